What follows belongs to an exercise in optimizing a design on an open flow for a short achievable clock period; a production flow would make more cautious choices.
Function was checked by simulation only, so behaviour that the tests miss may differ from the original.
Order is by start time. A run may have started before the one above it ended, and the first run may already hold edits.
Some runs may be left out. An edit can pass the tests and still lose a function that they never use.
The clock cells of runs 4 to 13 come from the design's own scripts or RTL, not from TritonCTS.
The clock port is modelled as an ideal driver, which makes a skipped or thinned clock tree look cheaper than it is; a real chip needs a root buffer or a tree.

[constraint.sdc]
create_clock -name core_clock -period 18.0 [get_ports {clk}]
set_input_delay 3.6000 -clock core_clock [delete_from_list [all_inputs] [get_ports {clk}]]
set_output_delay 3.6000 -clock core_clock [all_outputs]
set_load 0.01 [all_outputs]
[run.sh]
#!/bin/bash
# synth_recipe.tcl (not shown) runs the flow's synth.tcl, then flattens the netlist and writes it again
# the make line also repeats each setting of config.mk as NAME=value (left out here)
make -C /OpenROAD-flow-scripts/flow DESIGN_CONFIG=/design/flow/config.mk WORK_HOME=/design/flow/orfs CLKGATE_MAP_FILE= SYNTH_SCRIPT=/design/flow/synth_recipe.tcl finish
[config.mk]
export PLATFORM = sky130hd
export DESIGN_NAME = mapic_acq
export DESIGN_NICKNAME = mapic_acq
export VERILOG_FILES = /design/flow/design.v
export SDC_FILE = /design/flow/constraint.sdc
export NUM_CORES = 4
export LEC_CHECK = 0
export CAP_MARGIN = 20
export CORE_MARGIN = 2
export CORE_UTILIZATION = 40
export SLEW_MARGIN = 20
[design.v]
module mapic_acq (
    input  wire        clk,
    input  wire        rst,
    input  wire        us_tick,
    input  wire        cin_valid,
    input  wire [7:0]  cin_data,
    input  wire        cin_last,
    output wire        cin_ready,
    output wire        cout_valid,
    output wire [7:0]  cout_data,
    output wire        cout_last,
    input  wire        cout_ready,
    output wire        sout_valid,
    output wire [7:0]  sout_data,
    output wire        sout_last,
    input  wire [11:0] adc_data,
    input  wire        trig_in,
    input  wire        rate_in,
    output wire        bus_req,
    output wire [1:0]  bus_op,
    output wire [6:0]  bus_addr,
    output wire [7:0]  bus_wdata,
    input  wire        bus_ack,
    input  wire        bus_present,
    input  wire [7:0]  bus_rdata,
    output wire        pol_out,
    output wire        tp_out,
    output wire        clr_out,
    output wire        idle,
    output wire [2:0]  fault_code,
    output wire [7:0]  bus_err_cnt
);
    localparam [6:0]  GAIN_ADDR        = 7'h2D;
    localparam [6:0]  THR_ADDR         = 7'h2C;
    localparam [17:0] SETTLE_US        = 18'd2000;
    localparam [21:0] RATE_WINDOW_US   = 22'd3000;       
    localparam [1:0]  CLR_PULSE_US     = 2'd2;
    localparam [1:0]  STREAM_PERIOD_US = 2'd3;
    localparam [1:0]  DEFER_DEPTH      = 2'd2;
    localparam [3:0]  LABEL_LEN        = 4'd8;
    localparam [1:0] BUS_PROBE = 2'd0, BUS_READ = 2'd1, BUS_WRITE = 2'd2;
    localparam [2:0] F_NONE = 3'd0, F_UNKNOWN = 3'd1, F_SHORT = 3'd5, F_OVERFLOW = 3'd6;
    localparam [3:0] OP_POTRD = 4'd0,  OP_SCAN  = 4'd1,  OP_WRG   = 4'd2,  OP_WRT   = 4'd3,
                     OP_STRM  = 4'd4,  OP_BURST = 4'd5,  OP_POLLO = 4'd6,  OP_POLHI = 4'd7,
                     OP_RATE  = 4'd8,  OP_TPOFF = 4'd9,  OP_TPON  = 4'd10, OP_LGET  = 4'd11,
                     OP_LSET  = 4'd12, OP_BAD   = 4'd15;
    localparam [4:0] S_IDLE     = 5'd0,
                     S_DECODE   = 5'd1,
                     S_RXPAY    = 5'd2,
                     S_PAYDONE  = 5'd3,
                     S_DRAIN    = 5'd4,
                     S_RD_GAIN  = 5'd5,
                     S_RD_THR   = 5'd6,
                     S_SCAN     = 5'd7,
                     S_WRITE    = 5'd8,
                     S_SETTLE   = 5'd9,
                     S_TXWAIT   = 5'd10,
                     S_STR_NEXT = 5'd11,
                     S_STR_FILL = 5'd12,
                     S_STR_SEND = 5'd13,
                     S_BURST    = 5'd14,
                     S_BURST_Q  = 5'd15,
                     S_RATE     = 5'd16,
                     S_RATE_END = 5'd17,
                     S_HALT     = 5'd18;
    localparam [1:0] TX_P2 = 2'd0, TX_P4 = 2'd1, TX_PL = 2'd2, TX_PB = 2'd3;
    reg  [4:0]  state;
    reg  [4:0]  after_drain;       
    reg  [3:0]  op;
    reg  [2:0]  fault;
    reg  [7:0]  buserr;
    reg  [3:0]  rx_cnt;            
    reg  [3:0]  rx_len;            
    reg  [63:0] rx_buf;            
    reg         drain_mid;         
    reg         pol;
    reg         tpen;
    reg  [63:0] label;
    reg  [31:0] resp;              
    reg  [1:0]  tx_kind;
    reg  [5:0]  tx_idx;
    reg         tx_busy;
    reg         breq;
    reg  [1:0]  bop;
    reg  [6:0]  baddr;
    reg  [7:0]  bwdata;
    reg  [7:0]  scan_r0, scan_r1;
    reg  [1:0]  scan_found;
    reg  [17:0] settle_cnt;
    reg  [31:0] tsec;
    reg  [19:0] tusec;
    reg  [31:0] starget;
    reg  [31:0] sdone;
    reg  [63:0] chunk0, chunk1;    
    reg         fill_m2;           
    reg  [1:0]  due_cnt;
    reg  [3:0]  sidx;
    reg  [63:0] btarget;
    reg  [63:0] pcount;
    reg         t_armed, t_insvc, t_pend, trig_q;
    reg  [1:0]  t_cnt;
    reg  [11:0] sb0, sb1, sb2, sb3;
    reg  [1:0]  dq;
    reg  [11:0] bb [0:15];
    reg  [31:0] rcount;
    reg  [21:0] win_cnt;
    reg         r_armed, r_insvc, r_pend, rate_q;
    reg  [1:0]  clr_cnt;
    integer k;
    wire halted = (fault != F_NONE);
    wire rx_state  = (state == S_IDLE) || (state == S_RXPAY) || (state == S_DRAIN);
    assign cin_ready = rx_state;
    wire rx_fire   = cin_valid && rx_state;
    wire rx_end    = rx_fire && cin_last;
    wire [3:0] rx_len_now = (rx_cnt == 4'd15) ? 4'd15 : rx_cnt + 4'd1;
    wire [7:0] cat = rx_buf[7:0];
    wire [7:0] sub = rx_buf[15:8];
    reg  [3:0] dec_op;
    always @(*) begin
        dec_op = OP_BAD;
        case ({cat, sub})
            16'h0000: dec_op = OP_POTRD;
            16'h0002: dec_op = OP_SCAN;
            16'h0100: dec_op = OP_WRG;
            16'h0101: dec_op = OP_WRT;
            16'h0200: dec_op = OP_STRM;
            16'h0201: dec_op = OP_BURST;
            16'h0400: dec_op = OP_POLLO;
            16'h0401: dec_op = OP_POLHI;
            16'h0501: dec_op = OP_RATE;
            16'h0600: dec_op = OP_TPOFF;
            16'h0601: dec_op = OP_TPON;
            16'h0700: dec_op = OP_LGET;
            16'h0701: dec_op = OP_LSET;
            default:  dec_op = OP_BAD;
        endcase
    end
    reg [3:0] pay_need;
    always @(*) begin
        case (op)
            OP_WRG, OP_WRT: pay_need = 4'd1;
            OP_STRM:        pay_need = 4'd4;
            OP_LSET:        pay_need = LABEL_LEN;
            default:        pay_need = 4'd8;
        endcase
    end
    wire        str_start   = (state == S_STR_NEXT);
    wire        str_first   = str_start && (sdone == 32'd0) && (starget != 32'd0);
    wire [31:0] tsec_inc    = (tusec == 20'd999999) ? tsec + 32'd1 : tsec;
    wire [19:0] tusec_inc   = (tusec == 20'd999999) ? 20'd0 : tusec + 20'd1;
    wire [31:0] tsec_next   = str_first ? 32'd0 : (us_tick ? tsec_inc  : tsec);
    wire [19:0] tusec_next  = str_first ? 20'd0 : (us_tick ? tusec_inc : tusec);
    wire [63:0] tsample      = {tusec_next, adc_data, tsec_next};
    wire [31:0] s_left      = starget - sdone;
    wire        fill_take1  = (state == S_STR_FILL) && us_tick && (due_cnt == 2'd1);
    wire t_edge   = trig_in && !trig_q;
    wire t_entry  = t_armed && !t_insvc && (t_edge || t_pend) && !halted;
    wire t_ovf    = t_entry && (dq == DEFER_DEPTH);
    wire in_burst = (state == S_BURST) || (state == S_BURST_Q);
    wire defer_go = in_burst && (dq != 2'd0) && !t_insvc && !tx_busy && !halted;
    wire [3:0] defer_p = {pcount[1:0], 2'b00};
    wire burst_reached = (pcount >= btarget);
    wire r_edge  = rate_in && !rate_q;
    wire r_entry = r_armed && !r_insvc && (r_edge || r_pend) && !halted;
    wire [31:0] rate_q3   = rcount / 32'd3;
    wire [31:0] rate_r3   = rcount - rate_q3 * 32'd3;
    wire [31:0] rate_val  = rate_q3 + ((rate_r3 == 32'd2) ? 32'd1 : 32'd0);
    always @(posedge clk) begin
        if (rst) begin
            state       <= S_IDLE;
            after_drain <= S_IDLE;
            op          <= OP_POTRD;
            fault       <= F_NONE;
            buserr      <= 8'd0;
            rx_cnt      <= 4'd0;
            rx_len      <= 4'd0;
            rx_buf      <= 64'd0;
            drain_mid   <= 1'b0;
            pol         <= 1'b0;
            tpen        <= 1'b0;
            label       <= 64'd0;
            resp        <= 32'd0;
            tx_kind     <= TX_P2;
            tx_idx      <= 6'd0;
            tx_busy     <= 1'b0;
            breq        <= 1'b0;
            bop         <= BUS_PROBE;
            baddr       <= 7'd0;
            bwdata      <= 8'd0;
            scan_r0     <= 8'd0;
            scan_r1     <= 8'd0;
            scan_found  <= 2'd0;
            settle_cnt  <= 18'd0;
            tsec        <= 32'd0;
            tusec       <= 20'd0;
            starget     <= 32'd0;
            sdone       <= 32'd0;
            chunk0      <= 64'd0;
            chunk1      <= 64'd0;
            fill_m2     <= 1'b0;
            due_cnt     <= 2'd0;
            sidx        <= 4'd0;
            btarget     <= 64'd0;
            pcount      <= 64'd0;
            t_armed     <= 1'b0;
            t_insvc     <= 1'b0;
            t_pend      <= 1'b0;
            trig_q      <= 1'b0;
            t_cnt       <= 2'd0;
            sb0         <= 12'd0;
            sb1         <= 12'd0;
            sb2         <= 12'd0;
            sb3         <= 12'd0;
            dq          <= 2'd0;
            for (k = 0; k < 16; k = k + 1) bb[k] <= 12'd0;
            rcount      <= 32'd0;
            win_cnt     <= 22'd0;
            r_armed     <= 1'b0;
            r_insvc     <= 1'b0;
            r_pend      <= 1'b0;
            rate_q      <= 1'b0;
            clr_cnt     <= 2'd0;
        end else begin
            trig_q <= trig_in;
            rate_q <= rate_in;
            tsec  <= tsec_next;
            tusec <= tusec_next;
            if (rx_fire) begin
                if (rx_cnt < 4'd8)
                    rx_buf[rx_cnt*8 +: 8] <= cin_data;
                if (cin_last) begin
                    rx_cnt <= 4'd0;
                    rx_len <= rx_len_now;
                end else begin
                    rx_cnt <= rx_len_now;
                end
            end
            if (tx_busy && cout_ready) begin
                if (cout_last) begin
                    tx_busy <= 1'b0;
                    tx_idx  <= 6'd0;
                end else begin
                    tx_idx  <= tx_idx + 6'd1;
                end
            end
            if (breq && bus_ack)
                breq <= 1'b0;
            if (t_entry) begin
                t_armed <= 1'b0;
                t_insvc <= 1'b1;
                t_pend  <= 1'b0;
                t_cnt   <= 2'd1;
                sb0     <= adc_data;
                pcount  <= pcount + 64'd1;
            end else if (t_insvc) begin
                if (t_edge)
                    t_pend <= 1'b1;
                case (t_cnt)
                    2'd1: sb1 <= adc_data;
                    2'd2: sb2 <= adc_data;
                    default: sb3 <= adc_data;
                endcase
                t_cnt <= t_cnt + 2'd1;
                if (t_cnt == 2'd3) begin
                    t_insvc <= 1'b0;
                    t_armed <= 1'b1;
                end
            end
            if (defer_go) begin
                bb[defer_p + 4'd0] <= sb0;
                bb[defer_p + 4'd1] <= sb1;
                bb[defer_p + 4'd2] <= sb2;
                bb[defer_p + 4'd3] <= sb3;
                if (defer_p == 4'd8) begin
                    tx_busy <= 1'b1;
                    tx_kind <= TX_PB;
                    tx_idx  <= 6'd0;
                end
            end
            case ({t_entry, defer_go})
                2'b10:   dq <= dq + 2'd1;
                2'b01:   dq <= dq - 2'd1;
                default: dq <= dq;
            endcase
            if (r_entry) begin
                r_armed <= 1'b0;
                r_insvc <= 1'b1;
                r_pend  <= 1'b0;
                clr_cnt <= CLR_PULSE_US;
                rcount  <= rcount + 32'd1;
            end else if (r_insvc) begin
                if (r_edge)
                    r_pend <= 1'b1;
                if (us_tick) begin
                    clr_cnt <= clr_cnt - 2'd1;
                    if (clr_cnt == 2'd1) begin
                        r_insvc <= 1'b0;
                        r_armed <= 1'b1;
                    end
                end
            end
            if (fill_take1) begin
                chunk1 <= tsample;
            end else if (state == S_STR_FILL && us_tick) begin
                due_cnt <= due_cnt - 2'd1;
            end
            case (state)
            S_IDLE: begin
                if (rx_end)
                    state <= S_DECODE;
            end
            S_DECODE: begin
                op <= dec_op;
                if (rx_len < 4'd2) begin
                    fault <= F_SHORT;
                    state <= S_HALT;
                end else begin
                    case (dec_op)
                    OP_POTRD: begin
                        breq  <= 1'b1;
                        bop   <= BUS_READ;
                        baddr <= GAIN_ADDR;
                        state <= S_RD_GAIN;
                    end
                    OP_SCAN: begin
                        breq       <= 1'b1;
                        bop        <= BUS_PROBE;
                        baddr      <= 7'h7F;
                        scan_found <= 2'd0;
                        scan_r0    <= 8'd0;
                        scan_r1    <= 8'd0;
                        state      <= S_SCAN;
                    end
                    OP_WRG, OP_WRT, OP_STRM, OP_BURST, OP_LSET:
                        state <= S_RXPAY;
                    OP_POLLO: begin pol  <= 1'b0; state <= S_IDLE; end
                    OP_POLHI: begin pol  <= 1'b1; state <= S_IDLE; end
                    OP_TPOFF: begin tpen <= 1'b0; state <= S_IDLE; end
                    OP_TPON:  begin tpen <= 1'b1; state <= S_IDLE; end
                    OP_RATE: begin
                        rcount  <= 32'd0;
                        win_cnt <= RATE_WINDOW_US;
                        r_armed <= 1'b1;
                        state   <= S_RATE;
                    end
                    OP_LGET: begin
                        tx_busy <= 1'b1;
                        tx_kind <= TX_PL;
                        tx_idx  <= 6'd0;
                        state   <= S_TXWAIT;
                    end
                    default: begin
                        fault <= F_UNKNOWN;
                        state <= S_HALT;
                    end
                    endcase
                end
            end
            S_RXPAY: begin
                if (rx_end)
                    state <= S_PAYDONE;
            end
            S_PAYDONE: begin
                if (rx_len < pay_need) begin
                    fault <= F_SHORT;
                    state <= S_HALT;
                end else begin
                    case (op)
                    OP_WRG, OP_WRT: begin
                        breq   <= 1'b1;
                        bop    <= BUS_WRITE;
                        baddr  <= (op == OP_WRG) ? GAIN_ADDR : THR_ADDR;
                        bwdata <= rx_buf[7:0];
                        state  <= S_WRITE;
                    end
                    OP_STRM: begin
                        starget     <= rx_buf[31:0];
                        sdone       <= 32'd0;
                        after_drain <= S_STR_NEXT;
                        drain_mid   <= 1'b0;
                        state       <= S_DRAIN;
                    end
                    OP_BURST: begin
                        btarget     <= rx_buf;
                        after_drain <= S_BURST;
                        drain_mid   <= 1'b0;
                        state       <= S_DRAIN;
                    end
                    default: begin    
                        label <= rx_buf;
                        state <= S_IDLE;
                    end
                    endcase
                end
            end
            S_DRAIN: begin
                if (rx_fire) begin
                    drain_mid <= !cin_last;
                end else if (!drain_mid) begin
                    state <= after_drain;
                    if (after_drain == S_BURST) begin
                        pcount  <= 64'd0;
                        t_armed <= 1'b1;
                    end
                end
            end
            S_RD_GAIN: begin
                if (bus_ack) begin
                    if (!bus_present) begin
                        buserr <= buserr + 8'd1;
                        state  <= S_IDLE;
                    end else begin
                        resp[7:0] <= bus_rdata;
                        breq      <= 1'b1;
                        bop       <= BUS_READ;
                        baddr     <= THR_ADDR;
                        state     <= S_RD_THR;
                    end
                end
            end
            S_RD_THR: begin
                if (bus_ack) begin
                    if (!bus_present) begin
                        buserr <= buserr + 8'd1;
                        state  <= S_IDLE;
                    end else begin
                        resp[15:8] <= bus_rdata;
                        tx_busy    <= 1'b1;
                        tx_kind    <= TX_P2;
                        tx_idx     <= 6'd0;
                        state      <= S_TXWAIT;
                    end
                end
            end
            S_SCAN: begin
                if (bus_ack) begin
                    if (bus_present) begin
                        if (scan_found == 2'd0) scan_r0 <= {1'b0, baddr};
                        if (scan_found == 2'd1) scan_r1 <= {1'b0, baddr};
                        if (scan_found != 2'd2) scan_found <= scan_found + 2'd1;
                    end
                    if (baddr == 7'h01) begin
                        state <= S_TXWAIT;
                        tx_busy <= 1'b1;
                        tx_kind <= TX_P2;
                        tx_idx  <= 6'd0;
                        resp[7:0]  <= (bus_present && scan_found == 2'd0) ? {1'b0, baddr} : scan_r0;
                        resp[15:8] <= (bus_present && scan_found == 2'd1) ? {1'b0, baddr} : scan_r1;
                    end else begin
                        breq  <= 1'b1;
                        bop   <= BUS_PROBE;
                        baddr <= baddr - 7'd1;
                    end
                end
            end
            S_WRITE: begin
                if (bus_ack) begin
                    if (!bus_present) begin
                        buserr <= buserr + 8'd1;
                        state  <= S_IDLE;
                    end else begin
                        settle_cnt <= SETTLE_US;
                        state      <= S_SETTLE;
                    end
                end
            end
            S_SETTLE: begin
                if (us_tick) begin
                    settle_cnt <= settle_cnt - 18'd1;
                    if (settle_cnt == 18'd1)
                        state <= S_IDLE;
                end
            end
            S_TXWAIT: begin
                if (!tx_busy)
                    state <= S_IDLE;
            end
            S_STR_NEXT: begin
                if (sdone == starget) begin
                    state <= S_IDLE;
                end else begin
                    chunk0  <= tsample;
                    chunk1  <= 64'd0;
                    fill_m2 <= (s_left != 32'd1);
                    due_cnt <= STREAM_PERIOD_US;
                    state   <= (s_left != 32'd1) ? S_STR_FILL : S_STR_SEND;
                    sidx    <= 4'd0;
                end
            end
            S_STR_FILL: begin
                if (fill_take1)
                    state <= S_STR_SEND;
            end
            S_STR_SEND: begin
                sidx <= sidx + 4'd1;
                if (sidx == 4'd15) begin
                    sdone <= sdone + (fill_m2 ? 32'd2 : 32'd1);
                    state <= S_STR_NEXT;
                end
            end
            S_BURST: begin
                if (burst_reached && !t_insvc && !t_entry && !defer_go && !tx_busy) begin
                    t_armed <= 1'b0;
                    state   <= S_BURST_Q;
                end
            end
            S_BURST_Q: begin
                if (dq == 2'd0 && !tx_busy && !defer_go) begin
                    after_drain <= S_IDLE;
                    drain_mid   <= 1'b0;
                    state       <= S_DRAIN;
                end
            end
            S_RATE: begin
                if (win_cnt == 22'd0) begin
                    if (!r_insvc && !r_entry) begin
                        r_armed <= 1'b0;
                        state   <= S_RATE_END;
                    end
                end else if (us_tick) begin
                    win_cnt <= win_cnt - 22'd1;
                end
            end
            S_RATE_END: begin
                resp    <= rate_val;
                tx_busy <= 1'b1;
                tx_kind <= TX_P4;
                tx_idx  <= 6'd0;
                state   <= S_TXWAIT;
            end
            default: begin    
                state <= S_HALT;
            end
            endcase
            if (t_ovf) begin
                fault <= F_OVERFLOW;
                state <= S_HALT;
            end
            if (halted || t_ovf) begin
                t_armed <= 1'b0;
                t_insvc <= 1'b0;
                t_pend  <= 1'b0;
                r_armed <= 1'b0;
                r_insvc <= 1'b0;
                r_pend  <= 1'b0;
                tx_busy <= 1'b0;
                breq    <= 1'b0;
            end
        end
    end
    reg [7:0] tx_byte;
    reg [5:0] tx_len;
    always @(*) begin
        case (tx_kind)
            TX_P2:   begin tx_len = 6'd2;  tx_byte = resp[tx_idx[1:0]*8 +: 8]; end
            TX_P4:   begin tx_len = 6'd4;  tx_byte = resp[tx_idx[1:0]*8 +: 8]; end
            TX_PL:   begin tx_len = 6'd8;  tx_byte = label[tx_idx[2:0]*8 +: 8]; end
            default: begin
                tx_len  = 6'd32;
                tx_byte = tx_idx[0] ? {4'd0, bb[tx_idx[4:1]][11:8]} : bb[tx_idx[4:1]][7:0];
            end
        endcase
    end
    assign cout_valid = tx_busy;
    assign cout_data  = tx_busy ? tx_byte : 8'd0;
    assign cout_last  = tx_busy && (tx_idx == tx_len - 6'd1);
    wire [63:0] spair = sidx[3] ? chunk1 : chunk0;
    assign sout_valid = (state == S_STR_SEND);
    assign sout_data  = (state == S_STR_SEND) ? spair[sidx[2:0]*8 +: 8] : 8'd0;
    assign sout_last  = (state == S_STR_SEND) && (sidx == 4'd15);
    assign bus_req    = breq;
    assign bus_op     = bop;
    assign bus_addr   = baddr;
    assign bus_wdata  = bwdata;
    assign pol_out    = pol;
    assign tp_out     = tpen;
    assign clr_out    = r_insvc;
    assign idle       = (state == S_IDLE) && !halted;
    assign fault_code = fault;
    assign bus_err_cnt = buserr;
endmodule
==> flow_summary.json, run 1 <==
{
  "status": "timing/DRC/antenna clean",
  "drcViolationCount": 0,
  "endpoint_kind": "register",
  "yosys.area.top_type_share_pct": 29.82,
  "cp-startpoint": "rcount[29]",
  "layout-drive-gt1-share_pct": 7.558,
  "fmax_mhz": 60.70,
  "grt_antenna_before_repair": 6,
  "r2r_slack_ps": 1520,
  "max_slew.worst_pin.slew_ps": 1175,
  "regToRegEndpoint": "resp[29]",
  "critPathKind": "reg -> reg",
  "path_clk_slew_ps": 60,
  "finalWirelength_um": 140300,
  "clock_latency_ps": 720,
  "hold_viol_final": 0,
  "grt_max_degree": 236,
  "clockBufferDepth": 3,
  "worstPathRequired_ps": 18610,
  "synth_edf_count": 192,
  "synth_top_area_cell": "dfxtp_1",
  "numCtsBuffers": 101,
  "dpl.cell_count": 7239,
  "slowest_delay_ps": 550,
  "root_buffer": "clkbuf_16",
  "syn_inst": 5807,
  "gp_congestion": 0.8771,
  "drtPass1Iterations": 6,
  "fin_crit_ps": 16480,
  "start_kind": "register",
  "fin_cells": 7433,
  "hold_path.class": "reg -> reg",
  "grt_pass1_vias": 38750,
  "area_delta_synth_final_pct": 11.27,
  "slew_headroom_pct": 21.69,
  "antenna_left": 0,
  "reg2reg_from": "rcount[29]",
  "critPathMostFrequentCell": "o21ai_0",
  "ys_seq_area_share_pct": 41.27,
  "syn_area_per_cell_um2": 8.671,
  "synthTopCellsByArea": "dfxtp_1 30%, edfxtp_1 11%, nand2_1 6.9%",
  "cp_slowest_cell": "or4b_1",
  "fin_crit_sh_pct": 91.53,
  "vias": 41170,
  "core_um2": 125200,
  "final_util_pct": 44.74,
  "portBuffers": 91,
  "synthArstFlopShare_pct": 0,
  "grt_pass1_wl_um": 220800,
  "crit_fanout": 26,
  "rows": 130,
  "synth_ff_type": "dfxtp_1",
  "critPathCapture": "resp[29]",
  "fin_skew_ps": 52.06,
  "die_area_um2": 128700,
  "slew_violations": 0,
  "synth_commonest_cells": "921 x nand2_1, 750 x dfxtp_1, 623 x nor2_1",
  "synth.most_common_cell": "nand2_1",
  "cts_sinks": 942,
  "cts_max_level": 3,
  "die_h_um": 358.8,
  "synth-seq-cells": 942,
  "dp_hpwl_um": 93970,
  "reg2reg_depth": 76,
  "start_util_pct": 40.20,
  "num_io_pins": 92,
  "drt-initial-drc-count": 3897,
  "cts_tree": "done",
  "routed_via_density": 5.539,
  "setup-violations-final": 0,
  "finalSetupTns_ps": 0,
  "gr-total-overflow": 0,
  "synth_warnings": 1,
  "track_usage_pct": 21.19,
  "nets": 5960,
  "ys_types": 108,
  "wl_per_cell_um": 18.87,
  "cp.arrival_ps": 17080,
  "max_cap_viol_count": 0,
  "netlist_area_um2": 50350,
  "die_w_um": 358.8
}
-- registers in the layout (all words and copies together) (netlist names), 18 cells and up --
| register | cells |
|---|---|
| win_cnt | 22 |
| tsec | 32 |
| chunk0 | 64 |
| btarget | 64 |
| sdone | 32 |
| resp | 32 |
| settle_cnt | 18 |
| pcount | 64 |
| rcount | 32 |
| tusec | 20 |
| label | 64 |
| rx_buf | 64 |
| bb | 192 |
| starget | 32 |
| chunk1 | 64 |
-- metrics by stage --
step / hold slack, ps / cell area [um^2] / worst slack, ps
floorplan: 428.7 / 50350 / 3703
detailed placement: 443.5 / 52410 / 526.2
global placement: 434.8 / 52400 / 854.1
finish: 450.6 / 56030 / 1524
CTS: 451.7 / 55900 / 505.2
global route: 466.0 / 56030 / -31.34
-- metal layers --
metal / share of wire (%) / track usage [%] / wire [um] / up-vias
met2: 45 / 33.11 / 62640 / 1073
met3: 7.2 / 4.325 / 10100 / 190
met4: 2.0 / 5.386 / 2848 / 8
met5: 0.035 / 0 / 49 / -
met1: 46 / 29.84 / 64660 / 19780
li1: - / - / - / 20110
-- layout by cell type (no fill, tap or decap), types with 151 or more instances in the layout --
| master | count |
|---|---|
| xnor2_1 | 161 |
| and3_1 | 196 |
| nand3_1 | 151 |
| inv_1 | 228 |
| ha_1 | 194 |
| dfxtp_1 | 739 |
| nor2_1 | 621 |
| a21oi_1 | 556 |
| edfxtp_1 | 192 |
| nand2_1 | 921 |
| o21ai_0 | 158 |
-- layout make-up --
class,count,area (um^2)
diodes,1,2.502
clock buffers,134,2844
repair buffers,143,1323
multi-input cells,4268,27430
clock inverters,55,651.9
inverters,240,909.6
flip-flops and latches,942,20810
fillers,12240,69220
well taps,1650,2064
-- critical path: cells and delay by family (launching register included) --
family | cells | cell delay (ps)
buffers and inverters | 8 | 1100
xor gates and xnor gates | 2 | 340
DFF | 1 | 430
muxes | 1 | 380
adders and majority gates | 5 | 1350
AOI/OAI and AO/OA | 40 | 8600
and+or+nand+nor | 20 | 4130
-- repair_timing --
item / in CTS / in global routing
setup buffers: 0 / 3
resized for setup: 0 / 25
hold buffers: 0 / 0
setup endpoints to repair: 0 / 26
-- logic make-up after synthesis --
kind of cell | Yosys count | share of synthesized area [%]
AO/OA/AOI/OAI | 1107 | 13.48
XOR/XNOR | 282 | 4.932
adder cells (fa/ha/maj) | 228 | 6.133
buffers and inverters | 598 | 4.607
flip-flops | 942 | 41.27
multiplexers | 210 | 7.293
AND/OR/NAND/NOR | 2440 | 22.29
-- how the worst min path moves through the flow --
stage	to	slack (ps)	cells past startpoint	start
5_1_grt	btarget[2]	470	2	btarget[2]
3_5_place_dp	chunk1[8]	440	2	chunk1[8]
4_1_cts	chunk1[8]	450	2	chunk1[8]
2_1_floorplan	resp[25]	430	2	resp[25]
6_report	chunk1[8]	450	2	chunk1[8]
3_3_place_gp	resp[17]	430	2	resp[17]
Power of run 1 is not shown: the default activity estimate is doubtful for this run.
==> inputs of run 2 (changes only) <==
==> design.v (replaced) <==
module mapic_acq (
    input  wire        clk,
    input  wire        rst,
    input  wire        us_tick,
    input  wire        cin_valid,
    input  wire [7:0]  cin_data,
    input  wire        cin_last,
    output wire        cin_ready,
    output wire        cout_valid,
    output wire [7:0]  cout_data,
    output wire        cout_last,
    input  wire        cout_ready,
    output wire        sout_valid,
    output wire [7:0]  sout_data,
    output wire        sout_last,
    input  wire [11:0] adc_data,
    input  wire        trig_in,
    input  wire        rate_in,
    output wire        bus_req,
    output wire [1:0]  bus_op,
    output wire [6:0]  bus_addr,
    output wire [7:0]  bus_wdata,
    input  wire        bus_ack,
    input  wire        bus_present,
    input  wire [7:0]  bus_rdata,
    output wire        pol_out,
    output wire        tp_out,
    output wire        clr_out,
    output wire        idle,
    output wire [2:0]  fault_code,
    output wire [7:0]  bus_err_cnt
);
    localparam [6:0]  GAIN_ADDR        = 7'h2D;
    localparam [6:0]  THR_ADDR         = 7'h2C;
    localparam [10:0] SETTLE_US        = 11'd2000;
    localparam [11:0] RATE_WINDOW_US   = 12'd3000;       
    localparam [1:0]  CLR_PULSE_US     = 2'd2;
    localparam [1:0]  STREAM_PERIOD_US = 2'd3;
    localparam [1:0] BUS_PROBE = 2'd0, BUS_READ = 2'd1, BUS_WRITE = 2'd2;
    localparam [2:0] F_NONE = 3'd0, F_UNKNOWN = 3'd1, F_SHORT = 3'd5, F_OVERFLOW = 3'd6;
    localparam [2:0] PO_WRG = 3'd0, PO_WRT = 3'd1, PO_STRM = 3'd2, PO_BURST = 3'd3, PO_LSET = 3'd4;
    localparam [1:0] TX_P2 = 2'd0, TX_P4 = 2'd1, TX_PL = 2'd2, TX_PB = 2'd3;
    reg s_idle, s_decode, s_rxpay, s_paydone, s_drain, s_rdg, s_rdt, s_scan,
        s_write, s_settle, s_txwait, s_next, s_fill, s_send, s_burst, s_burstq,
        s_rate, s_rend, s_halt;
    reg         rdy;               
    reg         ad_str, ad_burst;  
    reg  [2:0]  pop;               
    reg  [2:0]  fault;
    reg  [7:0]  buserr;
    reg  [3:0]  rx_cnt;
    reg  [3:0]  rx_len;
    reg  [63:0] rx_buf;
    reg         drain_mid;
    reg         pol;
    reg         tpen;
    reg  [63:0] label;
    reg  [31:0] resp;
    reg  [1:0]  tx_kind;
    reg  [5:0]  tx_idx;
    reg         tx_busy;
    reg  [7:0]  cd;                
    reg         cl;                
    reg         breq;
    reg  [1:0]  bop;
    reg  [6:0]  baddr;
    reg  [7:0]  bwdata;
    reg  [7:0]  scan_r0, scan_r1;
    reg  [1:0]  scan_found;
    reg  [10:0] settle_cnt;
    reg  [31:0] tsec;
    reg  [19:0] tusec;
    reg  [31:0] srem;              
    reg         sfirst;            
    reg  [127:0] sh;               
    reg         fill_m2;
    reg  [1:0]  due_cnt;
    reg  [3:0]  sidx;
    reg         sl;                
    reg  [63:0] btarget;
    reg  [63:0] pcount;
    reg         reached;           
    reg         t_armed, t_insvc, t_pend, trig_q;
    reg  [1:0]  t_cnt;
    reg  [11:0] sb0, sb1, sb2, sb3;
    reg  [1:0]  dq;
    reg  [191:0] bb;               
    reg  [31:0] rval;              
    reg  [1:0]  rmod;              
    reg         r_inc;             
    reg  [11:0] win_cnt;
    reg         r_armed, r_insvc, r_pend, rate_q;
    reg  [1:0]  clr_cnt;
    wire rx_fire = cin_valid && rdy;
    wire [3:0] rx_len_now = (rx_cnt == 4'd15) ? 4'd15 : rx_cnt + 4'd1;
    wire [7:0] cat = rx_buf[7:0];
    wire [7:0] sub = rx_buf[15:8];
    wire d_potrd = (cat == 8'h00) && (sub == 8'h00);
    wire d_scan  = (cat == 8'h00) && (sub == 8'h02);
    wire d_wrg   = (cat == 8'h01) && (sub == 8'h00);
    wire d_wrt   = (cat == 8'h01) && (sub == 8'h01);
    wire d_strm  = (cat == 8'h02) && (sub == 8'h00);
    wire d_burst = (cat == 8'h02) && (sub == 8'h01);
    wire d_pollo = (cat == 8'h04) && (sub == 8'h00);
    wire d_polhi = (cat == 8'h04) && (sub == 8'h01);
    wire d_rate  = (cat == 8'h05) && (sub == 8'h01);
    wire d_tpoff = (cat == 8'h06) && (sub == 8'h00);
    wire d_tpon  = (cat == 8'h06) && (sub == 8'h01);
    wire d_lget  = (cat == 8'h07) && (sub == 8'h00);
    wire d_lset  = (cat == 8'h07) && (sub == 8'h01);
    wire d_pay   = d_wrg || d_wrt || d_strm || d_burst || d_lset;
    wire d_flag  = d_pollo || d_polhi || d_tpoff || d_tpon;
    wire d_bad   = !(d_potrd || d_scan || d_pay || d_flag || d_rate || d_lget);
    wire d_short = (rx_len < 4'd2);
    wire dec_ok  = s_decode && !d_short;
    reg [3:0] pay_need;
    always @(*) begin
        case (pop)
            PO_WRG, PO_WRT: pay_need = 4'd1;
            PO_STRM:        pay_need = 4'd4;
            default:        pay_need = 4'd8;
        endcase
    end
    wire p_short = (rx_len < pay_need);
    wire pay_ok  = s_paydone && !p_short;
    wire p_wr    = (pop == PO_WRG) || (pop == PO_WRT);
    wire p_strm  = (pop == PO_STRM);
    wire p_burst = (pop == PO_BURST);
    wire p_lset  = (pop == PO_LSET);
    wire drain_exit = !cin_valid && !drain_mid;
    wire        rem_z      = (srem == 32'd0);
    wire        rem_1      = (srem == 32'd1);
    wire        str_go     = s_next && !rem_z;
    wire        str_first  = str_go && sfirst;
    wire        us_wrap    = (tusec == 20'd999999);
    wire [31:0] tsec_inc   = us_wrap ? tsec + 32'd1 : tsec;
    wire [19:0] tusec_inc  = us_wrap ? 20'd0 : tusec + 20'd1;
    wire [31:0] tsec_next  = str_first ? 32'd0 : (us_tick ? tsec_inc  : tsec);
    wire [19:0] tusec_next = str_first ? 20'd0 : (us_tick ? tusec_inc : tusec);
    wire        fill_due   = (due_cnt == 2'd1);
    wire        fill_take  = s_fill && us_tick && fill_due;
    wire        send_end   = s_send && (sidx == 4'd15);
    wire t_edge   = trig_in && !trig_q;
    wire t_entry  = t_armed && (t_edge || t_pend);
    wire dq_full  = (dq == 2'd2);
    wire t_ovf    = t_entry && dq_full;
    wire defer_go = (s_burst || s_burstq) && (dq != 2'd0) && !t_insvc && !tx_busy;
    wire defer_fl = defer_go && (pcount[1:0] == 2'd2);
    wire burst_exit_r = reached && !t_insvc && !defer_go && !tx_busy;
    wire burst_exit   = burst_exit_r && !t_entry;
    wire bq_exit  = (dq == 2'd0) && !tx_busy;
    wire r_edge    = rate_in && !rate_q;
    wire r_entry   = r_armed && (r_edge || r_pend);
    wire win_z     = (win_cnt == 12'd0);
    wire rate_exit = win_z && !r_insvc && !r_entry;
    wire r_wrap    = (rmod == 2'd0) && (rval == 32'h55555555);
    wire ack_ok   = bus_ack && bus_present;
    wire ack_miss = bus_ack && !bus_present;
    wire scan_last = (baddr == 7'h01);
    wire scan_end = s_scan && bus_ack && scan_last;
    wire [7:0] scan_b0 = (bus_present && scan_found == 2'd0) ? {1'b0, baddr} : scan_r0;
    wire [7:0] scan_b1 = (bus_present && scan_found == 2'd1) ? {1'b0, baddr} : scan_r1;
    wire settle_1 = (settle_cnt == 11'd1);
    wire n_idle    = (s_idle && !(cin_valid && cin_last))
                   || (dec_ok && d_flag)
                   || (pay_ok && p_lset)
                   || (s_drain && drain_exit && !ad_str && !ad_burst)
                   || ((s_rdg || s_rdt || s_write) && ack_miss)
                   || (s_settle && us_tick && settle_1)
                   || (s_txwait && !tx_busy)
                   || (s_next && rem_z);
    wire n_decode  = s_idle && cin_valid && cin_last;
    wire n_rxpay   = (dec_ok && d_pay) || (s_rxpay && !(cin_valid && cin_last));
    wire n_paydone = s_rxpay && cin_valid && cin_last;
    wire n_drain   = (pay_ok && (p_strm || p_burst)) || (s_drain && !drain_exit)
                   || (s_burstq && bq_exit);
    wire n_rdg     = (dec_ok && d_potrd) || (s_rdg && !bus_ack);
    wire n_rdt     = (s_rdg && ack_ok) || (s_rdt && !bus_ack);
    wire n_scan    = (dec_ok && d_scan) || (s_scan && !(bus_ack && scan_last));
    wire n_write   = (pay_ok && p_wr) || (s_write && !bus_ack);
    wire n_settle  = (s_write && ack_ok) || (s_settle && !(us_tick && settle_1));
    wire n_txwait  = (dec_ok && d_lget) || (s_rdt && ack_ok) || scan_end || s_rend
                   || (s_txwait && tx_busy);
    wire n_next    = (s_drain && drain_exit && ad_str) || send_end;
    wire n_fill    = (str_go && !rem_1) || (s_fill && !(us_tick && fill_due));
    wire n_send    = (str_go && rem_1) || fill_take || (s_send && (sidx != 4'd15));
    wire n_burst   = ((s_drain && drain_exit && ad_burst) || (s_burst && !burst_exit)) && !t_ovf;
    wire n_burstq  = (s_burst && burst_exit) || (s_burstq && !bq_exit);
    wire n_rate    = (dec_ok && d_rate) || (s_rate && !rate_exit);
    wire n_rend    = s_rate && rate_exit;
    wire n_halt    = s_halt || (s_decode && (d_short || d_bad)) || (s_paydone && p_short) || t_ovf;
    wire tx_start_p2 = (s_rdt && ack_ok) || scan_end;
    wire tx_start    = tx_start_p2 || (dec_ok && d_lget) || s_rend || defer_fl;
    wire tx_adv      = tx_busy && cout_ready;
    reg [5:0] tx_len;
    always @(*) begin
        case (tx_kind)
            TX_P2:   tx_len = 6'd2;
            TX_P4:   tx_len = 6'd4;
            TX_PL:   tx_len = 6'd8;
            default: tx_len = 6'd32;
        endcase
    end
    wire [5:0] tx_k = tx_idx + 6'd1;
    reg  [7:0] tx_nbyte;           
    always @(*) begin
        case (tx_kind)
            TX_P2, TX_P4: tx_nbyte = resp[tx_k[1:0]*8 +: 8];
            TX_PL:        tx_nbyte = label[tx_k[2:0]*8 +: 8];
            default:      tx_nbyte = tx_k[0] ? {4'd0, bb[tx_k[4:1]*12 + 8 +: 4]}
                                             : bb[tx_k[4:1]*12 +: 8];
        endcase
    end
    reg [7:0] tx_fbyte;            
    always @(*) begin
        if (s_rdt)        tx_fbyte = resp[7:0];
        else if (s_scan)  tx_fbyte = scan_b0;
        else if (s_rend)  tx_fbyte = rval[7:0];
        else if (s_decode) tx_fbyte = label[7:0];
        else              tx_fbyte = bb[7:0];
    end
    always @(posedge clk) begin
        if (rst) begin
            s_idle <= 1'b1; s_decode <= 1'b0; s_rxpay <= 1'b0; s_paydone <= 1'b0;
            s_drain <= 1'b0; s_rdg <= 1'b0; s_rdt <= 1'b0; s_scan <= 1'b0;
            s_write <= 1'b0; s_settle <= 1'b0; s_txwait <= 1'b0; s_next <= 1'b0;
            s_fill <= 1'b0; s_send <= 1'b0; s_burst <= 1'b0; s_burstq <= 1'b0;
            s_rate <= 1'b0; s_rend <= 1'b0; s_halt <= 1'b0;
            rdy         <= 1'b1;
            ad_str      <= 1'b0;
            ad_burst    <= 1'b0;
            pop         <= 3'd0;
            fault       <= F_NONE;
            buserr      <= 8'd0;
            rx_cnt      <= 4'd0;
            rx_len      <= 4'd0;
            rx_buf      <= 64'd0;
            drain_mid   <= 1'b0;
            pol         <= 1'b0;
            tpen        <= 1'b0;
            label       <= 64'd0;
            resp        <= 32'd0;
            tx_kind     <= TX_P2;
            tx_idx      <= 6'd0;
            tx_busy     <= 1'b0;
            cd          <= 8'd0;
            cl          <= 1'b0;
            breq        <= 1'b0;
            bop         <= BUS_PROBE;
            baddr       <= 7'd0;
            bwdata      <= 8'd0;
            scan_r0     <= 8'd0;
            scan_r1     <= 8'd0;
            scan_found  <= 2'd0;
            settle_cnt  <= 11'd0;
            tsec        <= 32'd0;
            tusec       <= 20'd0;
            srem        <= 32'd0;
            sfirst      <= 1'b0;
            sh          <= 128'd0;
            fill_m2     <= 1'b0;
            due_cnt     <= 2'd0;
            sidx        <= 4'd0;
            sl          <= 1'b0;
            btarget     <= 64'd0;
            pcount      <= 64'd0;
            reached     <= 1'b0;
            t_armed     <= 1'b0;
            t_insvc     <= 1'b0;
            t_pend      <= 1'b0;
            trig_q      <= 1'b0;
            t_cnt       <= 2'd0;
            sb0         <= 12'd0;
            sb1         <= 12'd0;
            sb2         <= 12'd0;
            sb3         <= 12'd0;
            dq          <= 2'd0;
            bb          <= 192'd0;
            rval        <= 32'd0;
            rmod        <= 2'd0;
            r_inc       <= 1'b0;
            win_cnt     <= 12'd0;
            r_armed     <= 1'b0;
            r_insvc     <= 1'b0;
            r_pend      <= 1'b0;
            rate_q      <= 1'b0;
            clr_cnt     <= 2'd0;
        end else begin
            s_idle <= n_idle; s_decode <= n_decode; s_rxpay <= n_rxpay; s_paydone <= n_paydone;
            s_drain <= n_drain; s_rdg <= n_rdg; s_rdt <= n_rdt; s_scan <= n_scan;
            s_write <= n_write; s_settle <= n_settle; s_txwait <= n_txwait; s_next <= n_next;
            s_fill <= n_fill; s_send <= n_send; s_burst <= n_burst; s_burstq <= n_burstq;
            s_rate <= n_rate; s_rend <= n_rend; s_halt <= n_halt;
            rdy <= n_idle || n_rxpay || n_drain;
            trig_q <= trig_in;
            rate_q <= rate_in;
            if (rdy && !rx_cnt[3])
                rx_buf[rx_cnt[2:0]*8 +: 8] <= cin_data;
            if (rx_fire) begin
                if (cin_last) begin
                    rx_cnt <= 4'd0;
                    rx_len <= rx_len_now;
                end else begin
                    rx_cnt <= rx_len_now;
                end
            end
            if (s_decode) begin
                if (d_wrg)   pop <= PO_WRG;
                if (d_wrt)   pop <= PO_WRT;
                if (d_strm)  pop <= PO_STRM;
                if (d_burst) pop <= PO_BURST;
                if (d_lset)  pop <= PO_LSET;
            end
            if (dec_ok && d_pollo) pol  <= 1'b0;
            if (dec_ok && d_polhi) pol  <= 1'b1;
            if (dec_ok && d_tpoff) tpen <= 1'b0;
            if (dec_ok && d_tpon)  tpen <= 1'b1;
            if (s_decode && d_short)
                fault <= F_SHORT;
            else if (s_decode && d_bad)
                fault <= F_UNKNOWN;
            if (s_paydone && p_short)
                fault <= F_SHORT;
            if (t_ovf)
                fault <= F_OVERFLOW;
            if (pay_ok && p_wr)
                bwdata <= rx_buf[7:0];
            if (pay_ok && p_lset)
                label <= rx_buf;
            if (pay_ok && p_strm) begin
                srem   <= rx_buf[31:0];
                sfirst <= 1'b1;
            end
            if (pay_ok && p_burst)
                btarget <= rx_buf;
            if (pay_ok && p_strm) begin
                ad_str   <= 1'b1;
                ad_burst <= 1'b0;
            end
            if (pay_ok && p_burst) begin
                ad_str   <= 1'b0;
                ad_burst <= 1'b1;
            end
            if (s_burstq && bq_exit) begin
                ad_str   <= 1'b0;
                ad_burst <= 1'b0;
            end
            if (s_drain && rx_fire)
                drain_mid <= !cin_last;
            else if (s_paydone || s_burstq)
                drain_mid <= 1'b0;
            if (dec_ok && d_potrd) begin
                bop   <= BUS_READ;
                baddr <= GAIN_ADDR;
            end
            if (dec_ok && d_scan) begin
                bop   <= BUS_PROBE;
                baddr <= 7'h7F;
            end
            if (pay_ok && p_wr) begin
                bop   <= BUS_WRITE;
                baddr <= (pop == PO_WRG) ? GAIN_ADDR : THR_ADDR;
            end
            if (s_rdg && ack_ok) begin
                bop   <= BUS_READ;
                baddr <= THR_ADDR;
            end
            if (s_scan && bus_ack && !scan_last)
                baddr <= baddr - 7'd1;
            if (t_ovf)
                breq <= 1'b0;
            else if ((dec_ok && (d_potrd || d_scan)) || (pay_ok && p_wr) || (s_rdg && ack_ok)
                     || (s_scan && bus_ack && !scan_last))
                breq <= 1'b1;
            else if (bus_ack)
                breq <= 1'b0;
            if ((s_rdg || s_rdt || s_write) && ack_miss)
                buserr <= buserr + 8'd1;
            if (dec_ok && d_scan) begin
                scan_found <= 2'd0;
                scan_r0    <= 8'd0;
                scan_r1    <= 8'd0;
            end
            if (s_scan && bus_ack && bus_present) begin
                if (scan_found == 2'd0) scan_r0 <= {1'b0, baddr};
                if (scan_found == 2'd1) scan_r1 <= {1'b0, baddr};
                if (scan_found != 2'd2) scan_found <= scan_found + 2'd1;
            end
            if (s_rdg && ack_ok)
                resp[7:0] <= bus_rdata;
            if (s_rdt && ack_ok)
                resp[15:8] <= bus_rdata;
            if (scan_end) begin
                resp[7:0]  <= scan_b0;
                resp[15:8] <= scan_b1;
            end
            if (s_rend)
                resp <= rval;
            if (s_write && ack_ok)
                settle_cnt <= SETTLE_US;
            else if (s_settle && us_tick)
                settle_cnt <= settle_cnt - 11'd1;
            if (t_ovf) begin
                tx_busy <= 1'b0;
            end else if (tx_start) begin
                tx_busy <= 1'b1;
            end else if (tx_adv && cl) begin
                tx_busy <= 1'b0;
            end
            if (tx_start) begin
                tx_idx <= 6'd0;
                cd     <= tx_fbyte;
            end else if (tx_adv) begin
                tx_idx <= cl ? 6'd0 : tx_k;
                cd     <= tx_nbyte;
            end
            if (tx_start_p2)       tx_kind <= TX_P2;
            if (dec_ok && d_lget)  tx_kind <= TX_PL;
            if (s_rend)            tx_kind <= TX_P4;
            if (defer_fl)          tx_kind <= TX_PB;
            if (!tx_busy)
                cl <= 1'b0;
            else if (cout_ready)
                cl <= (tx_idx == tx_len - 6'd2);
            tsec  <= tsec_next;
            tusec <= tusec_next;
            if (str_go) begin
                sh      <= {64'd0, tusec_next, adc_data, tsec_next};
                fill_m2 <= !rem_1;
                due_cnt <= STREAM_PERIOD_US;
                sidx    <= 4'd0;
            end else begin
                if (fill_take)
                    sh[127:64] <= {tusec_inc, adc_data, tsec_inc};
                else if (s_send)
                    sh <= {8'd0, sh[127:8]};
                if (s_fill && us_tick && !fill_due)
                    due_cnt <= due_cnt - 2'd1;
                if (s_send)
                    sidx <= sidx + 4'd1;
            end
            sl <= s_send && (sidx == 4'd14);
            if (send_end) begin
                srem   <= srem - (fill_m2 ? 32'd2 : 32'd1);
                sfirst <= 1'b0;
            end
            if (t_entry) begin
                t_armed <= 1'b0;
                t_insvc <= 1'b1;
                t_pend  <= 1'b0;
                t_cnt   <= 2'd1;
                sb0     <= adc_data;
            end else if (t_insvc) begin
                if (t_edge)
                    t_pend <= 1'b1;
                case (t_cnt)
                    2'd1: sb1 <= adc_data;
                    2'd2: sb2 <= adc_data;
                    default: sb3 <= adc_data;
                endcase
                t_cnt <= t_cnt + 2'd1;
                if (t_cnt == 2'd3) begin
                    t_insvc <= 1'b0;
                    t_armed <= 1'b1;
                end
            end
            if (s_drain && drain_exit && ad_burst)
                t_armed <= 1'b1;
            if (s_burst && burst_exit)
                t_armed <= 1'b0;
            if (t_ovf) begin
                t_armed <= 1'b0;
                t_insvc <= 1'b0;
                t_pend  <= 1'b0;
            end
            if (s_drain && drain_exit && ad_burst)
                pcount <= 64'd0;
            else if (t_insvc && t_cnt == 2'd1)
                pcount <= pcount + 64'd1;
            if (s_drain && drain_exit && ad_burst)
                reached <= (btarget == 64'd0);
            else
                reached <= (pcount >= btarget);
            if (defer_go) begin
                case (pcount[1:0])
                    2'd0: bb[  0 +: 48] <= {sb3, sb2, sb1, sb0};
                    2'd1: bb[ 48 +: 48] <= {sb3, sb2, sb1, sb0};
                    2'd2: bb[ 96 +: 48] <= {sb3, sb2, sb1, sb0};
                    default: bb[144 +: 48] <= {sb3, sb2, sb1, sb0};
                endcase
            end
            case ({t_entry, defer_go})
                2'b10:   dq <= dq + 2'd1;
                2'b01:   dq <= dq - 2'd1;
                default: dq <= dq;
            endcase
            r_inc <= r_entry;
            if (r_entry) begin
                r_armed <= 1'b0;
                r_insvc <= 1'b1;
                r_pend  <= 1'b0;
                clr_cnt <= CLR_PULSE_US;
            end else if (r_insvc) begin
                if (r_edge)
                    r_pend <= 1'b1;
                if (us_tick) begin
                    clr_cnt <= clr_cnt - 2'd1;
                    if (clr_cnt == 2'd1) begin
                        r_insvc <= 1'b0;
                        r_armed <= 1'b1;
                    end
                end
            end
            if (dec_ok && d_rate) begin
                win_cnt <= RATE_WINDOW_US;
                r_armed <= 1'b1;
            end else if (s_rate && !win_z && us_tick) begin
                win_cnt <= win_cnt - 12'd1;
            end
            if (s_rate && rate_exit)
                r_armed <= 1'b0;
            if (t_ovf) begin
                r_armed <= 1'b0;
                r_insvc <= 1'b0;
                r_pend  <= 1'b0;
            end
            if (dec_ok && d_rate) begin
                rval <= 32'd0;
                rmod <= 2'd0;
            end else if (r_inc) begin
                if (r_wrap) begin
                    rval <= 32'd0;
                    rmod <= 2'd0;
                end else begin
                    if (rmod == 2'd1)
                        rval <= rval + 32'd1;
                    rmod <= (rmod == 2'd2) ? 2'd0 : rmod + 2'd1;
                end
            end
        end
    end
    assign cin_ready  = rdy;
    assign cout_valid = tx_busy;
    assign cout_data  = cd;
    assign cout_last  = cl;
    assign sout_valid = s_send;
    assign sout_data  = sh[7:0];
    assign sout_last  = sl;
    assign bus_req    = breq;
    assign bus_op     = bop;
    assign bus_addr   = baddr;
    assign bus_wdata  = bwdata;
    assign pol_out    = pol;
    assign tp_out     = tpen;
    assign clr_out    = r_insvc;
    assign idle       = s_idle;
    assign fault_code = fault;
    assign bus_err_cnt = buserr;
endmodule
==> run 2 against run 1 <==
  * Still clean on timing, DRC and antenna
  * First-iteration DRC count is 10% lower
  * Clock-buffer cell count is 5 higher
  * Sequential share of layout area is 0.93 points higher
  * Worst setup slack better by 10000 ps
  * Register-to-register slack better by 11000 ps
  * Global-route usage is 1.8 points higher
  * Non-clock buffer count is 4 lower
  * Design area is 13% lower
  * Via count is 11% lower
  * Worst hold slack worse by 1.1 ps
  * Critical path type is now in -> reg
==> flow_summary.json, run 2 <==
{
  "status": "timing/DRC/antenna clean",
  "grt_pass1_vias": 33940,
  "wl_per_cell_um": 20.18,
  "die_h_um": 333.7,
  "synth_edf_count": 0,
  "yosys.area.top_type_share_pct": 42.45,
  "fin_skew_ps": 24.54,
  "cts_max_level": 3,
  "largest_reg_flops": 192,
  "path_clk_slew_ps": 60,
  "r2r_slack_ps": 12860,
  "numCtsBuffers": 98,
  "cts_setup_buffers": 0,
  "dpl.cell_count": 6325,
  "area_delta_synth_final_pct": 11.57,
  "hold_start": "label[32]",
  "routed_via_density": 5.624,
  "ys_types": 85,
  "clock_latency_ps": 670,
  "finalWirelength_um": 131300,
  "synth-seq-cells": 922,
  "netlist_area_um2": 43480,
  "finalSetupTns_ps": 0,
  "syn_area_per_cell_um2": 8.469,
  "dp_slack_ps": 10990,
  "synthArstFlopShare_pct": 0,
  "cp.arrival_ps": 6910,
  "setup_ws_ps": 11640,
  "syn_inst": 5134,
  "hold_viol_final": 0,
  "gr-total-overflow": 0,
  "core_um2": 107500,
  "grt_max_degree": 104,
  "synth.most_common_cell": "nand2_1",
  "synth_warnings": 1,
  "antenna_left": 0,
  "endpoint_kind": "register",
  "grt_pass1_wl_um": 204000,
  "cts_tree": "done",
  "num_io_pins": 92,
  "final_common_cell": "nand2_1",
  "die_w_um": 333.7,
  "layout-drive-gt1-share_pct": 7.778,
  "holdWs_ps": 449.5,
  "nets": 5168,
  "max_cap_viol_count": 0,
  "drcViolationCount": 0,
  "fin_crit_sh_pct": 35.32,
  "track_usage_pct": 22.96,
  "fin_cells": 6507,
  "setup-violations-final": 0,
  "drt-initial-drc-count": 3496,
  "reg2reg_depth": 16,
  "cts_sinks": 922,
  "fmax_mhz": 157.3,
  "cts_resized": 0,
  "grt_antenna_before_repair": 3,
  "synth_commonest_cells": "973 x nand2_1, 922 x dfxtp_1, 567 x a21oi_1",
  "rsz0062_at_grt": "no",
  "start_util_pct": 40.44,
  "max_slew.worst_pin.slew_ps": 1235,
  "worst_hold_path.endpoint": "label[32]",
  "start_kind": "input pin",
  "ys_seq_area_share_pct": 42.45,
  "root_buffer": "clkbuf_16",
  "clockBufferDepth": 3,
  "drtPass1Iterations": 6,
  "final.fill_count": 10570,
  "worstPathRequired_ps": 18550,
  "slew_headroom_pct": 17.08,
  "crit_fanout": 22,
  "slew_violations": 0,
  "hold_buffers": 0,
  "reg2reg_from": "tx_idx[0]",
  "critPathKind": "in -> reg",
  "regMostFlops": "bb",
  "regToRegEndpoint": "cd[0]",
  "die_area_um2": 111300,
  "reg_top3": "bb x192, sh x128",
  "gp_congestion": 0.8783,
  "final_cell_mix": "971 x nand2_1, 919 x dfxtp_1, 567 x a21oi_1",
  "synth_top_area_cell": "dfxtp_1",
  "fin_crit_ps": 6357,
  "synthTopCellsByArea": "dfxtp_1 42%, nand2_1 8.4%, a21oi_1 6.5%",
  "hold_path.class": "reg -> reg",
  "min_path_cells": 2,
  "num_antenna_cells": 0,
  "rows": 120,
  "portBuffers": 91,
  "synth_ff_type": "dfxtp_1",
  "vias": 36600,
  "dp_hpwl_um": 90050
}
-- run 2: cell families after synthesis --
logic type	synth area share, %
and+or+nand+nor	21.62
DFF	42.45
AOI/OAI and AO/OA	13.85
muxes	10.08
buffers and inverters	4.466
adders and majority gates	3.143
xor gates and xnor gates	4.380
-- run 2: layer usage --
| layer | GRT usage, % | vias to the layer above | share of wire [%] |
|---|---|---|---|
| li1 | - | 17690 | - |
| met1 | 34.81 | 17610 | 48 |
| met2 | 34.11 | 1110 | 43 |
| met3 | 3.033 | 184 | 6.6 |
| met4 | 5.856 | 4 | 2.1 |
| met5 | 0 | - | 0.021 |
-- run 2: layout make-up --
| class | count | area (um^2) | area share [%] |
|---|---|---|---|
| sequential | 922 | 18460 | 38.07 |
| tap | 1403 | 1755 | 3.619 |
| timing repair buffer | 139 | 1271 | 2.621 |
| clock buffer | 139 | 2850 | 5.876 |
| clock inverter | 43 | 483.0 | 0.9957 |
| inverter | 132 | 495.5 | 1.021 |
| multi-input combinational | 3729 | 23190 | 47.80 |
-- run 2: stage by stage --
stage,instance area [um^2],utilization [%]
after CTS,48500,45.12
after floorplan,43480,-
final,48510,45.12
after global placement,45170,42.01
after detailed placement,45170,42.01
after global routing,48510,45.12
-- run 2: worst max-delay path, cell delays in order --
cell	delay (ps)
clkdlybuf4s50_1	460
nor2b_1	560
o21a_1	570
inv_1	520
nor3b_1	640
or2_2	350
and3b_1	200
-- run 2: worst max-delay path by stage --
stage / from / to / slack [ps] / cells past startpoint
2_1_floorplan: trig_in / dq[1] / 12550 / 8
3_3_place_gp: rst / t_armed / 10980 / 6
3_5_place_dp: rst / t_armed / 10990 / 6
4_1_cts: rst / t_armed / 11700 / 6
5_1_grt: rst / cd[3] / 11430 / 7
6_report: trig_in / t_armed / 11640 / 7
Power of run 2 is not shown: the default activity estimate is doubtful for this run.
==> inputs of run 3 (changes only) <==
--- a/design.v
+++ b/design.v
@@ -58,5 +58,5 @@
     reg  [31:0] resp;
     reg  [1:0]  tx_kind;
-    reg  [5:0]  tx_idx;
+    reg  [5:0]  tx_k;              
     reg         tx_busy;
     reg  [7:0]  cd;                
@@ -202,12 +202,36 @@
         endcase
     end
-    wire [5:0] tx_k = tx_idx + 6'd1;
+    wire [11:0] bbw [0:15];
+    genvar gi;
+    generate
+        for (gi = 0; gi < 16; gi = gi + 1) begin : g_bbw
+            assign bbw[gi] = bb[gi*12 +: 12];
+        end
+    endgenerate
+    wire [11:0] pb_word = bbw[tx_k[4:1]];
     reg  [7:0] tx_nbyte;           
     always @(*) begin
         case (tx_kind)
-            TX_P2, TX_P4: tx_nbyte = resp[tx_k[1:0]*8 +: 8];
-            TX_PL:        tx_nbyte = label[tx_k[2:0]*8 +: 8];
-            default:      tx_nbyte = tx_k[0] ? {4'd0, bb[tx_k[4:1]*12 + 8 +: 4]}
-                                             : bb[tx_k[4:1]*12 +: 8];
+            TX_P2, TX_P4: begin
+                case (tx_k[1:0])
+                    2'd0: tx_nbyte = resp[7:0];
+                    2'd1: tx_nbyte = resp[15:8];
+                    2'd2: tx_nbyte = resp[23:16];
+                    default: tx_nbyte = resp[31:24];
+                endcase
+            end
+            TX_PL: begin
+                case (tx_k[2:0])
+                    3'd0: tx_nbyte = label[7:0];
+                    3'd1: tx_nbyte = label[15:8];
+                    3'd2: tx_nbyte = label[23:16];
+                    3'd3: tx_nbyte = label[31:24];
+                    3'd4: tx_nbyte = label[39:32];
+                    3'd5: tx_nbyte = label[47:40];
+                    3'd6: tx_nbyte = label[55:48];
+                    default: tx_nbyte = label[63:56];
+                endcase
+            end
+            default: tx_nbyte = tx_k[0] ? {4'd0, pb_word[11:8]} : pb_word[7:0];
         endcase
     end
@@ -242,5 +266,5 @@
             resp        <= 32'd0;
             tx_kind     <= TX_P2;
-            tx_idx      <= 6'd0;
+            tx_k        <= 6'd1;
             tx_busy     <= 1'b0;
             cd          <= 8'd0;
@@ -409,8 +433,8 @@
             end
             if (tx_start) begin
-                tx_idx <= 6'd0;
+                tx_k   <= 6'd1;
                 cd     <= tx_fbyte;
             end else if (tx_adv) begin
-                tx_idx <= cl ? 6'd0 : tx_k;
+                tx_k   <= cl ? 6'd1 : tx_k + 6'd1;
                 cd     <= tx_nbyte;
             end
@@ -422,5 +446,5 @@
                 cl <= 1'b0;
             else if (cout_ready)
-                cl <= (tx_idx == tx_len - 6'd2);
+                cl <= (tx_k == tx_len - 6'd1);
             tsec  <= tsec_next;
             tusec <= tusec_next;
==> flow/run.sh (new file) <==
#!/bin/bash
set -euo pipefail
W=$(pwd)
MARGIN=$(cat "$W/flow/margin")
export SETUP_SLACK_MARGIN=$MARGIN
export PRE_REPAIR_TIMING_POST_PLACE_TCL=$W/flow/post_place.tcl
bash "$W/standard.sh" synth > "$W/flow_synth.log" 2>&1
bash "$W/standard.sh" > "$W/flow_layout.log" 2>&1
==> flow/margin (new file) <==
13.6
==> flow/post_place.tcl (new file) <==
# Before the post-placement repair: repair setup with the margin the flow asks for.
estimate_parasitics -placement
repair_timing -setup -setup_margin $::env(SETUP_SLACK_MARGIN) -repair_tns 100 -verbose
==> standard.sh (new file) <==
#!/bin/bash
# synth_recipe.tcl (not shown) runs the flow's synth.tcl, then flattens the netlist and writes it again
# the make line also repeats each setting of config.mk as NAME=value (left out here)
make -C /OpenROAD-flow-scripts/flow DESIGN_CONFIG=/design/flow/config.mk WORK_HOME=/design/flow/orfs CLKGATE_MAP_FILE= SYNTH_SCRIPT=/design/flow/synth_recipe.tcl "${@:-finish}"
removed: run.sh
==> run 3 against run 2 <==
  * Synthesized area shrank 1.4%
  * Via count grew 7.2%
  * Clock-buffer cell count grew 23
  * First-iteration DRC count grew 15%
  * Clock skew grew 14 ps
  * Die area shrank 1.4%
  * Design area grew 5.7%
  * Critical path depth shrank 6
  * Sequential cell count is the same
  * Synthesized cell count grew 2.9%
  * Global-route usage grew 2.9 points
  * Critical path type is now reg -> out
==> flow_summary.json, run 3 <==
{
  "hold_viol_final": 0,
  "hold_buffers": 0,
  "start_kind": "register",
  "layout-drive-gt1-share_pct": 14.01,
  "r2r_slack_ps": 13930,
  "fin_skew_ps": 38.75,
  "die_area_um2": 109800,
  "grt_pass1_vias": 36440,
  "regToRegEndpoint": "cd[0]",
  "largest_reg_flops": 192,
  "gr-total-overflow": 0,
  "critPathKind": "reg -> out",
  "vias": 39220,
  "fin_area_um2": 51260,
  "synthTopCellsByArea": "dfxtp_1 43%, nand2_1 8.6%, a21oi_1 6.8%",
  "final_common_cell": "nand2_1",
  "max_cap_viol_count": 0,
  "min_path_cells": 1,
  "synthArstFlopShare_pct": 0,
  "hold_path.class": "reg -> reg",
  "ys_seq_area_share_pct": 43.06,
  "drcViolationCount": 0,
  "grt_max_degree": 88,
  "reg2reg_from": "tx_k[2]",
  "fin_crit_sh_pct": 26.98,
  "synth_ff_type": "dfxtp_1",
  "syn_inst": 5284,
  "numCtsBuffers": 105,
  "rsz0062_at_grt": "yes",
  "gp_congestion": 0.8737,
  "yosys.area.top_type_share_pct": 43.06,
  "area_delta_synth_final_pct": 19.58,
  "start_util_pct": 40.16,
  "grt_antenna_before_repair": 3,
  "cts_sinks": 922,
  "slowest_delay_ps": 420,
  "status": "timing/DRC/antenna clean",
  "finalWirelength_um": 147000,
  "rows": 120,
  "drt-initial-drc-count": 4024,
  "setup-violations-final": 0,
  "slew_headroom_pct": 21.42,
  "holdWs_ps": 450.8,
  "core_um2": 106800,
  "regMostFlops": "bb",
  "worstPathRequired_ps": 14400,
  "slew_violations": 0,
  "dp_hpwl_um": 92740,
  "finalSetupTns_ps": 0,
  "worst_hold_path.endpoint": "s_paydone",
  "die_h_um": 331.4,
  "die_w_um": 331.4,
  "timing.critical_path.max_delay_family": "flip-flops",
  "cts_tree": "done",
  "synth_top_area_cell": "dfxtp_1",
  "hold_start": "s_rxpay",
  "synth_commonest_cells": "980 x nand2_1, 922 x dfxtp_1, 586 x a21oi_1",
  "clock_latency_ps": 710,
  "drtPass1Iterations": 8,
  "fmax_mhz": 205.9,
  "cp.arrival_ps": 1260,
  "antenna_left": 0,
  "synth_edf_count": 0,
  "syn_area_per_cell_um2": 8.113,
  "portBuffers": 91,
  "max_slew.worst_pin.slew_ps": 1176,
  "nets": 5411,
  "grt_pass1_wl_um": 224700,
  "ys_types": 92,
  "root_buffer": "clkbuf_16",
  "routed_via_density": 5.798,
  "crit_fanout": 2,
  "synth.most_common_cell": "nand2_1",
  "track_usage_pct": 25.81,
  "wl_per_cell_um": 21.73,
  "synth_warnings": 1,
  "reg_top3": "bb x192, sh x128",
  "reg2reg_depth": 8,
  "crit_chain": "buf_6",
  "clockBufferDepth": 3,
  "num_io_pins": 92,
  "place_area_um2": 45680,
  "fin_crit_ps": 4857,
  "final_cell_mix": "962 x nand2_1, 864 x dfxtp_1, 561 x a21oi_1",
  "path_clk_slew_ps": 60,
  "endpoint_kind": "output pin",
  "synth-seq-cells": 922,
  "cp_slowest_cell": "dfxtp_4",
  "netlist_area_um2": 42870,
  "cts_max_level": 3,
  "critical_path_buf_inv_count": 1
}
==> run 3: final cells by class <==
class | count | area [um^2]
inverters | 130 | 508.0
well taps | 1403 | 1755
clock buffers | 162 | 3216
flip-flops and latches | 922 | 18570
repair buffers | 244 | 2771
multi-input cells | 3865 | 23960
clock inverters | 36 | 465.4
repair inverters | 1 | 8.758
fillers | 10210 | 55490
diodes | 1 | 2.502
==> run 3: logic make-up (layout without fill, tap and decap cells) <==
group	Yosys count	after routing	synth area share (%)
flip-flops	922	922	43.06
XOR/XNOR	177	177	3.616
AO/OA/AOI/OAI	1237	1237	18.09
AND/OR/NAND/NOR	2165	2171	23.35
other	0	1	0
buffers and inverters	503	573	4.568
adder cells (fa/ha/maj)	104	104	3.053
multiplexers	176	176	4.261
==> run 3: layer usage <==
layer	track usage, %	part of all wire, %
met5	0	0.014
met4	8.394	3.4
met3	4.239	6.6
met2	41.48	46
met1	35.26	44
==> run 3: worst max-delay path by stage <==
stage / slack (ps) / from / endpoint / cells after the start
2_1_floorplan: 12810 / bus_present / cd[1] / 8
3_3_place_gp: 11060 / rst / bb[135] / 5
3_5_place_dp: 11050 / rst / bb[54] / 5
4_1_cts: 13130 / cd[1] / cout_data[1] / 1
5_1_grt: 13130 / cd[1] / cout_data[1] / 1
6_report: 13140 / cd[1] / cout_data[1] / 1
==> run 3: stage by stage <==
| step | cells | setup WS, ps | utilization, % |
|---|---|---|---|
| 6_report | 6764 | 13140 | 48.02 |
| 5_1_grt | 6763 | 13130 | 48.02 |
| 4_1_cts | 6745 | 13130 | 47.68 |
| 3_5_place_dp | 6465 | 11050 | 42.79 |
| 3_3_place_gp | 6465 | 11060 | 42.79 |
| 2_1_floorplan | 5284 | 12810 | - |
==> run 3: what timing repair did <==
action / 4_1_cts / 5_1_grt
pin swaps: 23 / 24
endpoints found under the setup margin: 895 / 284
setup buffers: 63 / 18
resized for setup: 466 / 50
cloned: 19 / 0
Power of run 3 is not shown: the default activity estimate is doubtful for this run.
==> inputs of run 4 (changes only) <==
==> design.v (replaced) <==
module mapic_acq (
    input  wire        clk,
    input  wire        rst,
    input  wire        us_tick,
    input  wire        cin_valid,
    input  wire [7:0]  cin_data,
    input  wire        cin_last,
    output wire        cin_ready,
    output wire        cout_valid,
    output wire [7:0]  cout_data,
    output wire        cout_last,
    input  wire        cout_ready,
    output wire        sout_valid,
    output wire [7:0]  sout_data,
    output wire        sout_last,
    input  wire [11:0] adc_data,
    input  wire        trig_in,
    input  wire        rate_in,
    output wire        bus_req,
    output wire [1:0]  bus_op,
    output wire [6:0]  bus_addr,
    output wire [7:0]  bus_wdata,
    input  wire        bus_ack,
    input  wire        bus_present,
    input  wire [7:0]  bus_rdata,
    output wire        pol_out,
    output wire        tp_out,
    output wire        clr_out,
    output wire        idle,
    output wire [2:0]  fault_code,
    output wire [7:0]  bus_err_cnt
);
    localparam [6:0]  GAIN_ADDR        = 7'h2D;
    localparam [6:0]  THR_ADDR         = 7'h2C;
    localparam [10:0] SETTLE_US        = 11'd2000;
    localparam [11:0] RATE_WINDOW_US   = 12'd3000;       
    localparam [1:0]  CLR_PULSE_US     = 2'd2;
    localparam [1:0]  STREAM_PERIOD_US = 2'd3;
    localparam [1:0] BUS_PROBE = 2'd0, BUS_READ = 2'd1, BUS_WRITE = 2'd2;
    localparam [2:0] F_NONE = 3'd0, F_OVERFLOW = 3'd6;
    localparam [1:0] TX_P2 = 2'd0;
    reg s_idle, s_decode, s_rxpay, s_paydone, s_drain, s_rdg, s_rdt, s_scan,
        s_write, s_settle, s_txwait, s_next, s_fill, s_send, s_burst, s_burstq,
        s_rate, s_rend, s_halt;
    reg         rdy;               
    reg         ad_str, ad_burst;  
    reg  [2:0]  pop;               
    reg  [2:0]  fault;
    reg  [7:0]  buserr;
    reg  [3:0]  rx_cnt;
    reg  [3:0]  rx_len;
    reg  [63:0] rx_buf;
    reg         drain_mid;
    reg         pol;
    reg         tpen;
    reg  [63:0] label;
    reg  [31:0] resp;
    reg  [1:0]  tx_kind;
    reg  [5:0]  tx_k;              
    reg         tx_busy;
    reg  [7:0]  cd;                
    reg         cl;                
    reg         breq;
    reg  [1:0]  bop;
    reg  [6:0]  baddr;
    reg  [7:0]  bwdata;
    reg  [7:0]  scan_r0, scan_r1;
    reg  [1:0]  scan_found;
    reg  [10:0] settle_cnt;
    reg  [31:0] tsec;
    reg  [19:0] tusec;
    reg  [31:0] srem;              
    reg         sfirst;            
    reg  [127:0] sh;               
    reg         fill_m2;
    reg  [1:0]  due_cnt;
    reg  [3:0]  sidx;
    reg         sl;                
    reg  [63:0] btarget;
    reg  [63:0] pcount;
    reg         reached;           
    reg         t_armed, t_insvc, t_pend, trig_q;
    reg  [1:0]  t_cnt;
    reg  [11:0] sb0, sb1, sb2, sb3;
    reg  [1:0]  dq;
    reg  [191:0] bb;               
    reg  [31:0] rval;              
    reg  [1:0]  rmod;              
    reg         r_inc;             
    reg  [11:0] win_cnt;
    reg         r_armed, r_insvc, r_pend, rate_q;
    reg  [1:0]  clr_cnt;
    wire [3:0]  e_rx_len_now;
    wire [7:0]  e_wr;
    wire e_idle0, e_dx_idle, e_dx_str, e_dx_burst, e_bus3, e_settle_go, e_rxpay0,
         e_drain0, e_drain_stay, e_rdg0, e_scan0, e_scan_last, e_scan_more, e_write0,
         e_txw0, e_send_end, e_str_single, e_str_pair, e_fill_due, e_fill_wait,
         e_send_more, e_burst_stay, e_burst_exit_r, e_burst_nf, e_burstq_stay,
         e_rate0, e_rate_z, e_rate_stay, e_halt0, e_settle_wait;
    wire e_ta_nq, e_ta_p, e_ta_nqf, e_ta_pf, e_ra_nq, e_ra_p;
    wire [2:0]  e_pop_n, e_fault_n;
    wire        e_pol_n, e_tp_n;
    wire [63:0] e_label_n, e_btarget_n;
    wire [31:0] e_srem_n;
    wire        e_sfirst_n, e_ad_str_n, e_ad_burst_n, e_dmid_clr;
    wire [7:0]  e_bwdata_n;
    wire        e_bus_ld;
    wire [1:0]  e_bop_ld;
    wire [6:0]  e_baddr_ld, e_baddr_dec;
    wire [7:0]  e_buserr_inc;
    wire        e_sf0, e_sf1;
    wire [1:0]  e_sf_inc;
    wire [7:0]  e_baddr8;
    wire [31:0] e_resp_n;
    wire [10:0] e_settle_dec;
    wire        e_start_early;
    wire [1:0]  e_kind_early;
    wire [7:0]  e_fbyte_early, e_nbyte;
    wire        e_klast;
    wire [5:0]  e_k_inc;
    wire        e_str_first, e_str_go;
    wire [31:0] e_tsec_inc;
    wire [19:0] e_tusec_inc;
    wire [1:0]  e_due_dec;
    wire        e_sl_n, e_fill_m2_n;
    wire [3:0]  e_sidx_n;
    wire [127:0] e_sh_n;
    wire        e_defer_go;
    wire [191:0] e_bb_n;
    wire        e_tx_defer;
    wire [63:0] e_pcount_n;
    wire        e_reached_n, e_bt_zero;
    wire        e_tcnt3, e_sb1_en, e_sb2_en, e_sb3_en;
    wire [1:0]  e_tcnt_inc;
    wire [11:0] e_win_dec;
    wire        e_win_go;
    wire [1:0]  e_clr_dec;
    wire        e_clr1;
    wire [31:0] e_rval_n;
    wire [1:0]  e_rmod_n;
    mapic_acq_early u_early (
        .s_idle(s_idle), .s_decode(s_decode), .s_rxpay(s_rxpay), .s_paydone(s_paydone),
        .s_drain(s_drain), .s_rdg(s_rdg), .s_rdt(s_rdt), .s_scan(s_scan), .s_write(s_write),
        .s_settle(s_settle), .s_txwait(s_txwait), .s_next(s_next), .s_fill(s_fill),
        .s_send(s_send), .s_burst(s_burst), .s_burstq(s_burstq), .s_rate(s_rate),
        .s_rend(s_rend), .s_halt(s_halt),
        .rdy(rdy), .ad_str(ad_str), .ad_burst(ad_burst), .pop(pop), .fault(fault),
        .buserr(buserr), .rx_cnt(rx_cnt), .rx_len(rx_len), .rx_buf(rx_buf),
        .drain_mid(drain_mid), .pol(pol), .tpen(tpen), .label(label), .resp(resp),
        .tx_kind(tx_kind), .tx_k(tx_k), .tx_busy(tx_busy), .baddr(baddr), .bwdata(bwdata),
        .scan_r0(scan_r0), .scan_found(scan_found), .settle_cnt(settle_cnt),
        .tsec(tsec), .tusec(tusec), .srem(srem), .sfirst(sfirst), .sh(sh),
        .fill_m2(fill_m2), .due_cnt(due_cnt), .sidx(sidx), .btarget(btarget),
        .pcount(pcount), .reached(reached), .t_armed(t_armed), .t_insvc(t_insvc),
        .t_pend(t_pend), .trig_q(trig_q), .t_cnt(t_cnt), .sb0(sb0), .sb1(sb1),
        .sb2(sb2), .sb3(sb3), .dq(dq), .bb(bb), .rval(rval), .rmod(rmod),
        .r_inc(r_inc), .win_cnt(win_cnt), .r_armed(r_armed), .r_insvc(r_insvc),
        .r_pend(r_pend), .rate_q(rate_q), .clr_cnt(clr_cnt),
        .e_rx_len_now(e_rx_len_now), .e_wr(e_wr),
        .e_idle0(e_idle0), .e_dx_idle(e_dx_idle), .e_dx_str(e_dx_str),
        .e_dx_burst(e_dx_burst), .e_bus3(e_bus3), .e_settle_go(e_settle_go),
        .e_settle_wait(e_settle_wait),
        .e_rxpay0(e_rxpay0), .e_drain0(e_drain0), .e_drain_stay(e_drain_stay),
        .e_rdg0(e_rdg0), .e_scan0(e_scan0), .e_scan_last(e_scan_last),
        .e_scan_more(e_scan_more), .e_write0(e_write0), .e_txw0(e_txw0),
        .e_send_end(e_send_end), .e_str_single(e_str_single), .e_str_pair(e_str_pair),
        .e_fill_due(e_fill_due), .e_fill_wait(e_fill_wait), .e_send_more(e_send_more),
        .e_burst_stay(e_burst_stay), .e_burst_exit_r(e_burst_exit_r),
        .e_burst_nf(e_burst_nf), .e_burstq_stay(e_burstq_stay), .e_rate0(e_rate0),
        .e_rate_z(e_rate_z), .e_rate_stay(e_rate_stay), .e_halt0(e_halt0),
        .e_ta_nq(e_ta_nq), .e_ta_p(e_ta_p), .e_ta_nqf(e_ta_nqf), .e_ta_pf(e_ta_pf),
        .e_ra_nq(e_ra_nq), .e_ra_p(e_ra_p),
        .e_pop_n(e_pop_n), .e_fault_n(e_fault_n), .e_pol_n(e_pol_n), .e_tp_n(e_tp_n),
        .e_label_n(e_label_n), .e_btarget_n(e_btarget_n), .e_srem_n(e_srem_n),
        .e_sfirst_n(e_sfirst_n), .e_ad_str_n(e_ad_str_n), .e_ad_burst_n(e_ad_burst_n),
        .e_dmid_clr(e_dmid_clr), .e_bwdata_n(e_bwdata_n),
        .e_bus_ld(e_bus_ld), .e_bop_ld(e_bop_ld), .e_baddr_ld(e_baddr_ld),
        .e_baddr_dec(e_baddr_dec), .e_buserr_inc(e_buserr_inc),
        .e_sf0(e_sf0), .e_sf1(e_sf1), .e_sf_inc(e_sf_inc), .e_baddr8(e_baddr8),
        .e_resp_n(e_resp_n), .e_settle_dec(e_settle_dec),
        .e_start_early(e_start_early), .e_kind_early(e_kind_early),
        .e_fbyte_early(e_fbyte_early), .e_nbyte(e_nbyte), .e_klast(e_klast),
        .e_k_inc(e_k_inc),
        .e_str_first(e_str_first), .e_str_go(e_str_go), .e_tsec_inc(e_tsec_inc),
        .e_tusec_inc(e_tusec_inc), .e_due_dec(e_due_dec), .e_sl_n(e_sl_n),
        .e_fill_m2_n(e_fill_m2_n), .e_sidx_n(e_sidx_n), .e_sh_n(e_sh_n),
        .e_defer_go(e_defer_go), .e_bb_n(e_bb_n), .e_tx_defer(e_tx_defer),
        .e_pcount_n(e_pcount_n), .e_reached_n(e_reached_n), .e_bt_zero(e_bt_zero),
        .e_tcnt3(e_tcnt3), .e_tcnt_inc(e_tcnt_inc),
        .e_sb1_en(e_sb1_en), .e_sb2_en(e_sb2_en), .e_sb3_en(e_sb3_en),
        .e_win_dec(e_win_dec), .e_win_go(e_win_go), .e_clr_dec(e_clr_dec),
        .e_clr1(e_clr1), .e_rval_n(e_rval_n), .e_rmod_n(e_rmod_n)
    );
    wire vl       = cin_valid && cin_last;
    wire t_entry  = (trig_in && e_ta_nq) || e_ta_p;
    wire t_ovf    = (trig_in && e_ta_nqf) || e_ta_pf;
    wire r_entry  = (rate_in && e_ra_nq) || e_ra_p;
    wire ack_ok   = bus_ack && bus_present;
    wire ack_miss = bus_ack && !bus_present;
    wire rdt_ok   = s_rdt && ack_ok;
    wire scan_end = e_scan_last && bus_ack;
    wire n_idle    = e_idle0 || (s_idle && !vl) || (e_dx_idle && !cin_valid)
                   || (e_bus3 && ack_miss) || (e_settle_go && us_tick);
    wire n_decode  = s_idle && vl;
    wire n_rxpay   = e_rxpay0 || (s_rxpay && !vl);
    wire n_paydone = s_rxpay && vl;
    wire n_drain   = e_drain0 || e_drain_stay || (s_drain && cin_valid);
    wire n_rdg     = e_rdg0 || (s_rdg && !bus_ack);
    wire n_rdt     = (s_rdg && ack_ok) || (s_rdt && !bus_ack);
    wire n_scan    = e_scan0 || e_scan_more || (s_scan && !bus_ack);
    wire n_write   = e_write0 || (s_write && !bus_ack);
    wire n_settle  = (s_write && ack_ok) || e_settle_wait || (s_settle && !us_tick);
    wire n_txwait  = e_txw0 || rdt_ok || scan_end;
    wire n_next    = (e_dx_str && !cin_valid) || e_send_end;
    wire n_fill    = e_str_pair || e_fill_wait || (s_fill && !us_tick);
    wire n_send    = e_str_single || (e_fill_due && us_tick) || e_send_more;
    wire n_burst   = (e_dx_burst && !cin_valid) || (e_burst_stay && !t_ovf)
                   || (e_burst_nf && t_entry);
    wire n_burstq  = (e_burst_exit_r && !t_entry) || e_burstq_stay;
    wire n_rate    = e_rate0 || e_rate_stay || (e_rate_z && r_entry);
    wire n_rend    = e_rate_z && !r_entry;
    wire n_halt    = e_halt0 || t_ovf;
    wire tx_start  = e_start_early || rdt_ok || scan_end;
    wire tx_adv    = tx_busy && cout_ready;
    wire [7:0] scan_b0 = (bus_present && e_sf0) ? e_baddr8 : scan_r0;
    wire [7:0] scan_b1 = (bus_present && e_sf1) ? e_baddr8 : scan_r1;
    wire [31:0] tsec_next  = e_str_first ? 32'd0 : (us_tick ? e_tsec_inc  : tsec);
    wire [19:0] tusec_next = e_str_first ? 20'd0 : (us_tick ? e_tusec_inc : tusec);
    wire dx_burst = e_dx_burst && !cin_valid;
    always @(posedge clk) begin
        if (rst) begin
            s_idle <= 1'b1; s_decode <= 1'b0; s_rxpay <= 1'b0; s_paydone <= 1'b0;
            s_drain <= 1'b0; s_rdg <= 1'b0; s_rdt <= 1'b0; s_scan <= 1'b0;
            s_write <= 1'b0; s_settle <= 1'b0; s_txwait <= 1'b0; s_next <= 1'b0;
            s_fill <= 1'b0; s_send <= 1'b0; s_burst <= 1'b0; s_burstq <= 1'b0;
            s_rate <= 1'b0; s_rend <= 1'b0; s_halt <= 1'b0;
            rdy         <= 1'b1;
            ad_str      <= 1'b0;
            ad_burst    <= 1'b0;
            pop         <= 3'd0;
            fault       <= F_NONE;
            buserr      <= 8'd0;
            rx_cnt      <= 4'd0;
            rx_len      <= 4'd0;
            rx_buf      <= 64'd0;
            drain_mid   <= 1'b0;
            pol         <= 1'b0;
            tpen        <= 1'b0;
            label       <= 64'd0;
            resp        <= 32'd0;
            tx_kind     <= TX_P2;
            tx_k        <= 6'd1;
            tx_busy     <= 1'b0;
            cd          <= 8'd0;
            cl          <= 1'b0;
            breq        <= 1'b0;
            bop         <= BUS_PROBE;
            baddr       <= 7'd0;
            bwdata      <= 8'd0;
            scan_r0     <= 8'd0;
            scan_r1     <= 8'd0;
            scan_found  <= 2'd0;
            settle_cnt  <= 11'd0;
            tsec        <= 32'd0;
            tusec       <= 20'd0;
            srem        <= 32'd0;
            sfirst      <= 1'b0;
            sh          <= 128'd0;
            fill_m2     <= 1'b0;
            due_cnt     <= 2'd0;
            sidx        <= 4'd0;
            sl          <= 1'b0;
            btarget     <= 64'd0;
            pcount      <= 64'd0;
            reached     <= 1'b0;
            t_armed     <= 1'b0;
            t_insvc     <= 1'b0;
            t_pend      <= 1'b0;
            trig_q      <= 1'b0;
            t_cnt       <= 2'd0;
            sb0         <= 12'd0;
            sb1         <= 12'd0;
            sb2         <= 12'd0;
            sb3         <= 12'd0;
            dq          <= 2'd0;
            bb          <= 192'd0;
            rval        <= 32'd0;
            rmod        <= 2'd0;
            r_inc       <= 1'b0;
            win_cnt     <= 12'd0;
            r_armed     <= 1'b0;
            r_insvc     <= 1'b0;
            r_pend      <= 1'b0;
            rate_q      <= 1'b0;
            clr_cnt     <= 2'd0;
        end else begin
            s_idle <= n_idle; s_decode <= n_decode; s_rxpay <= n_rxpay; s_paydone <= n_paydone;
            s_drain <= n_drain; s_rdg <= n_rdg; s_rdt <= n_rdt; s_scan <= n_scan;
            s_write <= n_write; s_settle <= n_settle; s_txwait <= n_txwait; s_next <= n_next;
            s_fill <= n_fill; s_send <= n_send; s_burst <= n_burst; s_burstq <= n_burstq;
            s_rate <= n_rate; s_rend <= n_rend; s_halt <= n_halt;
            rdy <= n_idle || n_rxpay || n_drain;
            trig_q <= trig_in;
            rate_q <= rate_in;
            if (e_wr[0]) rx_buf[ 7: 0] <= cin_data;
            if (e_wr[1]) rx_buf[15: 8] <= cin_data;
            if (e_wr[2]) rx_buf[23:16] <= cin_data;
            if (e_wr[3]) rx_buf[31:24] <= cin_data;
            if (e_wr[4]) rx_buf[39:32] <= cin_data;
            if (e_wr[5]) rx_buf[47:40] <= cin_data;
            if (e_wr[6]) rx_buf[55:48] <= cin_data;
            if (e_wr[7]) rx_buf[63:56] <= cin_data;
            if (rdy && cin_valid)
                rx_cnt <= cin_last ? 4'd0 : e_rx_len_now;
            if (rdy && vl)
                rx_len <= e_rx_len_now;
            if (s_drain && cin_valid)
                drain_mid <= !cin_last;
            else if (e_dmid_clr)
                drain_mid <= 1'b0;
            pop      <= e_pop_n;
            pol      <= e_pol_n;
            tpen     <= e_tp_n;
            fault    <= t_ovf ? F_OVERFLOW : e_fault_n;
            label    <= e_label_n;
            btarget  <= e_btarget_n;
            bwdata   <= e_bwdata_n;
            ad_str   <= e_ad_str_n;
            ad_burst <= e_ad_burst_n;
            if (e_bus_ld) begin
                bop   <= e_bop_ld;
                baddr <= e_baddr_ld;
            end else if (s_rdg && ack_ok) begin
                bop   <= BUS_READ;
                baddr <= THR_ADDR;
            end else if (e_scan_more && bus_ack) begin
                baddr <= e_baddr_dec;
            end
            if (t_ovf)
                breq <= 1'b0;
            else if (e_bus_ld || (s_rdg && ack_ok) || (e_scan_more && bus_ack))
                breq <= 1'b1;
            else if (bus_ack)
                breq <= 1'b0;
            if (e_bus3 && ack_miss)
                buserr <= e_buserr_inc;
            if (e_scan0) begin
                scan_found <= 2'd0;
                scan_r0    <= 8'd0;
                scan_r1    <= 8'd0;
            end else if (s_scan && ack_ok) begin
                if (e_sf0) scan_r0 <= e_baddr8;
                if (e_sf1) scan_r1 <= e_baddr8;
                scan_found <= e_sf_inc;
            end
            if (s_rdg && ack_ok)
                resp[7:0] <= bus_rdata;
            else if (scan_end)
                resp[7:0] <= scan_b0;
            else
                resp[7:0] <= e_resp_n[7:0];
            if (rdt_ok)
                resp[15:8] <= bus_rdata;
            else if (scan_end)
                resp[15:8] <= scan_b1;
            else
                resp[15:8] <= e_resp_n[15:8];
            resp[31:16] <= e_resp_n[31:16];
            if (s_write && ack_ok)
                settle_cnt <= SETTLE_US;
            else if (s_settle && us_tick)
                settle_cnt <= e_settle_dec;
            if (t_ovf)
                tx_busy <= 1'b0;
            else if (tx_start)
                tx_busy <= 1'b1;
            else if (tx_adv && cl)
                tx_busy <= 1'b0;
            if (e_start_early) begin
                tx_k    <= 6'd1;
                cd      <= e_fbyte_early;
                tx_kind <= e_kind_early;
            end else if (rdt_ok) begin
                tx_k    <= 6'd1;
                cd      <= resp[7:0];
                tx_kind <= TX_P2;
            end else if (scan_end) begin
                tx_k    <= 6'd1;
                cd      <= scan_b0;
                tx_kind <= TX_P2;
            end else if (tx_adv) begin
                tx_k    <= e_k_inc;
                cd      <= e_nbyte;
            end
            if (!tx_busy)
                cl <= 1'b0;
            else if (cout_ready)
                cl <= e_klast;
            tsec  <= tsec_next;
            tusec <= tusec_next;
            if (e_str_go)
                sh[63:0] <= {tusec_next, adc_data, tsec_next};
            else
                sh[63:0] <= e_sh_n[63:0];
            if (e_fill_due && us_tick)
                sh[127:64] <= {e_tusec_inc, adc_data, e_tsec_inc};
            else
                sh[127:64] <= e_sh_n[127:64];
            if (e_str_go)
                due_cnt <= STREAM_PERIOD_US;
            else if (e_fill_wait && us_tick)
                due_cnt <= e_due_dec;
            fill_m2 <= e_fill_m2_n;
            sidx    <= e_sidx_n;
            sl      <= e_sl_n;
            srem    <= e_srem_n;
            sfirst  <= e_sfirst_n;
            if (t_entry) begin
                t_armed <= 1'b0;
                t_insvc <= !t_ovf;
                t_pend  <= 1'b0;
                t_cnt   <= 2'd1;
                sb0     <= adc_data;
            end else begin
                if (t_insvc) begin
                    if (trig_in && !trig_q)
                        t_pend <= 1'b1;
                    t_cnt <= e_tcnt_inc;
                    if (e_tcnt3) begin
                        t_insvc <= 1'b0;
                        t_armed <= 1'b1;
                    end
                end
                if (dx_burst)
                    t_armed <= 1'b1;
                if (e_burst_exit_r)
                    t_armed <= 1'b0;
            end
            if (e_sb1_en) sb1 <= adc_data;
            if (e_sb2_en) sb2 <= adc_data;
            if (e_sb3_en) sb3 <= adc_data;
            if (dx_burst)
                pcount <= 64'd0;
            else
                pcount <= e_pcount_n;
            if (dx_burst)
                reached <= e_bt_zero;
            else
                reached <= e_reached_n;
            bb <= e_bb_n;
            if (t_entry && !e_defer_go)
                dq <= dq + 2'd1;
            else if (!t_entry && e_defer_go)
                dq <= dq - 2'd1;
            r_inc <= r_entry;
            if (r_entry) begin
                r_armed <= 1'b0;
                r_insvc <= 1'b1;
                r_pend  <= 1'b0;
                clr_cnt <= CLR_PULSE_US;
            end else begin
                if (r_insvc) begin
                    if (rate_in && !rate_q)
                        r_pend <= 1'b1;
                    if (us_tick) begin
                        clr_cnt <= e_clr_dec;
                        if (e_clr1) begin
                            r_insvc <= 1'b0;
                            r_armed <= 1'b1;
                        end
                    end
                end
                if (e_rate0)
                    r_armed <= 1'b1;
                if (e_rate_z)
                    r_armed <= 1'b0;
            end
            if (e_rate0)
                win_cnt <= RATE_WINDOW_US;
            else if (e_win_go && us_tick)
                win_cnt <= e_win_dec;
            rval <= e_rval_n;
            rmod <= e_rmod_n;
        end
    end
    assign cin_ready  = rdy;
    assign cout_valid = tx_busy;
    assign cout_data  = cd;
    assign cout_last  = cl;
    assign sout_valid = s_send;
    assign sout_data  = sh[7:0];
    assign sout_last  = sl;
    assign bus_req    = breq;
    assign bus_op     = bop;
    assign bus_addr   = baddr;
    assign bus_wdata  = bwdata;
    assign pol_out    = pol;
    assign tp_out     = tpen;
    assign clr_out    = r_insvc;
    assign idle       = s_idle;
    assign fault_code = fault;
    assign bus_err_cnt = buserr;
endmodule
module mapic_acq_early (
    input  wire s_idle, s_decode, s_rxpay, s_paydone, s_drain, s_rdg, s_rdt, s_scan,
                s_write, s_settle, s_txwait, s_next, s_fill, s_send, s_burst, s_burstq,
                s_rate, s_rend, s_halt,
    input  wire         rdy, ad_str, ad_burst,
    input  wire [2:0]   pop, fault,
    input  wire [7:0]   buserr,
    input  wire [3:0]   rx_cnt, rx_len,
    input  wire [63:0]  rx_buf,
    input  wire         drain_mid, pol, tpen,
    input  wire [63:0]  label,
    input  wire [31:0]  resp,
    input  wire [1:0]   tx_kind,
    input  wire [5:0]   tx_k,
    input  wire         tx_busy,
    input  wire [6:0]   baddr,
    input  wire [7:0]   bwdata,
    input  wire [7:0]   scan_r0,
    input  wire [1:0]   scan_found,
    input  wire [10:0]  settle_cnt,
    input  wire [31:0]  tsec,
    input  wire [19:0]  tusec,
    input  wire [31:0]  srem,
    input  wire         sfirst,
    input  wire [127:0] sh,
    input  wire         fill_m2,
    input  wire [1:0]   due_cnt,
    input  wire [3:0]   sidx,
    input  wire [63:0]  btarget, pcount,
    input  wire         reached, t_armed, t_insvc, t_pend, trig_q,
    input  wire [1:0]   t_cnt,
    input  wire [11:0]  sb0, sb1, sb2, sb3,
    input  wire [1:0]   dq,
    input  wire [191:0] bb,
    input  wire [31:0]  rval,
    input  wire [1:0]   rmod,
    input  wire         r_inc,
    input  wire [11:0]  win_cnt,
    input  wire         r_armed, r_insvc, r_pend, rate_q,
    input  wire [1:0]   clr_cnt,
    output wire [3:0]   e_rx_len_now,
    output wire [7:0]   e_wr,
    output wire e_idle0, e_dx_idle, e_dx_str, e_dx_burst, e_bus3, e_settle_go,
                e_settle_wait, e_rxpay0, e_drain0, e_drain_stay, e_rdg0, e_scan0,
                e_scan_last, e_scan_more, e_write0, e_txw0, e_send_end, e_str_single,
                e_str_pair, e_fill_due, e_fill_wait, e_send_more, e_burst_stay,
                e_burst_exit_r, e_burst_nf, e_burstq_stay, e_rate0, e_rate_z,
                e_rate_stay, e_halt0,
    output wire e_ta_nq, e_ta_p, e_ta_nqf, e_ta_pf, e_ra_nq, e_ra_p,
    output wire [2:0]   e_pop_n, e_fault_n,
    output wire         e_pol_n, e_tp_n,
    output wire [63:0]  e_label_n, e_btarget_n,
    output wire [31:0]  e_srem_n,
    output wire         e_sfirst_n, e_ad_str_n, e_ad_burst_n, e_dmid_clr,
    output wire [7:0]   e_bwdata_n,
    output wire         e_bus_ld,
    output wire [1:0]   e_bop_ld,
    output wire [6:0]   e_baddr_ld, e_baddr_dec,
    output wire [7:0]   e_buserr_inc,
    output wire         e_sf0, e_sf1,
    output wire [1:0]   e_sf_inc,
    output wire [7:0]   e_baddr8,
    output wire [31:0]  e_resp_n,
    output wire [10:0]  e_settle_dec,
    output wire         e_start_early,
    output wire [1:0]   e_kind_early,
    output wire [7:0]   e_fbyte_early, e_nbyte,
    output wire         e_klast,
    output wire [5:0]   e_k_inc,
    output wire         e_str_first, e_str_go,
    output wire [31:0]  e_tsec_inc,
    output wire [19:0]  e_tusec_inc,
    output wire [1:0]   e_due_dec,
    output wire         e_sl_n, e_fill_m2_n,
    output wire [3:0]   e_sidx_n,
    output wire [127:0] e_sh_n,
    output wire         e_defer_go,
    output wire [191:0] e_bb_n,
    output wire         e_tx_defer,
    output wire [63:0]  e_pcount_n,
    output wire         e_reached_n, e_bt_zero,
    output wire         e_tcnt3, e_sb1_en, e_sb2_en, e_sb3_en,
    output wire [1:0]   e_tcnt_inc,
    output wire [11:0]  e_win_dec,
    output wire         e_win_go,
    output wire [1:0]   e_clr_dec,
    output wire         e_clr1,
    output wire [31:0]  e_rval_n,
    output wire [1:0]   e_rmod_n
);
    localparam [6:0] GAIN_ADDR = 7'h2D;
    localparam [6:0] THR_ADDR  = 7'h2C;
    localparam [1:0] BUS_PROBE = 2'd0, BUS_READ = 2'd1, BUS_WRITE = 2'd2;
    localparam [2:0] F_UNKNOWN = 3'd1, F_SHORT = 3'd5;
    localparam [2:0] PO_WRG = 3'd0, PO_WRT = 3'd1, PO_STRM = 3'd2, PO_BURST = 3'd3, PO_LSET = 3'd4;
    localparam [1:0] TX_P2 = 2'd0, TX_P4 = 2'd1, TX_PL = 2'd2, TX_PB = 2'd3;
    assign e_rx_len_now = (rx_cnt == 4'd15) ? 4'd15 : rx_cnt + 4'd1;
    genvar gi;
    generate
        for (gi = 0; gi < 8; gi = gi + 1) begin : g_wr
            assign e_wr[gi] = rdy && (rx_cnt == gi);
        end
    endgenerate
    wire [7:0] cat = rx_buf[7:0];
    wire [7:0] sub = rx_buf[15:8];
    wire d_potrd = (cat == 8'h00) && (sub == 8'h00);
    wire d_scan  = (cat == 8'h00) && (sub == 8'h02);
    wire d_wrg   = (cat == 8'h01) && (sub == 8'h00);
    wire d_wrt   = (cat == 8'h01) && (sub == 8'h01);
    wire d_strm  = (cat == 8'h02) && (sub == 8'h00);
    wire d_burst = (cat == 8'h02) && (sub == 8'h01);
    wire d_pollo = (cat == 8'h04) && (sub == 8'h00);
    wire d_polhi = (cat == 8'h04) && (sub == 8'h01);
    wire d_rate  = (cat == 8'h05) && (sub == 8'h01);
    wire d_tpoff = (cat == 8'h06) && (sub == 8'h00);
    wire d_tpon  = (cat == 8'h06) && (sub == 8'h01);
    wire d_lget  = (cat == 8'h07) && (sub == 8'h00);
    wire d_lset  = (cat == 8'h07) && (sub == 8'h01);
    wire d_pay   = d_wrg || d_wrt || d_strm || d_burst || d_lset;
    wire d_flag  = d_pollo || d_polhi || d_tpoff || d_tpon;
    wire d_bad   = !(d_potrd || d_scan || d_pay || d_flag || d_rate || d_lget);
    wire d_short = (rx_len < 4'd2);
    wire dec_ok  = s_decode && !d_short;
    reg [3:0] pay_need;
    always @(*) begin
        case (pop)
            PO_WRG, PO_WRT: pay_need = 4'd1;
            PO_STRM:        pay_need = 4'd4;
            default:        pay_need = 4'd8;
        endcase
    end
    wire p_short = (rx_len < pay_need);
    wire pay_ok  = s_paydone && !p_short;
    wire p_wr    = (pop == PO_WRG) || (pop == PO_WRT);
    wire p_strm  = (pop == PO_STRM);
    wire p_burst = (pop == PO_BURST);
    wire p_lset  = (pop == PO_LSET);
    assign e_pop_n = !s_decode ? pop :
                     d_wrg   ? PO_WRG :
                     d_wrt   ? PO_WRT :
                     d_strm  ? PO_STRM :
                     d_burst ? PO_BURST :
                     d_lset  ? PO_LSET : pop;
    assign e_pol_n = (dec_ok && d_pollo) ? 1'b0 : (dec_ok && d_polhi) ? 1'b1 : pol;
    assign e_tp_n  = (dec_ok && d_tpoff) ? 1'b0 : (dec_ok && d_tpon) ? 1'b1 : tpen;
    assign e_fault_n = (s_decode && d_short) ? F_SHORT :
                       (s_decode && d_bad)   ? F_UNKNOWN :
                       (s_paydone && p_short) ? F_SHORT : fault;
    assign e_label_n   = (pay_ok && p_lset) ? rx_buf : label;
    assign e_btarget_n = (pay_ok && p_burst) ? rx_buf : btarget;
    assign e_bwdata_n  = (pay_ok && p_wr) ? rx_buf[7:0] : bwdata;
    assign e_ad_str_n   = (pay_ok && p_strm) ? 1'b1 :
                          ((pay_ok && p_burst) || (s_burstq && bq_exit)) ? 1'b0 : ad_str;
    assign e_ad_burst_n = (pay_ok && p_burst) ? 1'b1 :
                          ((pay_ok && p_strm) || (s_burstq && bq_exit)) ? 1'b0 : ad_burst;
    assign e_dmid_clr = s_paydone || s_burstq;
    wire rem_z   = (srem == 32'd0);
    wire rem_1   = (srem == 32'd1);
    wire str_go  = s_next && !rem_z;
    wire dq_full = (dq == 2'd2);
    wire defer_go = (s_burst || s_burstq) && (dq != 2'd0) && !t_insvc && !tx_busy;
    wire defer_fl = defer_go && (pcount[1:0] == 2'd2);
    wire burst_exit_r = reached && !t_insvc && !defer_go && !tx_busy;
    wire bq_exit  = (dq == 2'd0) && !tx_busy;
    wire win_z    = (win_cnt == 12'd0);
    wire scan_last = (baddr == 7'h01);
    wire settle_1 = (settle_cnt == 11'd1);
    wire fill_due = (due_cnt == 2'd1);
    assign e_idle0      = (dec_ok && d_flag) || (pay_ok && p_lset) || (s_txwait && !tx_busy)
                        || (s_next && rem_z);
    assign e_dx_idle    = s_drain && !drain_mid && !ad_str && !ad_burst;
    assign e_dx_str     = s_drain && !drain_mid && ad_str;
    assign e_dx_burst   = s_drain && !drain_mid && ad_burst;
    assign e_bus3       = s_rdg || s_rdt || s_write;
    assign e_settle_go  = s_settle && settle_1;
    assign e_settle_wait = s_settle && !settle_1;
    assign e_rxpay0     = dec_ok && d_pay;
    assign e_drain0     = (pay_ok && (p_strm || p_burst)) || (s_burstq && bq_exit);
    assign e_drain_stay = s_drain && drain_mid;
    assign e_rdg0       = dec_ok && d_potrd;
    assign e_scan0      = dec_ok && d_scan;
    assign e_scan_last  = s_scan && scan_last;
    assign e_scan_more  = s_scan && !scan_last;
    assign e_write0     = pay_ok && p_wr;
    assign e_txw0       = (dec_ok && d_lget) || s_rend || (s_txwait && tx_busy);
    assign e_send_end   = s_send && (sidx == 4'd15);
    assign e_str_single = str_go && rem_1;
    assign e_str_pair   = str_go && !rem_1;
    assign e_fill_due   = s_fill && fill_due;
    assign e_fill_wait  = s_fill && !fill_due;
    assign e_send_more  = s_send && (sidx != 4'd15);
    assign e_burst_stay = s_burst && !burst_exit_r;
    assign e_burst_exit_r = s_burst && burst_exit_r;
    assign e_burst_nf   = s_burst && !dq_full;
    assign e_burstq_stay = s_burstq && !bq_exit;
    assign e_rate0      = dec_ok && d_rate;
    assign e_rate_z     = s_rate && win_z && !r_insvc;
    assign e_rate_stay  = s_rate && !(win_z && !r_insvc);
    assign e_halt0      = s_halt || (s_decode && (d_short || d_bad)) || (s_paydone && p_short);
    assign e_ta_nq  = t_armed && !trig_q;
    assign e_ta_p   = t_armed && t_pend;
    assign e_ta_nqf = t_armed && !trig_q && dq_full;
    assign e_ta_pf  = t_armed && t_pend && dq_full;
    assign e_ra_nq  = r_armed && !rate_q;
    assign e_ra_p   = r_armed && r_pend;
    assign e_bus_ld   = (dec_ok && (d_potrd || d_scan)) || (pay_ok && p_wr);
    assign e_bop_ld   = (dec_ok && d_potrd) ? BUS_READ : (dec_ok && d_scan) ? BUS_PROBE : BUS_WRITE;
    assign e_baddr_ld = (dec_ok && d_potrd) ? GAIN_ADDR : (dec_ok && d_scan) ? 7'h7F :
                        (pop == PO_WRG) ? GAIN_ADDR : THR_ADDR;
    assign e_baddr_dec  = baddr - 7'd1;
    assign e_buserr_inc = buserr + 8'd1;
    assign e_sf0    = (scan_found == 2'd0);
    assign e_sf1    = (scan_found == 2'd1);
    assign e_sf_inc = (scan_found != 2'd2) ? scan_found + 2'd1 : scan_found;
    assign e_baddr8 = {1'b0, baddr};
    assign e_resp_n = s_rend ? rval : resp;
    assign e_settle_dec = settle_cnt - 11'd1;
    assign e_start_early = (dec_ok && d_lget) || s_rend || defer_fl;
    assign e_kind_early  = (dec_ok && d_lget) ? TX_PL : s_rend ? TX_P4 : TX_PB;
    assign e_fbyte_early = (dec_ok && d_lget) ? label[7:0] : s_rend ? rval[7:0] : bb[7:0];
    assign e_tx_defer = defer_fl;
    reg [5:0] tx_len;
    always @(*) begin
        case (tx_kind)
            TX_P2:   tx_len = 6'd2;
            TX_P4:   tx_len = 6'd4;
            TX_PL:   tx_len = 6'd8;
            default: tx_len = 6'd32;
        endcase
    end
    wire klast_cur = (tx_k == tx_len);
    assign e_klast = (tx_k == tx_len - 6'd1);
    assign e_k_inc = klast_cur ? 6'd1 : tx_k + 6'd1;
    wire [11:0] bbw [0:15];
    generate
        for (gi = 0; gi < 16; gi = gi + 1) begin : g_bbw
            assign bbw[gi] = bb[gi*12 +: 12];
        end
    endgenerate
    wire [11:0] pb_word = bbw[tx_k[4:1]];
    reg  [7:0] nbyte;
    always @(*) begin
        case (tx_kind)
            TX_P2, TX_P4: begin
                case (tx_k[1:0])
                    2'd0: nbyte = resp[7:0];
                    2'd1: nbyte = resp[15:8];
                    2'd2: nbyte = resp[23:16];
                    default: nbyte = resp[31:24];
                endcase
            end
            TX_PL: begin
                case (tx_k[2:0])
                    3'd0: nbyte = label[7:0];
                    3'd1: nbyte = label[15:8];
                    3'd2: nbyte = label[23:16];
                    3'd3: nbyte = label[31:24];
                    3'd4: nbyte = label[39:32];
                    3'd5: nbyte = label[47:40];
                    3'd6: nbyte = label[55:48];
                    default: nbyte = label[63:56];
                endcase
            end
            default: nbyte = tx_k[0] ? {4'd0, pb_word[11:8]} : pb_word[7:0];
        endcase
    end
    assign e_nbyte = nbyte;
    wire us_wrap = (tusec == 20'd999999);
    assign e_str_go     = str_go;
    assign e_str_first  = str_go && sfirst;
    assign e_tsec_inc   = us_wrap ? tsec + 32'd1 : tsec;
    assign e_tusec_inc  = us_wrap ? 20'd0 : tusec + 20'd1;
    assign e_due_dec    = due_cnt - 2'd1;
    assign e_fill_m2_n  = str_go ? !rem_1 : fill_m2;
    assign e_sidx_n     = str_go ? 4'd0 : s_send ? sidx + 4'd1 : sidx;
    assign e_sl_n       = s_send && (sidx == 4'd14);
    assign e_sh_n[63:0]   = s_send ? sh[71:8] : sh[63:0];
    assign e_sh_n[127:64] = str_go ? 64'd0 : s_send ? {8'd0, sh[127:72]} : sh[127:64];
    assign e_srem_n   = (pay_ok && p_strm) ? rx_buf[31:0] :
                        (s_send && sidx == 4'd15) ? srem - (fill_m2 ? 32'd2 : 32'd1) : srem;
    assign e_sfirst_n = (pay_ok && p_strm) ? 1'b1 : (s_send && sidx == 4'd15) ? 1'b0 : sfirst;
    assign e_defer_go = defer_go;
    assign e_bb_n[  0 +: 48] = (defer_go && pcount[1:0] == 2'd0) ? {sb3, sb2, sb1, sb0} : bb[  0 +: 48];
    assign e_bb_n[ 48 +: 48] = (defer_go && pcount[1:0] == 2'd1) ? {sb3, sb2, sb1, sb0} : bb[ 48 +: 48];
    assign e_bb_n[ 96 +: 48] = (defer_go && pcount[1:0] == 2'd2) ? {sb3, sb2, sb1, sb0} : bb[ 96 +: 48];
    assign e_bb_n[144 +: 48] = (defer_go && pcount[1:0] == 2'd3) ? {sb3, sb2, sb1, sb0} : bb[144 +: 48];
    assign e_pcount_n  = (t_insvc && t_cnt == 2'd1) ? pcount + 64'd1 : pcount;
    assign e_reached_n = (pcount >= btarget);
    assign e_bt_zero   = (btarget == 64'd0);
    assign e_tcnt3     = (t_cnt == 2'd3);
    assign e_tcnt_inc  = t_cnt + 2'd1;
    assign e_sb1_en    = t_insvc && (t_cnt == 2'd1);
    assign e_sb2_en    = t_insvc && (t_cnt == 2'd2);
    assign e_sb3_en    = t_insvc && (t_cnt != 2'd1) && (t_cnt != 2'd2);
    wire r_wrap = (rmod == 2'd0) && (rval == 32'h55555555);
    assign e_win_dec = win_cnt - 12'd1;
    assign e_win_go  = s_rate && !win_z;
    assign e_clr_dec = clr_cnt - 2'd1;
    assign e_clr1    = (clr_cnt == 2'd1);
    assign e_rval_n = (dec_ok && d_rate) ? 32'd0 :
                      !r_inc ? rval :
                      r_wrap ? 32'd0 :
                      (rmod == 2'd1) ? rval + 32'd1 : rval;
    assign e_rmod_n = (dec_ok && d_rate) ? 2'd0 :
                      !r_inc ? rmod :
                      r_wrap ? 2'd0 :
                      (rmod == 2'd2) ? 2'd0 : rmod + 2'd1;
endmodule
==> flow/run.sh (replaced) <==
#!/bin/bash
set -euo pipefail
W=$(pwd)
R=$W/orfs/results/sky130hd/mapic_acq/base
export SETUP_SLACK_MARGIN=$(cat "$W/flow/margin")
export PRE_REPAIR_TIMING_POST_PLACE_TCL=$W/flow/post_place.tcl
export MYCTS_LEAVES=64
export MYCTS_ROOTS=4
export MYCTS_LEAFBUF=sky130_fd_sc_hd__clkbuf_16
export MYCTS_ROOTBUF=sky130_fd_sc_hd__clkbuf_16
bash "$W/standard.sh" synth > "$W/flow_synth.log" 2>&1
bash "$W/standard.sh" place > "$W/flow_place.log" 2>&1
bash "$W/standard.sh" run RUN_SCRIPT="$W/flow/mycts.tcl" RUN_LOG_NAME_STEM=4_1_mycts > "$W/flow_cts.log" 2>&1
test -s "$R/4_1_cts.odb" && test -s "$R/4_cts.sdc"
cp "$R/4_1_cts.odb" "$R/4_cts.odb"
touch "$R/4_cts.sdc"
bash "$W/standard.sh" > "$W/flow_finish.log" 2>&1
==> flow/margin (replaced) <==
13.8
==> flow/mycts.tcl (new file) <==
# Clock tree for this design, in place of TritonCTS: two buffer levels.
# The clock port drives MYCTS_ROOTS root buffers; each drives the leaf
# buffers of its region; each leaf drives the flip-flops of one cluster.
# Clusters come from k-means on the placed flip-flops, so every flip-flop
# sees the same two buffer stages and a short leaf net.
source $::env(SCRIPTS_DIR)/load.tcl
erase_non_stage_variables cts
load_design 3_place.odb 3_place.sdc

set nleaf $::env(MYCTS_LEAVES)
set nroot $::env(MYCTS_ROOTS)
set leafbuf $::env(MYCTS_LEAFBUF)
set rootbuf $::env(MYCTS_ROOTBUF)

set db [ord::get_db]
set block [ord::get_db_block]
set clknet [[$block findBTerm clk] getNet]

proc kmeans {xs ys k iters} {
  set n [llength $xs]
  set xmin [tcl::mathfunc::min {*}$xs]; set xmax [tcl::mathfunc::max {*}$xs]
  set ymin [tcl::mathfunc::min {*}$ys]; set ymax [tcl::mathfunc::max {*}$ys]
  # grid start: cols x rows close to the region's shape
  set best 1
  for {set c 1} {$c <= $k} {incr c} {
    if {$k % $c == 0} {
      set r [expr {$k / $c}]
      set ar [expr {double($xmax - $xmin + 1) / ($ymax - $ymin + 1)}]
      if {abs(double($c)/$r - $ar) < abs(double($best)/($k/$best) - $ar)} { set best $c }
    }
  }
  set cols $best; set rows [expr {$k / $cols}]
  set cx {}; set cy {}
  for {set j 0} {$j < $rows} {incr j} {
    for {set i 0} {$i < $cols} {incr i} {
      lappend cx [expr {$xmin + ($i + 0.5) * ($xmax - $xmin) / $cols}]
      lappend cy [expr {$ymin + ($j + 0.5) * ($ymax - $ymin) / $rows}]
    }
  }
  set asg [lrepeat $n 0]
  for {set it 0} {$it < $iters} {incr it} {
    for {set p 0} {$p < $n} {incr p} {
      set x [lindex $xs $p]; set y [lindex $ys $p]
      set bd 1e30; set bc 0
      for {set c 0} {$c < $k} {incr c} {
        set d [expr {abs($x - [lindex $cx $c]) + abs($y - [lindex $cy $c])}]
        if {$d < $bd} { set bd $d; set bc $c }
      }
      lset asg $p $bc
    }
    set sx [lrepeat $k 0.0]; set sy [lrepeat $k 0.0]; set sn [lrepeat $k 0]
    for {set p 0} {$p < $n} {incr p} {
      set c [lindex $asg $p]
      lset sx $c [expr {[lindex $sx $c] + [lindex $xs $p]}]
      lset sy $c [expr {[lindex $sy $c] + [lindex $ys $p]}]
      lset sn $c [expr {[lindex $sn $c] + 1}]
    }
    for {set c 0} {$c < $k} {incr c} {
      if {[lindex $sn $c] > 0} {
        lset cx $c [expr {[lindex $sx $c] / [lindex $sn $c]}]
        lset cy $c [expr {[lindex $sy $c] / [lindex $sn $c]}]
      }
    }
  }
  return [list $asg $cx $cy]
}

# Final assignment with a size cap: closest (point, centre) pairs first.
proc cap_assign {xs ys cx cy cap} {
  set n [llength $xs]
  set k [llength $cx]
  set pairs {}
  for {set p 0} {$p < $n} {incr p} {
    set x [lindex $xs $p]; set y [lindex $ys $p]
    for {set c 0} {$c < $k} {incr c} {
      lappend pairs [list [expr {abs($x - [lindex $cx $c]) + abs($y - [lindex $cy $c])}] $p $c]
    }
  }
  set pairs [lsort -real -index 0 $pairs]
  set asg [lrepeat $n -1]
  set cnt [lrepeat $k 0]
  set left $n
  foreach pr $pairs {
    lassign $pr d p c
    if {[lindex $asg $p] >= 0 || [lindex $cnt $c] >= $cap} continue
    lset asg $p $c
    lset cnt $c [expr {[lindex $cnt $c] + 1}]
    incr left -1
    if {$left == 0} break
  }
  # centres of the capped clusters
  set sx [lrepeat $k 0.0]; set sy [lrepeat $k 0.0]
  for {set p 0} {$p < $n} {incr p} {
    set c [lindex $asg $p]
    lset sx $c [expr {[lindex $sx $c] + [lindex $xs $p]}]
    lset sy $c [expr {[lindex $sy $c] + [lindex $ys $p]}]
  }
  set ncx {}; set ncy {}
  for {set c 0} {$c < $k} {incr c} {
    set m [lindex $cnt $c]
    if {$m > 0} {
      lappend ncx [expr {[lindex $sx $c] / $m}]; lappend ncy [expr {[lindex $sy $c] / $m}]
    } else {
      lappend ncx [lindex $cx $c]; lappend ncy [lindex $cy $c]
    }
  }
  return [list $asg $ncx $ncy]
}

# the flip-flop clock pins on the clock port's net
set sinks {}
set xs {}
set ys {}
foreach it [$clknet getITerms] {
  if {[$it getIoType] eq "INPUT"} {
    set bb [[$it getInst] getBBox]
    lappend sinks $it
    lappend xs [expr {([$bb xMin] + [$bb xMax]) / 2.0}]
    lappend ys [expr {([$bb yMin] + [$bb yMax]) / 2.0}]
  }
}
puts "mycts: [llength $sinks] sinks, $nleaf leaves, $nroot roots"

lassign [kmeans $xs $ys $nleaf 40] asg lx ly
set cap [expr {int(ceil(1.08 * [llength $sinks] / $nleaf))}]
lassign [cap_assign $xs $ys $lx $ly $cap] asg lx ly
lassign [kmeans $lx $ly $nroot 40] rasg rx ry
lassign [cap_assign $lx $ly $rx $ry [expr {int(ceil(double($nleaf) / $nroot))}]] rasg rx ry

set lmaster [$db findMaster $leafbuf]
set rmaster [$db findMaster $rootbuf]
set rnets {}
for {set r 0} {$r < $nroot} {incr r} {
  set inst [odb::dbInst_create $block $rmaster "mycts_root_$r"]
  $inst setLocation [expr {int([lindex $rx $r])}] [expr {int([lindex $ry $r])}]
  $inst setPlacementStatus PLACED
  set net [odb::dbNet_create $block "mycts_rnet_$r"]
  $net setSigType CLOCK
  [$inst findITerm A] connect $clknet
  [$inst findITerm X] connect $net
  lappend rnets $net
}
set lnets {}
for {set l 0} {$l < $nleaf} {incr l} {
  set inst [odb::dbInst_create $block $lmaster "mycts_leaf_$l"]
  $inst setLocation [expr {int([lindex $lx $l])}] [expr {int([lindex $ly $l])}]
  $inst setPlacementStatus PLACED
  set net [odb::dbNet_create $block "mycts_lnet_$l"]
  $net setSigType CLOCK
  [$inst findITerm A] connect [lindex $rnets [lindex $rasg $l]]
  [$inst findITerm X] connect $net
  lappend lnets $net
}
set sizes [lrepeat $nleaf 0]
for {set p 0} {$p < [llength $sinks]} {incr p} {
  set it [lindex $sinks $p]
  set l [lindex $asg $p]
  $it disconnect
  $it connect [lindex $lnets $l]
  lset sizes $l [expr {[lindex $sizes $l] + 1}]
}
$clknet setSigType CLOCK
puts "mycts: leaf sizes $sizes"
puts "mycts: root of each leaf $rasg"
global_connect

set_propagated_clock [all_clocks]
set_dont_use $::env(DONT_USE_CELLS)

set_placement_padding -global \
  -left $::env(CELL_PAD_IN_SITES_DETAIL_PLACEMENT) \
  -right $::env(CELL_PAD_IN_SITES_DETAIL_PLACEMENT)
detailed_placement
estimate_parasitics -placement
report_clock_skew
report_worst_slack -max

repair_timing_helper
detailed_placement
check_placement -verbose
estimate_parasitics -placement
report_clock_skew
report_worst_slack -max
report_worst_slack -min
report_checks -path_delay max -format full_clock_expanded
set m 0
foreach pin [all_registers -clock_pins -edge_triggered] {
  foreach e {rise fall} { set v [get_property $pin slew_max_$e]; if {$v > $m} { set m $v } }
}
puts "mycts: max flip-flop clock pin slew $m"

write_db $::env(RESULTS_DIR)/4_1_cts.odb
write_sdc -no_timestamp $::env(RESULTS_DIR)/4_cts.sdc
--- a/config.mk
+++ b/config.mk
@@ -10,2 +10,4 @@
 export CORE_UTILIZATION = 40
 export SLEW_MARGIN = 20
+export SYNTH_HIERARCHICAL = 1
+export SYNTH_MINIMUM_KEEP_SIZE = 0
==> run 4 against run 3 <==
  * Design area up 1.9%
  * First-iteration DRC count down 22%
  * Routed wire length down 5.2%
  * Synthesized area up 6.2%
  * Critical path depth unchanged
  * Die area up 6.1%
  * Sequential share of layout area down 0.63 points
  * Worst hold slack better by 21 ps
  * Cell count down 2.0%
  * Register-to-register slack worse by 130 ps
  * Synthesized cell count down 2.4%
  * Global-route usage down 3.0 points
  * Highest routed layer unchanged
==> flow_summary.json, run 4 <==
{
  "num_io_pins": 92,
  "final_cell_mix": "863 x dfxtp_1, 481 x nor2_1, 477 x nand2_1",
  "slew_headroom_pct": 22.97,
  "finalSetupTns_ps": 0,
  "crit_fanout": 2,
  "grt_pass1_wl_um": 209900,
  "holdWs_ps": 471.4,
  "drt-initial-drc-count": 3149,
  "crit_chain": "buf_6",
  "hold_path.class": "reg -> reg",
  "drcViolationCount": 0,
  "fin_crit_sh_pct": 25.84,
  "area_delta_synth_final_pct": 14.75,
  "hold_viol_final": 0,
  "reg2reg_from": "tx_k[1]",
  "antenna_left": 0,
  "syn_inst": 5155,
  "rows": 123,
  "max_cap_viol_count": 0,
  "path_clk_slew_ps": 70,
  "final_common_cell": "dfxtp_1",
  "multi_input_area_um2": 26250,
  "layout-drive-gt1-share_pct": 19.11,
  "finalWirelength_um": 139300,
  "worstPathRequired_ps": 14400,
  "die_h_um": 341.3,
  "critPathKind": "reg -> out",
  "grt_max_degree": 126,
  "hold_start": "settle_cnt[1]",
  "grt_antenna_before_repair": 5,
  "min_path_cells": 2,
  "final.fill_count": 10810,
  "dp_hpwl_um": 86510,
  "routed_via_density": 5.515,
  "cp.arrival_ps": 1050,
  "start_util_pct": 40.41,
  "clock_latency_ps": 520,
  "start_kind": "register",
  "rsz0062_at_grt": "yes",
  "regMostFlops": "bb",
  "die_w_um": 341.3,
  "reg2reg_depth": 13,
  "critical_path_buf_inv_count": 1,
  "netlist_area_um2": 45520,
  "nets": 5272,
  "r2r_slack_ps": 13800,
  "regToRegEndpoint": "cd[2]",
  "track_usage_pct": 22.81,
  "reg_top3": "bb x192, sh x128",
  "fin_crit_ps": 4650,
  "gr-total-overflow": 0,
  "die_area_um2": 116500,
  "final_util_pct": 46.37,
  "max_slew.worst_pin.slew_ps": 1145,
  "slew_violations": 0,
  "worst_hold_path.endpoint": "settle_cnt[1]",
  "grt_pass1_vias": 34360,
  "gp_congestion": 0.8639,
  "synth_warnings": 8,
  "drtPass1Iterations": 7,
  "portBuffers": 91,
  "fin_skew_ps": 81.18,
  "setup-violations-final": 0,
  "regArea_um2": 18600,
  "core_um2": 112700,
  "slowest_delay_ps": 420,
  "cp_slowest_cell": "dfxtp_4",
  "fmax_mhz": 215.0,
  "syn_area_per_cell_um2": 8.830,
  "vias": 36570,
  "wl_per_cell_um": 21.01,
  "endpoint_kind": "output pin",
  "largest_reg_flops": 192,
  "status": "timing/DRC/antenna clean",
  "timing.critical_path.max_delay_family": "flip-flops"
}
[run 4: metal layers]
layer / global-route usage (%) / vias up / share of wire (%)
met2: 36.10 / 1023 / 45
met4: 6.158 / 2 / 3.0
met5: 0 / - / 0.0079
li1: - / 17610 / -
met1: 32.15 / 17740 / 46
met3: 3.561 / 205 / 6.7
[run 4: per-stage QoR]
step / std cells / setup slack, ps / instance area (um^2)
6_report: 6631 / 13350 / 52230
3_5_place_dp: 6439 / 11540 / 48010
3_3_place_gp: 6439 / 11570 / 48010
2_1_floorplan: 5157 / 13180 / 47500
5_1_grt: 6629 / 13320 / 52230
[run 4: how the worst max path moves through the flow]
stage          startpoint        end  slack (ps)  cells after the start
2_1_floorplan     trig_in      dq[1]       13180                      7
3_3_place_gp          rst    resp[1]       11570                      6
3_5_place_dp          rst    resp[2]       11540                      6
5_1_grt               rdy  cin_ready       13320                      1
6_report              rdy  cin_ready       13350                      1
[run 4: cell type report]
type                       instances  area share, %
timing repair buffer             250          6.175
antenna                            2       0.009582
multi-input combinational       3746          50.25
buffer                            68          3.258
timing repair inverter             2        0.03354
inverter                         141          1.080
sequential                       922          35.60
tap                             1500          3.593
Power of run 4 is not shown: the default activity estimate is doubtful for this run.
==> inputs of run 5 (changes only) <==
--- a/design.v
+++ b/design.v
@@ -91,4 +91,13 @@
     reg         r_armed, r_insvc, r_pend, rate_q;
     reg  [1:0]  clr_cnt;
+    reg         s_idle_b, s_send_b, tx_free, r_insvc_b;
+    reg  [6:0]  baddr_b;
+    reg  [7:0]  buserr_b;
+    wire        s_idle_i  = !s_idle_b;
+    wire        s_send_i  = !s_send_b;
+    wire        tx_busy_i = !tx_free;
+    wire        r_insvc_i = !r_insvc_b;
+    wire [6:0]  baddr_i   = ~baddr_b;
+    wire [7:0]  buserr_i  = ~buserr_b;
     wire [3:0]  e_rx_len_now;
     wire [7:0]  e_wr;
@@ -139,14 +148,17 @@
     wire [31:0] e_rval_n;
     wire [1:0]  e_rmod_n;
+    wire        e_rdy_i, e_cd_sel, e_klast_cur;
+    wire [7:0]  e_cd_v0, e_cd_v1;
+    wire [1:0]  e_tx_kind_n;
     mapic_acq_early u_early (
-        .s_idle(s_idle), .s_decode(s_decode), .s_rxpay(s_rxpay), .s_paydone(s_paydone),
+        .s_idle(s_idle_i), .s_decode(s_decode), .s_rxpay(s_rxpay), .s_paydone(s_paydone),
         .s_drain(s_drain), .s_rdg(s_rdg), .s_rdt(s_rdt), .s_scan(s_scan), .s_write(s_write),
         .s_settle(s_settle), .s_txwait(s_txwait), .s_next(s_next), .s_fill(s_fill),
-        .s_send(s_send), .s_burst(s_burst), .s_burstq(s_burstq), .s_rate(s_rate),
+        .s_send(s_send_i), .s_burst(s_burst), .s_burstq(s_burstq), .s_rate(s_rate),
         .s_rend(s_rend), .s_halt(s_halt),
-        .rdy(rdy), .ad_str(ad_str), .ad_burst(ad_burst), .pop(pop), .fault(fault),
-        .buserr(buserr), .rx_cnt(rx_cnt), .rx_len(rx_len), .rx_buf(rx_buf),
+        .ad_str(ad_str), .ad_burst(ad_burst), .pop(pop), .fault(fault),
+        .buserr(buserr_i), .rx_cnt(rx_cnt), .rx_len(rx_len), .rx_buf(rx_buf),
         .drain_mid(drain_mid), .pol(pol), .tpen(tpen), .label(label), .resp(resp),
-        .tx_kind(tx_kind), .tx_k(tx_k), .tx_busy(tx_busy), .baddr(baddr), .bwdata(bwdata),
+        .tx_kind(tx_kind), .tx_k(tx_k), .tx_busy(tx_busy_i), .baddr(baddr_i), .bwdata(bwdata),
         .scan_r0(scan_r0), .scan_found(scan_found), .settle_cnt(settle_cnt),
         .tsec(tsec), .tusec(tusec), .srem(srem), .sfirst(sfirst), .sh(sh),
@@ -155,5 +167,5 @@
         .t_pend(t_pend), .trig_q(trig_q), .t_cnt(t_cnt), .sb0(sb0), .sb1(sb1),
         .sb2(sb2), .sb3(sb3), .dq(dq), .bb(bb), .rval(rval), .rmod(rmod),
-        .r_inc(r_inc), .win_cnt(win_cnt), .r_armed(r_armed), .r_insvc(r_insvc),
+        .r_inc(r_inc), .win_cnt(win_cnt), .r_armed(r_armed), .r_insvc(r_insvc_i),
         .r_pend(r_pend), .rate_q(rate_q), .clr_cnt(clr_cnt),
         .e_rx_len_now(e_rx_len_now), .e_wr(e_wr),
@@ -190,5 +202,7 @@
         .e_sb1_en(e_sb1_en), .e_sb2_en(e_sb2_en), .e_sb3_en(e_sb3_en),
         .e_win_dec(e_win_dec), .e_win_go(e_win_go), .e_clr_dec(e_clr_dec),
-        .e_clr1(e_clr1), .e_rval_n(e_rval_n), .e_rmod_n(e_rmod_n)
+        .e_clr1(e_clr1), .e_rval_n(e_rval_n), .e_rmod_n(e_rmod_n),
+        .e_rdy_i(e_rdy_i), .e_cd_sel(e_cd_sel), .e_klast_cur(e_klast_cur),
+        .e_cd_v0(e_cd_v0), .e_cd_v1(e_cd_v1), .e_tx_kind_n(e_tx_kind_n)
     );
     wire vl       = cin_valid && cin_last;
@@ -200,7 +214,7 @@
     wire rdt_ok   = s_rdt && ack_ok;
     wire scan_end = e_scan_last && bus_ack;
-    wire n_idle    = e_idle0 || (s_idle && !vl) || (e_dx_idle && !cin_valid)
+    wire n_idle    = e_idle0 || (s_idle_i && !vl) || (e_dx_idle && !cin_valid)
                    || (e_bus3 && ack_miss) || (e_settle_go && us_tick);
-    wire n_decode  = s_idle && vl;
+    wire n_decode  = s_idle_i && vl;
     wire n_rxpay   = e_rxpay0 || (s_rxpay && !vl);
     wire n_paydone = s_rxpay && vl;
@@ -222,5 +236,11 @@
     wire n_halt    = e_halt0 || t_ovf;
     wire tx_start  = e_start_early || rdt_ok || scan_end;
-    wire tx_adv    = tx_busy && cout_ready;
+    wire tx_busy_n = t_ovf ? 1'b0 : tx_start ? 1'b1 :
+                     (tx_busy_i && cout_ready && e_klast_cur) ? 1'b0 : tx_busy_i;
+    wire [6:0] baddr_n = e_bus_ld ? e_baddr_ld :
+                         (s_rdg && ack_ok) ? THR_ADDR :
+                         (e_scan_more && bus_ack) ? e_baddr_dec : baddr_i;
+    wire [7:0] buserr_n = (e_bus3 && ack_miss) ? e_buserr_inc : buserr_i;
+    wire r_insvc_n = r_entry ? 1'b1 : (r_insvc_i && us_tick && e_clr1) ? 1'b0 : r_insvc_i;
     wire [7:0] scan_b0 = (bus_present && e_sf0) ? e_baddr8 : scan_r0;
     wire [7:0] scan_b1 = (bus_present && e_sf1) ? e_baddr8 : scan_r1;
@@ -294,4 +314,10 @@
             rate_q      <= 1'b0;
             clr_cnt     <= 2'd0;
+            s_idle_b    <= 1'b0;
+            s_send_b    <= 1'b1;
+            tx_free     <= 1'b1;
+            r_insvc_b   <= 1'b1;
+            baddr_b     <= 7'h7F;
+            buserr_b    <= 8'hFF;
         end else begin
             s_idle <= n_idle; s_decode <= n_decode; s_rxpay <= n_rxpay; s_paydone <= n_paydone;
@@ -301,4 +327,6 @@
             s_rate <= n_rate; s_rend <= n_rend; s_halt <= n_halt;
             rdy <= n_idle || n_rxpay || n_drain;
+            s_idle_b <= !n_idle;
+            s_send_b <= !n_send;
             trig_q <= trig_in;
             rate_q <= rate_in;
@@ -311,7 +339,7 @@
             if (e_wr[6]) rx_buf[55:48] <= cin_data;
             if (e_wr[7]) rx_buf[63:56] <= cin_data;
-            if (rdy && cin_valid)
+            if (e_rdy_i && cin_valid)
                 rx_cnt <= cin_last ? 4'd0 : e_rx_len_now;
-            if (rdy && vl)
+            if (e_rdy_i && vl)
                 rx_len <= e_rx_len_now;
             if (s_drain && cin_valid)
@@ -328,13 +356,10 @@
             ad_str   <= e_ad_str_n;
             ad_burst <= e_ad_burst_n;
-            if (e_bus_ld) begin
-                bop   <= e_bop_ld;
-                baddr <= e_baddr_ld;
-            end else if (s_rdg && ack_ok) begin
-                bop   <= BUS_READ;
-                baddr <= THR_ADDR;
-            end else if (e_scan_more && bus_ack) begin
-                baddr <= e_baddr_dec;
-            end
+            if (e_bus_ld)
+                bop <= e_bop_ld;
+            else if (s_rdg && ack_ok)
+                bop <= BUS_READ;
+            baddr   <= baddr_n;
+            baddr_b <= ~baddr_n;
             if (t_ovf)
                 breq <= 1'b0;
@@ -343,6 +368,6 @@
             else if (bus_ack)
                 breq <= 1'b0;
-            if (e_bus3 && ack_miss)
-                buserr <= e_buserr_inc;
+            buserr   <= buserr_n;
+            buserr_b <= ~buserr_n;
             if (e_scan0) begin
                 scan_found <= 2'd0;
@@ -354,47 +379,33 @@
                 scan_found <= e_sf_inc;
             end
-            if (s_rdg && ack_ok)
+            if (s_rdg)
                 resp[7:0] <= bus_rdata;
-            else if (scan_end)
+            else if (s_scan)
                 resp[7:0] <= scan_b0;
             else
                 resp[7:0] <= e_resp_n[7:0];
-            if (rdt_ok)
+            if (s_rdt)
                 resp[15:8] <= bus_rdata;
-            else if (scan_end)
+            else if (s_scan)
                 resp[15:8] <= scan_b1;
             else
                 resp[15:8] <= e_resp_n[15:8];
             resp[31:16] <= e_resp_n[31:16];
-            if (s_write && ack_ok)
+            if (s_write)
                 settle_cnt <= SETTLE_US;
             else if (s_settle && us_tick)
                 settle_cnt <= e_settle_dec;
-            if (t_ovf)
-                tx_busy <= 1'b0;
-            else if (tx_start)
-                tx_busy <= 1'b1;
-            else if (tx_adv && cl)
-                tx_busy <= 1'b0;
-            if (e_start_early) begin
-                tx_k    <= 6'd1;
-                cd      <= e_fbyte_early;
-                tx_kind <= e_kind_early;
-            end else if (rdt_ok) begin
-                tx_k    <= 6'd1;
-                cd      <= resp[7:0];
-                tx_kind <= TX_P2;
-            end else if (scan_end) begin
-                tx_k    <= 6'd1;
-                cd      <= scan_b0;
-                tx_kind <= TX_P2;
-            end else if (tx_adv) begin
-                tx_k    <= e_k_inc;
-                cd      <= e_nbyte;
+            tx_busy <= tx_busy_n;
+            tx_free <= !tx_busy_n;
+            tx_kind <= e_tx_kind_n;
+            if (e_cd_sel) begin
+                tx_k <= 6'd1;
+                cd   <= bus_present ? e_cd_v1 : e_cd_v0;
+                cl   <= 1'b0;
+            end else if (cout_ready) begin
+                tx_k <= e_k_inc;
+                cd   <= e_nbyte;
+                cl   <= e_klast;
             end
-            if (!tx_busy)
-                cl <= 1'b0;
-            else if (cout_ready)
-                cl <= e_klast;
             tsec  <= tsec_next;
             tusec <= tusec_next;
@@ -454,19 +465,18 @@
                 dq <= dq - 2'd1;
             r_inc <= r_entry;
+            r_insvc   <= r_insvc_n;
+            r_insvc_b <= !r_insvc_n;
             if (r_entry) begin
                 r_armed <= 1'b0;
-                r_insvc <= 1'b1;
                 r_pend  <= 1'b0;
                 clr_cnt <= CLR_PULSE_US;
             end else begin
-                if (r_insvc) begin
+                if (r_insvc_i) begin
                     if (rate_in && !rate_q)
                         r_pend <= 1'b1;
                     if (us_tick) begin
                         clr_cnt <= e_clr_dec;
-                        if (e_clr1) begin
-                            r_insvc <= 1'b0;
+                        if (e_clr1)
                             r_armed <= 1'b1;
-                        end
                     end
                 end
@@ -506,5 +516,5 @@
                 s_write, s_settle, s_txwait, s_next, s_fill, s_send, s_burst, s_burstq,
                 s_rate, s_rend, s_halt,
-    input  wire         rdy, ad_str, ad_burst,
+    input  wire         ad_str, ad_burst,
     input  wire [2:0]   pop, fault,
     input  wire [7:0]   buserr,
@@ -590,5 +600,8 @@
     output wire         e_clr1,
     output wire [31:0]  e_rval_n,
-    output wire [1:0]   e_rmod_n
+    output wire [1:0]   e_rmod_n,
+    output wire         e_rdy_i, e_cd_sel, e_klast_cur,
+    output wire [7:0]   e_cd_v0, e_cd_v1,
+    output wire [1:0]   e_tx_kind_n
 );
     localparam [6:0] GAIN_ADDR = 7'h2D;
@@ -599,4 +612,6 @@
     localparam [1:0] TX_P2 = 2'd0, TX_P4 = 2'd1, TX_PL = 2'd2, TX_PB = 2'd3;
     assign e_rx_len_now = (rx_cnt == 4'd15) ? 4'd15 : rx_cnt + 4'd1;
+    wire rdy = s_idle || s_rxpay || s_drain;
+    assign e_rdy_i = rdy;
     genvar gi;
     generate
@@ -734,4 +749,9 @@
     wire klast_cur = (tx_k == tx_len);
     assign e_klast = (tx_k == tx_len - 6'd1);
+    assign e_klast_cur = klast_cur;
+    assign e_cd_sel = e_start_early || s_rdt || s_scan;
+    assign e_cd_v0  = e_start_early ? e_fbyte_early : s_rdt ? resp[7:0] : scan_r0;
+    assign e_cd_v1  = (s_scan && e_sf0) ? e_baddr8 : e_cd_v0;
+    assign e_tx_kind_n = (s_rdt || s_scan) ? TX_P2 : e_start_early ? e_kind_early : tx_kind;
     assign e_k_inc = klast_cur ? 6'd1 : tx_k + 6'd1;
     wire [11:0] bbw [0:15];
==> run 5 against run 4 <==
  * Worst hold slack gained 2.3 ps
  * Critical path depth is the same
  * Synthesized cell count grew 3.3%
  * Largest cell class unchanged
  * Register-to-register slack gained 290 ps
  * Routed wire length grew 2.2%
  * First-iteration DRC count grew 0.44%
  * Cell count grew 2.1%
  * Die area grew 3.8%
  * Synthesized area grew 3.8%
  * Via count grew 1.1%
  * Design area grew 1.1%
==> flow_summary.json, run 5 <==
{
  "finalWirelength_um": 142400,
  "crit_fanout": 1,
  "fmax_mhz": 215.4,
  "multi_input_area_um2": 26750,
  "area_delta_synth_final_pct": 11.77,
  "critPathKind": "reg -> out",
  "dpl.cell_count": 6624,
  "syn_inst": 5324,
  "drtPass1Iterations": 7,
  "core_um2": 117600,
  "status": "timing/DRC/antenna clean",
  "grt_max_degree": 111,
  "grt_pass1_wl_um": 216300,
  "final_cell_mix": "886 x dfxtp_1, 574 x nand2_1, 457 x nor2b_1",
  "syn_area_per_cell_um2": 8.877,
  "start_util_pct": 40.19,
  "regMostFlops": "bb",
  "synth_warnings": 8,
  "grt_pass1_vias": 35090,
  "fin_area_um2": 52830,
  "die_h_um": 347.7,
  "layout-drive-gt1-share_pct": 17.32,
  "vias": 36970,
  "crit_chain": "buf_6",
  "slowest_delay_ps": 410,
  "max_slew.worst_pin.slew_ps": 1073,
  "routed_via_density": 5.461,
  "setup-violations-final": 0,
  "cp_slowest_cell": "dfxtp_4",
  "start_kind": "register",
  "portBuffers": 91,
  "nets": 5374,
  "final.fill_count": 11380,
  "grt_antenna_before_repair": 8,
  "holdWs_ps": 473.7,
  "place_area_um2": 49150,
  "antenna_left": 0,
  "max_cap_viol_count": 0,
  "num_io_pins": 92,
  "fin_cells": 6770,
  "fin_crit_sh_pct": 25.79,
  "largest_reg_flops": 192,
  "wl_per_cell_um": 21.03,
  "rsz0062_at_grt": "yes",
  "hold_path.class": "reg -> reg",
  "path_clk_slew_ps": 80,
  "die_area_um2": 120900,
  "critical_path_buf_inv_count": 1,
  "hold_viol_final": 0,
  "rows": 126,
  "slew_violations": 0,
  "track_usage_pct": 22.50,
  "timing.critical_path.max_delay_family": "flip-flops",
  "endpoint_kind": "output pin",
  "fin_skew_ps": 79.78,
  "worstPathRequired_ps": 14400,
  "netlist_area_um2": 47260,
  "die_w_um": 347.7,
  "drcViolationCount": 0,
  "final_common_cell": "dfxtp_1",
  "gp_congestion": 0.8513,
  "slew_headroom_pct": 28.12,
  "gr-total-overflow": 0,
  "fin_crit_ps": 4642,
  "clock_latency_ps": 520,
  "drt-initial-drc-count": 3163,
  "cp.arrival_ps": 1040,
  "regArea_um2": 18960,
  "dp_hpwl_um": 89020,
  "reg_top3": "bb x192, sh x128",
  "finalSetupTns_ps": 0
}
-- run 5: worst paths after layout --
check / to / start / depth (start not counted) / slack (ps)
max reg2reg: cd[4] / tx_k[1] / 12 / 14090
min reg2reg: s_decode / s_idle_b / 1 / 470
max: bus_addr[6] / baddr[6] / 1 / 13360
min: s_decode / s_idle_b / 1 / 470
-- run 5: layout make-up --
cell class / instances / area share [%]
Multi-Input combinational cell: 3843 / 50.63
Sequential cell: 941 / 35.90
Timing Repair Buffer: 207 / 5.329
Tap cell: 1536 / 3.638
Buffer: 68 / 3.221
Inverter: 172 / 1.267
Antenna cell: 3 / 0.01421
-- run 5: metrics by stage --
step | utilization (%) | setup slack [ps]
final | 44.92 | 13360
after global routing | 44.92 | 13320
after detailed placement | 41.79 | 11030
after global placement | 41.78 | 11100
after floorplan | - | 13220
-- run 5: routing by layer --
layer,global-route usage [%],up-vias,routed length [um]
li1,-,17940,-
met1,32.66,17970,67700
met2,36.21,868,63760
met3,1.940,184,7476
met4,4.841,4,3434
met5,0,-,27
Power of run 5 is not shown: the default activity estimate is doubtful for this run.
==> inputs of run 6 (changes only) <==
--- a/flow/run.sh
+++ b/flow/run.sh
@@ -8,5 +8,6 @@
 export MYCTS_ROOTS=4
 export MYCTS_LEAFBUF=sky130_fd_sc_hd__clkbuf_16
-export MYCTS_ROOTBUF=sky130_fd_sc_hd__clkbuf_16
+export MYCTS_ROOTBUF=sky130_fd_sc_hd__buf_16
+export MYCTS_PULL_OUT=1
 bash "$W/standard.sh" synth > "$W/flow_synth.log" 2>&1
 bash "$W/standard.sh" place > "$W/flow_place.log" 2>&1
--- a/flow/mycts.tcl
+++ b/flow/mycts.tcl
@@ -106,4 +106,29 @@
   }
   return [list $asg $ncx $ncy]
+}
+
+# Flip-flops that drive an output port's buffer sit next to that buffer,
+# so the flip-flop's output net is short.
+if {[info exists ::env(MYCTS_PULL_OUT)] && $::env(MYCTS_PULL_OUT)} {
+  set moved 0
+  foreach bt [$block getBTerms] {
+    if {[$bt getIoType] ne "OUTPUT"} continue
+    set onet [$bt getNet]
+    set drv [$onet getFirstOutput]
+    if {$drv eq "NULL" || $drv eq ""} continue
+    set buf [$drv getInst]
+    set ain [$buf findITerm A]
+    if {$ain eq "NULL" || $ain eq ""} continue
+    set qnet [$ain getNet]
+    set qdrv [$qnet getFirstOutput]
+    if {$qdrv eq "NULL" || $qdrv eq ""} continue
+    set ff [$qdrv getInst]
+    if {![string match "*dfxtp*" [[$ff getMaster] getName]]} continue
+    set bb [$buf getBBox]
+    $ff setLocation [$bb xMin] [$bb yMin]
+    incr moved
+  }
+  puts "mycts: moved $moved output flip-flops next to their output buffers"
+  detailed_placement
 }
 
==> run 6 against run 5 <==
  * Via count is 3.2% higher
  * Synthesized cell count stayed put
  * Routed wire length rose by 7.6%
  * Clock skew shrank 14 ps
  * Sequential share of layout area is 2.2 points lower
  * Register-to-register slack worse by 340 ps
  * Design area grew 6.5%
  * Worst hold slack hardly changed
  * Sequential cell count stayed put
  * Fmax is 2.0% higher
  * First-iteration DRC count up 5.7%
  * Critical path type unchanged
  * Critical endpoint is now cout_data[6]
  * Highest routed layer unchanged
==> flow_summary.json, run 6 <==
{
  "status": "timing/DRC/antenna clean",
  "drt-initial-drc-count": 3342,
  "gp_congestion": 0.8513,
  "routed_via_density": 5.526,
  "highest_layer": "met5",
  "rsz0062_at_grt": "yes",
  "rows": 126,
  "final_cell_mix": "891 x dfxtp_1, 564 x nand2_1, 397 x nor2b_1",
  "setup-violations-final": 0,
  "drtPass1Iterations": 6,
  "dpl.cell_count": 6624,
  "fin_crit_sh_pct": 25.27,
  "num_io_pins": 92,
  "gr-total-overflow": 0,
  "synth_warnings": 8,
  "slew_violations": 0,
  "wl_met3_um": 9203,
  "wl_met1_um": 70400,
  "fmax_mhz": 219.9,
  "max_slew.worst_pin.slew_ps": 1106,
  "crit_fanout": 2,
  "antenna_left": 0,
  "hold_viol_final": 0,
  "path_clk_slew_ps": 90,
  "regMostFlops": "bb",
  "hold_path.class": "reg -> reg",
  "die_area_um2": 120900,
  "r2r_slack_ps": 13750,
  "fin_skew_ps": 65.70,
  "cp_slowest_cell": "dfxtp_4",
  "timing.critical_path.max_delay_family": "flip-flops",
  "fin_cells": 6905,
  "wl_per_cell_um": 22.18,
  "portBuffers": 91,
  "cp.arrival_ps": 950,
  "reg_top3": "bb x192, sh x128",
  "endpoint_kind": "output pin",
  "finalSetupTns_ps": 0,
  "syn_area_per_cell_um2": 8.877,
  "dp_hpwl_um": 89020,
  "track_usage_pct": 23.48,
  "routed-wl-met2_um": 69040,
  "slowest_delay_ps": 350,
  "critPathKind": "reg -> out",
  "core_um2": 117600,
  "final_common_cell": "dfxtp_1",
  "max_cap_viol_count": 0,
  "netlist_area_um2": 47260,
  "vias": 38160,
  "slew_headroom_pct": 26.16,
  "largest_reg_flops": 192,
  "grt_pass1_wl_um": 224400,
  "drcViolationCount": 0,
  "crit_chain": "buf_6",
  "worstPathRequired_ps": 14400,
  "critical_path_buf_inv_count": 1,
  "grt_antenna_before_repair": 13,
  "start_kind": "register",
  "layout-drive-gt1-share_pct": 22.04,
  "grt_pass1_vias": 35960,
  "area_delta_synth_final_pct": 19.02,
  "nets": 5505,
  "clock_latency_ps": 470,
  "finalWirelength_um": 153200,
  "die_h_um": 347.7,
  "die_w_um": 347.7,
  "start_util_pct": 40.19,
  "fin_crit_ps": 4548,
  "grt_max_degree": 111,
  "syn_inst": 5324
}
==> run 6: area by class of cell <==
class	instances	area [um^2]
Fill cell	10880	61360
Multi-Input combinational cell	3842	27950
Sequential cell	941	18930
Timing Repair Buffer	339	5050
Tap cell	1536	1922
Buffer	68	1712
Inverter	172	669.4
Antenna cell	7	17.52
==> run 6: path summary, 6_finish.rpt <==
check	depth (start not counted)	from	to
worst max register to register	10	tx_k[4]	cd[0]
worst min register to register	1	s_idle_b	s_decode
worst max-delay path	1	cd[6]	cout_data[6]
worst min-delay path	1	s_idle_b	s_decode
==> run 6: per-layer routing <==
layer | vias to the layer above | global-route usage (%)
met1 | 18610 | 33.45
li1 | 18180 | -
met3 | 235 | 2.415
met5 | - | 0
met4 | 2 | 5.831
met2 | 1125 | 37.89
==> run 6: per-stage QoR <==
stage | hold slack [ps] | cell area, um^2 | utilization (%) | setup WS (ps)
after floorplan | 419.9 | 48430 | - | 13220
after global placement | 449.3 | 49130 | 41.78 | 11100
after detailed placement | 457.5 | 49150 | 41.79 | 11030
after global routing | 494.3 | 56240 | 47.82 | 13430
final | 473.6 | 56250 | 47.83 | 13450
Power of run 6 is not shown: the default activity estimate is doubtful for this run.
==> inputs of run 7 (changes only) <==
--- a/config.mk
+++ b/config.mk
@@ -8,5 +8,5 @@
 export CAP_MARGIN = 20
 export CORE_MARGIN = 2
-export CORE_UTILIZATION = 40
+export CORE_UTILIZATION = 65
 export SLEW_MARGIN = 20
 export SYNTH_HIERARCHICAL = 1
==> run 7 against run 6 <==
  * First-iteration DRC count up 19%
  * Register-to-register slack better by 110 ps
  * Critical path depth unchanged
  * Global-route usage up 12 points
  * Highest routed layer unchanged
  * Via count up 1.2%
  * Clock skew down 30 ps
  * Sequential share of layout area up 1.8 points
  * Worst hold slack worse by 1.8 ps
  * Routed wire length down 6.4%
  * Utilization up 27 points
  * Die area down 38%
  * Fmax up 0.26%
==> flow_summary.json, run 7 <==
{
  "status": "timing/DRC/antenna clean",
  "drt-initial-drc-count": 3987,
  "slowest_delay_ps": 350,
  "wl_per_cell_um": 22.98,
  "fmax_mhz": 220.4,
  "syn_inst": 5324,
  "track_usage_pct": 35.91,
  "reg_top3": "bb x192, sh x128",
  "finalWirelength_um": 143400,
  "reg2reg_depth": 9,
  "min_path_cells": 1,
  "crit_chain": "buf_6",
  "antenna_left": 0,
  "gp_congestion": 0.8942,
  "die_h_um": 273.7,
  "grt_antenna_before_repair": 4,
  "dpl.cell_count": 6026,
  "gr-total-overflow": 0,
  "slew_violations": 0,
  "crit_fanout": 2,
  "cp.arrival_ps": 940,
  "fin_cells": 6242,
  "synth_warnings": 8,
  "die_area_um2": 74880,
  "fin_crit_ps": 4537,
  "critPathKind": "reg -> out",
  "max_slew.worst_pin.slew_ps": 1195,
  "num_io_pins": 92,
  "grt_max_degree": 111,
  "grt_pass1_wl_um": 212400,
  "multi_input_area_um2": 27170,
  "critical_path_buf_inv_count": 1,
  "largest_reg_flops": 192,
  "cp_num_cells": 1,
  "regArea_um2": 18910,
  "final_cell_mix": "887 x dfxtp_1, 570 x nand2_1, 455 x nor2b_1",
  "cp_slowest_cell": "dfxtp_4",
  "final_common_cell": "dfxtp_1",
  "slew_headroom_pct": 20.24,
  "area_delta_synth_final_pct": 12.91,
  "drcViolationCount": 0,
  "netlist_area_um2": 47260,
  "drtPass1Iterations": 7,
  "num_antenna_cells": 0,
  "vias": 38610,
  "syn_area_per_cell_um2": 8.877,
  "nets": 5435,
  "max_cap_viol_count": 0,
  "holdWs_ps": 471.8,
  "path_clk_slew_ps": 90,
  "fin_skew_ps": 35.40,
  "hold_path.class": "reg -> reg",
  "hold_viol_final": 0,
  "setup-violations-final": 0,
  "timing.critical_path.max_delay_family": "flip-flops",
  "die_w_um": 273.7,
  "portBuffers": 91,
  "dp_hpwl_um": 84160,
  "start_util_pct": 65.89,
  "final.fill_count": 5338,
  "rows": 98,
  "endpoint_kind": "output pin",
  "grt_pass1_vias": 35460,
  "regMostFlops": "bb",
  "clock_latency_ps": 470,
  "rsz0062_at_grt": "yes",
  "core_um2": 71730,
  "start_kind": "register",
  "finalSetupTns_ps": 0,
  "layout-drive-gt1-share_pct": 19.03,
  "fin_crit_sh_pct": 25.20,
  "worstPathRequired_ps": 14400,
  "routed_via_density": 6.186
}
-- run 7: layout make-up --
cell class	count	share of cell area [%]
Timing Repair Buffer	264	6.963
Tap cell	950	2.227
Buffer	68	3.207
Inverter	172	1.245
Sequential cell	941	35.44
Multi-Input combinational cell	3847	50.92
-- run 7: routing by layer --
layer / vias to the layer above / wire, um / track usage, % / part of all wire [%]
li1: 18060 / - / - / -
met2: 1541 / 63600 / 56.05 / 44
met5: - / 21 / 0 / 0.015
met3: 316 / 11550 / 4.263 / 8.1
met1: 18700 / 62530 / 51.65 / 44
met4: 4 / 5718 / 11.56 / 4.0
-- run 7: metrics by stage --
step	utilization [%]	area (um^2)	setup WS [ps]
after floorplan	-	48430	13220
after global routing	74.40	53360	13450
after global placement	67.37	48320	11640
final	74.40	53360	13460
after detailed placement	67.38	48330	11600
-- run 7: worst paths after layout --
kind / startpoint / to / slack [ps]
worst min register to register: s_idle_b / s_decode / 470
worst min-delay path: s_idle_b / s_decode / 470
worst max-delay path: cd[3] / cout_data[3] / 13460
worst max register to register: tx_k[0] / cd[4] / 13860
Power of run 7 is not shown: the default activity estimate is doubtful for this run.
==> inputs of run 8 (changes only) <==
--- a/design.v
+++ b/design.v
@@ -149,4 +149,5 @@
     wire [1:0]  e_rmod_n;
     wire        e_rdy_i, e_cd_sel, e_klast_cur;
+    wire [1:0]  e_dq_t, e_dq_nt;
     wire [7:0]  e_cd_v0, e_cd_v1;
     wire [1:0]  e_tx_kind_n;
@@ -204,5 +205,6 @@
         .e_clr1(e_clr1), .e_rval_n(e_rval_n), .e_rmod_n(e_rmod_n),
         .e_rdy_i(e_rdy_i), .e_cd_sel(e_cd_sel), .e_klast_cur(e_klast_cur),
-        .e_cd_v0(e_cd_v0), .e_cd_v1(e_cd_v1), .e_tx_kind_n(e_tx_kind_n)
+        .e_cd_v0(e_cd_v0), .e_cd_v1(e_cd_v1), .e_tx_kind_n(e_tx_kind_n),
+        .e_dq_t(e_dq_t), .e_dq_nt(e_dq_nt)
     );
     wire vl       = cin_valid && cin_last;
@@ -460,8 +462,5 @@
                 reached <= e_reached_n;
             bb <= e_bb_n;
-            if (t_entry && !e_defer_go)
-                dq <= dq + 2'd1;
-            else if (!t_entry && e_defer_go)
-                dq <= dq - 2'd1;
+            dq <= t_entry ? e_dq_t : e_dq_nt;
             r_inc <= r_entry;
             r_insvc   <= r_insvc_n;
@@ -603,5 +602,6 @@
     output wire         e_rdy_i, e_cd_sel, e_klast_cur,
     output wire [7:0]   e_cd_v0, e_cd_v1,
-    output wire [1:0]   e_tx_kind_n
+    output wire [1:0]   e_tx_kind_n,
+    output wire [1:0]   e_dq_t, e_dq_nt
 );
     localparam [6:0] GAIN_ADDR = 7'h2D;
@@ -804,4 +804,6 @@
     assign e_sfirst_n = (pay_ok && p_strm) ? 1'b1 : (s_send && sidx == 4'd15) ? 1'b0 : sfirst;
     assign e_defer_go = defer_go;
+    assign e_dq_t  = defer_go ? dq : dq + 2'd1;
+    assign e_dq_nt = defer_go ? dq - 2'd1 : dq;
     assign e_bb_n[  0 +: 48] = (defer_go && pcount[1:0] == 2'd0) ? {sb3, sb2, sb1, sb0} : bb[  0 +: 48];
     assign e_bb_n[ 48 +: 48] = (defer_go && pcount[1:0] == 2'd1) ? {sb3, sb2, sb1, sb0} : bb[ 48 +: 48];
==> run 8 against run 7 <==
  * Via count decreased by 1.2%
  * Critical path type unchanged
  * Clock skew is 0.90 ps higher
  * Fmax rose by 0.31%
  * Global-route usage down 0.14 points
  * First-iteration DRC count down 18%
  * Still clean on timing, DRC and antenna
  * Largest cell class unchanged
  * Synthesized area decreased by 0.31%
  * Routed wire length shrank 3.6%
  * Highest routed layer unchanged
==> flow_summary.json, run 8 <==
{
  "start_kind": "register",
  "slowest_delay_ps": 340,
  "hold_path.class": "reg -> reg",
  "grt_pass1_wl_um": 212100,
  "drtPass1Iterations": 7,
  "fin_crit_sh_pct": 25.13,
  "gr-total-overflow": 0,
  "status": "timing/DRC/antenna clean",
  "core_um2": 71610,
  "critical_path_buf_inv_count": 1,
  "drcViolationCount": 0,
  "syn_inst": 5381,
  "regMostFlops": "bb",
  "finalSetupTns_ps": 0,
  "vias": 38130,
  "cp.arrival_ps": 920,
  "rows": 98,
  "fin_skew_ps": 36.30,
  "routed_via_density": 6.112,
  "nets": 5431,
  "timing.critical_path.max_delay_family": "flip-flops",
  "grt_antenna_before_repair": 9,
  "final_cell_mix": "883 x dfxtp_1, 598 x nand2_1, 482 x nor2_1",
  "largest_reg_flops": 192,
  "fmax_mhz": 221.1,
  "die_w_um": 273.2,
  "max_slew.worst_pin.slew_ps": 1106,
  "slew_headroom_pct": 26.11,
  "fin_crit_ps": 4523,
  "synth_warnings": 8,
  "regArea_um2": 18940,
  "drt-initial-drc-count": 3269,
  "path_clk_slew_ps": 70,
  "dp_hpwl_um": 84360,
  "endpoint_kind": "output pin",
  "setup-violations-final": 0,
  "highest_layer": "met5",
  "hold_viol_final": 0,
  "num_io_pins": 92,
  "netlist_area_um2": 47120,
  "die_h_um": 273.2,
  "track_usage_pct": 35.77,
  "wl_met3_um": 9416,
  "start_util_pct": 65.80,
  "max_cap_viol_count": 0,
  "gp_congestion": 0.9075,
  "crit_fanout": 1,
  "multi_input_area_um2": 26690,
  "syn_area_per_cell_um2": 8.756,
  "wl_met1_um": 59520,
  "critPathKind": "reg -> out",
  "layout-drive-gt1-share_pct": 15.83,
  "area_delta_synth_final_pct": 9.996,
  "die_area_um2": 74650,
  "final.fill_count": 5653,
  "grt_max_degree": 125,
  "slew_violations": 0,
  "crit_chain": "buf_6",
  "cp_slowest_cell": "dfxtp_2",
  "worstPathRequired_ps": 14400,
  "reg_top3": "bb x192, sh x128",
  "clock_latency_ps": 460,
  "routed-wl-met2_um": 64170,
  "final_common_cell": "dfxtp_1",
  "wl_per_cell_um": 22.16,
  "rsz0062_at_grt": "yes",
  "antenna_left": 0,
  "grt_pass1_vias": 35940,
  "finalWirelength_um": 138200,
  "portBuffers": 91
}
[run 8: layout make-up]
class | instances | share of cell area [%]
flip-flops and latches | 941 | 36.54
well taps | 950 | 2.294
repair buffers | 214 | 5.118
diodes | 2 | 0.009657
plain buffers | 68 | 3.303
multi-input cells | 3896 | 51.50
inverters | 168 | 1.239
[run 8: worst paths after layout]
path | slack [ps] | cells past startpoint | from | end
max reg2reg | 13770 | 8 | tx_k[2] | cd[2]
min | 470 | 2 | scan_r1[2] | scan_r1[2]
max | 13480 | 1 | s_idle | idle
min reg2reg | 470 | 2 | scan_r1[2] | scan_r1[2]
[run 8: stage by stage]
stage	hold WS, ps	cell area (um^2)	instances	util [%]	worst slack, ps
2_1_floorplan	419.9	48140	5383	-	13540
3_3_place_gp	450.8	48270	6076	67.40	11970
3_5_place_dp	454.9	48270	6076	67.40	11950
5_1_grt	496.9	51820	6239	72.37	13460
6_report	472.0	51820	6239	72.37	13480
[run 8: layer usage]
layer / track usage, % / vias up
met5: 0 / -
li1: - / 18090
met4: 11.49 / 4
met3: 3.456 / 279
met2: 59.54 / 1343
met1: 48.96 / 18420
Power of run 8 is not shown: the default activity estimate is doubtful for this run.
==> inputs of run 9 (changes only) <==
--- a/config.mk
+++ b/config.mk
@@ -8,5 +8,5 @@
 export CAP_MARGIN = 20
 export CORE_MARGIN = 2
-export CORE_UTILIZATION = 65
+export CORE_UTILIZATION = 78
 export SLEW_MARGIN = 20
 export SYNTH_HIERARCHICAL = 1
==> run 9 against run 8 <==
  * Fmax fell by 0.43%
  * Critical endpoint is now cout_data[5]
  * Worst hold slack got worse by 6.9 ps
  * Synthesized cell count did not move
  * Worst setup slack got worse by 19 ps
  * Die area fell by 16%
  * Via count rose by 8.1%
  * Global-route usage rose by 7.8 points
  * Critical path type unchanged
  * Clock skew rose by 18 ps
  * Critical path depth did not move
  * Highest routed layer unchanged
  * Still clean
  * Register-to-register slack improved by 60 ps
  * Sequential share of layout area fell by 0.43 points
==> flow_summary.json, run 9 <==
{
  "drcViolationCount": 0,
  "final_cell_mix": "885 x dfxtp_1, 584 x nand2_1, 482 x nor2_1",
  "core_um2": 60020,
  "fin_crit_sh_pct": 25.23,
  "clock_latency_ps": 480,
  "status": "timing/DRC/antenna clean",
  "start_util_pct": 78.50,
  "slew_headroom_pct": 16.16,
  "fin_skew_ps": 54.35,
  "final_common_cell": "dfxtp_1",
  "critPathKind": "reg -> out",
  "cp_slowest_cell": "dfxtp_4",
  "fin_cells": 6098,
  "die_area_um2": 62390,
  "slew_violations": 0,
  "worstPathRequired_ps": 14400,
  "crit_fanout": 2,
  "hold_path.class": "reg -> reg",
  "final_util_pct": 87.32,
  "largest_reg_flops": 192,
  "die_w_um": 249.8,
  "routed_via_density": 6.761,
  "r2r_slack_ps": 13830,
  "cp.arrival_ps": 940,
  "hold_start": "s_idle_b",
  "syn_area_per_cell_um2": 8.756,
  "vias": 41230,
  "layout-drive-gt1-share_pct": 17.50,
  "gr-total-overflow": 0,
  "num_io_pins": 92,
  "syn_inst": 5381,
  "regMostFlops": "bb",
  "critical_path_buf_inv_count": 1,
  "area_delta_synth_final_pct": 11.23,
  "cp-startpoint": "cd[5]",
  "wl_per_cell_um": 24.47,
  "path_clk_slew_ps": 70,
  "fin_crit_ps": 4542,
  "fmax_mhz": 220.2,
  "drt-initial-drc-count": 5430,
  "finalWirelength_um": 149200,
  "hold_viol_final": 0,
  "max_slew.worst_pin.slew_ps": 1254,
  "die_h_um": 249.8,
  "setup-violations-final": 0,
  "nets": 5458,
  "start_kind": "register",
  "rows": 90,
  "grt_max_degree": 112,
  "dp_hpwl_um": 81720,
  "crit_chain": "buf_6",
  "dpl.cell_count": 5903,
  "reg_top3": "bb x192, sh x128",
  "timing.critical_path.max_delay_family": "flip-flops",
  "grt_pass1_vias": 38670,
  "grt_pass1_wl_um": 218100,
  "slowest_delay_ps": 360,
  "gp_congestion": 0.9334,
  "portBuffers": 91,
  "track_usage_pct": 43.60,
  "rsz0062_at_grt": "yes",
  "finalSetupTns_ps": 0,
  "netlist_area_um2": 47120,
  "synth_warnings": 8,
  "grt_antenna_before_repair": 8,
  "reg2reg_from": "tx_k[4]",
  "endpoint_kind": "output pin",
  "drtPass1Iterations": 10,
  "max_cap_viol_count": 0,
  "antenna_left": 0
}
[run 9: metal layers]
layer | part of all wire (%) | up-vias | GRT usage, %
met5 | 0.031 | - | 0
met4 | 7.5 | 8 | 24.11
met3 | 11 | 874 | 7.030
met2 | 45 | 2834 | 71.04
met1 | 36 | 19360 | 55.43
li1 | - | 18150 | -
[run 9: per-stage QoR]
| step | setup slack [ps] | hold slack [ps] | instance area [um^2] |
|---|---|---|---|
| 2_1_floorplan | 13540 | 419.9 | 48140 |
| 3_3_place_gp | 11880 | 445.8 | 48010 |
| 3_5_place_dp | 11890 | 455.2 | 48010 |
| 5_1_grt | 13450 | 487.9 | 52410 |
| 6_report | 13460 | 465.1 | 52410 |
[run 9: path summary, 6_finish.rpt]
| check | endpoint | cells after the start |
|---|---|---|
| hold / removal | s_decode | 1 |
| setup / recovery | cout_data[5] | 1 |
| setup reg to reg | cd[2] | 9 |
| hold reg to reg | s_decode | 1 |
[run 9: cell type report]
class                      instances  area, um^2
inverter                         168       646.9
buffer                            68        1712
fill                            3144        7612
antenna                            2       5.005
sequential                       941       18930
multi-input combinational       3898       27130
timing repair buffer             239        3008
tap                              782       978.4
Power of run 9 is not shown: the default activity estimate is doubtful for this run.
==> inputs of run 10 (changes only) <==
--- a/flow/run.sh
+++ b/flow/run.sh
@@ -5,7 +5,7 @@
 export SETUP_SLACK_MARGIN=$(cat "$W/flow/margin")
 export PRE_REPAIR_TIMING_POST_PLACE_TCL=$W/flow/post_place.tcl
-export MYCTS_LEAVES=64
+export MYCTS_LEAVES=80
 export MYCTS_ROOTS=4
-export MYCTS_LEAFBUF=sky130_fd_sc_hd__clkbuf_16
+export MYCTS_LEAFBUF=sky130_fd_sc_hd__clkbuf_8
 export MYCTS_ROOTBUF=sky130_fd_sc_hd__buf_16
 export MYCTS_PULL_OUT=1
--- a/config.mk
+++ b/config.mk
@@ -8,5 +8,5 @@
 export CAP_MARGIN = 20
 export CORE_MARGIN = 2
-export CORE_UTILIZATION = 78
+export CORE_UTILIZATION = 65
 export SLEW_MARGIN = 20
 export SYNTH_HIERARCHICAL = 1
==> run 10 against run 9 <==
  * Clock skew decreased by 5.5 ps
  * Sequential cell count did not move
  * Critical path type unchanged
  * Cell count is 2.8% higher
  * Largest cell class unchanged
  * Via count is 6.9% lower
  * Still clean on timing, DRC and antenna
  * Die area rose by 20%
  * Sequential share of layout area up 0.55 points
  * Utilization is 15 points lower
  * Global-route usage decreased by 7.8 points
  * Synthesized cell count unchanged
  * Design area fell by 1.4%
==> flow_summary.json, run 10 <==
{
  "grt_antenna_before_repair": 5,
  "syn_area_per_cell_um2": 8.756,
  "regMostFlops": "bb",
  "rsz0062_at_grt": "yes",
  "gp_congestion": 0.9075,
  "final_cell_mix": "883 x dfxtp_1, 598 x nand2_1, 482 x nor2_1",
  "nets": 5459,
  "finalSetupTns_ps": 0,
  "grt_max_degree": 125,
  "crit_fanout": 2,
  "die_w_um": 273.2,
  "netlist_area_um2": 47120,
  "portBuffers": 91,
  "drtPass1Iterations": 8,
  "slew_violations": 0,
  "start_kind": "register",
  "slew_headroom_pct": 31.54,
  "area_delta_synth_final_pct": 9.621,
  "hold_viol_final": 0,
  "grt_pass1_wl_um": 212400,
  "num_io_pins": 92,
  "hold_path.class": "reg -> reg",
  "synth_warnings": 8,
  "routed_via_density": 6.124,
  "fin_skew_ps": 48.86,
  "max_cap_viol_count": 0,
  "wl_per_cell_um": 22.54,
  "reg_top3": "bb x192, sh x128",
  "finalWirelength_um": 141300,
  "slowest_delay_ps": 360,
  "status": "timing/DRC/antenna clean",
  "setup-violations-final": 0,
  "clock_latency_ps": 440,
  "vias": 38370,
  "crit_chain": "buf_6",
  "path_clk_slew_ps": 100,
  "cp.arrival_ps": 920,
  "track_usage_pct": 35.81,
  "layout-drive-gt1-share_pct": 16.59,
  "fmax_mhz": 221.4,
  "final.fill_count": 5685,
  "drcViolationCount": 0,
  "endpoint_kind": "output pin",
  "max_slew.worst_pin.slew_ps": 1022,
  "timing.critical_path.max_delay_family": "flip-flops",
  "critPathKind": "reg -> out",
  "fin_crit_ps": 4516,
  "largest_reg_flops": 192,
  "fin_crit_sh_pct": 25.09,
  "core_um2": 71610,
  "die_h_um": 273.2,
  "drt-initial-drc-count": 3596,
  "gr-total-overflow": 0,
  "die_area_um2": 74650,
  "worstPathRequired_ps": 14400,
  "start_util_pct": 65.80,
  "rows": 98,
  "syn_inst": 5381,
  "cp_slowest_cell": "dfxtp_4",
  "critical_path_buf_inv_count": 1,
  "grt_pass1_vias": 35960,
  "dp_hpwl_um": 84360,
  "antenna_left": 0,
  "final_common_cell": "dfxtp_1"
}
## run 10: through the flow
step,util (%),hold slack (ps),setup WS (ps),instance area (um^2),std cells
floorplan,-,419.9,13540,48140,5383
global placement,67.40,450.8,11970,48270,6076
detailed placement,67.40,454.9,11950,48270,6076
global route,72.12,492.0,13460,51650,6265
finish,72.13,471.7,13480,51650,6266
## run 10: area by class of cell
| type | count | area [um^2] | share of cell area (%) |
|---|---|---|---|
| Sequential cell | 941 | 18940 | 36.66 |
| Timing Repair Buffer | 223 | 2854 | 5.526 |
| Inverter | 168 | 645.6 | 1.250 |
| Buffer | 84 | 1211 | 2.345 |
| Tap cell | 950 | 1189 | 2.301 |
| Antenna cell | 1 | 2.502 | 0.004845 |
| Multi-Input combinational cell | 3899 | 26810 | 51.91 |
## run 10: final timing paths
kind / start / endpoint / slack [ps] / cells after the start
max reg2reg: tx_k[2] / cd[1] / 13810 / 10
max: cd[0] / cout_data[0] / 13480 / 1
min: scan_r1[2] / scan_r1[2] / 470 / 2
min reg2reg: scan_r1[2] / scan_r1[2] / 470 / 2
## run 10: layer usage
layer  track usage, %  vias to the layer above  wire, um
met5                0                        -        22
met3            3.553                      272      9900
met4            10.25                        4      4584
met2            59.58                     1384     65750
li1                 -                    18120         -
met1            49.45                    18590     61010
Power of run 10 is not shown: the default activity estimate is doubtful for this run.
==> inputs of run 11 (changes only) <==
--- a/flow/run.sh
+++ b/flow/run.sh
@@ -5,5 +5,5 @@
 export SETUP_SLACK_MARGIN=$(cat "$W/flow/margin")
 export PRE_REPAIR_TIMING_POST_PLACE_TCL=$W/flow/post_place.tcl
-export MYCTS_LEAVES=80
+export MYCTS_LEAVES=96
 export MYCTS_ROOTS=4
 export MYCTS_LEAFBUF=sky130_fd_sc_hd__clkbuf_8
==> run 11 against run 10 <==
  * First-iteration DRC count fell by 11%
  * Largest cell class unchanged
  * Clock skew rose by 4.2 ps
  * Still clean
  * Register-to-register slack improved by 90 ps
  * Sequential cell count did not move
  * Worst hold slack got worse by 8.1 ps
==> flow_summary.json, run 11 <==
{
  "status": "timing/DRC/antenna clean",
  "final_common_cell": "dfxtp_1",
  "drt-initial-drc-count": 3205,
  "worst_hold_path.endpoint": "s_decode",
  "nets": 5460,
  "start_util_pct": 65.80,
  "place_area_um2": 48270,
  "critical_path_buf_inv_count": 1,
  "die_w_um": 273.2,
  "vias": 38420,
  "min_path_cells": 1,
  "syn_area_per_cell_um2": 8.756,
  "crit_chain": "buf_6",
  "final.fill_count": 5741,
  "grt_max_degree": 125,
  "critPathKind": "reg -> out",
  "finalSetupTns_ps": 0,
  "portBuffers": 91,
  "track_usage_pct": 35.48,
  "antenna_left": 0,
  "endpoint_kind": "output pin",
  "grt_pass1_vias": 36120,
  "drcViolationCount": 0,
  "area_delta_synth_final_pct": 9.552,
  "hold_path.class": "reg -> reg",
  "start_kind": "register",
  "synth_warnings": 8,
  "reg_top3": "bb x192, sh x128",
  "hold_viol_final": 0,
  "timing.critical_path.max_delay_family": "flip-flops",
  "grt_pass1_wl_um": 211000,
  "reg2reg_from": "tx_k[2]",
  "setup-violations-final": 0,
  "fin_crit_sh_pct": 25.17,
  "grt_antenna_before_repair": 3,
  "layout-drive-gt1-share_pct": 16.59,
  "fin_crit_ps": 4530,
  "rsz0062_at_grt": "yes",
  "max_slew.worst_pin.slew_ps": 1110,
  "finalWirelength_um": 138400,
  "die_area_um2": 74650,
  "drtPass1Iterations": 8,
  "rows": 98,
  "max_cap_viol_count": 0,
  "fin_skew_ps": 53.07,
  "path_clk_slew_ps": 90,
  "slowest_delay_ps": 360,
  "syn_inst": 5381,
  "gr-total-overflow": 0,
  "fmax_mhz": 220.8,
  "largest_reg_flops": 192,
  "regToRegEndpoint": "cd[2]",
  "netlist_area_um2": 47120,
  "cp_slowest_cell": "dfxtp_4",
  "slew_headroom_pct": 25.56,
  "routed_via_density": 6.129,
  "hold_start": "s_idle_b",
  "multi_input_area_um2": 26770,
  "num_io_pins": 92,
  "gp_congestion": 0.9075,
  "cp.arrival_ps": 930,
  "crit_fanout": 2,
  "dp_slack_ps": 11950,
  "dp_hpwl_um": 84360,
  "fin_area_um2": 51620,
  "wl_per_cell_um": 22.07,
  "die_h_um": 273.2,
  "setup_ws_ps": 13470,
  "core_um2": 71610,
  "regArea_um2": 18940,
  "r2r_slack_ps": 13900,
  "worstPathRequired_ps": 14400,
  "regMostFlops": "bb",
  "reg2reg_depth": 8,
  "final_util_pct": 72.08,
  "slew_violations": 0,
  "clock_latency_ps": 470,
  "cp_num_cells": 1,
  "final_cell_mix": "883 x dfxtp_1, 598 x nand2_1, 482 x nor2_1"
}
==> run 11: layout make-up <==
type / instances / area share [%]
multi-input combinational: 3897 / 51.86
inverter: 168 / 1.244
antenna: 2 / 0.009696
sequential: 941 / 36.69
buffer: 100 / 2.773
tap: 950 / 2.303
timing repair buffer: 210 / 5.127
==> run 11: per-stage QoR <==
step	cells	hold slack (ps)
finish	6268	463.7
global route	6266	492.7
detailed placement	6076	454.9
global placement	6076	450.8
floorplan	5383	419.9
==> run 11: metal layers <==
| layer | GRT usage [%] | vias to the layer above | routed length, um |
|---|---|---|---|
| met1 | 48.34 | 18570 | 59290 |
| met5 | 0 | - | 0 |
| li1 | - | 18140 | - |
| met3 | 3.640 | 311 | 9446 |
| met2 | 59.05 | 1394 | 64480 |
| met4 | 11.58 | 0 | 5129 |
==> run 11: how the worst max path moves through the flow <==
stage	start	to
after floorplan	bus_present	baddr_b[0]
after global placement	rst	btarget[53]
after detailed placement	rst	btarget[26]
after global routing	cd[2]	cout_data[2]
final	cd[5]	cout_data[5]
Power of run 11 is not shown: the default activity estimate is doubtful for this run.
==> inputs of run 12 (changes only) <==
--- a/flow/run.sh
+++ b/flow/run.sh
@@ -5,7 +5,7 @@
 export SETUP_SLACK_MARGIN=$(cat "$W/flow/margin")
 export PRE_REPAIR_TIMING_POST_PLACE_TCL=$W/flow/post_place.tcl
-export MYCTS_LEAVES=96
+export MYCTS_LEAVES=44
 export MYCTS_ROOTS=4
-export MYCTS_LEAFBUF=sky130_fd_sc_hd__clkbuf_8
+export MYCTS_LEAFBUF=sky130_fd_sc_hd__clkbuf_16
 export MYCTS_ROOTBUF=sky130_fd_sc_hd__buf_16
 export MYCTS_PULL_OUT=1
==> run 12 against run 11 <==
  * Sequential share of layout area about the same
  * Via count decreased by 0.51%
  * Design area increased by 0.12%
  * Worst hold slack improved by 13 ps
  * Routed wire length increased by 1.2%
  * Fmax increased by 0.79%
  * Synthesized area unchanged
  * Synthesized cell count unchanged
  * Sequential cell count unchanged
  * Global-route usage increased by 0.22 points
  * Worst setup slack improved by 35 ps
  * Utilization increased by 0.089 points
  * Highest routed layer is now met5
==> flow_summary.json, run 12 <==
{
  "r2r_slack_ps": 13900,
  "dp_slack_ps": 11950,
  "cp_slowest_cell": "dfxtp_4",
  "regToRegEndpoint": "cd[2]",
  "worstPathRequired_ps": 14400,
  "hold_path.class": "reg -> reg",
  "grt_antenna_before_repair": 6,
  "max_cap_viol_count": 0,
  "start_util_pct": 65.80,
  "min_path_cells": 1,
  "dp_hpwl_um": 84360,
  "largest_reg_flops": 192,
  "status": "timing/DRC/antenna clean",
  "dpl.cell_count": 6076,
  "layout-drive-gt1-share_pct": 16.06,
  "finalSetupTns_ps": 0,
  "grt_pass1_vias": 35790,
  "slew_headroom_pct": 25.20,
  "clock_latency_ps": 420,
  "rsz0062_at_grt": "yes",
  "reg2reg_depth": 8,
  "hold_viol_final": 0,
  "regMostFlops": "bb",
  "reg2reg_from": "tx_k[2]",
  "grt_pass1_wl_um": 211700,
  "portBuffers": 91,
  "core_um2": 71610,
  "gp_congestion": 0.9075,
  "fin_cells": 6231,
  "wl_per_cell_um": 22.46,
  "cp.arrival_ps": 890,
  "syn_area_per_cell_um2": 8.756,
  "setup_ws_ps": 13510,
  "area_delta_synth_final_pct": 9.688,
  "rows": 98,
  "reg_top3": "bb x192, sh x128",
  "grt_max_degree": 125,
  "die_w_um": 273.2,
  "timing.critical_path.max_delay_family": "flip-flops",
  "worst_hold_path.endpoint": "s_decode",
  "netlist_area_um2": 47120,
  "fin_skew_ps": 29.88,
  "num_io_pins": 92,
  "max_slew.worst_pin.slew_ps": 1115,
  "drcViolationCount": 0,
  "critPathKind": "reg -> out",
  "crit_fanout": 2,
  "syn_inst": 5381,
  "setup-violations-final": 0,
  "fmax_mhz": 222.5,
  "slew_violations": 0,
  "path_clk_slew_ps": 100,
  "num_antenna_cells": 0,
  "nets": 5425,
  "track_usage_pct": 35.70,
  "drt-initial-drc-count": 3488,
  "final_common_cell": "dfxtp_1",
  "crit_chain": "buf_6",
  "fin_crit_sh_pct": 24.97,
  "drtPass1Iterations": 6,
  "synth_warnings": 8,
  "routed_via_density": 6.134,
  "slowest_delay_ps": 360,
  "endpoint_kind": "output pin",
  "finalWirelength_um": 140000,
  "die_h_um": 273.2,
  "antenna_left": 0,
  "vias": 38220,
  "fin_crit_ps": 4494,
  "final_cell_mix": "883 x dfxtp_1, 597 x nand2_1, 481 x nor2_1",
  "gr-total-overflow": 0,
  "critical_path_buf_inv_count": 1,
  "hold_start": "s_idle_b",
  "die_area_um2": 74650,
  "start_kind": "register"
}
-- run 12: area by class of cell --
class	count	area, um^2
inverter	168	645.6
fill	5704	19930
tap	950	1189
multi-input combinational	3898	26770
buffer	48	1211
sequential	941	18940
timing repair buffer	226	2925
-- run 12: per-stage QoR --
| step | util (%) | hold slack [ps] | instance area (um^2) |
|---|---|---|---|
| after detailed placement | 67.40 | 454.9 | 48270 |
| after global placement | 67.40 | 450.8 | 48270 |
| final | 72.17 | 476.5 | 51680 |
| after floorplan | - | 419.9 | 48140 |
| after global routing | 72.17 | 493.2 | 51680 |
-- run 12: layer usage --
layer / GRT usage [%] / up-vias / part of all wire (%)
li1: - / 18100 / -
met1: 49.10 / 18470 / 43
met2: 58.87 / 1353 / 46
met3: 3.561 / 293 / 7.0
met4: 11.82 / 4 / 3.7
met5: 0 / - / 0.024
-- run 12: how the worst max path moves through the flow --
stage | depth (start not counted) | slack (ps) | to | start
after floorplan | 5 | 13540 | baddr_b[0] | bus_present
after global placement | 4 | 11970 | btarget[53] | rst
after detailed placement | 4 | 11950 | btarget[26] | rst
after global routing | 1 | 13490 | cout_data[6] | cd[6]
final | 1 | 13510 | cout_data[4] | cd[4]
Power of run 12 is not shown: the default activity estimate is doubtful for this run.
==> inputs of run 13 (changes only) <==
--- a/flow/run.sh
+++ b/flow/run.sh
@@ -5,5 +5,5 @@
 export SETUP_SLACK_MARGIN=$(cat "$W/flow/margin")
 export PRE_REPAIR_TIMING_POST_PLACE_TCL=$W/flow/post_place.tcl
-export MYCTS_LEAVES=44
+export MYCTS_LEAVES=40
 export MYCTS_ROOTS=4
 export MYCTS_LEAFBUF=sky130_fd_sc_hd__clkbuf_16
==> run 13 against run 12 <==
  * Routed wire length grew 2.0%
  * Critical endpoint is now sout_data[4]
  * Worst hold slack lost 6.6 ps
  * Clock skew grew 7.6 ps
  * Sequential cell count is the same
  * Still clean
==> flow_summary.json, run 13 <==
{
  "worst_hold_path.endpoint": "s_decode",
  "crit_fanout": 2,
  "r2r_slack_ps": 13830,
  "finalWirelength_um": 142800,
  "cp.arrival_ps": 890,
  "fin_skew_ps": 37.46,
  "clock_latency_ps": 420,
  "portBuffers": 91,
  "die_area_um2": 74650,
  "gp_congestion": 0.9075,
  "max_slew.worst_pin.slew_ps": 1061,
  "hold_viol_final": 0,
  "vias": 38650,
  "drt-initial-drc-count": 3623,
  "grt_antenna_before_repair": 6,
  "grt_pass1_vias": 35830,
  "reg2reg_depth": 9,
  "slew_violations": 0,
  "setup-violations-final": 0,
  "num_io_pins": 92,
  "fin_crit_sh_pct": 24.94,
  "reg2reg_from": "tx_k[3]",
  "status": "timing/DRC/antenna clean",
  "final_cell_mix": "883 x dfxtp_1, 559 x nand2_1, 481 x nor2_1",
  "synth_warnings": 8,
  "wl_per_cell_um": 22.83,
  "start_util_pct": 65.80,
  "critical_path_buf_inv_count": 1,
  "max_cap_viol_count": 0,
  "regToRegEndpoint": "cd[2]",
  "path_clk_slew_ps": 100,
  "fin_cells": 6254,
  "timing.critical_path.max_delay_family": "flip-flops",
  "fmax_mhz": 222.8,
  "slowest_delay_ps": 370,
  "finalSetupTns_ps": 0,
  "drcViolationCount": 0,
  "antenna_left": 0,
  "rsz0062_at_grt": "yes",
  "layout-drive-gt1-share_pct": 18.03,
  "grt_pass1_wl_um": 211700,
  "min_path_cells": 1,
  "syn_area_per_cell_um2": 8.756,
  "rows": 98,
  "hold_path.class": "reg -> reg",
  "netlist_area_um2": 47120,
  "drtPass1Iterations": 9,
  "routed_via_density": 6.179,
  "grt_max_degree": 125,
  "die_h_um": 273.2,
  "reg_top3": "bb x192, sh x128",
  "nets": 5446,
  "gr-total-overflow": 0,
  "die_w_um": 273.2,
  "regMostFlops": "bb",
  "slew_headroom_pct": 29.06,
  "dp_hpwl_um": 84360,
  "track_usage_pct": 35.70,
  "start_kind": "register",
  "area_delta_synth_final_pct": 11.31,
  "critPathKind": "reg -> out",
  "largest_reg_flops": 192,
  "hold_start": "s_idle_b",
  "fin_crit_ps": 4489,
  "endpoint_kind": "output pin",
  "worstPathRequired_ps": 14400,
  "dpl.cell_count": 6076,
  "crit_chain": "buf_6",
  "syn_inst": 5381,
  "cp_slowest_cell": "dfxtp_4",
  "core_um2": 71610,
  "final_common_cell": "dfxtp_1"
}
run 13: cell types whose count changed in the layout (fill, tap and decap cells not counted), sizes merged:
cell and delta:
clkdlybuf4s50 +1, clkinv -1, nand2 +1, clkdlybuf4s15 +1, buf +20, diode +2, nand3b +1, and2 -1
clkbuf +1, inv +1, dlymetal6s2s -2, bufbuf -1
run 13: how the worst max path moves through the flow:
stage                            from            to  slack [ps]  cells after the start
after global placement            rst   btarget[53]       11970                      4
after detailed placement          rst   btarget[26]       11950                      4
after global routing            cd[7]  cout_data[7]       13500                      1
after floorplan           bus_present    baddr_b[0]       13540                      5
final                           sh[4]  sout_data[4]       13510                      1
run 13: routing by layer:
metal / global-route usage, % / share of wire (%) / up-vias / wire (um)
met5: 0 / 0.024 / - / 34
met4: 11.62 / 3.9 / 4 / 5617
met3: 3.588 / 7.1 / 318 / 10160
met2: 59.35 / 46 / 1477 / 66080
met1: 48.78 / 43 / 18700 / 60910
li1: - / - / 18150 / -
run 13: area by class of cell:
| type | instances | area [um^2] |
|---|---|---|
| buffer | 44 | 1111 |
| fill | 5571 | 19160 |
| sequential | 941 | 18940 |
| timing repair buffer | 250 | 3264 |
| antenna | 2 | 5.005 |
| multi-input combinational | 3899 | 27290 |
| inverter | 168 | 645.6 |
| tap | 950 | 1189 |
run 13: through the flow:
stage          worst slack [ps]  hold WS, ps  cell area (um^2)  utilization, %
6_report                  13510        469.9             52440           73.24
2_1_floorplan             13540        419.9             48140               -
5_1_grt                   13500        489.4             52440           73.24
3_5_place_dp              11950        454.9             48270           67.40
3_3_place_gp              11970        450.8             48270           67.40
Power of run 13 is not shown: the default activity estimate is doubtful for this run.

[re-timing with driven ports]
How much do the figures lean on ideal ports? The routed layouts below were timed once more, with nothing changed but the port constraints.
Step 1 assumes that a clkbuf_16 drives the clock port and a buf_2 every other input.
Step 2 adds t to the input delays and takes it off the output delays; t is the mean of the earliest and latest rising clock arrival at the registers after step 1. Input paths then give back, and output paths get back, about the clock's delay inside the block.
a / b / c = ideal / step 1 / step 2; a / b = the first two.
run	t, ns	setup WS [ns]	hold slack, ns	worst setup path after step 2	slew at the worst register clock pin (ns)
run 1	0.771	1.524 / 1.524 / 1.524	0.451 / 0.451 / 0.451	register to register	0.07 / 0.07
run 2	0.732	11.643 / 11.692 / 10.961	0.450 / 0.450 / 0.450	input to register	0.07 / 0.07
run 3	0.770	13.143 / 13.068 / 12.678	0.451 / 0.451 / 0.451	input to register	0.06 / 0.06
run 4	0.639	13.349 / 13.186 / 13.089	0.471 / 0.471 / 0.471	input to register	0.09 / 0.09
run 5	0.636	13.358 / 13.206 / 13.018	0.474 / 0.474 / 0.474	input to register	0.09 / 0.09
run 6	0.613	13.452 / 13.287 / 12.824	0.474 / 0.474 / 0.474	input to register	0.10 / 0.10
run 7	0.615	13.463 / 13.296 / 13.013	0.472 / 0.472 / 0.472	input to register	0.09 / 0.09
run 8	0.601	13.477 / 13.318 / 13.062	0.472 / 0.472 / 0.472	input to register	0.09 / 0.09
run 9	0.614	13.458 / 13.297 / 12.986	0.465 / 0.465 / 0.465	input to register	0.10 / 0.10
run 10	0.583	13.484 / 13.320 / 13.124	0.472 / 0.472 / 0.472	input to register	0.10 / 0.10
run 11	0.592	13.470 / 13.312 / 13.155	0.464 / 0.464 / 0.464	input to register	0.10 / 0.10
run 12	0.565	13.506 / 13.346 / 13.115	0.477 / 0.477 / 0.477	input to register	0.10 / 0.10
run 13	0.563	13.511 / 13.347 / 12.985	0.470 / 0.470 / 0.470	input to register	0.12 / 0.12
After both steps every run listed still meets setup and hold. The setup slack of run 2, which loses most, moves by +0.049 ns with the drivers and by -0.682 ns with both steps.
